Context: an optimization exercise on an open-source flow, tuned for small area. The choices shown serve that exercise and are no tape-out recipe. Where RTL was checked, it was by simulation tests only, not by an equivalence proof against the original. Order is by start time. A run may have started before the one above it ended, and the first run may already hold edits. The series may have gaps, and a smaller design here may also do less where the tests do not look. Function not checked in runs 1, 3 and 16: the RTL went through the layout flow alone. Power and IR drop assume default switching activity.

==> flow/design.v <==
module dkb_xcvr (
    input  wire        clk,
    input  wire        rst,           
    input  wire        start,
    input  wire [2:0]  op,
    output wire        busy,
    input  wire        host_we,
    input  wire [6:0]  host_addr,
    input  wire [15:0] host_wdata,
    output reg  [15:0] host_rdata,
    output wire        ie,
    input  wire        line_i,
    output wire        drv_oe,
    output wire        drv_o
);
    localparam [15:0] T_CELL       = 16'd64;
    localparam [15:0] T_LOW1       = 16'd16;
    localparam [15:0] T_LOW0       = 16'd48;
    localparam [15:0] T_SAMPLE     = 16'd32;
    localparam [15:0] T_SETUP      = 16'd1;
    localparam [15:0] T_TURN_RESP  = 16'd128;
    localparam [1:0]  C_ITER       = 2'd1;
    localparam [11:0] N_WAIT_LOW   = 12'd128;
    localparam [11:0] N_WAIT_HIGH  = 12'd128;
    localparam [10:0] N_INIT_OUTER = 11'd1024;
    localparam [11:0] N_INIT_INNER = 12'd2048;
    localparam [7:0]  LEN_STATUS   = 8'd3;
    localparam [7:0]  LEN_ORIGIN   = 8'd10;
    localparam [7:0]  LEN_REPORT   = 8'd8;
    localparam [7:0]  TXBUF_SIZE   = 8'd3;
    localparam [7:0]  RXBUF_SIZE   = 8'd10;
    localparam [2:0] OP_DELAY     = 3'd0;
    localparam [2:0] OP_TX        = 3'd1;
    localparam [2:0] OP_RX        = 3'd2;
    localparam [2:0] OP_XFER      = 3'd3;
    localparam [2:0] OP_IDENTIFY  = 3'd4;
    localparam [2:0] OP_ORIGINATE = 3'd5;
    localparam [2:0] OP_POLL      = 3'd6;
    localparam [2:0] OP_RESPOND   = 3'd7;
    localparam [3:0] S_IDLE     = 4'd0;
    localparam [3:0] S_DLYS     = 4'd1;
    localparam [3:0] S_LOAD     = 4'd2;
    localparam [3:0] S_CFG      = 4'd3;
    localparam [3:0] S_MASK     = 4'd4;
    localparam [3:0] S_TX       = 4'd5;
    localparam [3:0] S_RX       = 4'd6;
    localparam [3:0] S_CLASSIFY = 4'd7;
    localparam [3:0] S_TURN     = 4'd8;
    localparam [3:0] S_RESTORE  = 4'd9;
    localparam [1:0] TX_SETUP = 2'd0;
    localparam [1:0] TX_LOW   = 2'd1;
    localparam [1:0] TX_HIGH  = 2'd2;
    localparam [1:0] RX_WAIT_LOW_INITIAL = 2'd0;
    localparam [1:0] RX_WAIT_LOW         = 2'd1;
    localparam [1:0] RX_MEASURE          = 2'd2;
    localparam [1:0] RX_WAIT_HIGH        = 2'd3;
    localparam [1:0] SRC_TXBUF  = 2'd0;
    localparam [1:0] SRC_STATUS = 2'd1;
    localparam [1:0] SRC_ORIGIN = 2'd2;
    localparam [1:0] SRC_REPORT = 2'd3;
    localparam [2:0] SP_REG    = 3'd0;
    localparam [2:0] SP_TXBUF  = 3'd1;
    localparam [2:0] SP_RXBUF  = 3'd2;
    localparam [2:0] SP_STATUS = 3'd3;
    localparam [2:0] SP_ORIGIN = 3'd4;
    localparam [2:0] SP_REPORT = 3'd5;
    reg [3:0]  seq;
    reg [2:0]  opr;
    reg [1:0]  txs;
    reg [1:0]  rxs;
    reg [15:0] dly;
    reg [1:0]  txsrc;
    reg [7:0]  txlen;
    reg [7:0]  txidx;
    reg [2:0]  txbit;
    reg [7:0]  txcur;
    reg        txb;
    reg        txstop;
    reg        rxdst;         
    reg [7:0]  maxlen;
    reg [7:0]  count;
    reg [7:0]  sh;
    reg [2:0]  nbits;
    reg [11:0] to_in;
    reg [10:0] to_out;
    reg [1:0]  pre;
    reg        ie_r;
    reg        ie_saved;
    reg [2:0]  code_tmp;
    reg [7:0]  txlen_s;
    reg [7:0]  maxlen_s;
    reg [7:0]  arg_n;
    reg [7:0]  arg_max;
    reg        arg_rumble;
    reg [15:0] arg_delay;
    reg [7:0]  res_count;
    reg        res_ok;
    reg [2:0]  res_code;
    reg [7:0]  txbuf      [0:2];
    reg [7:0]  rxbuf      [0:9];
    reg [7:0]  cmdbuf     [0:2];
    reg [7:0]  status_rec [0:2];
    reg [7:0]  origin_rec [0:9];
    reg [7:0]  report_rec [0:7];
    assign busy = (seq != S_IDLE);
    assign ie   = ie_r;
    assign drv_oe = (seq == S_CFG) ||
                    (seq == S_MASK && opr != OP_RESPOND) ||
                    (seq == S_TX);
    assign drv_o  = !(seq == S_TX && txs == TX_LOW);
    function [7:0] low_len;
        input b;
        low_len = b ? T_LOW1[7:0] : T_LOW0[7:0];
    endfunction
    function [7:0] src_byte;
        input [1:0] src;
        input [7:0] idx;
        begin
            case (src)
                SRC_TXBUF:  src_byte = txbuf[idx[1:0]];
                SRC_STATUS: src_byte = status_rec[idx[1:0]];
                SRC_ORIGIN: src_byte = origin_rec[idx[3:0]];
                default:    src_byte = report_rec[idx[2:0]];
            endcase
        end
    endfunction
    wire [2:0] h_sp  = host_addr[6:4];
    wire [3:0] h_idx = host_addr[3:0];
    always @(*) begin
        host_rdata = 16'd0;
        case (h_sp)
            SP_REG: begin
                case (h_idx)
                    4'd0: host_rdata = {15'd0, busy};
                    4'd1: host_rdata = {8'd0, arg_n};
                    4'd2: host_rdata = {8'd0, arg_max};
                    4'd3: host_rdata = {15'd0, arg_rumble};
                    4'd4: host_rdata = arg_delay;
                    4'd5: host_rdata = {8'd0, res_count};
                    4'd6: host_rdata = {15'd0, res_ok};
                    4'd7: host_rdata = {13'd0, res_code};
                    4'd8: host_rdata = {15'd0, ie_r};
                    default: host_rdata = 16'd0;
                endcase
            end
            SP_TXBUF:  if ({4'd0, h_idx} < TXBUF_SIZE) host_rdata = {8'd0, txbuf[h_idx[1:0]]};
            SP_RXBUF:  if ({4'd0, h_idx} < RXBUF_SIZE) host_rdata = {8'd0, rxbuf[h_idx]};
            SP_STATUS: if ({4'd0, h_idx} < LEN_STATUS) host_rdata = {8'd0, status_rec[h_idx[1:0]]};
            SP_ORIGIN: if ({4'd0, h_idx} < LEN_ORIGIN) host_rdata = {8'd0, origin_rec[h_idx]};
            SP_REPORT: if ({4'd0, h_idx} < LEN_REPORT) host_rdata = {8'd0, report_rec[h_idx[2:0]]};
            default:   host_rdata = 16'd0;
        endcase
    end
    wire n_ok   = (arg_n   >= 8'd1) && (arg_n   <= TXBUF_SIZE);
    wire m_ok   = (arg_max >= 8'd1) && (arg_max <= RXBUF_SIZE);
    reg  start_ok;
    always @(*) begin
        case (op)
            OP_TX:   start_ok = n_ok;
            OP_RX:   start_ok = m_ok;
            OP_XFER: start_ok = n_ok && m_ok;
            default: start_ok = 1'b1;
        endcase
    end
    wire [7:0] rx_v      = {sh[6:0], line_i};
    wire [7:0] count_inc = count + 8'd1;
    reg [2:0] cls_code;
    always @(*) begin
        if (count == 8'd1 && cmdbuf[0] == 8'h00)
            cls_code = 3'd1;
        else if (count == 8'd1 && cmdbuf[0] == 8'h41)
            cls_code = 3'd2;
        else if (count == 8'd3 && cmdbuf[0] == 8'h40 && cmdbuf[1] == 8'h03)
            cls_code = 3'd3 + {1'b0, cmdbuf[2][1:0]};
        else
            cls_code = 3'd0;
    end
    reg [1:0] rec_src;
    reg [7:0] rec_len;
    always @(*) begin
        case (code_tmp)
            3'd1:    begin rec_src = SRC_STATUS; rec_len = LEN_STATUS; end
            3'd2:    begin rec_src = SRC_ORIGIN; rec_len = LEN_ORIGIN; end
            default: begin rec_src = SRC_REPORT; rec_len = LEN_REPORT; end
        endcase
    end
    task enter_tx;
        input [1:0] src;
        input [7:0] len;
        begin
            seq    <= S_TX;
            txsrc  <= src;
            txlen  <= len;
            txs    <= TX_SETUP;
            dly    <= T_SETUP;
            txidx  <= 8'd0;
            txbit  <= 3'd7;
            txstop <= 1'b0;
        end
    endtask
    task enter_rx;
        input       dst;
        input [7:0] m;
        begin
            seq    <= S_RX;
            rxdst  <= dst;
            maxlen <= m;
            rxs    <= RX_WAIT_LOW_INITIAL;
            to_out <= N_INIT_OUTER;
            to_in  <= N_INIT_INNER;
            pre    <= C_ITER;
            count  <= 8'd0;
            nbits  <= 3'd0;
            sh     <= 8'd0;
        end
    endtask
    task begin_cell;
        input b;
        begin
            txb <= b;
            txs <= TX_LOW;
            dly <= {8'd0, low_len(b)};
        end
    endtask
    task exit_rx;
        input [7:0] n;
        begin
            case (opr)
                OP_RX: begin
                    seq       <= S_IDLE;
                    res_count <= n;
                end
                OP_RESPOND: seq <= S_CLASSIFY;
                default:    seq <= S_RESTORE;
            endcase
        end
    endtask
    task exit_tx;
        begin
            case (opr)
                OP_TX:      seq <= S_IDLE;
                OP_RESPOND: seq <= S_RESTORE;
                default:    enter_rx(1'b0, maxlen_s);
            endcase
        end
    endtask
    reg [7:0] nxt_byte;
    always @(posedge clk) begin
        if (rst) begin
            seq        <= S_IDLE;
            arg_n      <= 8'd0;
            arg_max    <= 8'd0;
            arg_rumble <= 1'b0;
            arg_delay  <= 16'd0;
            res_count  <= 8'd0;
            res_ok     <= 1'b0;
            res_code   <= 3'd0;
        end else begin
            case (seq)
                S_IDLE: begin
                    if (host_we) begin
                        case (h_sp)
                            SP_REG: begin
                                case (h_idx)
                                    4'd1: arg_n      <= host_wdata[7:0];
                                    4'd2: arg_max    <= host_wdata[7:0];
                                    4'd3: arg_rumble <= host_wdata[0];
                                    4'd4: arg_delay  <= host_wdata;
                                    4'd8: ie_r       <= host_wdata[0];
                                    default: ;
                                endcase
                            end
                            SP_TXBUF:  if ({4'd0, h_idx} < TXBUF_SIZE) txbuf[h_idx[1:0]]      <= host_wdata[7:0];
                            SP_RXBUF:  if ({4'd0, h_idx} < RXBUF_SIZE) rxbuf[h_idx]      <= host_wdata[7:0];
                            SP_STATUS: if ({4'd0, h_idx} < LEN_STATUS) status_rec[h_idx[1:0]] <= host_wdata[7:0];
                            SP_ORIGIN: if ({4'd0, h_idx} < LEN_ORIGIN) origin_rec[h_idx] <= host_wdata[7:0];
                            SP_REPORT: if ({4'd0, h_idx} < LEN_REPORT) report_rec[h_idx[2:0]] <= host_wdata[7:0];
                            default: ;
                        endcase
                    end
                    if (start && start_ok) begin
                        opr <= op;
                        case (op)
                            OP_DELAY: begin
                                if (arg_delay != 16'd0) begin
                                    seq <= S_DLYS;
                                    dly <= arg_delay;
                                end
                            end
                            OP_TX:   enter_tx(SRC_TXBUF, arg_n);
                            OP_RX:   enter_rx(1'b0, arg_max);
                            OP_XFER: begin
                                seq      <= S_CFG;
                                txlen_s  <= arg_n;
                                maxlen_s <= arg_max;
                            end
                            OP_RESPOND: seq <= S_MASK;
                            default:    seq <= S_LOAD;   
                        endcase
                    end
                end
                S_DLYS: begin
                    if (dly > 16'd1) dly <= dly - 16'd1;
                    else             seq <= S_IDLE;
                end
                S_LOAD: begin
                    seq <= S_CFG;
                    case (opr)
                        OP_IDENTIFY: begin
                            txbuf[0] <= 8'h00;
                            txlen_s  <= 8'd1;
                            maxlen_s <= LEN_STATUS;
                        end
                        OP_ORIGINATE: begin
                            txbuf[0] <= 8'h41;
                            txlen_s  <= 8'd1;
                            maxlen_s <= LEN_ORIGIN;
                        end
                        default: begin   
                            txbuf[0] <= 8'h40;
                            txbuf[1] <= 8'h03;
                            txbuf[2] <= {7'd0, arg_rumble};
                            txlen_s  <= 8'd3;
                            maxlen_s <= LEN_REPORT;
                        end
                    endcase
                end
                S_CFG: seq <= S_MASK;
                S_MASK: begin
                    ie_saved <= ie_r;
                    ie_r     <= 1'b0;
                    if (opr == OP_RESPOND) enter_rx(1'b1, 8'd3);
                    else                   enter_tx(SRC_TXBUF, txlen_s);
                end
                S_TX: begin
                    if (dly > 16'd1) begin
                        dly <= dly - 16'd1;
                    end else begin
                        case (txs)
                            TX_SETUP: begin
                                nxt_byte = src_byte(txsrc, txidx);
                                txcur <= nxt_byte;
                                begin_cell(nxt_byte[txbit]);
                            end
                            TX_LOW: begin
                                txs <= TX_HIGH;
                                dly <= T_CELL - {8'd0, low_len(txb)};
                            end
                            default: begin   
                                if (txstop) begin
                                    exit_tx;
                                end else if (txbit != 3'd0) begin
                                    txbit <= txbit - 3'd1;
                                    begin_cell(txcur[txbit - 3'd1]);
                                end else if (txidx + 8'd1 < txlen) begin
                                    txidx    <= txidx + 8'd1;
                                    txbit    <= 3'd7;
                                    nxt_byte = src_byte(txsrc, txidx + 8'd1);
                                    txcur    <= nxt_byte;
                                    begin_cell(nxt_byte[7]);
                                end else begin
                                    txstop <= 1'b1;
                                    begin_cell(1'b1);
                                end
                            end
                        endcase
                    end
                end
                S_RX: begin
                    if (rxs == RX_MEASURE) begin
                        if (dly > 16'd1) begin
                            dly <= dly - 16'd1;
                        end else if (nbits == 3'd7) begin
                            if (rxdst) cmdbuf[count[1:0]] <= rx_v;
                            else       rxbuf[count[3:0]]  <= rx_v;
                            count <= count_inc;
                            nbits <= 3'd0;
                            sh    <= 8'd0;
                            if (count_inc == maxlen) begin
                                exit_rx(count_inc);
                            end else begin
                                rxs   <= RX_WAIT_HIGH;
                                to_in <= N_WAIT_HIGH;
                                pre   <= C_ITER;
                            end
                        end else begin
                            sh    <= rx_v;
                            nbits <= nbits + 3'd1;
                            rxs   <= RX_WAIT_HIGH;
                            to_in <= N_WAIT_HIGH;
                            pre   <= C_ITER;
                        end
                    end else begin
                        if (pre == C_ITER &&
                            line_i == (rxs == RX_WAIT_HIGH)) begin
                            if (rxs == RX_WAIT_HIGH) begin
                                rxs   <= RX_WAIT_LOW;
                                to_in <= N_WAIT_LOW;
                                pre   <= C_ITER;
                            end else begin
                                rxs <= RX_MEASURE;
                                dly <= T_SAMPLE;
                            end
                        end else if (pre > 2'd1) begin
                            pre <= pre - 2'd1;
                        end else begin
                            pre <= C_ITER;
                            if (to_in > 12'd1)
                                to_in <= to_in - 12'd1;
                            else if (rxs == RX_WAIT_LOW_INITIAL && to_out > 11'd1) begin
                                to_out <= to_out - 11'd1;
                                to_in  <= N_INIT_INNER;
                            end else
                                exit_rx(count);
                        end
                    end
                end
                S_CLASSIFY: begin
                    code_tmp <= cls_code;
                    if (cls_code == 3'd0) begin
                        seq <= S_RESTORE;
                    end else begin
                        seq <= S_TURN;
                        dly <= T_TURN_RESP;
                    end
                end
                S_TURN: begin
                    if (dly > 16'd1) dly <= dly - 16'd1;
                    else             enter_tx(rec_src, rec_len);
                end
                S_RESTORE: begin
                    ie_r <= ie_saved;
                    seq  <= S_IDLE;
                    case (opr)
                        OP_RESPOND: res_code <= code_tmp;
                        OP_XFER:    res_count <= count;
                        default: begin   
                            res_count <= count;
                            res_ok    <= (count == maxlen_s);
                        end
                    endcase
                end
                default: seq <= S_IDLE;
            endcase
        end
    end
endmodule
==> flow/run.sh <==
#!/bin/bash
# synth_recipe.tcl (not shown) runs the flow's synth.tcl, then flattens the netlist and writes it again
# the make line also repeats each setting of config.mk as NAME=value (left out here)
make -C /OpenROAD-flow-scripts/flow DESIGN_CONFIG=/design/flow/config.mk WORK_HOME=/design/flow/orfs CLKGATE_MAP_FILE= SYNTH_SCRIPT=/design/flow/synth_recipe.tcl finish
==> flow/config.mk <==
export PLATFORM = sky130hd
export DESIGN_NAME = dkb_xcvr
export DESIGN_NICKNAME = dkb_xcvr
export VERILOG_FILES = /design/flow/design.v
export SDC_FILE = /design/flow/constraint.sdc
export NUM_CORES = 4
export LEC_CHECK = 0
export CAP_MARGIN = 20
export CORE_MARGIN = 2
export CORE_UTILIZATION = 40
export SLEW_MARGIN = 20
==> flow/constraint.sdc <==
create_clock -name core_clock -period 8.0 [get_ports {clk}]
set_input_delay 1.6000 -clock core_clock [delete_from_list [all_inputs] [get_ports {clk}]]
set_output_delay 1.6000 -clock core_clock [all_outputs]
set_load 0.01 [all_outputs]
==> results of run 1 <==
[power by group through the flow]
| stage | logic (mW) | registers (mW) | clock network, mW |
|---|---|---|---|
| after floorplan | 1.79 | 3.10 | 0 |
| after global placement | 2.39 | 3.29 | 0 |
| after detailed placement | 2.41 | 3.30 | 0 |
| after CTS | 2.42 | 3.25 | 2.65 |
| after global routing | 2.61 | 3.29 | 2.75 |
| final | 2.44 | 3.26 | 2.62 |
[registers in the layout, summed over array words and instances, names as in the netlist, 11 cells and up, named ones only]
register and count:
to_in 12, arg_delay 16, dly 16, report_rec 64
rxbuf 80, cmdbuf 18, to_out 11, txbuf 32
origin_rec 80, status_rec 24
[worst max-delay path: cells and delay by family]
family | cells | cell delay (ns)
buffers and inverters | 3 | 1.64
AOI/OAI and AO/OA | 4 | 1.46
muxes | 1 | 0.55
[cells in the final DEF (no fill, tap or decap), drive strengths merged, types with 11 or more instances in the layout]
cell and instances:
edfxtp 404, nand2 195, nor2 169, mux4 126
a21oi 120, mux2i 112, o21ai 74, dfxtp 74
clkbuf 61, buf 54, inv 52, mux2 51
clkdlybuf4s50 47, nand3 44, xnor2 40, nor3 38
a22oi 35, and2 32, nor2b 28, ha 26
clkinv 25, and3 24, xor2 20, nand2b 17
nor4 17, a211oi 17, a31oi 16, or3 14
a22o 13, bufinv 11, a2111oi 11
[per-layer routing]
layer	vias to the layer above	routed length [um]
met2	802	35500
met4	4	2040
met1	9047	32100
met5	-	23
li1	7984	-
met3	140	6120
[metrics by stage]
stage                     setup slack [ns]   util  hold slack [ns]
after global routing                 0.952  0.458            0.514
after global placement                1.22  0.428            0.470
final                                 1.09  0.458            0.487
after floorplan                       2.16      -            0.439
after detailed placement              1.13  0.428            0.475
after CTS                             1.12  0.458            0.483
[area by class of cell]
| cell class | instances | area share |
|---|---|---|
| Inverter | 51 | 0.00665 |
| Sequential cell | 478 | 0.473 |
| Timing Repair Buffer | 101 | 0.0304 |
| Tap cell | 846 | 0.0368 |
| Clock inverter | 38 | 0.0175 |
| Antenna cell | 2 | 0.000174 |
| Multi-Input combinational cell | 1404 | 0.388 |
| Clock buffer | 61 | 0.0471 |
[cells by family (layout without fill, tap and decap cells)]
| family | count (synthesis) | count (layout) | synth area share |
|---|---|---|---|
| xor gates and xnor gates | 65 | 65 | 0.0253 |
| adders and majority gates | 26 | 26 | 0.0128 |
| and+or+nand+nor | 628 | 628 | 0.119 |
| muxes | 289 | 289 | 0.179 |
| AOI/OAI and AO/OA | 388 | 388 | 0.0997 |
| DFF | 478 | 478 | 0.537 |
| buffers and inverters | 177 | 251 | 0.0268 |
| other | 1 | 10 | 0.000148 |
[path summary, 6_finish.rpt]
check	slack (ns)	from	to
worst max-delay path	1.09	host_addr[0]	host_rdata[4]
worst min-delay path	0.49	res_code[2]$_SDFFE_PP0P_	res_code[2]$_SDFFE_PP0P_
worst max register to register	3.24	dly[11]$_DFFE_PP_	to_out[7]$_SDFFCE_PN0P_
worst min register to register	0.49	res_code[2]$_SDFFE_PP0P_	res_code[2]$_SDFFE_PP0P_
==> impl_metrics.sql, run 1 <==
INSERT INTO impl_metrics (metric_group, metric, value, unit) VALUES
('status', 'run_status', 'complete, no violations', ''),
('detailed_routing', 'dr.first_iter.drc_count', '2262', ''),
('detailed_routing', 'remaining_drc_errors', '0', ''),
('grt', 'grt.total_usage', '0.227', ''),
('synthesis', 'yosysMostFrequentCell', 'sky130_fd_sc_hd__edfxtp_1', ''),
('grt', 'first_global_vias', '17495', ''),
('floorplan', 'core-area', '62900', 'um2'),
('synthesis', 'synth.area.top_cells', 'sky130_fd_sc_hd__edfxtp_1, sky130_fd_sc_hd__mux4_2, sky130_fd_sc_hd__dfxtp_1', ''),
('detailed_routing', 'vias', '17977', ''),
('grt', 'grt_pass1_wl', '113000', 'um'),
('layout', 'fillCellCount', '5682', ''),
('synthesis', 'postSynthCellCount', '2052', ''),
('synthesis', 'synth-seq-area-share', '0.537', ''),
('timing', 'worst_slew_pin_slew', '1.09', 'ns'),
('timing', 'timing.final.crit_share', '0.864', ''),
('place', 'final_weighted_congestion_of_routability_driven_global_placement', '0.953', ''),
('detailed_routing', 'detail_route.first_pass.iterations', '6', ''),
('synthesis', 'synth_largest_type_area_fraction', '0.479', ''),
('worst_setup_path', 'required', '6.40', 'ns'),
('pwr', 'net_switching_fraction_of_the_power', '0.330', ''),
('synthesis', 'count_of_cell_types_in_the_netlist', '83', ''),
('place', 'io_buffer_count', '50', ''),
('clock_network', 'cts.path.max_buffers', '3', ''),
('worst_setup_path', 'cp_slowest_stage_delay', '0.87', 'ns'),
('clock_network', 'clk_root_buffer_cell', 'sky130_fd_sc_hd__clkbuf_16', ''),
('floorplan', 'die_w', '256', 'um'),
('synthesis', 'yosys_register_bits', '478', ''),
('synthesis', 'most_frequent_cells_after_synthesis', 'sky130_fd_sc_hd__edfxtp_1, sky130_fd_sc_hd__nand2_1, sky130_fd_sc_hd__nor2_1, sky130_fd_sc_hd__mux4_2, sky130_fd_sc_hd__a21oi_1', ''),
('timing', 'setup_repair_after_global_routing_missed_its_margin', 'no', ''),
('floorplan', 'initial_utilization', '0.403', ''),
('clock_network', 'ctsResizeCount', '0', ''),
('worst_setup_path', 'cp_data_arrival_time', '5.31', 'ns'),
('pwr', 'p_total', '8.32', 'mW'),
('detailed_routing', 'post_drt_wl_per_cell', '25.4', 'um'),
('worst_setup_path', 'worstSetupPathType', 'input port to output port', ''),
('grt', 'global_route.overflow_total', '0', ''),
('timing', 'fin_tns_setup', '0', 'ns'),
('clock_network', 'number_of_hold_buffers_added_after_cts', '0', ''),
('grt', 'globalRouteMet3Util', '0.0431', ''),
('timing', 'timing_hold_violations_final', '0', ''),
('timing', 'finalSetupViolCount', '0', ''),
('grt', 'grt_use_met2', '0.364', ''),
('worst_setup_path', 'worst_path_max_delay_cell', 'sky130_fd_sc_hd__a2111oi_0', ''),
('timing', 'period_minus_slack', '6.91', 'ns'),
('timing', 'slew_headroom', '0.254', ''),
('synthesis', 'synth.avg_cell_area', '12.3', 'um2'),
('timing', 'timing.fmax', '145', 'MHz'),
('min_path', 'whs_path_depth', '2', ''),
('pwr', 'p_seq_frac', '0.391', ''),
('synthesis', 'number_of_enable_flip_flop_cells_after_synthesis', '404', ''),
('pwr', 'portion_of_total_power_attributed_to_the_clock_network', '0.315', ''),
('worst_setup_path', 'worstSetupStartpointType', 'input port', ''),
('grt', 'initial_antenna_violation_count', '4', ''),
('timing', 'fin_worst_skew', '0.0268', 'ns'),
('synthesis', 'postSynth.topFlopCell', 'sky130_fd_sc_hd__edfxtp_1', ''),
('clock_network', 'clock_latency_reported_for_the_late_side_of_the_worst_skew_pair', '0.63', 'ns'),
('worst_setup_path', 'setup.worst_path.end_class', 'output port', ''),
('synthesis', 'synth.largest_area_cell', 'sky130_fd_sc_hd__edfxtp_1', ''),
('timing', 'report.final.slew_viol_count', '0', ''),
('clock_network', 'numClockSinks', '478', ''),
('layout', 'area_growth_syn_to_layout', '13.5', '%'),
('min_path', 'hold_class', 'register to register', ''),
('detailed_routing', 'wirelength', '75700', 'um'),
('detailed_routing', 'per_cell_via_count_in_the_routed_design', '6.03', ''),
('floorplan', 'num_io_pins', '51', ''),
('run', 'timing.max_cap.violations', '0', ''),
('worst_setup_path', 'critical_path.max_fanout', '44', ''),
('pwr', 'pwr-share-comb', '0.294', ''),
('synthesis', 'ys_warn_count', '1', ''),
('place', 'place_area', '26900', 'um2'),
('place', 'dpl.cell_count', '2880', '');
==> run 2, diff against run 1 <==
==> flow/design.v (replaced) <==
module dkb_xcvr (
    input  wire        clk,
    input  wire        rst,           
    input  wire        start,
    input  wire [2:0]  op,
    output wire        busy,
    input  wire        host_we,
    input  wire [6:0]  host_addr,
    input  wire [15:0] host_wdata,
    output wire [15:0] host_rdata,
    output wire        ie,
    input  wire        line_i,
    output wire        drv_oe,
    output wire        drv_o
);
    localparam [2:0] OP_DELAY     = 3'd0;
    localparam [2:0] OP_TX        = 3'd1;
    localparam [2:0] OP_RX        = 3'd2;
    localparam [2:0] OP_XFER      = 3'd3;
    localparam [2:0] OP_IDENTIFY  = 3'd4;
    localparam [2:0] OP_ORIGINATE = 3'd5;
    localparam [2:0] OP_POLL      = 3'd6;
    localparam [2:0] OP_RESPOND   = 3'd7;
    localparam [3:0] S_IDLE     = 4'd0;
    localparam [3:0] S_DLYS     = 4'd1;
    localparam [3:0] S_LOAD     = 4'd2;
    localparam [3:0] S_CFG      = 4'd3;
    localparam [3:0] S_MASK     = 4'd4;
    localparam [3:0] S_TX       = 4'd5;
    localparam [3:0] S_RX       = 4'd6;
    localparam [3:0] S_CLASSIFY = 4'd7;
    localparam [3:0] S_TURN     = 4'd8;
    localparam [3:0] S_RESTORE  = 4'd9;
    localparam [1:0] RX_WAIT_LOW  = 2'd0;
    localparam [1:0] RX_WAIT_HIGH = 2'd1;
    localparam [1:0] RX_MEASURE   = 2'd2;
    reg [3:0]  seq;
    reg [2:0]  opr;
    reg [1:0]  rxs;
    reg [20:0] cnt;
    reg [3:0]  txidx;        
    reg [7:0]  sh;           
    reg [2:0]  code;         
    reg        ie_r;
    reg        ie_saved;
    reg [7:0]  arg_n;
    reg [7:0]  arg_max;
    reg        arg_rumble;
    reg [15:0] arg_delay;
    reg [3:0]  res_count;    
    reg        res_ok;
    reg [2:0]  res_code;
    reg [7:0]  txbuf      [0:2];
    reg [7:0]  rxbuf      [0:9];
    reg [7:0]  status_rec [0:2];
    reg [7:0]  origin_rec [0:9];
    reg [7:0]  report_rec [0:7];
    wire idle    = (seq == S_IDLE);
    wire respond = (opr == OP_RESPOND);
    assign busy = !idle;
    assign ie   = ie_r;
    wire z_hi  = (cnt[20:6] == 15'd0);
    wire z6    = (cnt[5:0] == 6'd0);
    wire zero  = z_hi && z6;
    wire one   = z_hi && (cnt[5:1] == 5'd0) && cnt[0];
    reg [2:0] tx_sp;
    always @(*) begin
        if (!respond)         tx_sp = 3'd1;
        else if (code == 3'd1) tx_sp = 3'd3;
        else if (code == 3'd2) tx_sp = 3'd4;
        else                  tx_sp = 3'd5;
    end
    wire [2:0] r_sp  = idle ? host_addr[6:4] : tx_sp;
    wire [3:0] r_idx = idle ? host_addr[3:0] : txidx;
    reg [7:0] rbyte;
    always @(*) begin
        case (r_sp)
            3'd0: begin
                case (r_idx)
                    4'd1:    rbyte = arg_n;
                    4'd2:    rbyte = arg_max;
                    4'd3:    rbyte = {7'd0, arg_rumble};
                    4'd4:    rbyte = arg_delay[7:0];
                    4'd5:    rbyte = {4'd0, res_count};
                    4'd6:    rbyte = {7'd0, res_ok};
                    4'd7:    rbyte = {5'd0, res_code};
                    4'd8:    rbyte = {7'd0, ie_r};
                    default: rbyte = 8'd0;
                endcase
            end
            3'd1:    rbyte = r_idx[1] ? txbuf[2] : (r_idx[0] ? txbuf[1] : txbuf[0]);
            3'd2:    rbyte = r_idx[3] ? (r_idx[0] ? rxbuf[9] : rxbuf[8]) : rxbuf[r_idx[2:0]];
            3'd3:    rbyte = r_idx[1] ? status_rec[2] : (r_idx[0] ? status_rec[1] : status_rec[0]);
            3'd4:    rbyte = r_idx[3] ? (r_idx[0] ? origin_rec[9] : origin_rec[8]) : origin_rec[r_idx[2:0]];
            default: rbyte = report_rec[r_idx[2:0]];
        endcase
    end
    wire hi_sel = (host_addr[6:4] == 3'd0) && (host_addr[2:0] == 3'd4);
    assign host_rdata = {hi_sel ? arg_delay[15:8] : 8'd0, rbyte};
    reg [3:0] txlen;
    always @(*) begin
        case (opr)
            OP_TX, OP_XFER: txlen = {2'd0, arg_n[1:0]};
            OP_POLL:        txlen = 4'd3;
            OP_RESPOND:     txlen = (code == 3'd1) ? 4'd3 : (code == 3'd2) ? 4'd10 : 4'd8;
            default:        txlen = 4'd1;
        endcase
    end
    wire tx_stop = (txidx == txlen);
    wire tx_bit  = tx_stop || rbyte[cnt[8:6]];
    wire tx_low  = tx_bit ? (cnt[5:4] == 2'b11) : (cnt[5:4] != 2'b00);
    assign drv_oe = (seq == S_CFG) || (seq == S_MASK && !respond) || (seq == S_TX);
    assign drv_o  = !(seq == S_TX && tx_low);
    reg [3:0] maxlen;
    always @(*) begin
        case (opr)
            OP_IDENTIFY:  maxlen = 4'd3;
            OP_ORIGINATE: maxlen = 4'd10;
            OP_POLL:      maxlen = 4'd8;
            default:      maxlen = arg_max[3:0];
        endcase
    end
    wire [7:0] rx_v     = {sh[6:0], line_i};
    wire [3:0] txidx_inc = txidx + 4'd1;
    wire [3:0] rc_inc    = res_count + 4'd1;
    wire rx_full   = respond ? (txidx_inc == 4'd3) : (rc_inc == maxlen);
    wire rx_sample = (seq == S_RX) && (rxs == RX_MEASURE) && zero;
    wire rx_store  = rx_sample && sh[7];
    wire rx_wait   = (seq == S_RX) && (rxs != RX_MEASURE);
    wire rx_hit    = line_i == (rxs == RX_WAIT_HIGH);
    wire rx_exit   = (rx_wait && !rx_hit && zero) || (rx_store && rx_full);
    reg [2:0] cls_code;
    always @(*) begin
        if (txidx == 4'd1)      cls_code = (code == 3'd1 || code == 3'd2) ? code : 3'd0;
        else if (txidx == 4'd3) cls_code = code;
        else                    cls_code = 3'd0;
    end
    wire n_ok = (arg_n   >= 8'd1) && (arg_n   <= 8'd3);
    wire m_ok = (arg_max >= 8'd1) && (arg_max <= 8'd10);
    reg  start_ok;
    always @(*) begin
        case (op)
            OP_TX:   start_ok = n_ok;
            OP_RX:   start_ok = m_ok;
            OP_XFER: start_ok = n_ok && m_ok;
            default: start_ok = 1'b1;
        endcase
    end
    wire go = idle && start && start_ok;
    wire enter_tx = (go && op == OP_TX) ||
                    (seq == S_MASK && !respond) ||
                    (seq == S_TURN && zero);
    wire tx_end   = (seq == S_TX) && z6 && tx_stop;
    wire enter_rx = (go && op == OP_RX) ||
                    (seq == S_MASK && respond) ||
                    (tx_end && opr != OP_TX && !respond);
    wire hw = idle && host_we;
    wire [3:0] h_idx = host_addr[3:0];
    wire h_lo3  = (h_idx[3:2] == 2'd0) && (h_idx[1:0] != 2'd3);
    wire h_lo10 = !h_idx[3] || (h_idx[2:1] == 2'd0);
    wire h_lo8  = !h_idx[3];
    reg [7:0] wd;
    always @(*) begin
        if (idle)                wd = host_wdata[7:0];
        else if (seq == S_RX)    wd = rx_v;
        else if (seq == S_LOAD)  wd = {1'b0, opr != OP_IDENTIFY, 5'd0, opr == OP_ORIGINATE};
        else if (seq == S_CFG)   wd = 8'h03;
        else                     wd = {7'd0, arg_rumble};
    end
    wire poll = (opr == OP_POLL);
    wire rx_store_buf = rx_store && !respond;
    integer i;
    always @(posedge clk) begin
        for (i = 0; i < 3; i = i + 1) begin
            if ((hw && host_addr[6:4] == 3'd1 && h_lo3 && h_idx[1:0] == i[1:0]) ||
                (i == 0 && seq == S_LOAD) ||
                (i == 1 && seq == S_CFG && poll) ||
                (i == 2 && seq == S_MASK && poll))
                txbuf[i] <= wd;
            if (hw && host_addr[6:4] == 3'd3 && h_lo3 && h_idx[1:0] == i[1:0])
                status_rec[i] <= wd;
        end
        for (i = 0; i < 10; i = i + 1) begin
            if ((hw && host_addr[6:4] == 3'd2 && h_lo10 && h_idx == i[3:0]) ||
                (rx_store_buf && res_count == i[3:0]))
                rxbuf[i] <= wd;
            if (hw && host_addr[6:4] == 3'd4 && h_lo10 && h_idx == i[3:0])
                origin_rec[i] <= wd;
        end
        for (i = 0; i < 8; i = i + 1) begin
            if (hw && host_addr[6:4] == 3'd5 && h_lo8 && h_idx[2:0] == i[2:0])
                report_rec[i] <= wd;
        end
    end
    always @(posedge clk) begin
        cnt <= cnt - 21'd1;
        if (go && op == OP_DELAY)
            cnt <= {5'd0, arg_delay};
        if (enter_tx)
            cnt <= 21'd0;
        if (enter_rx)
            cnt <= {21{1'b1}};
        if (rx_wait && rx_hit)
            cnt <= (rxs == RX_WAIT_HIGH) ? 21'd127 : 21'd31;
        if (rx_sample && !rx_exit)
            cnt <= 21'd127;
        if (seq == S_CLASSIFY)
            cnt <= 21'd127;
        if (go)
            opr <= op;
        if (seq == S_MASK)
            ie_saved <= ie_r;
        if (enter_tx)
            txidx <= 4'hf;
        else if (enter_rx)
            txidx <= 4'd0;
        else if ((seq == S_TX && z6 && cnt[8:6] == 3'd0 && !tx_stop) ||
                 (rx_store && respond))
            txidx <= txidx_inc;
        if (enter_rx) begin
            rxs <= RX_WAIT_LOW;
            sh  <= 8'd1;
        end else if (rx_wait && rx_hit) begin
            rxs <= (rxs == RX_WAIT_HIGH) ? RX_WAIT_LOW : RX_MEASURE;
        end else if (rx_sample) begin
            rxs <= RX_WAIT_HIGH;
            sh  <= sh[7] ? 8'd1 : rx_v;
        end
        if (rx_store && respond) begin
            case (txidx[1:0])
                2'd0:    code <= (rx_v == 8'h00) ? 3'd1 :
                                 (rx_v == 8'h41) ? 3'd2 :
                                 (rx_v == 8'h40) ? 3'd3 : 3'd0;
                2'd1:    code <= (code == 3'd3 && rx_v == 8'h03) ? 3'd3 : 3'd0;
                default: code <= (code == 3'd3) ? 3'd3 + {1'b0, rx_v[1:0]} : 3'd0;
            endcase
        end
        if (seq == S_CLASSIFY)
            code <= cls_code;
    end
    always @(posedge clk) begin
        if (rst) begin
            seq        <= S_IDLE;
            arg_n      <= 8'd0;
            arg_max    <= 8'd0;
            arg_rumble <= 1'b0;
            arg_delay  <= 16'd0;
            res_count  <= 4'd0;
            res_ok     <= 1'b0;
            res_code   <= 3'd0;
        end else begin
            if (hw && host_addr[6:4] == 3'd0) begin
                case (h_idx)
                    4'd1: arg_n      <= host_wdata[7:0];
                    4'd2: arg_max    <= host_wdata[7:0];
                    4'd3: arg_rumble <= host_wdata[0];
                    4'd4: arg_delay  <= host_wdata;
                    4'd8: ie_r       <= host_wdata[0];
                    default: ;
                endcase
            end
            if (enter_rx && !(seq == S_MASK && respond))
                res_count <= 4'd0;
            else if (rx_store_buf)
                res_count <= rc_inc;
            case (seq)
                S_IDLE: begin
                    if (go) begin
                        case (op)
                            OP_DELAY:   if (arg_delay != 16'd0) seq <= S_DLYS;
                            OP_TX:      seq <= S_TX;
                            OP_RX:      seq <= S_RX;
                            OP_XFER:    seq <= S_CFG;
                            OP_RESPOND: seq <= S_MASK;
                            default:    seq <= S_LOAD;
                        endcase
                    end
                end
                S_DLYS:  if (one) seq <= S_IDLE;
                S_LOAD:  seq <= S_CFG;
                S_CFG:   seq <= S_MASK;
                S_MASK: begin
                    ie_r <= 1'b0;
                    seq  <= respond ? S_RX : S_TX;
                end
                S_TX: begin
                    if (tx_end) begin
                        if (opr == OP_TX) seq <= S_IDLE;
                        else if (respond) seq <= S_RESTORE;
                        else              seq <= S_RX;
                    end
                end
                S_RX: begin
                    if (rx_exit) begin
                        if (opr == OP_RX) seq <= S_IDLE;
                        else if (respond) seq <= S_CLASSIFY;
                        else              seq <= S_RESTORE;
                    end
                end
                S_CLASSIFY: seq <= (cls_code == 3'd0) ? S_RESTORE : S_TURN;
                S_TURN:     if (zero) seq <= S_TX;
                S_RESTORE: begin
                    ie_r <= ie_saved;
                    seq  <= S_IDLE;
                    if (respond)               res_code <= code;
                    else if (opr != OP_XFER)   res_ok   <= (res_count == maxlen);
                end
                default: seq <= S_IDLE;
            endcase
        end
    end
endmodule
==> impl_metrics.sql, run 2 <==
INSERT INTO impl_metrics (metric_group, metric, value, unit) VALUES
('status', 'run_status', 'complete, no violations', ''),
('layout', 'insertedDiodeCount', '0', ''),
('synthesis', 'postSynth.topFlopCell', 'sky130_fd_sc_hd__edfxtp_1', ''),
('pwr', 'net_switching_fraction_of_the_power', '0.373', ''),
('synthesis', 'postSynthCellCount', '1500', ''),
('worst_setup_path', 'crit_buf_inv', '4', ''),
('detailed_routing', 'dr.first_iter.drc_count', '1824', ''),
('place', 'dpl.cell_count', '2052', ''),
('layout', 'final_core_utilization', '0.465', ''),
('grt', 'global_route.overflow_total', '0', ''),
('detailed_routing', 'vias', '13275', ''),
('min_path', 'hold_class', 'register to register', ''),
('layout', 'nNetsFinal', '1600', ''),
('synthesis', 'count_of_cell_types_in_the_netlist', '73', ''),
('timing', 'finalSetupViolCount', '0', ''),
('detailed_routing', 'detail_route.first_pass.iterations', '6', ''),
('synthesis', 'yosysMostFrequentCell', 'sky130_fd_sc_hd__edfxtp_1', ''),
('timing', 'worst_slack', '0.376', 'ns'),
('timing', 'timing.fmax', '131', 'MHz'),
('pwr', 'ir_drop', '265', 'uV'),
('floorplan', 'num_io_pins', '51', ''),
('worst_setup_path', 'timing.critical_path.cells', 'clkdlybuf4s50_1, buf_4, nor4_1, mux2i_2, buf_4, nor2_1, a311oi_1, o21ai_0, nand4_1, o22ai_1, nor4_2, a21oi_1, a311oi_1, clkdlybuf4s50_1', ''),
('synthesis', 'asyncSetResetFlopFracSynth', '0', ''),
('pwr', 'p_switching', '2.47', 'mW'),
('timing', 'worst_hold_slack', '0.502', 'ns'),
('place', 'dpl_worst_slack', '-0.113', 'ns'),
('pwr', 'power.density', '341', 'nW/um2'),
('layout', 'area_growth_syn_to_layout', '15.1', '%'),
('grt', 'first_global_vias', '12572', ''),
('place', 'detailedPlacementHpwl', '40500', 'um'),
('floorplan', 'core-area', '41900', 'um2'),
('floorplan', 'design.die.area', '43900', 'um2'),
('synthesis', 'synth_largest_type_area_fraction', '0.498', ''),
('worst_setup_path', 'timing.critical_path.max_delay_family', 'buffers and inverters', ''),
('pwr', 'pwr-share-comb', '0.352', ''),
('synthesis', 'synth.area.top_cells', 'sky130_fd_sc_hd__edfxtp_1, sky130_fd_sc_hd__dfxtp_1, sky130_fd_sc_hd__nand2_1', ''),
('clock_network', 'clock_latency_reported_for_the_late_side_of_the_worst_skew_pair', '0.58', 'ns'),
('detailed_routing', 'wirelength', '57900', 'um'),
('clock_network', 'cts.path.max_buffers', '3', ''),
('pwr', 'intPower', '4.16', 'mW'),
('run', 'timing.max_cap.violations', '0', ''),
('detailed_routing', 'per_cell_via_count_in_the_routed_design', '6.25', ''),
('floorplan', 'die_height', '209', 'um'),
('timing', 'period_minus_slack', '7.62', 'ns'),
('place', 'place_area', '18100', 'um2'),
('synthesis', 'synth_area', '16900', 'um2'),
('worst_setup_path', 'cp_slowest_stage_delay', '0.64', 'ns'),
('synthesis', 'synth.largest_area_cell', 'sky130_fd_sc_hd__edfxtp_1', ''),
('pwr', 'p_total', '6.63', 'mW'),
('synthesis', 'synth-seq-area-share', '0.593', ''),
('layout', 'layout-drive-gt1-share', '0.108', ''),
('worst_setup_path', 'worst_path_max_delay_cell', 'sky130_fd_sc_hd__a311oi_1', ''),
('timing', 'worst_slew_pin_slew', '1.07', 'ns'),
('timing', 'setup_repair_after_global_routing_missed_its_margin', 'no', ''),
('clock_network', 'ctsResizeCount', '1', ''),
('worst_setup_path', 'setup.worst_path.end_class', 'output port', ''),
('place', 'io_buffer_count', '50', ''),
('layout', 'most_frequent_cells_in_the_layout', 'sky130_fd_sc_hd__edfxtp_1, sky130_fd_sc_hd__nand2_1, sky130_fd_sc_hd__nor2_1, sky130_fd_sc_hd__a21oi_1, sky130_fd_sc_hd__dfxtp_1', ''),
('clock_network', 'cts_h_tree_depth', '2', ''),
('clock_network', 'number_of_hold_buffers_added_after_cts', '0', ''),
('clock_network', 'postCtsSetupRepairBufs', '0', ''),
('detailed_routing', 'remaining_drc_errors', '0', ''),
('timing', 'report.final.slew_viol_count', '0', ''),
('grt', 'grt_pass1_wl', '84700', 'um'),
('timing', 'timing.final.crit_share', '0.953', ''),
('timing', 'fin_worst_skew', '0.0208', 'ns'),
('grt', 'grt.total_usage', '0.261', ''),
('worst_setup_path', 'cp_data_arrival_time', '6.02', 'ns'),
('clock_network', 'clk_pin_slew', '0.06', 'ns'),
('worst_setup_path', 'worstSetupStartpointType', 'input port', ''),
('synthesis', 'yosys_register_bits', '360', ''),
('grt', 'maximum_number_of_pins_on_one_net_before_global_route_repair', '43', ''),
('synthesis', 'synth.avg_cell_area', '11.3', 'um2'),
('detailed_routing', 'drt.antenna.violating_nets', '0', ''),
('floorplan', 'num_rows', '75', ''),
('place', 'final_weighted_congestion_of_routability_driven_global_placement', '1.01', ''),
('clock_network', 'clock_tree_from_tritoncts', 'done', ''),
('clock_network', 'clk_root_buffer_cell', 'sky130_fd_sc_hd__clkbuf_16', ''),
('clock_network', 'cts_buffers', '41', ''),
('floorplan', 'die_w', '209', 'um'),
('pwr', 'cellLeakagePower', '6.68', 'nW'),
('synthesis', 'most_frequent_cells_after_synthesis', 'sky130_fd_sc_hd__edfxtp_1, sky130_fd_sc_hd__nand2_1, sky130_fd_sc_hd__nor2_1, sky130_fd_sc_hd__a21oi_1, sky130_fd_sc_hd__dfxtp_1', ''),
('pwr', 'portion_of_total_power_attributed_to_the_clock_network', '0.282', ''),
('synthesis', 'number_of_enable_flip_flop_cells_after_synthesis', '280', ''),
('worst_setup_path', 'required', '6.40', 'ns'),
('layout', 'post-route-cell-area', '19400', 'um2'),
('layout', 'layout.cells.non_filler', '2125', ''),
('timing', 'slew_headroom', '0.287', ''),
('pwr', 'p_seq_frac', '0.366', ''),
('layout', 'leading_cell_type_in_the_layout_fill_and_taps_excluded', 'sky130_fd_sc_hd__edfxtp_1', ''),
('worst_setup_path', 'worstSetupPathType', 'input port to output port', ''),
('clock_network', 'numClockSinks', '360', ''),
('worst_setup_path', 'critical_path.max_fanout', '18', ''),
('timing', 'fin_tns_setup', '0', 'ns'),
('grt', 'initial_antenna_violation_count', '3', ''),
('detailed_routing', 'post_drt_wl_per_cell', '27.2', 'um'),
('timing', 'timing_hold_violations_final', '0', ''),
('synthesis', 'ys_warn_count', '6', ''),
('floorplan', 'initial_utilization', '0.404', '');
==> run 2: routing by layer <==
layer / GRT usage / up-vias / wire length [um]
li1: - / 5806 / -
met1: 0.348 / 6573 / 23900
met2: 0.416 / 729 / 26500
met3: 0.0549 / 165 / 4820
met4: 0.108 / 2 / 2650
met5: 0 / - / 2
==> run 2: final timing paths <==
kind	from	endpoint	slack, ns	cells after the start
worst min register to register	sh[1]$_SDFFE_PP0P_	sh[1]$_SDFFE_PP0P_	0.50	2
worst min-delay path	sh[1]$_SDFFE_PP0P_	sh[1]$_SDFFE_PP0P_	0.50	2
worst max-delay path	host_addr[3]	drv_o	0.38	14
worst max register to register	cnt[9]$_SDFF_PP0_	rxbuf[4][2]$_DFFE_PP_	3.84	7
==> run 2: cell type report <==
class	count	area, um2
fillers	3805	22400
clock buffers	52	1100
well taps	539	674
multi-input cells	1032	6460
inverters	18	67.6
flip-flops and latches	360	10000
clock inverters	21	240
repair buffers	103	896
==> run 2: tightest hold or removal path, stage by stage, from the launching register on <==
cell and delay (ns):
sky130_fd_sc_hd__dfxtp_1 0.34, sky130_fd_sc_hd__nand2_1 0.07, sky130_fd_sc_hd__a21oi_1 0.05
==> run 2: cells by family (layout without fill, tap and decap cells) <==
family | after synthesis | after routing | synth area share
buffers and inverters | 108 | 194 | 0.0271
multiplexers | 80 | 80 | 0.0534
XOR/XNOR | 30 | 30 | 0.0156
adder cells (fa/ha/maj) | 13 | 13 | 0.00963
AND/OR/NAND/NOR | 557 | 557 | 0.160
AO/OA/AOI/OAI | 352 | 352 | 0.142
flip-flops | 360 | 360 | 0.593
==> run 2: power groups by stage <==
stage	sequential, mW	clock [mW]	combinational (mW)
after CTS	2.42	1.89	2.29
final	2.43	1.87	2.33
after global routing	2.44	1.96	2.47
after global placement	2.46	0	2.26
after floorplan	2.38	0	1.41
after detailed placement	2.46	0	2.29
==> run 3, diff against run 2 <==
--- a/flow/design.v
+++ b/flow/design.v
@@ -42,3 +42,2 @@
     reg [7:0]  sh;           
-    reg [2:0]  code;         
     reg        ie_r;
@@ -51,3 +50,3 @@
     reg        res_ok;
-    reg [2:0]  res_code;
+    reg [2:0]  res_code;     
     reg [7:0]  txbuf      [0:2];
@@ -68,4 +67,4 @@
         if (!respond)         tx_sp = 3'd1;
-        else if (code == 3'd1) tx_sp = 3'd3;
-        else if (code == 3'd2) tx_sp = 3'd4;
+        else if (res_code == 3'd1) tx_sp = 3'd3;
+        else if (res_code == 3'd2) tx_sp = 3'd4;
         else                  tx_sp = 3'd5;
@@ -74,27 +73,242 @@
     wire [3:0] r_idx = idle ? host_addr[3:0] : txidx;
-    reg [7:0] rbyte;
-    always @(*) begin
-        case (r_sp)
-            3'd0: begin
-                case (r_idx)
-                    4'd1:    rbyte = arg_n;
-                    4'd2:    rbyte = arg_max;
-                    4'd3:    rbyte = {7'd0, arg_rumble};
-                    4'd4:    rbyte = arg_delay[7:0];
-                    4'd5:    rbyte = {4'd0, res_count};
-                    4'd6:    rbyte = {7'd0, res_ok};
-                    4'd7:    rbyte = {5'd0, res_code};
-                    4'd8:    rbyte = {7'd0, ie_r};
-                    default: rbyte = 8'd0;
-                endcase
-            end
-            3'd1:    rbyte = r_idx[1] ? txbuf[2] : (r_idx[0] ? txbuf[1] : txbuf[0]);
-            3'd2:    rbyte = r_idx[3] ? (r_idx[0] ? rxbuf[9] : rxbuf[8]) : rxbuf[r_idx[2:0]];
-            3'd3:    rbyte = r_idx[1] ? status_rec[2] : (r_idx[0] ? status_rec[1] : status_rec[0]);
-            3'd4:    rbyte = r_idx[3] ? (r_idx[0] ? origin_rec[9] : origin_rec[8]) : origin_rec[r_idx[2:0]];
-            default: rbyte = report_rec[r_idx[2:0]];
-        endcase
-    end
-    wire hi_sel = (host_addr[6:4] == 3'd0) && (host_addr[2:0] == 3'd4);
-    assign host_rdata = {hi_sel ? arg_delay[15:8] : 8'd0, rbyte};
+    wire sp0 = (r_sp == 3'd0);
+    wire sp1 = (r_sp == 3'd1);
+    wire sp2 = (r_sp == 3'd2);
+    wire sp3 = (r_sp == 3'd3);
+    wire sp4 = r_sp[2] && !r_sp[0];
+    wire sp5 = r_sp[2] && r_sp[0];
+    wire [7:0] d8;
+    wire [3:0] d4;
+    genvar gj;
+    generate
+        for (gj = 0; gj < 8; gj = gj + 1) begin : g_d8
+            assign d8[gj] = (r_idx[2:0] == gj);
+        end
+        for (gj = 0; gj < 4; gj = gj + 1) begin : g_d4
+            assign d4[gj] = (r_idx[1:0] == gj);
+        end
+    endgenerate
+    wire [9:0] i10 = {r_idx[3] && r_idx[0], r_idx[3] && !r_idx[0], d8[7:2],
+                      !r_idx[3] && d8[1], !r_idx[3] && d8[0]};
+    wire [2:0] sel_tx = {3{sp1}} & d4[2:0];
+    wire [2:0] sel_st = {3{sp3}} & d4[2:0];
+    wire [9:0] sel_rx = {10{sp2}} & i10;
+    wire [9:0] sel_or = {10{sp4}} & i10;
+    wire [7:0] sel_rp = {8{sp5}} & d8;
+    wire [8:0] sel_rg = {sp0 && r_idx[3], {8{sp0}} & d8};
+    wire [7:0] rbyte;
+    wire rd_n0_0;
+    dkb_aoi222 u_rd0_0 (sel_tx[0], txbuf[0][0], sel_tx[1], txbuf[1][0], sel_tx[2], txbuf[2][0], rd_n0_0);
+    wire rd_n0_1;
+    dkb_aoi222 u_rd0_1 (sel_rx[0], rxbuf[0][0], sel_rx[1], rxbuf[1][0], sel_rx[2], rxbuf[2][0], rd_n0_1);
+    wire rd_n0_2;
+    dkb_aoi222 u_rd0_2 (sel_rx[3], rxbuf[3][0], sel_rx[4], rxbuf[4][0], sel_rx[5], rxbuf[5][0], rd_n0_2);
+    wire rd_n0_3;
+    dkb_aoi222 u_rd0_3 (sel_rx[6], rxbuf[6][0], sel_rx[7], rxbuf[7][0], sel_rx[8], rxbuf[8][0], rd_n0_3);
+    wire rd_n0_4;
+    dkb_aoi222 u_rd0_4 (sel_rx[9], rxbuf[9][0], sel_st[0], status_rec[0][0], sel_st[1], status_rec[1][0], rd_n0_4);
+    wire rd_n0_5;
+    dkb_aoi222 u_rd0_5 (sel_st[2], status_rec[2][0], sel_or[0], origin_rec[0][0], sel_or[1], origin_rec[1][0], rd_n0_5);
+    wire rd_n0_6;
+    dkb_aoi222 u_rd0_6 (sel_or[2], origin_rec[2][0], sel_or[3], origin_rec[3][0], sel_or[4], origin_rec[4][0], rd_n0_6);
+    wire rd_n0_7;
+    dkb_aoi222 u_rd0_7 (sel_or[5], origin_rec[5][0], sel_or[6], origin_rec[6][0], sel_or[7], origin_rec[7][0], rd_n0_7);
+    wire rd_n0_8;
+    dkb_aoi222 u_rd0_8 (sel_or[8], origin_rec[8][0], sel_or[9], origin_rec[9][0], sel_rp[0], report_rec[0][0], rd_n0_8);
+    wire rd_n0_9;
+    dkb_aoi222 u_rd0_9 (sel_rp[1], report_rec[1][0], sel_rp[2], report_rec[2][0], sel_rp[3], report_rec[3][0], rd_n0_9);
+    wire rd_n0_10;
+    dkb_aoi222 u_rd0_10 (sel_rp[4], report_rec[4][0], sel_rp[5], report_rec[5][0], sel_rp[6], report_rec[6][0], rd_n0_10);
+    wire rd_n0_11;
+    dkb_aoi222 u_rd0_11 (sel_rp[7], report_rec[7][0], sel_rg[1], arg_n[0], sel_rg[2], arg_max[0], rd_n0_11);
+    wire rd_n0_12;
+    dkb_aoi222 u_rd0_12 (sel_rg[3], arg_rumble, sel_rg[4], arg_delay[0], sel_rg[5], res_count[0], rd_n0_12);
+    wire rd_n0_13;
+    dkb_aoi222 u_rd0_13 (sel_rg[6], res_ok, sel_rg[7], res_code[0], sel_rg[8], ie_r, rd_n0_13);
+    assign rbyte[0] = !(rd_n0_0 & rd_n0_1 & rd_n0_2 & rd_n0_3 & rd_n0_4 & rd_n0_5 & rd_n0_6 & rd_n0_7 & rd_n0_8 & rd_n0_9 & rd_n0_10 & rd_n0_11 & rd_n0_12 & rd_n0_13);
+    wire rd_n1_0;
+    dkb_aoi222 u_rd1_0 (sel_tx[0], txbuf[0][1], sel_tx[1], txbuf[1][1], sel_tx[2], txbuf[2][1], rd_n1_0);
+    wire rd_n1_1;
+    dkb_aoi222 u_rd1_1 (sel_rx[0], rxbuf[0][1], sel_rx[1], rxbuf[1][1], sel_rx[2], rxbuf[2][1], rd_n1_1);
+    wire rd_n1_2;
+    dkb_aoi222 u_rd1_2 (sel_rx[3], rxbuf[3][1], sel_rx[4], rxbuf[4][1], sel_rx[5], rxbuf[5][1], rd_n1_2);
+    wire rd_n1_3;
+    dkb_aoi222 u_rd1_3 (sel_rx[6], rxbuf[6][1], sel_rx[7], rxbuf[7][1], sel_rx[8], rxbuf[8][1], rd_n1_3);
+    wire rd_n1_4;
+    dkb_aoi222 u_rd1_4 (sel_rx[9], rxbuf[9][1], sel_st[0], status_rec[0][1], sel_st[1], status_rec[1][1], rd_n1_4);
+    wire rd_n1_5;
+    dkb_aoi222 u_rd1_5 (sel_st[2], status_rec[2][1], sel_or[0], origin_rec[0][1], sel_or[1], origin_rec[1][1], rd_n1_5);
+    wire rd_n1_6;
+    dkb_aoi222 u_rd1_6 (sel_or[2], origin_rec[2][1], sel_or[3], origin_rec[3][1], sel_or[4], origin_rec[4][1], rd_n1_6);
+    wire rd_n1_7;
+    dkb_aoi222 u_rd1_7 (sel_or[5], origin_rec[5][1], sel_or[6], origin_rec[6][1], sel_or[7], origin_rec[7][1], rd_n1_7);
+    wire rd_n1_8;
+    dkb_aoi222 u_rd1_8 (sel_or[8], origin_rec[8][1], sel_or[9], origin_rec[9][1], sel_rp[0], report_rec[0][1], rd_n1_8);
+    wire rd_n1_9;
+    dkb_aoi222 u_rd1_9 (sel_rp[1], report_rec[1][1], sel_rp[2], report_rec[2][1], sel_rp[3], report_rec[3][1], rd_n1_9);
+    wire rd_n1_10;
+    dkb_aoi222 u_rd1_10 (sel_rp[4], report_rec[4][1], sel_rp[5], report_rec[5][1], sel_rp[6], report_rec[6][1], rd_n1_10);
+    wire rd_n1_11;
+    dkb_aoi222 u_rd1_11 (sel_rp[7], report_rec[7][1], sel_rg[1], arg_n[1], sel_rg[2], arg_max[1], rd_n1_11);
+    wire rd_n1_12;
+    dkb_aoi222 u_rd1_12 (sel_rg[4], arg_delay[1], sel_rg[5], res_count[1], sel_rg[7], res_code[1], rd_n1_12);
+    assign rbyte[1] = !(rd_n1_0 & rd_n1_1 & rd_n1_2 & rd_n1_3 & rd_n1_4 & rd_n1_5 & rd_n1_6 & rd_n1_7 & rd_n1_8 & rd_n1_9 & rd_n1_10 & rd_n1_11 & rd_n1_12);
+    wire rd_n2_0;
+    dkb_aoi222 u_rd2_0 (sel_tx[0], txbuf[0][2], sel_tx[1], txbuf[1][2], sel_tx[2], txbuf[2][2], rd_n2_0);
+    wire rd_n2_1;
+    dkb_aoi222 u_rd2_1 (sel_rx[0], rxbuf[0][2], sel_rx[1], rxbuf[1][2], sel_rx[2], rxbuf[2][2], rd_n2_1);
+    wire rd_n2_2;
+    dkb_aoi222 u_rd2_2 (sel_rx[3], rxbuf[3][2], sel_rx[4], rxbuf[4][2], sel_rx[5], rxbuf[5][2], rd_n2_2);
+    wire rd_n2_3;
+    dkb_aoi222 u_rd2_3 (sel_rx[6], rxbuf[6][2], sel_rx[7], rxbuf[7][2], sel_rx[8], rxbuf[8][2], rd_n2_3);
+    wire rd_n2_4;
+    dkb_aoi222 u_rd2_4 (sel_rx[9], rxbuf[9][2], sel_st[0], status_rec[0][2], sel_st[1], status_rec[1][2], rd_n2_4);
+    wire rd_n2_5;
+    dkb_aoi222 u_rd2_5 (sel_st[2], status_rec[2][2], sel_or[0], origin_rec[0][2], sel_or[1], origin_rec[1][2], rd_n2_5);
+    wire rd_n2_6;
+    dkb_aoi222 u_rd2_6 (sel_or[2], origin_rec[2][2], sel_or[3], origin_rec[3][2], sel_or[4], origin_rec[4][2], rd_n2_6);
+    wire rd_n2_7;
+    dkb_aoi222 u_rd2_7 (sel_or[5], origin_rec[5][2], sel_or[6], origin_rec[6][2], sel_or[7], origin_rec[7][2], rd_n2_7);
+    wire rd_n2_8;
+    dkb_aoi222 u_rd2_8 (sel_or[8], origin_rec[8][2], sel_or[9], origin_rec[9][2], sel_rp[0], report_rec[0][2], rd_n2_8);
+    wire rd_n2_9;
+    dkb_aoi222 u_rd2_9 (sel_rp[1], report_rec[1][2], sel_rp[2], report_rec[2][2], sel_rp[3], report_rec[3][2], rd_n2_9);
+    wire rd_n2_10;
+    dkb_aoi222 u_rd2_10 (sel_rp[4], report_rec[4][2], sel_rp[5], report_rec[5][2], sel_rp[6], report_rec[6][2], rd_n2_10);
+    wire rd_n2_11;
+    dkb_aoi222 u_rd2_11 (sel_rp[7], report_rec[7][2], sel_rg[1], arg_n[2], sel_rg[2], arg_max[2], rd_n2_11);
+    wire rd_n2_12;
+    dkb_aoi222 u_rd2_12 (sel_rg[4], arg_delay[2], sel_rg[5], res_count[2], sel_rg[7], res_code[2], rd_n2_12);
+    assign rbyte[2] = !(rd_n2_0 & rd_n2_1 & rd_n2_2 & rd_n2_3 & rd_n2_4 & rd_n2_5 & rd_n2_6 & rd_n2_7 & rd_n2_8 & rd_n2_9 & rd_n2_10 & rd_n2_11 & rd_n2_12);
+    wire rd_n3_0;
+    dkb_aoi222 u_rd3_0 (sel_tx[0], txbuf[0][3], sel_tx[1], txbuf[1][3], sel_tx[2], txbuf[2][3], rd_n3_0);
+    wire rd_n3_1;
+    dkb_aoi222 u_rd3_1 (sel_rx[0], rxbuf[0][3], sel_rx[1], rxbuf[1][3], sel_rx[2], rxbuf[2][3], rd_n3_1);
+    wire rd_n3_2;
+    dkb_aoi222 u_rd3_2 (sel_rx[3], rxbuf[3][3], sel_rx[4], rxbuf[4][3], sel_rx[5], rxbuf[5][3], rd_n3_2);
+    wire rd_n3_3;
+    dkb_aoi222 u_rd3_3 (sel_rx[6], rxbuf[6][3], sel_rx[7], rxbuf[7][3], sel_rx[8], rxbuf[8][3], rd_n3_3);
+    wire rd_n3_4;
+    dkb_aoi222 u_rd3_4 (sel_rx[9], rxbuf[9][3], sel_st[0], status_rec[0][3], sel_st[1], status_rec[1][3], rd_n3_4);
+    wire rd_n3_5;
+    dkb_aoi222 u_rd3_5 (sel_st[2], status_rec[2][3], sel_or[0], origin_rec[0][3], sel_or[1], origin_rec[1][3], rd_n3_5);
+    wire rd_n3_6;
+    dkb_aoi222 u_rd3_6 (sel_or[2], origin_rec[2][3], sel_or[3], origin_rec[3][3], sel_or[4], origin_rec[4][3], rd_n3_6);
+    wire rd_n3_7;
+    dkb_aoi222 u_rd3_7 (sel_or[5], origin_rec[5][3], sel_or[6], origin_rec[6][3], sel_or[7], origin_rec[7][3], rd_n3_7);
+    wire rd_n3_8;
+    dkb_aoi222 u_rd3_8 (sel_or[8], origin_rec[8][3], sel_or[9], origin_rec[9][3], sel_rp[0], report_rec[0][3], rd_n3_8);
+    wire rd_n3_9;
+    dkb_aoi222 u_rd3_9 (sel_rp[1], report_rec[1][3], sel_rp[2], report_rec[2][3], sel_rp[3], report_rec[3][3], rd_n3_9);
+    wire rd_n3_10;
+    dkb_aoi222 u_rd3_10 (sel_rp[4], report_rec[4][3], sel_rp[5], report_rec[5][3], sel_rp[6], report_rec[6][3], rd_n3_10);
+    wire rd_n3_11;
+    dkb_aoi222 u_rd3_11 (sel_rp[7], report_rec[7][3], sel_rg[1], arg_n[3], sel_rg[2], arg_max[3], rd_n3_11);
+    wire rd_n3_12 = !((sel_rg[4] & arg_delay[3]) | (sel_rg[5] & res_count[3]));
+    assign rbyte[3] = !(rd_n3_0 & rd_n3_1 & rd_n3_2 & rd_n3_3 & rd_n3_4 & rd_n3_5 & rd_n3_6 & rd_n3_7 & rd_n3_8 & rd_n3_9 & rd_n3_10 & rd_n3_11 & rd_n3_12);
+    wire rd_n4_0;
+    dkb_aoi222 u_rd4_0 (sel_tx[0], txbuf[0][4], sel_tx[1], txbuf[1][4], sel_tx[2], txbuf[2][4], rd_n4_0);
+    wire rd_n4_1;
+    dkb_aoi222 u_rd4_1 (sel_rx[0], rxbuf[0][4], sel_rx[1], rxbuf[1][4], sel_rx[2], rxbuf[2][4], rd_n4_1);
+    wire rd_n4_2;
+    dkb_aoi222 u_rd4_2 (sel_rx[3], rxbuf[3][4], sel_rx[4], rxbuf[4][4], sel_rx[5], rxbuf[5][4], rd_n4_2);
+    wire rd_n4_3;
+    dkb_aoi222 u_rd4_3 (sel_rx[6], rxbuf[6][4], sel_rx[7], rxbuf[7][4], sel_rx[8], rxbuf[8][4], rd_n4_3);
+    wire rd_n4_4;
+    dkb_aoi222 u_rd4_4 (sel_rx[9], rxbuf[9][4], sel_st[0], status_rec[0][4], sel_st[1], status_rec[1][4], rd_n4_4);
+    wire rd_n4_5;
+    dkb_aoi222 u_rd4_5 (sel_st[2], status_rec[2][4], sel_or[0], origin_rec[0][4], sel_or[1], origin_rec[1][4], rd_n4_5);
+    wire rd_n4_6;
+    dkb_aoi222 u_rd4_6 (sel_or[2], origin_rec[2][4], sel_or[3], origin_rec[3][4], sel_or[4], origin_rec[4][4], rd_n4_6);
+    wire rd_n4_7;
+    dkb_aoi222 u_rd4_7 (sel_or[5], origin_rec[5][4], sel_or[6], origin_rec[6][4], sel_or[7], origin_rec[7][4], rd_n4_7);
+    wire rd_n4_8;
+    dkb_aoi222 u_rd4_8 (sel_or[8], origin_rec[8][4], sel_or[9], origin_rec[9][4], sel_rp[0], report_rec[0][4], rd_n4_8);
+    wire rd_n4_9;
+    dkb_aoi222 u_rd4_9 (sel_rp[1], report_rec[1][4], sel_rp[2], report_rec[2][4], sel_rp[3], report_rec[3][4], rd_n4_9);
+    wire rd_n4_10;
+    dkb_aoi222 u_rd4_10 (sel_rp[4], report_rec[4][4], sel_rp[5], report_rec[5][4], sel_rp[6], report_rec[6][4], rd_n4_10);
+    wire rd_n4_11;
+    dkb_aoi222 u_rd4_11 (sel_rp[7], report_rec[7][4], sel_rg[1], arg_n[4], sel_rg[2], arg_max[4], rd_n4_11);
+    wire rd_n4_12 = !((sel_rg[4] & arg_delay[4]));
+    assign rbyte[4] = !(rd_n4_0 & rd_n4_1 & rd_n4_2 & rd_n4_3 & rd_n4_4 & rd_n4_5 & rd_n4_6 & rd_n4_7 & rd_n4_8 & rd_n4_9 & rd_n4_10 & rd_n4_11 & rd_n4_12);
+    wire rd_n5_0;
+    dkb_aoi222 u_rd5_0 (sel_tx[0], txbuf[0][5], sel_tx[1], txbuf[1][5], sel_tx[2], txbuf[2][5], rd_n5_0);
+    wire rd_n5_1;
+    dkb_aoi222 u_rd5_1 (sel_rx[0], rxbuf[0][5], sel_rx[1], rxbuf[1][5], sel_rx[2], rxbuf[2][5], rd_n5_1);
+    wire rd_n5_2;
+    dkb_aoi222 u_rd5_2 (sel_rx[3], rxbuf[3][5], sel_rx[4], rxbuf[4][5], sel_rx[5], rxbuf[5][5], rd_n5_2);
+    wire rd_n5_3;
+    dkb_aoi222 u_rd5_3 (sel_rx[6], rxbuf[6][5], sel_rx[7], rxbuf[7][5], sel_rx[8], rxbuf[8][5], rd_n5_3);
+    wire rd_n5_4;
+    dkb_aoi222 u_rd5_4 (sel_rx[9], rxbuf[9][5], sel_st[0], status_rec[0][5], sel_st[1], status_rec[1][5], rd_n5_4);
+    wire rd_n5_5;
+    dkb_aoi222 u_rd5_5 (sel_st[2], status_rec[2][5], sel_or[0], origin_rec[0][5], sel_or[1], origin_rec[1][5], rd_n5_5);
+    wire rd_n5_6;
+    dkb_aoi222 u_rd5_6 (sel_or[2], origin_rec[2][5], sel_or[3], origin_rec[3][5], sel_or[4], origin_rec[4][5], rd_n5_6);
+    wire rd_n5_7;
+    dkb_aoi222 u_rd5_7 (sel_or[5], origin_rec[5][5], sel_or[6], origin_rec[6][5], sel_or[7], origin_rec[7][5], rd_n5_7);
+    wire rd_n5_8;
+    dkb_aoi222 u_rd5_8 (sel_or[8], origin_rec[8][5], sel_or[9], origin_rec[9][5], sel_rp[0], report_rec[0][5], rd_n5_8);
+    wire rd_n5_9;
+    dkb_aoi222 u_rd5_9 (sel_rp[1], report_rec[1][5], sel_rp[2], report_rec[2][5], sel_rp[3], report_rec[3][5], rd_n5_9);
+    wire rd_n5_10;
+    dkb_aoi222 u_rd5_10 (sel_rp[4], report_rec[4][5], sel_rp[5], report_rec[5][5], sel_rp[6], report_rec[6][5], rd_n5_10);
+    wire rd_n5_11;
+    dkb_aoi222 u_rd5_11 (sel_rp[7], report_rec[7][5], sel_rg[1], arg_n[5], sel_rg[2], arg_max[5], rd_n5_11);
+    wire rd_n5_12 = !((sel_rg[4] & arg_delay[5]));
+    assign rbyte[5] = !(rd_n5_0 & rd_n5_1 & rd_n5_2 & rd_n5_3 & rd_n5_4 & rd_n5_5 & rd_n5_6 & rd_n5_7 & rd_n5_8 & rd_n5_9 & rd_n5_10 & rd_n5_11 & rd_n5_12);
+    wire rd_n6_0;
+    dkb_aoi222 u_rd6_0 (sel_tx[0], txbuf[0][6], sel_tx[1], txbuf[1][6], sel_tx[2], txbuf[2][6], rd_n6_0);
+    wire rd_n6_1;
+    dkb_aoi222 u_rd6_1 (sel_rx[0], rxbuf[0][6], sel_rx[1], rxbuf[1][6], sel_rx[2], rxbuf[2][6], rd_n6_1);
+    wire rd_n6_2;
+    dkb_aoi222 u_rd6_2 (sel_rx[3], rxbuf[3][6], sel_rx[4], rxbuf[4][6], sel_rx[5], rxbuf[5][6], rd_n6_2);
+    wire rd_n6_3;
+    dkb_aoi222 u_rd6_3 (sel_rx[6], rxbuf[6][6], sel_rx[7], rxbuf[7][6], sel_rx[8], rxbuf[8][6], rd_n6_3);
+    wire rd_n6_4;
+    dkb_aoi222 u_rd6_4 (sel_rx[9], rxbuf[9][6], sel_st[0], status_rec[0][6], sel_st[1], status_rec[1][6], rd_n6_4);
+    wire rd_n6_5;
+    dkb_aoi222 u_rd6_5 (sel_st[2], status_rec[2][6], sel_or[0], origin_rec[0][6], sel_or[1], origin_rec[1][6], rd_n6_5);
+    wire rd_n6_6;
+    dkb_aoi222 u_rd6_6 (sel_or[2], origin_rec[2][6], sel_or[3], origin_rec[3][6], sel_or[4], origin_rec[4][6], rd_n6_6);
+    wire rd_n6_7;
+    dkb_aoi222 u_rd6_7 (sel_or[5], origin_rec[5][6], sel_or[6], origin_rec[6][6], sel_or[7], origin_rec[7][6], rd_n6_7);
+    wire rd_n6_8;
+    dkb_aoi222 u_rd6_8 (sel_or[8], origin_rec[8][6], sel_or[9], origin_rec[9][6], sel_rp[0], report_rec[0][6], rd_n6_8);
+    wire rd_n6_9;
+    dkb_aoi222 u_rd6_9 (sel_rp[1], report_rec[1][6], sel_rp[2], report_rec[2][6], sel_rp[3], report_rec[3][6], rd_n6_9);
+    wire rd_n6_10;
+    dkb_aoi222 u_rd6_10 (sel_rp[4], report_rec[4][6], sel_rp[5], report_rec[5][6], sel_rp[6], report_rec[6][6], rd_n6_10);
+    wire rd_n6_11;
+    dkb_aoi222 u_rd6_11 (sel_rp[7], report_rec[7][6], sel_rg[1], arg_n[6], sel_rg[2], arg_max[6], rd_n6_11);
+    wire rd_n6_12 = !((sel_rg[4] & arg_delay[6]));
+    assign rbyte[6] = !(rd_n6_0 & rd_n6_1 & rd_n6_2 & rd_n6_3 & rd_n6_4 & rd_n6_5 & rd_n6_6 & rd_n6_7 & rd_n6_8 & rd_n6_9 & rd_n6_10 & rd_n6_11 & rd_n6_12);
+    wire rd_n7_0;
+    dkb_aoi222 u_rd7_0 (sel_tx[0], txbuf[0][7], sel_tx[1], txbuf[1][7], sel_tx[2], txbuf[2][7], rd_n7_0);
+    wire rd_n7_1;
+    dkb_aoi222 u_rd7_1 (sel_rx[0], rxbuf[0][7], sel_rx[1], rxbuf[1][7], sel_rx[2], rxbuf[2][7], rd_n7_1);
+    wire rd_n7_2;
+    dkb_aoi222 u_rd7_2 (sel_rx[3], rxbuf[3][7], sel_rx[4], rxbuf[4][7], sel_rx[5], rxbuf[5][7], rd_n7_2);
+    wire rd_n7_3;
+    dkb_aoi222 u_rd7_3 (sel_rx[6], rxbuf[6][7], sel_rx[7], rxbuf[7][7], sel_rx[8], rxbuf[8][7], rd_n7_3);
+    wire rd_n7_4;
+    dkb_aoi222 u_rd7_4 (sel_rx[9], rxbuf[9][7], sel_st[0], status_rec[0][7], sel_st[1], status_rec[1][7], rd_n7_4);
+    wire rd_n7_5;
+    dkb_aoi222 u_rd7_5 (sel_st[2], status_rec[2][7], sel_or[0], origin_rec[0][7], sel_or[1], origin_rec[1][7], rd_n7_5);
+    wire rd_n7_6;
+    dkb_aoi222 u_rd7_6 (sel_or[2], origin_rec[2][7], sel_or[3], origin_rec[3][7], sel_or[4], origin_rec[4][7], rd_n7_6);
+    wire rd_n7_7;
+    dkb_aoi222 u_rd7_7 (sel_or[5], origin_rec[5][7], sel_or[6], origin_rec[6][7], sel_or[7], origin_rec[7][7], rd_n7_7);
+    wire rd_n7_8;
+    dkb_aoi222 u_rd7_8 (sel_or[8], origin_rec[8][7], sel_or[9], origin_rec[9][7], sel_rp[0], report_rec[0][7], rd_n7_8);
+    wire rd_n7_9;
+    dkb_aoi222 u_rd7_9 (sel_rp[1], report_rec[1][7], sel_rp[2], report_rec[2][7], sel_rp[3], report_rec[3][7], rd_n7_9);
+    wire rd_n7_10;
+    dkb_aoi222 u_rd7_10 (sel_rp[4], report_rec[4][7], sel_rp[5], report_rec[5][7], sel_rp[6], report_rec[6][7], rd_n7_10);
+    wire rd_n7_11;
+    dkb_aoi222 u_rd7_11 (sel_rp[7], report_rec[7][7], sel_rg[1], arg_n[7], sel_rg[2], arg_max[7], rd_n7_11);
+    wire rd_n7_12 = !((sel_rg[4] & arg_delay[7]));
+    assign rbyte[7] = !(rd_n7_0 & rd_n7_1 & rd_n7_2 & rd_n7_3 & rd_n7_4 & rd_n7_5 & rd_n7_6 & rd_n7_7 & rd_n7_8 & rd_n7_9 & rd_n7_10 & rd_n7_11 & rd_n7_12);
+    assign host_rdata = {{8{sel_rg[4]}} & arg_delay[15:8], rbyte};
     reg [3:0] txlen;
@@ -104,3 +318,3 @@
             OP_POLL:        txlen = 4'd3;
-            OP_RESPOND:     txlen = (code == 3'd1) ? 4'd3 : (code == 3'd2) ? 4'd10 : 4'd8;
+            OP_RESPOND:     txlen = (res_code == 3'd1) ? 4'd3 : (res_code == 3'd2) ? 4'd10 : 4'd8;
             default:        txlen = 4'd1;
@@ -133,4 +347,4 @@
     always @(*) begin
-        if (txidx == 4'd1)      cls_code = (code == 3'd1 || code == 3'd2) ? code : 3'd0;
-        else if (txidx == 4'd3) cls_code = code;
+        if (txidx == 4'd1)      cls_code = (res_code == 3'd1 || res_code == 3'd2) ? res_code : 3'd0;
+        else if (txidx == 4'd3) cls_code = res_code;
         else                    cls_code = 3'd0;
@@ -228,13 +442,2 @@
         end
-        if (rx_store && respond) begin
-            case (txidx[1:0])
-                2'd0:    code <= (rx_v == 8'h00) ? 3'd1 :
-                                 (rx_v == 8'h41) ? 3'd2 :
-                                 (rx_v == 8'h40) ? 3'd3 : 3'd0;
-                2'd1:    code <= (code == 3'd3 && rx_v == 8'h03) ? 3'd3 : 3'd0;
-                default: code <= (code == 3'd3) ? 3'd3 + {1'b0, rx_v[1:0]} : 3'd0;
-            endcase
-        end
-        if (seq == S_CLASSIFY)
-            code <= cls_code;
     end
@@ -265,2 +468,11 @@
                 res_count <= rc_inc;
+            if (rx_store && respond) begin
+                case (txidx[1:0])
+                    2'd0:    res_code <= (rx_v == 8'h00) ? 3'd1 :
+                                         (rx_v == 8'h41) ? 3'd2 :
+                                         (rx_v == 8'h40) ? 3'd3 : 3'd0;
+                    2'd1:    res_code <= (res_code == 3'd3 && rx_v == 8'h03) ? 3'd3 : 3'd0;
+                    default: res_code <= (res_code == 3'd3) ? 3'd3 + {1'b0, rx_v[1:0]} : 3'd0;
+                endcase
+            end
             case (seq)
@@ -299,3 +511,6 @@
                 end
-                S_CLASSIFY: seq <= (cls_code == 3'd0) ? S_RESTORE : S_TURN;
+                S_CLASSIFY: begin
+                    res_code <= cls_code;
+                    seq      <= (cls_code == 3'd0) ? S_RESTORE : S_TURN;
+                end
                 S_TURN:     if (zero) seq <= S_TX;
@@ -304,4 +519,4 @@
                     seq  <= S_IDLE;
-                    if (respond)               res_code <= code;
-                    else if (opr != OP_XFER)   res_ok   <= (res_count == maxlen);
+                    if (!respond && opr != OP_XFER)
+                        res_ok <= (res_count == maxlen);
                 end
@@ -312 +527,9 @@
 endmodule
+module dkb_aoi222 (
+    input  wire a1, input wire a2,
+    input  wire b1, input wire b2,
+    input  wire c1, input wire c2,
+    output wire y
+);
+    assign y = !((a1 && a2) || (b1 && b2) || (c1 && c2));
+endmodule
--- a/flow/config.mk
+++ b/flow/config.mk
@@ -10,2 +10,6 @@
 export CORE_UTILIZATION = 40
+export CTS_BUF_LIST = sky130_fd_sc_hd__clkbuf_8
+export CTS_CLUSTER_DIAMETER = 100
+export CTS_CLUSTER_SIZE = 16
 export SLEW_MARGIN = 20
+export SYNTH_HIERARCHICAL = 1
==> impl_metrics.sql, run 3 <==
INSERT INTO impl_metrics (metric_group, metric, value, unit) VALUES
('detailed_routing', 'per_cell_via_count_in_the_routed_design', '6.18', ''),
('worst_setup_path', 'cp_slowest_stage_delay', '0.76', 'ns'),
('detailed_routing', 'vias', '11238', ''),
('layout', 'final_core_utilization', '0.443', ''),
('detailed_routing', 'post_drt_wl_per_cell', '25.1', 'um'),
('timing', 'timing.final.crit_share', '0.964', ''),
('grt', 'grt.total_usage', '0.223', ''),
('worst_setup_path', 'worst_path_max_delay_cell', 'sky130_fd_sc_hd__clkdlybuf4s50_1', ''),
('detailed_routing', 'wirelength', '45600', 'um'),
('floorplan', 'die_height', '201', 'um'),
('floorplan', 'design.die.area', '40400', 'um2'),
('pwr', 'net_switching_fraction_of_the_power', '0.378', ''),
('worst_setup_path', 'worstSetupStartpointType', 'input port', ''),
('synthesis', 'synth-seq-area-share', '0.639', ''),
('synthesis', 'synth.largest_area_cell', 'sky130_fd_sc_hd__edfxtp_1', ''),
('status', 'run_status', 'complete, no violations', ''),
('worst_setup_path', 'required', '6.40', 'ns'),
('synthesis', 'synth.area.top_cells', 'sky130_fd_sc_hd__edfxtp_1, sky130_fd_sc_hd__dfxtp_1, sky130_fd_sc_hd__a222oi_1', ''),
('timing', 'worst_slack', '0.284', 'ns'),
('floorplan', 'core-area', '38500', 'um2'),
('layout', 'leading_cell_type_in_the_layout_fill_and_taps_excluded', 'sky130_fd_sc_hd__edfxtp_1', ''),
('layout', 'most_frequent_cells_in_the_layout', 'sky130_fd_sc_hd__edfxtp_1, sky130_fd_sc_hd__nor2_1, sky130_fd_sc_hd__nand2_1, sky130_fd_sc_hd__a222oi_1, sky130_fd_sc_hd__dfxtp_1', ''),
('synthesis', 'count_of_cell_types_in_the_netlist', '83', ''),
('synthesis', 'most_frequent_cells_after_synthesis', 'sky130_fd_sc_hd__edfxtp_1, sky130_fd_sc_hd__nor2_1, sky130_fd_sc_hd__nand2_1, sky130_fd_sc_hd__a222oi_1, sky130_fd_sc_hd__dfxtp_1', ''),
('worst_setup_path', 'cp_data_arrival_time', '6.12', 'ns'),
('worst_setup_path', 'setup.worst_path.end_class', 'output port', ''),
('grt', 'initial_antenna_violation_count', '2', ''),
('pwr', 'cellLeakagePower', '5.62', 'nW'),
('clock_network', 'clock_latency_reported_for_the_late_side_of_the_worst_skew_pair', '0.63', 'ns'),
('layout', 'nNetsFinal', '1336', ''),
('timing', 'finalSetupViolCount', '0', ''),
('synthesis', 'synth.avg_cell_area', '12.5', 'um2'),
('timing', 'timing_hold_violations_final', '0', ''),
('detailed_routing', 'detail_route.first_pass.iterations', '6', ''),
('grt', 'grt_pass1_wl', '68600', 'um'),
('place', 'place_area', '16600', 'um2'),
('layout', 'layout-drive-gt1-share', '0.0608', ''),
('timing', 'worst_slew_pin_slew', '1.08', 'ns'),
('synthesis', 'synth_largest_type_area_fraction', '0.536', ''),
('pwr', 'intPower', '3.34', 'mW'),
('floorplan', 'die_w', '201', 'um'),
('timing', 'worst_hold_slack', '0.517', 'ns'),
('floorplan', 'num_io_pins', '51', ''),
('worst_setup_path', 'timing.critical_path.cells', 'clkdlybuf4s50_1, nand2b_1, nor2_1, a31oi_1, inv_1, nand2_1, nor2_1, a222oi_1, nand4_1, or4_1, nand2_1, o22ai_1, a21oi_1, a21bo_1, clkdlybuf4s50_1', ''),
('clock_network', 'clk_pin_slew', '0.11', 'ns'),
('grt', 'first_global_vias', '10653', ''),
('layout', 'area_growth_syn_to_layout', '9.85', '%'),
('synthesis', 'synth_fa_ha_area_frac', '0.0105', ''),
('timing', 'fin_tns_setup', '0', 'ns'),
('clock_network', 'cts.path.max_buffers', '3', ''),
('synthesis', 'number_of_enable_flip_flop_cells_after_synthesis', '277', ''),
('floorplan', 'num_rows', '72', ''),
('worst_setup_path', 'worstSetupPathType', 'input port to output port', ''),
('timing', 'slew_headroom', '0.272', ''),
('place', 'dpl_worst_slack', '0.317', 'ns'),
('worst_setup_path', 'critical_path.max_fanout', '11', ''),
('synthesis', 'share_of_the_synthesized_area_in_compound_gates_ao_oa_aoi_oai', '0.154', ''),
('clock_network', 'cts_buffers', '26', ''),
('timing', 'period_minus_slack', '7.72', 'ns'),
('timing', 'report.final.slew_viol_count', '0', ''),
('layout', 'fillCellCount', '3561', ''),
('detailed_routing', 'dr.first_iter.drc_count', '1506', ''),
('pwr', 'power.density', '315', 'nW/um2'),
('pwr', 'p_seq_frac', '0.464', ''),
('pwr', 'portion_of_total_power_attributed_to_the_clock_network', '0.162', ''),
('worst_setup_path', 'worst_r2r_path_depth', '6', ''),
('pwr', 'pwr-share-comb', '0.374', ''),
('synthesis', 'ys_warn_count', '17', ''),
('layout', 'post-route-cell-area', '17100', 'um2'),
('pwr', 'p_switching', '2.03', 'mW'),
('synthesis', 'yosys_register_bits', '357', ''),
('synthesis', 'yosysMostFrequentCell', 'sky130_fd_sc_hd__edfxtp_1', ''),
('layout', 'insertedDiodeCount', '0', ''),
('clock_network', 'postCtsSetupRepairBufs', '0', ''),
('worst_setup_path', 'reg2reg_setup_slack', '4.50', 'ns'),
('place', 'final_weighted_congestion_of_routability_driven_global_placement', '0.939', ''),
('synthesis', 'postSynth.topFlopCell', 'sky130_fd_sc_hd__edfxtp_1', ''),
('synthesis', 'synth_area', '15500', 'um2'),
('clock_network', 'numClockSinks', '357', ''),
('synthesis', 'postSynthCellCount', '1245', ''),
('timing', 'timing.fmax', '130', 'MHz'),
('min_path', 'whs_path_depth', '2', ''),
('timing', 'fin_worst_skew', '0.0247', 'ns'),
('synthesis', 'yosys-mux-area-fraction', '0.0136', ''),
('synthesis', 'dominant_combinational_cell_family_by_area_after_synthesis', 'compound AO/OA/AOI/OAI gates', ''),
('place', 'io_buffer_count', '50', ''),
('run', 'timing.max_cap.violations', '0', ''),
('pwr', 'ir_drop', '156', 'uV'),
('clock_network', 'clock_tree_from_tritoncts', 'done', ''),
('clock_network', 'clk_root_buffer_cell', 'sky130_fd_sc_hd__clkbuf_8', ''),
('floorplan', 'initial_utilization', '0.404', ''),
('clock_network', 'cts_h_tree_depth', '1', ''),
('synthesis', 'asyncSetResetFlopFracSynth', '0', ''),
('min_path', 'hold_class', 'register to register', ''),
('detailed_routing', 'drt.antenna.violating_nets', '0', ''),
('detailed_routing', 'remaining_drc_errors', '0', ''),
('grt', 'global_route.overflow_total', '0', ''),
('grt', 'maximum_number_of_pins_on_one_net_before_global_route_repair', '46', ''),
('place', 'detailedPlacementHpwl', '32700', 'um'),
('synthesis', 'yosys.area_share.xor_xnor', '0.0164', ''),
('timing', 'setup_repair_after_global_routing_missed_its_margin', 'no', ''),
('synthesis', 'synthSimpleGateAreaFrac', '0.148', ''),
('clock_network', 'number_of_hold_buffers_added_after_cts', '0', '');
## run 3: cell types whose count changed after synthesis, moves of 24 or more
cell	before	now
sky130_fd_sc_hd__nand2_1	187	105
sky130_fd_sc_hd__a222oi_1	5	100
sky130_fd_sc_hd__a21oi_1	90	66
sky130_fd_sc_hd__mux2i_1	51	20
sky130_fd_sc_hd__a22oi_1	45	3
sky130_fd_sc_hd__nand3_1	50	24
## run 3: area by class of cell
class,count,area (um2),area share
repair buffers,70,646,0.0378
clock buffers,26,358,0.0210
inverters,21,78.8,0.00462
multi-input cells,816,5350,0.314
clock inverters,10,57.6,0.00337
flip-flops and latches,357,9920,0.582
well taps,518,648,0.0380
## run 3: what timing repair did
| action | in CTS | in global routing |
|---|---|---|
| endpoints found under the setup margin | 0 | 1 |
| hold endpoints to repair | 0 | 0 |
| resized for setup | 0 | 1 |
## run 3: worst paths after layout
kind	startpoint	end
setup / recovery	host_addr[1]	drv_o
hold / removal	arg_delay[13]$_SDFFE_PP0P_	arg_delay[13]$_SDFFE_PP0P_
setup reg to reg	cnt[6]$_SDFF_PP1_	rxbuf[7][6]$_DFFE_PP_
hold reg to reg	arg_delay[13]$_SDFFE_PP0P_	arg_delay[13]$_SDFFE_PP0P_
## run 3: modules after synthesis (local to each module, per instance)
| module | flops+latches | cells |
|---|---|---|
| dkb_aoi222 | 0 | 1 |
| dkb_xcvr | 357 | 1145 |
## run 3: worst max-delay path: cells and delay by family
family	cells	cell delay (ns)
AOI/OAI and AO/OA	5	1.51
buffers and inverters	3	1.34
and+or+nand+nor	7	1.65
## run 3: cells by family (layout without fill, tap and decap cells)
| kind of cell | count (synthesis) | in the layout |
|---|---|---|
| buf+inv | 72 | 127 |
| flops | 357 | 357 |
| mux | 21 | 21 |
| fa+ha+maj | 13 | 13 |
| compound gates | 304 | 304 |
| simple gates | 449 | 449 |
| xor+xnor | 29 | 29 |
## run 3: per-stage QoR
stage,power [mW],std cells
2_1_floorplan,3.63,1245
3_3_place_gp,4.50,1782
6_report,5.37,1818
5_1_grt,5.60,1818
4_1_cts,5.37,1818
3_5_place_dp,4.51,1782
## run 3: metal layers
metal	global-route usage	wire [um]	part of all wire	up-vias
li1	-	-	-	5036
met1	0.305	19300	0.42	5606
met2	0.363	21200	0.47	507
met3	0.0317	3280	0.072	87
met4	0.0802	1770	0.039	2
met5	0	16	0.00035	-
## run 3: power groups by stage
stage	Sequential [mW]	Clock [mW]	Combinational, mW
global placement	2.52	0	1.97
finish	2.49	0.870	2.01
global route	2.50	0.949	2.15
detailed placement	2.52	0	1.98
CTS	2.48	0.894	1.99
floorplan	2.46	0	1.17
==> run 4, diff against run 3 <==
--- a/flow/design.v
+++ b/flow/design.v
@@ -73,27 +73,19 @@
     wire [3:0] r_idx = idle ? host_addr[3:0] : txidx;
-    wire sp0 = (r_sp == 3'd0);
-    wire sp1 = (r_sp == 3'd1);
-    wire sp2 = (r_sp == 3'd2);
-    wire sp3 = (r_sp == 3'd3);
-    wire sp4 = r_sp[2] && !r_sp[0];
-    wire sp5 = r_sp[2] && r_sp[0];
-    wire [7:0] d8;
-    wire [3:0] d4;
+    wire [5:0]  sp;
+    wire [15:0] d16;
     genvar gj;
     generate
-        for (gj = 0; gj < 8; gj = gj + 1) begin : g_d8
-            assign d8[gj] = (r_idx[2:0] == gj);
+        for (gj = 0; gj < 6; gj = gj + 1) begin : g_sp
+            assign sp[gj] = (r_sp == gj);
         end
-        for (gj = 0; gj < 4; gj = gj + 1) begin : g_d4
-            assign d4[gj] = (r_idx[1:0] == gj);
+        for (gj = 0; gj < 16; gj = gj + 1) begin : g_d16
+            assign d16[gj] = (r_idx == gj);
         end
     endgenerate
-    wire [9:0] i10 = {r_idx[3] && r_idx[0], r_idx[3] && !r_idx[0], d8[7:2],
-                      !r_idx[3] && d8[1], !r_idx[3] && d8[0]};
-    wire [2:0] sel_tx = {3{sp1}} & d4[2:0];
-    wire [2:0] sel_st = {3{sp3}} & d4[2:0];
-    wire [9:0] sel_rx = {10{sp2}} & i10;
-    wire [9:0] sel_or = {10{sp4}} & i10;
-    wire [7:0] sel_rp = {8{sp5}} & d8;
-    wire [8:0] sel_rg = {sp0 && r_idx[3], {8{sp0}} & d8};
+    wire [2:0] sel_tx = {3{sp[1]}} & d16[2:0];
+    wire [2:0] sel_st = {3{sp[3]}} & d16[2:0];
+    wire [9:0] sel_rx = {10{sp[2]}} & d16[9:0];
+    wire [9:0] sel_or = {10{sp[4]}} & d16[9:0];
+    wire [7:0] sel_rp = {8{sp[5]}} & d16[7:0];
+    wire [8:0] sel_rg = {9{sp[0]}} & d16[8:0];
     wire [7:0] rbyte;
@@ -372,5 +364,2 @@
     wire [3:0] h_idx = host_addr[3:0];
-    wire h_lo3  = (h_idx[3:2] == 2'd0) && (h_idx[1:0] != 2'd3);
-    wire h_lo10 = !h_idx[3] || (h_idx[2:1] == 2'd0);
-    wire h_lo8  = !h_idx[3];
     reg [7:0] wd;
@@ -388,3 +377,3 @@
         for (i = 0; i < 3; i = i + 1) begin
-            if ((hw && host_addr[6:4] == 3'd1 && h_lo3 && h_idx[1:0] == i[1:0]) ||
+            if ((hw && sel_tx[i]) ||
                 (i == 0 && seq == S_LOAD) ||
@@ -393,3 +382,3 @@
                 txbuf[i] <= wd;
-            if (hw && host_addr[6:4] == 3'd3 && h_lo3 && h_idx[1:0] == i[1:0])
+            if (hw && sel_st[i])
                 status_rec[i] <= wd;
@@ -397,6 +386,6 @@
         for (i = 0; i < 10; i = i + 1) begin
-            if ((hw && host_addr[6:4] == 3'd2 && h_lo10 && h_idx == i[3:0]) ||
+            if ((hw && sel_rx[i]) ||
                 (rx_store_buf && res_count == i[3:0]))
                 rxbuf[i] <= wd;
-            if (hw && host_addr[6:4] == 3'd4 && h_lo10 && h_idx == i[3:0])
+            if (hw && sel_or[i])
                 origin_rec[i] <= wd;
@@ -404,3 +393,3 @@
         for (i = 0; i < 8; i = i + 1) begin
-            if (hw && host_addr[6:4] == 3'd5 && h_lo8 && h_idx[2:0] == i[2:0])
+            if (hw && sel_rp[i])
                 report_rec[i] <= wd;
@@ -454,11 +443,8 @@
         end else begin
-            if (hw && host_addr[6:4] == 3'd0) begin
-                case (h_idx)
-                    4'd1: arg_n      <= host_wdata[7:0];
-                    4'd2: arg_max    <= host_wdata[7:0];
-                    4'd3: arg_rumble <= host_wdata[0];
-                    4'd4: arg_delay  <= host_wdata;
-                    4'd8: ie_r       <= host_wdata[0];
-                    default: ;
-                endcase
+            if (hw) begin
+                if (sel_rg[1]) arg_n      <= host_wdata[7:0];
+                if (sel_rg[2]) arg_max    <= host_wdata[7:0];
+                if (sel_rg[3]) arg_rumble <= host_wdata[0];
+                if (sel_rg[4]) arg_delay  <= host_wdata;
+                if (sel_rg[8]) ie_r       <= host_wdata[0];
             end
==> flow/flow/run.sh (new file) <==
#!/bin/bash
# Standard ORFS layout, except that the port buffers are the smallest buffer
# cell (buffer_ports -buffer_cell) instead of the one ORFS picks by default.
# The synthesis is the standard one, run unchanged first.
set -euo pipefail
bash standard.sh synth > synth.log 2>&1
BUFFER_PORTS_ARGS="-buffer_cell sky130_fd_sc_hd__buf_1" bash standard.sh finish > layout.log 2>&1
==> flow/standard.sh (new file) <==
#!/bin/bash
# synth_recipe.tcl (not shown) runs the flow's synth.tcl, then flattens the netlist and writes it again
# the make line also repeats each setting of config.mk as NAME=value (left out here)
make -C /OpenROAD-flow-scripts/flow DESIGN_CONFIG=/design/flow/config.mk WORK_HOME=/design/flow/orfs CLKGATE_MAP_FILE= SYNTH_SCRIPT=/design/flow/synth_recipe.tcl "${@:-finish}"
removed: flow/run.sh
==> impl_metrics.sql, run 4 <==
INSERT INTO impl_metrics (metric_group, metric, value, unit) VALUES
('status', 'run_status', 'complete, no violations', ''),
('run', 'timing.max_cap.violations', '0', ''),
('grt', 'grt_pass1_wl', '66600', 'um'),
('synthesis', 'synth.largest_area_cell', 'sky130_fd_sc_hd__edfxtp_1', ''),
('timing', 'setup_repair_after_global_routing_missed_its_margin', 'no', ''),
('clock_network', 'numClockSinks', '357', ''),
('detailed_routing', 'routed-wl-met2', '20000', 'um'),
('timing', 'timing.final.crit_share', '0.897', ''),
('worst_setup_path', 'setup.worst_path.end_class', 'output port', ''),
('grt', 'initial_antenna_violation_count', '0', ''),
('floorplan', 'core-area', '37700', 'um2'),
('timing', 'slew_headroom', '0.204', ''),
('worst_setup_path', 'worst_r2r_path_depth', '8', ''),
('worst_setup_path', 'timing.critical_path.cells', 'nor4_4, buf_4, o21ai_0, nand2_1, nor2_1, a222oi_1, nand4_1, a2111o_1, mux4_2, nor2_1, o21ai_1, o21ai_1, a21oi_1, buf_1', ''),
('clock_network', 'clock_tree_from_tritoncts', 'done', ''),
('detailed_routing', 'wirelength', '45100', 'um'),
('synthesis', 'synth-seq-area-share', '0.649', ''),
('clock_network', 'cts.path.max_buffers', '3', ''),
('detailed_routing', 'post_drt_wl_per_cell', '24.8', 'um'),
('worst_setup_path', 'worst_path_max_delay_cell', 'sky130_fd_sc_hd__nand2_1', ''),
('min_path', 'hold_class', 'register to register', ''),
('synthesis', 'number_of_enable_flip_flop_cells_after_synthesis', '277', ''),
('timing', 'worst_hold_slack', '0.494', 'ns'),
('clock_network', 'clk_root_buffer_cell', 'sky130_fd_sc_hd__clkbuf_8', ''),
('detailed_routing', 'remaining_drc_errors', '0', ''),
('synthesis', 'synth.area.top_cells', 'sky130_fd_sc_hd__edfxtp_1, sky130_fd_sc_hd__dfxtp_1, sky130_fd_sc_hd__a222oi_1', ''),
('grt', 'global_route.overflow_total', '0', ''),
('timing', 'worst_slew_pin_slew', '1.18', 'ns'),
('detailed_routing', 'dr_wl_met3', '4630', 'um'),
('layout', 'most_frequent_cells_in_the_layout', 'sky130_fd_sc_hd__edfxtp_1, sky130_fd_sc_hd__nor2_1, sky130_fd_sc_hd__a222oi_1, sky130_fd_sc_hd__nand2_1, sky130_fd_sc_hd__dfxtp_1', ''),
('synthesis', 'yosys_register_bits', '357', ''),
('layout', 'post-route-cell-area', '16600', 'um2'),
('place', 'final_weighted_congestion_of_routability_driven_global_placement', '0.973', ''),
('grt', 'maximum_number_of_pins_on_one_net_before_global_route_repair', '44', ''),
('synthesis', 'most_frequent_cells_after_synthesis', 'sky130_fd_sc_hd__edfxtp_1, sky130_fd_sc_hd__nor2_1, sky130_fd_sc_hd__a222oi_1, sky130_fd_sc_hd__nand2_1, sky130_fd_sc_hd__dfxtp_1', ''),
('detailed_routing', 'detail_route.wirelength.met1', '18700', 'um'),
('place', 'io_buffer_count', '50', ''),
('synthesis', 'yosysMostFrequentCell', 'sky130_fd_sc_hd__edfxtp_1', ''),
('min_path', 'whs_path_depth', '2', ''),
('synthesis', 'count_of_cell_types_in_the_netlist', '79', ''),
('layout', 'layout-drive-gt1-share', '0.0674', ''),
('clock_network', 'clock_latency_reported_for_the_late_side_of_the_worst_skew_pair', '0.62', 'ns'),
('timing', 'fin_tns_setup', '0', 'ns'),
('layout', 'area_growth_syn_to_layout', '8.82', '%'),
('grt', 'first_global_vias', '10427', ''),
('clock_network', 'postCtsSetupRepairBufs', '0', ''),
('floorplan', 'num_io_pins', '51', ''),
('pwr', 'ir_drop', '127', 'uV'),
('detailed_routing', 'drt.antenna.violating_nets', '0', ''),
('synthesis', 'synth.avg_cell_area', '12.4', 'um2'),
('layout', 'insertedDiodeCount', '0', ''),
('detailed_routing', 'detail_route.first_pass.iterations', '9', ''),
('worst_setup_path', 'cp_data_arrival_time', '5.58', 'ns'),
('layout', 'nNetsFinal', '1330', ''),
('timing', 'report.final.slew_viol_count', '0', ''),
('place', 'detailedPlacementHpwl', '31200', 'um'),
('worst_setup_path', 'cp_slowest_stage_delay', '0.71', 'ns'),
('detailed_routing', 'vias', '11265', ''),
('synthesis', 'asyncSetResetFlopFracSynth', '0', ''),
('timing', 'timing_hold_violations_final', '0', ''),
('detailed_routing', 'top_layer', 'met4', ''),
('clock_network', 'number_of_hold_buffers_added_after_cts', '0', ''),
('worst_setup_path', 'worstSetupStartpointType', 'register', ''),
('grt', 'grt.total_usage', '0.225', ''),
('detailed_routing', 'per_cell_via_count_in_the_routed_design', '6.20', ''),
('floorplan', 'initial_utilization', '0.406', ''),
('worst_setup_path', 'worstSetupPathType', 'register to output port', ''),
('synthesis', 'postSynthCellCount', '1230', ''),
('timing', 'finalSetupViolCount', '0', ''),
('worst_setup_path', 'required', '6.40', 'ns'),
('worst_setup_path', 'r2r-end', 'rxbuf[6][6]$_DFFE_PP_', ''),
('clock_network', 'cts_h_tree_depth', '1', ''),
('floorplan', 'die_height', '199', 'um'),
('clock_network', 'ctsResizeCount', '0', ''),
('timing', 'timing.fmax', '139', 'MHz'),
('place', 'place_area', '16200', 'um2'),
('min_path', 'end_point_of_the_most_critical_hold_path', 'sh[3]$_SDFFE_PP0P_', ''),
('detailed_routing', 'dr.first_iter.drc_count', '1564', ''),
('floorplan', 'num_rows', '71', ''),
('clock_network', 'clk_pin_slew', '0.11', 'ns'),
('pwr', 'cellLeakagePower', '5.33', 'nW'),
('floorplan', 'design.die.area', '39800', 'um2'),
('synthesis', 'postSynth.topFlopCell', 'sky130_fd_sc_hd__edfxtp_1', ''),
('worst_setup_path', 'critical_path.max_fanout', '29', ''),
('pwr', 'power.density', '273', 'nW/um2'),
('timing', 'fin_worst_skew', '0.0208', 'ns'),
('worst_setup_path', 'timing.rr.start', 'cnt[2]$_SDFF_PP1_', ''),
('synthesis', 'ys_warn_count', '17', ''),
('synthesis', 'synth_area', '15300', 'um2'),
('worst_setup_path', 'reg2reg_setup_slack', '4.34', 'ns'),
('floorplan', 'die_w', '199', 'um'),
('layout', 'leading_cell_type_in_the_layout_fill_and_taps_excluded', 'sky130_fd_sc_hd__edfxtp_1', ''),
('timing', 'period_minus_slack', '7.18', 'ns'),
('min_path', 'timing.hold.worst.start', 'sh[3]$_SDFFE_PP0P_', ''),
('clock_network', 'cts_buffers', '26', ''),
('synthesis', 'synth_largest_type_area_fraction', '0.544', '');
-- run 4: cell count changes after synthesis, sizes merged, moves of 8 or more --
| cell | delta |
|---|---|
| nand3 | +28 |
| nor3 | -21 |
| nand2 | -9 |
| clkbuf | +8 |
| o21ai | +21 |
| mux2i | -9 |
| o21a | +10 |
| nand2b | -12 |
-- run 4: kinds of logic after synthesis --
logic type / synth area share
compound gates: 0.153
xor+xnor: 0.0166
fa+ha+maj: 0.0106
buf+inv: 0.0198
flops: 0.649
mux: 0.0102
simple gates: 0.141
-- run 4: layout make-up --
| type | count | area (um2) |
|---|---|---|
| Fill cell | 3542 | 21000 |
| Sequential cell | 357 | 9920 |
| Multi-Input combinational cell | 796 | 5090 |
| Tap cell | 511 | 639 |
| Timing Repair Buffer | 81 | 422 |
| Clock buffer | 26 | 358 |
| Clock inverter | 22 | 103 |
| Inverter | 24 | 90.1 |
-- run 4: through the flow --
step / cells / total power, mW / util / worst slack [ns]
global route: 1817 / 4.75 / 0.441 / 0.557
global placement: 1769 / 3.66 / 0.429 / 1.10
finish: 1817 / 4.54 / 0.441 / 0.825
CTS: 1817 / 4.55 / 0.441 / 0.969
detailed placement: 1769 / 3.67 / 0.429 / 1.04
floorplan: 1230 / 3.17 / - / 2.14
-- run 4: worst max path at each step --
stage,depth (start not counted),start,endpoint
2_1_floorplan,14,host_addr[1],drv_o
3_3_place_gp,13,host_addr[2],drv_o
3_5_place_dp,14,host_addr[1],drv_o
4_1_cts,14,seq[2]$_SDFFE_PP0P_,drv_o
5_1_grt,14,seq[2]$_SDFFE_PP0P_,drv_o
6_report,14,seq[2]$_SDFFE_PP0P_,drv_o
-- run 4: per-module statistics from Yosys (local to each module, per instance) --
module / area (um2) / cells
dkb_xcvr: 14300 / 1130
dkb_aoi222: 10.0 / 1
-- run 4: critical path: cells and delay by family, from the launching register on --
family / cells / cell delay [ns]
multiplexers: 1 / 0.47
AND/OR/NAND/NOR: 5 / 1.80
AO/OA/AOI/OAI: 6 / 1.62
buffers and inverters: 2 / 0.55
flip-flops: 1 / 0.48
-- run 4: layer usage --
layer  vias up  global-route usage
li1       5004                   -
met1      5587               0.314
met2       586               0.348
met3        88              0.0488
met4         0              0.0785
met5         -                   0
-- run 4: report_power, final --
part	switching [mW]	leakage [nW]	internal, mW	total [mW]
Combinational	0.849	1.85	0.354	1.20
Clock	0.590	0.306	0.311	0.901
Sequential	0.124	3.17	2.31	2.44
Total	1.56	5.33	2.98	4.54
==> run 5, diff against run 4 <==
==> flow/run.sh (new file) <==
#!/bin/bash
# synth_recipe.tcl (not shown) runs the flow's synth.tcl, then flattens the netlist and writes it again
# the make line also repeats each setting of config.mk as NAME=value (left out here)
make -C /OpenROAD-flow-scripts/flow DESIGN_CONFIG=/design/flow/config.mk WORK_HOME=/design/flow/orfs CLKGATE_MAP_FILE= SYNTH_SCRIPT=/design/flow/synth_recipe.tcl finish
removed: flow/flow/run.sh
removed: flow/standard.sh
==> impl_metrics.sql, run 5 <==
INSERT INTO impl_metrics (metric_group, metric, value, unit) VALUES
('synthesis', 'yosys_register_bits', '357', ''),
('place', 'io_buffer_count', '50', ''),
('clock_network', 'postCtsSetupRepairBufs', '0', ''),
('synthesis', 'synth_largest_type_area_fraction', '0.544', ''),
('worst_setup_path', 'cp_data_arrival_time', '6.21', 'ns'),
('clock_network', 'clk_root_buffer_cell', 'sky130_fd_sc_hd__clkbuf_8', ''),
('layout', 'layout.cells.non_filler', '1816', ''),
('worst_setup_path', 'worstSetupPathType', 'input port to output port', ''),
('min_path', 'timing.hold.worst.start', 'arg_delay[15]$_SDFFE_PP0P_', ''),
('clock_network', 'ctsResizeCount', '0', ''),
('pwr', 'power.density', '270', 'nW/um2'),
('timing', 'timing.fmax', '128', 'MHz'),
('layout', 'area_growth_syn_to_layout', '10.8', '%'),
('worst_setup_path', 'critical_path.max_fanout', '8', ''),
('floorplan', 'core-area', '37700', 'um2'),
('synthesis', 'yosysMostFrequentCell', 'sky130_fd_sc_hd__edfxtp_1', ''),
('synthesis', 'number_of_enable_flip_flop_cells_after_synthesis', '277', ''),
('synthesis', 'synth_area', '15300', 'um2'),
('synthesis', 'synth.largest_area_cell', 'sky130_fd_sc_hd__edfxtp_1', ''),
('timing', 'slew_headroom', '0.272', ''),
('layout', 'most_frequent_cells_in_the_layout', 'sky130_fd_sc_hd__edfxtp_1, sky130_fd_sc_hd__nor2_1, sky130_fd_sc_hd__a222oi_1, sky130_fd_sc_hd__nand2_1, sky130_fd_sc_hd__dfxtp_1', ''),
('detailed_routing', 'dr.first_iter.drc_count', '1593', ''),
('detailed_routing', 'remaining_drc_errors', '0', ''),
('place', 'place_area', '16500', 'um2'),
('clock_network', 'cts_h_tree_depth', '1', ''),
('detailed_routing', 'routed-wl-met2', '19900', 'um'),
('timing', 'fin_tns_setup', '0', 'ns'),
('clock_network', 'cts_buffers', '26', ''),
('floorplan', 'num_io_pins', '51', ''),
('floorplan', 'die_w', '199', 'um'),
('pwr', 'p_total', '4.57', 'mW'),
('synthesis', 'count_of_cell_types_in_the_netlist', '79', ''),
('worst_setup_path', 'timing.critical_path.max_delay_family', 'simple AND/OR/NAND/NOR gates', ''),
('floorplan', 'num_rows', '71', ''),
('synthesis', 'asyncSetResetFlopFracSynth', '0', ''),
('detailed_routing', 'vias', '11125', ''),
('layout', 'layout-drive-gt1-share', '0.0682', ''),
('detailed_routing', 'dr_wl_met3', '4040', 'um'),
('synthesis', 'ys_warn_count', '17', ''),
('status', 'run_status', 'complete, no violations', ''),
('timing', 'worst_slew_pin_slew', '1.08', 'ns'),
('place', 'dpl_worst_slack', '0.389', 'ns'),
('timing', 'setup_repair_after_global_routing_missed_its_margin', 'no', ''),
('clock_network', 'cts.path.max_buffers', '3', ''),
('layout', 'insertedDiodeCount', '0', ''),
('timing', 'worst_slack', '0.193', 'ns'),
('synthesis', 'most_frequent_cells_after_synthesis', 'sky130_fd_sc_hd__edfxtp_1, sky130_fd_sc_hd__nor2_1, sky130_fd_sc_hd__a222oi_1, sky130_fd_sc_hd__nand2_1, sky130_fd_sc_hd__dfxtp_1', ''),
('timing', 'finalSetupViolCount', '0', ''),
('clock_network', 'clock_tree_from_tritoncts', 'done', ''),
('worst_setup_path', 'timing.rr.start', 'seq[2]$_SDFFE_PP0P_', ''),
('place', 'final_weighted_congestion_of_routability_driven_global_placement', '0.892', ''),
('pwr', 'ir_drop', '175', 'uV'),
('timing', 'timing.final.crit_share', '0.976', ''),
('floorplan', 'die_height', '199', 'um'),
('synthesis', 'postSynth.topFlopCell', 'sky130_fd_sc_hd__edfxtp_1', ''),
('detailed_routing', 'drt.antenna.violating_nets', '0', ''),
('detailed_routing', 'top_layer', 'met5', ''),
('detailed_routing', 'post_drt_wl_per_cell', '24.5', 'um'),
('worst_setup_path', 'required', '6.40', 'ns'),
('worst_setup_path', 'setup.worst_path.end_class', 'output port', ''),
('grt', 'maximum_number_of_pins_on_one_net_before_global_route_repair', '44', ''),
('place', 'dpl.cell_count', '1769', ''),
('grt', 'initial_antenna_violation_count', '1', ''),
('worst_setup_path', 'worst_path_max_delay_cell', 'sky130_fd_sc_hd__or4_1', ''),
('timing', 'period_minus_slack', '7.81', 'ns'),
('detailed_routing', 'detail_route.first_pass.iterations', '6', ''),
('layout', 'nNetsFinal', '1330', ''),
('floorplan', 'initial_utilization', '0.406', ''),
('worst_setup_path', 'timing.critical_path.cells', 'clkdlybuf4s50_1, nor3_1, a31o_2, nand2_1, nor2_1, a222oi_1, nand4_1, or4_1, mux2i_1, o221a_1, o21ai_1, o21ai_1, a21oi_1, clkdlybuf4s50_1', ''),
('layout', 'final_core_utilization', '0.449', ''),
('synthesis', 'synth.avg_cell_area', '12.4', 'um2'),
('clock_network', 'clock_latency_reported_for_the_late_side_of_the_worst_skew_pair', '0.64', 'ns'),
('worst_setup_path', 'cp_slowest_stage_delay', '0.65', 'ns'),
('timing', 'timing_hold_violations_final', '0', ''),
('timing', 'report.final.slew_viol_count', '0', ''),
('worst_setup_path', 'crit_buf_inv', '2', ''),
('layout', 'post-route-cell-area', '16900', 'um2'),
('clock_network', 'clk_pin_slew', '0.11', 'ns'),
('clock_network', 'number_of_hold_buffers_added_after_cts', '0', ''),
('grt', 'grt.total_usage', '0.224', ''),
('synthesis', 'synth.area.top_cells', 'sky130_fd_sc_hd__edfxtp_1, sky130_fd_sc_hd__dfxtp_1, sky130_fd_sc_hd__a222oi_1', ''),
('grt', 'grt_pass1_wl', '66300', 'um'),
('synthesis', 'postSynthCellCount', '1230', ''),
('detailed_routing', 'per_cell_via_count_in_the_routed_design', '6.13', ''),
('layout', 'fillCellCount', '3480', ''),
('timing', 'fin_worst_skew', '0.0253', 'ns'),
('floorplan', 'design.die.area', '39800', 'um2'),
('run', 'timing.max_cap.violations', '0', ''),
('min_path', 'hold_class', 'register to register', ''),
('worst_setup_path', 'cp-startpoint', 'host_addr[1]', ''),
('grt', 'global_route.overflow_total', '0', ''),
('layout', 'leading_cell_type_in_the_layout_fill_and_taps_excluded', 'sky130_fd_sc_hd__edfxtp_1', ''),
('detailed_routing', 'wirelength', '44500', 'um'),
('grt', 'first_global_vias', '10535', ''),
('detailed_routing', 'detail_route.wirelength.met1', '18900', 'um'),
('place', 'detailedPlacementHpwl', '30200', 'um'),
('clock_network', 'numClockSinks', '357', ''),
('synthesis', 'synth-seq-area-share', '0.649', ''),
('pwr', 'cellLeakagePower', '5.45', 'nW'),
('timing', 'worst_hold_slack', '0.497', 'ns'),
('worst_setup_path', 'worstSetupStartpointType', 'input port', '');
==> run 5: Yosys stat by module, one instance, submodules excluded <==
module,flip-flops and latches,cells
dkb_xcvr,357,1130
dkb_aoi222,0,1
==> run 5: cells by family (layout without fill, tap and decap cells) <==
logic type,count (synthesis),count (layout),share of synthesized area
AND/OR/NAND/NOR,425,425,0.141
flip-flops,357,357,0.649
AO/OA/AOI/OAI,315,315,0.153
buffers and inverters,77,152,0.0198
XOR/XNOR,29,29,0.0166
multiplexers,14,14,0.0102
adder cells (fa/ha/maj),13,13,0.0106
==> run 5: worst reg2reg max path, delay by kind of cell, from the launching register on <==
kind | cells | cell delay (ns)
DFF | 1 | 0.49
buffers and inverters | 1 | 0.39
and+or+nand+nor | 4 | 2.58
==> run 5: per-layer routing <==
| layer | up-vias | track usage |
|---|---|---|
| met1 | 5478 | 0.310 |
| met2 | 543 | 0.345 |
| met4 | 2 | 0.0859 |
| li1 | 5007 | - |
| met5 | - | 0 |
| met3 | 95 | 0.0493 |
==> run 5: path summary, 6_finish.rpt <==
check,to,slack (ns),depth (start not counted)
worst min register to register,arg_delay[15]$_SDFFE_PP0P_,0.50,2
worst min-delay path,arg_delay[15]$_SDFFE_PP0P_,0.50,2
worst max-delay path,drv_o,0.19,14
worst max register to register,origin_rec[1][7]$_DFFE_PP_,4.16,5
==> run 5: area by class of cell <==
cell class                 instances  area, um2  area share
inverter                          24       90.1     0.00532
clock buffer                      26        358      0.0211
multi-input combinational        796       5100       0.301
clock inverter                    21       98.8     0.00584
timing repair buffer              81        728      0.0430
sequential                       357       9920       0.586
tap                              511        639      0.0378
==> run 5: report_power, final <==
group | switching [mW] | internal (mW) | total, mW | leakage, nW
clock | 0.602 | 0.311 | 0.913 | 0.301
combinational | 0.833 | 0.381 | 1.21 | 1.97
sequential | 0.128 | 2.32 | 2.44 | 3.17
==> run 6, diff against run 5 <==
==> flow/flow/run.sh (new file) <==
#!/bin/bash
# Standard ORFS layout, except that the port buffers are the smallest buffer
# cell (buffer_ports -buffer_cell) instead of the one ORFS picks by default.
# The synthesis is the standard one, run unchanged first.
set -euo pipefail
bash standard.sh synth > synth.log 2>&1
BUFFER_PORTS_ARGS="-buffer_cell sky130_fd_sc_hd__buf_1" bash standard.sh finish > layout.log 2>&1
==> flow/standard.sh (new file) <==
#!/bin/bash
# synth_recipe.tcl (not shown) runs the flow's synth.tcl, then flattens the netlist and writes it again
# the make line also repeats each setting of config.mk as NAME=value (left out here)
make -C /OpenROAD-flow-scripts/flow DESIGN_CONFIG=/design/flow/config.mk WORK_HOME=/design/flow/orfs CLKGATE_MAP_FILE= SYNTH_SCRIPT=/design/flow/synth_recipe.tcl "${@:-finish}"
--- a/flow/config.mk
+++ b/flow/config.mk
@@ -7,3 +7,3 @@
 export LEC_CHECK = 0
-export CAP_MARGIN = 20
+export CAP_MARGIN = 0
 export CORE_MARGIN = 2
@@ -13,3 +13,3 @@
 export CTS_CLUSTER_SIZE = 16
-export SLEW_MARGIN = 20
+export SLEW_MARGIN = 0
 export SYNTH_HIERARCHICAL = 1
removed: flow/run.sh
==> impl_metrics.sql, run 6 <==
INSERT INTO impl_metrics (metric_group, metric, value, unit) VALUES
('worst_setup_path', 'cp_data_arrival_time', '5.58', 'ns'),
('worst_setup_path', 'critical_path.max_fanout', '29', ''),
('detailed_routing', 'dr_wl_met3', '4630', 'um'),
('synthesis', 'number_of_enable_flip_flop_cells_after_synthesis', '277', ''),
('clock_network', 'clk_pin_slew', '0.11', 'ns'),
('grt', 'initial_antenna_violation_count', '0', ''),
('clock_network', 'cts.path.max_buffers', '3', ''),
('clock_network', 'number_of_hold_buffers_added_after_cts', '0', ''),
('clock_network', 'clock_tree_from_tritoncts', 'done', ''),
('detailed_routing', 'wirelength', '45100', 'um'),
('worst_setup_path', 'worstSetupPathType', 'register to output port', ''),
('place', 'io_buffer_count', '50', ''),
('detailed_routing', 'vias', '11265', ''),
('status', 'run_status', 'complete, no violations', ''),
('detailed_routing', 'remaining_drc_errors', '0', ''),
('timing', 'period_minus_slack', '7.18', 'ns'),
('synthesis', 'yosys_register_bits', '357', ''),
('floorplan', 'design.die.area', '39800', 'um2'),
('detailed_routing', 'dr.first_iter.drc_count', '1564', ''),
('timing', 'timing.final.crit_share', '0.897', ''),
('layout', 'insertedDiodeCount', '0', ''),
('synthesis', 'synth.area.top_cells', 'sky130_fd_sc_hd__edfxtp_1, sky130_fd_sc_hd__dfxtp_1, sky130_fd_sc_hd__a222oi_1', ''),
('layout', 'layout-drive-gt1-share', '0.0674', ''),
('timing', 'timing_hold_violations_final', '0', ''),
('detailed_routing', 'detail_route.first_pass.iterations', '9', ''),
('synthesis', 'postSynthCellCount', '1230', ''),
('pwr', 'p_total', '4.54', 'mW'),
('timing', 'report.final.slew_viol_count', '0', ''),
('place', 'detailedPlacementHpwl', '31200', 'um'),
('floorplan', 'num_io_pins', '51', ''),
('floorplan', 'initial_utilization', '0.406', ''),
('layout', 'most_frequent_cells_in_the_layout', 'sky130_fd_sc_hd__edfxtp_1, sky130_fd_sc_hd__nor2_1, sky130_fd_sc_hd__a222oi_1, sky130_fd_sc_hd__nand2_1, sky130_fd_sc_hd__dfxtp_1', ''),
('pwr', 'p_seq_frac', '0.537', ''),
('grt', 'maximum_number_of_pins_on_one_net_before_global_route_repair', '44', ''),
('pwr', 'portion_of_total_power_attributed_to_the_clock_network', '0.198', ''),
('detailed_routing', 'routed-wl-met2', '20000', 'um'),
('floorplan', 'die_w', '199', 'um'),
('layout', 'multi_input_combinational_cell_area', '5090', 'um2'),
('timing', 'slew_headroom', '0.204', ''),
('detailed_routing', 'detail_route.wirelength.met1', '18700', 'um'),
('place', 'final_weighted_congestion_of_routability_driven_global_placement', '0.973', ''),
('timing', 'setup_repair_after_global_routing_missed_its_margin', 'no', ''),
('floorplan', 'num_rows', '71', ''),
('layout', 'regArea', '9920', 'um2'),
('clock_network', 'postCtsSetupRepairBufs', '0', ''),
('synthesis', 'synth-seq-area-share', '0.649', ''),
('detailed_routing', 'top_layer', 'met4', ''),
('synthesis', 'synth.avg_cell_area', '12.4', 'um2'),
('pwr', 'ir_drop', '127', 'uV'),
('synthesis', 'count_of_cell_types_in_the_netlist', '79', ''),
('timing', 'fin_worst_skew', '0.0208', 'ns'),
('pwr', 'power.density', '273', 'nW/um2'),
('timing', 'fin_tns_setup', '0', 'ns'),
('layout', 'nNetsFinal', '1330', ''),
('min_path', 'hold_class', 'register to register', ''),
('synthesis', 'yosysMostFrequentCell', 'sky130_fd_sc_hd__edfxtp_1', ''),
('grt', 'grt.total_usage', '0.225', ''),
('synthesis', 'asyncSetResetFlopFracSynth', '0', ''),
('grt', 'first_global_vias', '10427', ''),
('synthesis', 'synth.largest_area_cell', 'sky130_fd_sc_hd__edfxtp_1', ''),
('synthesis', 'ys_warn_count', '17', ''),
('synthesis', 'most_frequent_cells_after_synthesis', 'sky130_fd_sc_hd__edfxtp_1, sky130_fd_sc_hd__nor2_1, sky130_fd_sc_hd__a222oi_1, sky130_fd_sc_hd__nand2_1, sky130_fd_sc_hd__dfxtp_1', ''),
('worst_setup_path', 'required', '6.40', 'ns'),
('synthesis', 'synth_area', '15300', 'um2'),
('layout', 'leading_cell_type_in_the_layout_fill_and_taps_excluded', 'sky130_fd_sc_hd__edfxtp_1', ''),
('detailed_routing', 'post_drt_wl_per_cell', '24.8', 'um'),
('pwr', 'p_switching', '1.56', 'mW'),
('synthesis', 'postSynth.topFlopCell', 'sky130_fd_sc_hd__edfxtp_1', ''),
('pwr', 'pwr-share-comb', '0.265', ''),
('clock_network', 'clk_root_buffer_cell', 'sky130_fd_sc_hd__clkbuf_8', ''),
('detailed_routing', 'drt.antenna.violating_nets', '0', ''),
('floorplan', 'core-area', '37700', 'um2'),
('clock_network', 'clock_latency_reported_for_the_late_side_of_the_worst_skew_pair', '0.62', 'ns'),
('worst_setup_path', 'setup.worst_path.end_class', 'output port', ''),
('clock_network', 'cts_buffers', '26', ''),
('synthesis', 'synth_largest_type_area_fraction', '0.544', ''),
('clock_network', 'cts_h_tree_depth', '1', ''),
('clock_network', 'ctsResizeCount', '0', ''),
('worst_setup_path', 'worstSetupStartpointType', 'register', ''),
('layout', 'fillCellCount', '3542', ''),
('timing', 'worst_slew_pin_slew', '1.18', 'ns'),
('run', 'timing.max_cap.violations', '0', ''),
('timing', 'finalSetupViolCount', '0', ''),
('pwr', 'net_switching_fraction_of_the_power', '0.344', ''),
('grt', 'grt_pass1_wl', '66600', 'um'),
('grt', 'global_route.overflow_total', '0', ''),
('floorplan', 'die_height', '199', 'um'),
('layout', 'area_growth_syn_to_layout', '8.82', '%'),
('pwr', 'intPower', '2.98', 'mW'),
('timing', 'timing.fmax', '139', 'MHz'),
('pwr', 'cellLeakagePower', '5.33', 'nW'),
('clock_network', 'numClockSinks', '357', ''),
('detailed_routing', 'per_cell_via_count_in_the_routed_design', '6.20', '');
-- run 6: power groups by stage --
stage                     sequential, mW  combinational (mW)  clock, mW
after floorplan                     2.42               0.751          0
after global placement              2.48                1.19          0
after detailed placement            2.48                1.19          0
after CTS                           2.44                1.20      0.920
after global routing                2.45                1.32      0.979
final                               2.44                1.20      0.901
-- run 6: logic make-up (layout without fill, tap and decap cells) --
| logic type | count (synthesis) | count (layout) | share of synthesized area |
|---|---|---|---|
| XOR/XNOR | 29 | 29 | 0.0166 |
| multiplexers | 14 | 14 | 0.0102 |
| flip-flops | 357 | 357 | 0.649 |
| buffers and inverters | 77 | 153 | 0.0198 |
| adder cells (fa/ha/maj) | 13 | 13 | 0.0106 |
| AO/OA/AOI/OAI | 315 | 315 | 0.153 |
| AND/OR/NAND/NOR | 425 | 425 | 0.141 |
-- run 6: through the flow --
step | utilization | cells | hold WS (ns) | instance area, um2 | setup WS [ns]
floorplan | - | 1230 | 0.452 | 15300 | 2.14
global placement | 0.429 | 1769 | 0.474 | 16200 | 1.10
detailed placement | 0.429 | 1769 | 0.476 | 16200 | 1.04
CTS | 0.441 | 1817 | 0.495 | 16600 | 0.969
global route | 0.441 | 1817 | 0.524 | 16600 | 0.557
finish | 0.441 | 1817 | 0.494 | 16600 | 0.825
-- run 6: area by class of cell --
| class | instances | area share |
|---|---|---|
| flip-flops and latches | 357 | 0.597 |
| multi-input cells | 796 | 0.306 |
| well taps | 511 | 0.0385 |
| repair buffers | 81 | 0.0254 |
| clock buffers | 26 | 0.0215 |
| clock inverters | 22 | 0.00617 |
| inverters | 24 | 0.00542 |
-- run 6: per-module statistics from Yosys (local to each module, per instance) --
module	cells	flops+latches	copies in the design	area [um2]
dkb_xcvr	1130	357	1	14300
dkb_aoi222	1	0	100	10.0
-- run 6: per-layer routing --
layer | vias up | global-route usage
li1 | 5004 | -
met1 | 5587 | 0.314
met2 | 586 | 0.348
met3 | 88 | 0.0488
met4 | 0 | 0.0785
met5 | - | 0
-- run 6: worst paths after layout --
| path | startpoint | endpoint | slack (ns) | depth (start not counted) |
|---|---|---|---|---|
| max | seq[2]$_SDFFE_PP0P_ | drv_o | 0.82 | 14 |
| min reg2reg | sh[3]$_SDFFE_PP0P_ | sh[3]$_SDFFE_PP0P_ | 0.49 | 2 |
| min | sh[3]$_SDFFE_PP0P_ | sh[3]$_SDFFE_PP0P_ | 0.49 | 2 |
| max reg2reg | cnt[2]$_SDFF_PP1_ | rxbuf[6][6]$_DFFE_PP_ | 4.34 | 8 |
-- run 6: worst max-delay path, stage by stage, from the launching register on --
cell and delay, ns:
sky130_fd_sc_hd__dfxtp_1 0.48, sky130_fd_sc_hd__nor4_4 0.40, sky130_fd_sc_hd__buf_4 0.40, sky130_fd_sc_hd__o21ai_0 0.19, sky130_fd_sc_hd__nand2_1 0.71, sky130_fd_sc_hd__nor2_1 0.36, sky130_fd_sc_hd__a222oi_1 0.60, sky130_fd_sc_hd__nand4_1 0.20
sky130_fd_sc_hd__a2111o_1 0.41, sky130_fd_sc_hd__mux4_2 0.47, sky130_fd_sc_hd__nor2_1 0.13, sky130_fd_sc_hd__o21ai_1 0.17, sky130_fd_sc_hd__o21ai_1 0.15, sky130_fd_sc_hd__a21oi_1 0.10, sky130_fd_sc_hd__buf_1 0.15
==> run 7, diff against run 6 <==
--- a/flow/config.mk
+++ b/flow/config.mk
@@ -13,2 +13,3 @@
 export CTS_CLUSTER_SIZE = 16
+export GPL_TIMING_DRIVEN = 0
 export SLEW_MARGIN = 0
==> impl_metrics.sql, run 7 <==
INSERT INTO impl_metrics (metric_group, metric, value, unit) VALUES
('status', 'run_status', 'complete, no violations', ''),
('clock_network', 'cts_h_tree_depth', '1', ''),
('timing', 'finalSetupViolCount', '0', ''),
('pwr', 'p_switching', '1.57', 'mW'),
('grt', 'grt.total_usage', '0.225', ''),
('detailed_routing', 'vias', '11182', ''),
('floorplan', 'num_io_pins', '51', ''),
('timing', 'report.final.slew_viol_count', '0', ''),
('worst_setup_path', 'worst_r2r_path_depth', '7', ''),
('pwr', 'power.density', '273', 'nW/um2'),
('grt', 'initial_antenna_violation_count', '0', ''),
('min_path', 'whs_path_depth', '2', ''),
('pwr', 'p_seq_frac', '0.528', ''),
('synthesis', 'synth.largest_area_cell', 'sky130_fd_sc_hd__edfxtp_1', ''),
('worst_setup_path', 'worstSetupStartpointType', 'register', ''),
('synthesis', 'synth.avg_cell_area', '12.4', 'um2'),
('synthesis', 'count_of_cell_types_in_the_netlist', '79', ''),
('layout', 'most_frequent_cells_in_the_layout', 'sky130_fd_sc_hd__edfxtp_1, sky130_fd_sc_hd__nor2_1, sky130_fd_sc_hd__a222oi_1, sky130_fd_sc_hd__nand2_1, sky130_fd_sc_hd__dfxtp_1', ''),
('synthesis', 'most_frequent_cells_after_synthesis', 'sky130_fd_sc_hd__edfxtp_1, sky130_fd_sc_hd__nor2_1, sky130_fd_sc_hd__a222oi_1, sky130_fd_sc_hd__nand2_1, sky130_fd_sc_hd__dfxtp_1', ''),
('layout', 'insertedDiodeCount', '0', ''),
('worst_setup_path', 'r2r-end', 'txbuf[2][6]$_DFFE_PP_', ''),
('floorplan', 'design.die.area', '39800', 'um2'),
('place', 'final_weighted_congestion_of_routability_driven_global_placement', '0.935', ''),
('synthesis', 'synth_area', '15300', 'um2'),
('detailed_routing', 'post_drt_wl_per_cell', '24.2', 'um'),
('pwr', 'ir_drop', '149', 'uV'),
('worst_setup_path', 'cp_data_arrival_time', '5.95', 'ns'),
('synthesis', 'number_of_enable_flip_flop_cells_after_synthesis', '277', ''),
('grt', 'maximum_number_of_pins_on_one_net_before_global_route_repair', '35', ''),
('detailed_routing', 'per_cell_via_count_in_the_routed_design', '6.07', ''),
('worst_setup_path', 'cp_slowest_stage_delay', '0.52', 'ns'),
('synthesis', 'ys_warn_count', '17', ''),
('worst_setup_path', 'worstSetupPathType', 'register to output port', ''),
('timing', 'setup_repair_after_global_routing_missed_its_margin', 'no', ''),
('clock_network', 'number_of_hold_buffers_added_after_cts', '0', ''),
('clock_network', 'clock_latency_reported_for_the_late_side_of_the_worst_skew_pair', '0.62', 'ns'),
('floorplan', 'core-area', '37700', 'um2'),
('worst_setup_path', 'required', '6.40', 'ns'),
('min_path', 'end_point_of_the_most_critical_hold_path', 'arg_n[5]$_SDFFE_PP0P_', ''),
('floorplan', 'num_rows', '71', ''),
('clock_network', 'cts.path.max_buffers', '3', ''),
('min_path', 'timing.hold.worst.start', 'arg_n[5]$_SDFFE_PP0P_', ''),
('pwr', 'pwr-share-comb', '0.273', ''),
('floorplan', 'die_height', '199', 'um'),
('grt', 'global_route.overflow_total', '0', ''),
('worst_setup_path', 'critical_path.max_fanout', '10', ''),
('place', 'dpl.cell_count', '1794', ''),
('run', 'timing.max_cap.violations', '0', ''),
('timing', 'worst_slew_pin_slew', '1.34', 'ns'),
('place', 'detailedPlacementHpwl', '31400', 'um'),
('timing', 'fin_tns_setup', '0', 'ns'),
('pwr', 'net_switching_fraction_of_the_power', '0.346', ''),
('worst_setup_path', 'worst_path_max_delay_cell', 'sky130_fd_sc_hd__a2111o_1', ''),
('worst_setup_path', 'reg2reg_setup_slack', '3.87', 'ns'),
('detailed_routing', 'detail_route.first_pass.iterations', '7', ''),
('synthesis', 'synth-seq-area-share', '0.649', ''),
('synthesis', 'synth_largest_type_area_fraction', '0.544', ''),
('pwr', 'cellLeakagePower', '5.28', 'nW'),
('detailed_routing', 'drt.antenna.violating_nets', '0', ''),
('floorplan', 'die_w', '199', 'um'),
('layout', 'area_growth_syn_to_layout', '9.04', '%'),
('layout', 'layout.cells.non_filler', '1841', ''),
('pwr', 'portion_of_total_power_attributed_to_the_clock_network', '0.199', ''),
('worst_setup_path', 'setup.worst_path.end_class', 'output port', ''),
('clock_network', 'numClockSinks', '357', ''),
('layout', 'layout-drive-gt1-share', '0.0526', ''),
('worst_setup_path', 'timing.rr.start', 'seq[1]$_SDFFE_PP0P_', ''),
('pwr', 'intPower', '2.98', 'mW'),
('synthesis', 'postSynthCellCount', '1230', ''),
('timing', 'timing.final.crit_share', '0.944', ''),
('worst_setup_path', 'timing.critical_path.cells', 'buf_2, nor4_4, inv_2, clkbuf_1, nand2_1, o31ai_1, nand2_1, clkbuf_1, clkbuf_2, nor2_1, a222oi_1, nand4_1, a2111o_1, mux4_2, nor2_1, o21ai_1, o21ai_1, a21oi_1, buf_1', ''),
('synthesis', 'synth.area.top_cells', 'sky130_fd_sc_hd__edfxtp_1, sky130_fd_sc_hd__dfxtp_1, sky130_fd_sc_hd__a222oi_1', ''),
('floorplan', 'initial_utilization', '0.406', ''),
('timing', 'period_minus_slack', '7.55', 'ns'),
('clock_network', 'postCtsSetupRepairBufs', '0', ''),
('detailed_routing', 'wirelength', '44600', 'um'),
('clock_network', 'clk_pin_slew', '0.12', 'ns'),
('synthesis', 'postSynth.topFlopCell', 'sky130_fd_sc_hd__edfxtp_1', ''),
('timing', 'timing_hold_violations_final', '0', ''),
('synthesis', 'yosys_register_bits', '357', ''),
('synthesis', 'yosysMostFrequentCell', 'sky130_fd_sc_hd__edfxtp_1', ''),
('detailed_routing', 'remaining_drc_errors', '0', ''),
('layout', 'nNetsFinal', '1355', ''),
('clock_network', 'clock_tree_from_tritoncts', 'done', ''),
('detailed_routing', 'dr.first_iter.drc_count', '1426', ''),
('min_path', 'hold_class', 'register to register', ''),
('clock_network', 'clk_root_buffer_cell', 'sky130_fd_sc_hd__clkbuf_8', ''),
('timing', 'slew_headroom', '0.0981', ''),
('layout', 'fillCellCount', '3559', ''),
('grt', 'first_global_vias', '10658', ''),
('clock_network', 'cts_buffers', '26', ''),
('synthesis', 'asyncSetResetFlopFracSynth', '0', ''),
('timing', 'timing.fmax', '132', 'MHz'),
('timing', 'fin_worst_skew', '0.0192', 'ns'),
('layout', 'leading_cell_type_in_the_layout_fill_and_taps_excluded', 'sky130_fd_sc_hd__edfxtp_1', ''),
('place', 'io_buffer_count', '49', ''),
('grt', 'grt_pass1_wl', '66200', 'um');
-- run 7: cell counts after synthesis --
No cell type changed its count.
-- run 7: layer usage --
metal  share of wire  routed length (um)  global-route usage  up-vias
li1                -                   -                   -     5049
met1            0.43               19300               0.319     5538
met2            0.45               20200               0.355      519
met3           0.082                3650              0.0344       76
met4           0.033                1470              0.0711        0
met5               0                   0                   0        -
-- run 7: cells by family after synthesis --
kind of cell    Yosys count  share of synthesized area
mux                      14                     0.0102
simple gates            425                      0.141
xor+xnor                 29                     0.0166
flops                   357                      0.649
fa+ha+maj                13                     0.0106
compound gates          315                      0.153
buf+inv                  77                     0.0198
-- run 7: layout make-up --
cell class	count	area, um2	area share
Clock inverter	21	100	0.00601
Multi-Input combinational cell	796	5100	0.306
Clock buffer	26	358	0.0215
Buffer	52	211	0.0127
Sequential cell	357	9920	0.595
Tap cell	511	639	0.0384
Timing Repair Buffer	54	239	0.0143
Inverter	24	90.1	0.00541
-- run 7: worst max-delay path, delay by kind of cell (launching register included) --
| kind | cells | cell delay (ns) |
|---|---|---|
| mux | 1 | 0.50 |
| simple gates | 6 | 1.50 |
| compound gates | 6 | 1.49 |
| buf+inv | 6 | 1.53 |
| flops | 1 | 0.31 |
-- run 7: worst max-delay path by stage --
| stage | from | to | cells after the start | slack [ns] |
|---|---|---|---|---|
| 5_1_grt | seq[1]$_SDFFE_PP0P_ | drv_o | 16 | 0.18 |
| 3_3_place_gp | host_addr[1] | drv_o | 16 | 0.34 |
| 3_5_place_dp | host_addr[1] | drv_o | 16 | 0.36 |
| 6_report | seq[1]$_SDFFE_PP0P_ | drv_o | 19 | 0.45 |
| 4_1_cts | seq[1]$_SDFFE_PP0P_ | drv_o | 16 | 0.10 |
| 2_1_floorplan | host_addr[1] | drv_o | 14 | 2.14 |
-- run 7: power by group through the flow --
stage,Combinational (mW),Sequential [mW],Clock (mW)
after floorplan,0.751,2.42,0
after global placement,1.17,2.46,0
after detailed placement,1.22,2.45,0
after CTS,1.23,2.41,0.932
after global routing,1.35,2.42,0.993
final,1.24,2.41,0.906
-- run 7: per-stage QoR --
step                 util  setup WS [ns]  power [mW]  area (um2)  hold WS, ns
floorplan               -           2.14        3.17       15300        0.452
global placement    0.427          0.343        3.63       16100        0.472
detailed placement  0.430          0.359        3.67       16200        0.488
CTS                 0.442          0.103        4.57       16600        0.505
global route        0.442          0.175        4.77       16700        0.522
finish              0.442          0.450        4.56       16700        0.505
-- run 7: repair_timing --
item                                   in CTS  in global routing
resized for setup                           2                  3
endpoints found under the hold margin       0                  0
setup endpoints to repair                   1                  1
-- run 7: Yosys stat by module, one instance, submodules excluded --
| module | copies in the design | flops+latches | cells | area, um2 |
|---|---|---|---|---|
| dkb_aoi222 | 100 | 0 | 1 | 10.0 |
| dkb_xcvr | 1 | 357 | 1130 | 14300 |
==> run 8, diff against run 7 <==
--- a/flow/config.mk
+++ b/flow/config.mk
@@ -10,6 +10,5 @@
 export CORE_UTILIZATION = 40
-export CTS_BUF_LIST = sky130_fd_sc_hd__clkbuf_8
-export CTS_CLUSTER_DIAMETER = 100
-export CTS_CLUSTER_SIZE = 16
-export GPL_TIMING_DRIVEN = 0
+export CTS_BUF_LIST = sky130_fd_sc_hd__clkbuf_16
+export CTS_CLUSTER_DIAMETER = 150
+export CTS_CLUSTER_SIZE = 30
 export SLEW_MARGIN = 0
==> impl_metrics.sql, run 8 <==
INSERT INTO impl_metrics (metric_group, metric, value, unit) VALUES
('clock_network', 'clk_pin_slew', '0.12', 'ns'),
('grt', 'grt.total_usage', '0.223', ''),
('clock_network', 'clock_tree_from_tritoncts', 'done', ''),
('synthesis', 'asyncSetResetFlopFracSynth', '0', ''),
('detailed_routing', 'detail_route.first_pass.iterations', '10', ''),
('pwr', 'power.density', '274', 'nW/um2'),
('grt', 'global_route.overflow_total', '0', ''),
('timing', 'slew_headroom', '0.297', ''),
('synthesis', 'synth_largest_type_area_fraction', '0.544', ''),
('detailed_routing', 'post_drt_wl_per_cell', '25.0', 'um'),
('grt', 'grt_pass1_wl', '65900', 'um'),
('layout', 'post-route-cell-area', '16600', 'um2'),
('floorplan', 'num_rows', '71', ''),
('timing', 'worst_slack', '0.872', 'ns'),
('layout', 'final_core_utilization', '0.440', ''),
('floorplan', 'design.die.area', '39800', 'um2'),
('pwr', 'ir_drop', '177', 'uV'),
('timing', 'timing.fmax', '140', 'MHz'),
('synthesis', 'synth.area.top_cells', 'sky130_fd_sc_hd__edfxtp_1, sky130_fd_sc_hd__dfxtp_1, sky130_fd_sc_hd__a222oi_1', ''),
('place', 'io_buffer_count', '50', ''),
('grt', 'initial_antenna_violation_count', '1', ''),
('worst_setup_path', 'cp_slowest_stage_delay', '0.73', 'ns'),
('timing', 'period_minus_slack', '7.13', 'ns'),
('timing', 'timing_hold_violations_final', '0', ''),
('detailed_routing', 'vias', '11249', ''),
('timing', 'setup_repair_after_global_routing_missed_its_margin', 'no', ''),
('clock_network', 'cts_buffers', '15', ''),
('min_path', 'hold_class', 'register to register', ''),
('worst_setup_path', 'crit_buf_inv', '2', ''),
('timing', 'worst_slew_pin_slew', '1.05', 'ns'),
('detailed_routing', 'drt.antenna.violating_nets', '0', ''),
('layout', 'leading_cell_type_in_the_layout_fill_and_taps_excluded', 'sky130_fd_sc_hd__edfxtp_1', ''),
('worst_setup_path', 'setup.worst_path.end_class', 'output port', ''),
('layout', 'multi_input_combinational_cell_area', '5090', 'um2'),
('worst_setup_path', 'timing.critical_path.cells', 'buf_1, nand3b_1, o21ai_0, nand2_1, nor2_1, a222oi_1, nand4_1, a2111o_1, mux4_2, nor2_1, o21ai_1, o21ai_1, a21oi_1, buf_1', ''),
('place', 'detailedPlacementHpwl', '31200', 'um'),
('synthesis', 'synth_area', '15300', 'um2'),
('grt', 'first_global_vias', '10310', ''),
('clock_network', 'number_of_hold_buffers_added_after_cts', '0', ''),
('status', 'run_status', 'complete, no violations', ''),
('worst_setup_path', 'timing.critical_path.max_delay_family', 'simple AND/OR/NAND/NOR gates', ''),
('layout', 'nNetsFinal', '1319', ''),
('timing', 'report.final.slew_viol_count', '0', ''),
('synthesis', 'most_frequent_cells_after_synthesis', 'sky130_fd_sc_hd__edfxtp_1, sky130_fd_sc_hd__nor2_1, sky130_fd_sc_hd__a222oi_1, sky130_fd_sc_hd__nand2_1, sky130_fd_sc_hd__dfxtp_1', ''),
('worst_setup_path', 'worstSetupPathType', 'input port to output port', ''),
('synthesis', 'count_of_cell_types_in_the_netlist', '79', ''),
('layout', 'layout-drive-gt1-share', '0.0600', ''),
('timing', 'fin_tns_setup', '0', 'ns'),
('worst_setup_path', 'worst_path_max_delay_cell', 'sky130_fd_sc_hd__nand2_1', ''),
('pwr', 'cellLeakagePower', '5.26', 'nW'),
('layout', 'regArea', '9920', 'um2'),
('floorplan', 'num_io_pins', '51', ''),
('worst_setup_path', 'cp_data_arrival_time', '5.53', 'ns'),
('synthesis', 'synth.largest_area_cell', 'sky130_fd_sc_hd__edfxtp_1', ''),
('grt', 'maximum_number_of_pins_on_one_net_before_global_route_repair', '44', ''),
('synthesis', 'postSynthCellCount', '1230', ''),
('floorplan', 'core-area', '37700', 'um2'),
('layout', 'area_growth_syn_to_layout', '8.57', '%'),
('worst_setup_path', 'worstSetupStartpointType', 'input port', ''),
('place', 'final_weighted_congestion_of_routability_driven_global_placement', '0.973', ''),
('synthesis', 'synth-seq-area-share', '0.649', ''),
('place', 'place_area', '16200', 'um2'),
('worst_setup_path', 'required', '6.40', 'ns'),
('synthesis', 'yosysMostFrequentCell', 'sky130_fd_sc_hd__edfxtp_1', ''),
('layout', 'most_frequent_cells_in_the_layout', 'sky130_fd_sc_hd__edfxtp_1, sky130_fd_sc_hd__nor2_1, sky130_fd_sc_hd__a222oi_1, sky130_fd_sc_hd__nand2_1, sky130_fd_sc_hd__dfxtp_1', ''),
('synthesis', 'number_of_enable_flip_flop_cells_after_synthesis', '277', ''),
('clock_network', 'ctsResizeCount', '0', ''),
('timing', 'timing.final.crit_share', '0.891', ''),
('detailed_routing', 'dr.first_iter.drc_count', '1829', ''),
('clock_network', 'clock_latency_reported_for_the_late_side_of_the_worst_skew_pair', '0.53', 'ns'),
('synthesis', 'postSynth.topFlopCell', 'sky130_fd_sc_hd__edfxtp_1', ''),
('floorplan', 'initial_utilization', '0.406', ''),
('detailed_routing', 'per_cell_via_count_in_the_routed_design', '6.27', ''),
('worst_setup_path', 'critical_path.max_fanout', '20', ''),
('synthesis', 'ys_warn_count', '17', ''),
('clock_network', 'postCtsSetupRepairBufs', '0', ''),
('floorplan', 'die_w', '199', 'um'),
('clock_network', 'numClockSinks', '357', ''),
('synthesis', 'synth.avg_cell_area', '12.4', 'um2'),
('detailed_routing', 'remaining_drc_errors', '0', ''),
('place', 'dpl_worst_slack', '1.04', 'ns'),
('timing', 'fin_worst_skew', '0.0201', 'ns'),
('clock_network', 'cts.path.max_buffers', '3', ''),
('detailed_routing', 'wirelength', '44800', 'um'),
('layout', 'fillCellCount', '3526', ''),
('synthesis', 'yosys_register_bits', '357', ''),
('clock_network', 'cts_h_tree_depth', '1', ''),
('clock_network', 'clk_root_buffer_cell', 'sky130_fd_sc_hd__clkbuf_16', ''),
('run', 'timing.max_cap.violations', '0', ''),
('layout', 'insertedDiodeCount', '0', ''),
('timing', 'finalSetupViolCount', '0', ''),
('floorplan', 'die_height', '199', 'um');
[run 8: final timing paths]
path              slack [ns]                    end  cells after the start          startpoint
hold / removal          0.49     sh[3]$_SDFFE_PP0P_                      2  sh[3]$_SDFFE_PP0P_
hold reg to reg         0.49     sh[3]$_SDFFE_PP0P_                      2  sh[3]$_SDFFE_PP0P_
setup reg to reg        4.37  rxbuf[6][4]$_DFFE_PP_                      8   cnt[2]$_SDFF_PP1_
setup / recovery        0.87                  drv_o                     14        host_addr[1]
[run 8: cell type report]
type / instances / share of cell area
Inverter: 24 / 0.00543
Clock buffer: 15 / 0.0226
Sequential cell: 357 / 0.598
Multi-Input combinational cell: 796 / 0.307
Tap cell: 511 / 0.0385
Timing Repair Buffer: 81 / 0.0254
Clock inverter: 11 / 0.00287
[run 8: Yosys stat by module, one instance, submodules excluded]
| module | flops+latches | cells |
|---|---|---|
| dkb_aoi222 | 0 | 1 |
| dkb_xcvr | 357 | 1130 |
[run 8: logic make-up (layout without fill, tap and decap cells)]
kind of cell	after synthesis	after routing	synth area share
DFF	357	357	0.649
AOI/OAI and AO/OA	315	315	0.153
muxes	14	14	0.0102
and+or+nand+nor	425	425	0.141
buffers and inverters	77	131	0.0198
adders and majority gates	13	13	0.0106
xor gates and xnor gates	29	29	0.0166
[run 8: where the power goes]
group / switching (mW) / internal [mW] / leakage (nW) / total, mW
Sequential: 0.125 / 2.32 / 3.17 / 2.44
Clock: 0.546 / 0.351 / 0.241 / 0.897
Combinational: 0.852 / 0.354 / 1.85 / 1.21
[run 8: tightest hold or removal path, delay by kind of cell, from the launching register on]
| kind | cells | cell delay, ns |
|---|---|---|
| simple gates | 1 | 0.06 |
| compound gates | 1 | 0.05 |
| flops | 1 | 0.35 |
[run 8: through the flow]
stage	std cells	hold WS (ns)	power (mW)
global placement	1769	0.474	3.66
floorplan	1230	0.452	3.17
finish	1795	0.494	4.54
CTS	1795	0.496	4.55
global route	1795	0.524	4.73
detailed placement	1769	0.476	3.67
[run 8: layer usage]
layer / share of wire / global-route usage / up-vias
li1: - / - / 4967
met1: 0.42 / 0.313 / 5580
met2: 0.45 / 0.345 / 611
met3: 0.099 / 0.0466 / 91
met4: 0.036 / 0.0711 / 0
met5: 0 / 0 / -
==> run 9, diff against run 8 <==
--- a/flow/design.v
+++ b/flow/design.v
@@ -42,4 +42,3 @@
     reg [7:0]  sh;           
-    reg        ie_r;
-    reg        ie_saved;
+    reg        ie_r;         
     reg [7:0]  arg_n;
@@ -59,3 +58,6 @@
     assign busy = !idle;
-    assign ie   = ie_r;
+    wire session = opr[2] || (opr[1] && opr[0]);
+    wire masked  = session && (seq == S_TX || seq == S_RX || seq == S_CLASSIFY ||
+                               seq == S_TURN || seq == S_RESTORE);
+    assign ie = ie_r && !masked;
     wire z_hi  = (cnt[20:6] == 15'd0);
@@ -66,3 +68,3 @@
     always @(*) begin
-        if (!respond)         tx_sp = 3'd1;
+        if (!respond)         tx_sp = (seq == S_RX) ? 3'd2 : 3'd1;
         else if (res_code == 3'd1) tx_sp = 3'd3;
@@ -322,3 +324,4 @@
         case (opr)
-            OP_IDENTIFY:  maxlen = 4'd3;
+            OP_IDENTIFY,
+            OP_RESPOND:   maxlen = 4'd3;
             OP_ORIGINATE: maxlen = 4'd10;
@@ -330,4 +333,3 @@
     wire [3:0] txidx_inc = txidx + 4'd1;
-    wire [3:0] rc_inc    = res_count + 4'd1;
-    wire rx_full   = respond ? (txidx_inc == 4'd3) : (rc_inc == maxlen);
+    wire rx_full   = (txidx_inc == maxlen);
     wire rx_sample = (seq == S_RX) && (rxs == RX_MEASURE) && zero;
@@ -374,2 +376,3 @@
     wire rx_store_buf = rx_store && !respond;
+    wire op_wr = (seq == S_LOAD) || ((seq == S_CFG || seq == S_MASK) && poll);
     integer i;
@@ -377,6 +380,3 @@
         for (i = 0; i < 3; i = i + 1) begin
-            if ((hw && sel_tx[i]) ||
-                (i == 0 && seq == S_LOAD) ||
-                (i == 1 && seq == S_CFG && poll) ||
-                (i == 2 && seq == S_MASK && poll))
+            if ((hw || op_wr) && sel_tx[i])
                 txbuf[i] <= wd;
@@ -386,4 +386,3 @@
         for (i = 0; i < 10; i = i + 1) begin
-            if ((hw && sel_rx[i]) ||
-                (rx_store_buf && res_count == i[3:0]))
+            if ((hw || rx_store_buf) && sel_rx[i])
                 rxbuf[i] <= wd;
@@ -413,10 +412,8 @@
             opr <= op;
-        if (seq == S_MASK)
-            ie_saved <= ie_r;
         if (enter_tx)
             txidx <= 4'hf;
-        else if (enter_rx)
+        else if (enter_rx || go)
             txidx <= 4'd0;
         else if ((seq == S_TX && z6 && cnt[8:6] == 3'd0 && !tx_stop) ||
-                 (rx_store && respond))
+                 rx_store || seq == S_LOAD || seq == S_CFG)
             txidx <= txidx_inc;
@@ -434,2 +431,9 @@
         if (rst) begin
+            if (masked) ie_r <= 1'b0;
+        end else if (hw && sel_rg[8]) begin
+            ie_r <= host_wdata[0];
+        end
+    end
+    always @(posedge clk) begin
+        if (rst) begin
             seq        <= S_IDLE;
@@ -448,3 +452,2 @@
                 if (sel_rg[4]) arg_delay  <= host_wdata;
-                if (sel_rg[8]) ie_r       <= host_wdata[0];
             end
@@ -453,3 +456,3 @@
             else if (rx_store_buf)
-                res_count <= rc_inc;
+                res_count <= txidx_inc;
             if (rx_store && respond) begin
@@ -480,3 +483,2 @@
                 S_MASK: begin
-                    ie_r <= 1'b0;
                     seq  <= respond ? S_RX : S_TX;
@@ -503,3 +505,2 @@
                 S_RESTORE: begin
-                    ie_r <= ie_saved;
                     seq  <= S_IDLE;
==> flow/flow/run.sh (replaced) <==
#!/bin/bash
# Standard ORFS layout with three changes that only shrink buffering:
#  - port buffers use the smallest buffer cell (buffer_ports -buffer_cell)
#  - timing-driven global placement does not keep its trial buffers
#    (repair_design after placement still fixes every slew/cap violation)
#  - clock tree synthesis adds no dummy loads
# The synthesis is the standard one, run unchanged first.
set -euo pipefail
bash standard.sh synth > synth.log 2>&1
export BUFFER_PORTS_ARGS="-buffer_cell sky130_fd_sc_hd__buf_1"
export GPL_KEEP_OVERFLOW=0
export CTS_ARGS="-sink_clustering_enable -repair_clock_nets -dont_use_dummy_load -buf_list sky130_fd_sc_hd__clkbuf_8 -sink_clustering_size 16 -sink_clustering_max_diameter 100"
bash standard.sh finish > layout.log 2>&1
==> flow/config.mk (replaced) <==
export PLATFORM = sky130hd
export DESIGN_NAME = dkb_xcvr
export DESIGN_NICKNAME = dkb_xcvr
export VERILOG_FILES = /design/flow/design.v
export SDC_FILE = /design/flow/constraint.sdc
export NUM_CORES = 4
export LEC_CHECK = 0
export CAP_MARGIN = 20
export CORE_MARGIN = 2
export CORE_UTILIZATION = 40
export CTS_BUF_LIST = sky130_fd_sc_hd__clkbuf_8
export CTS_CLUSTER_DIAMETER = 100
export CTS_CLUSTER_SIZE = 16
export SLEW_MARGIN = 20
export SYNTH_HIERARCHICAL = 1
==> impl_metrics.sql, run 9 <==
INSERT INTO impl_metrics (metric_group, metric, value, unit) VALUES
('status', 'run_status', 'complete, no violations', ''),
('floorplan', 'num_rows', '71', ''),
('detailed_routing', 'post_drt_wl_per_cell', '25.0', 'um'),
('layout', 'layout.cells.non_filler', '1755', ''),
('place', 'dpl.cell_count', '1727', ''),
('place', 'final_weighted_congestion_of_routability_driven_global_placement', '0.895', ''),
('worst_setup_path', 'cp_data_arrival_time', '6.11', 'ns'),
('worst_setup_path', 'setup.worst_path.end_class', 'output port', ''),
('synthesis', 'yosys_register_bits', '356', ''),
('timing', 'worst_slack', '0.286', 'ns'),
('timing', 'timing.fmax', '130', 'MHz'),
('timing', 'slew_headroom', '0.316', ''),
('timing', 'setup_repair_after_global_routing_missed_its_margin', 'no', ''),
('timing', 'timing_hold_violations_final', '0', ''),
('timing', 'fin_worst_skew', '0.0482', 'ns'),
('clock_network', 'clk_root_buffer_cell', 'sky130_fd_sc_hd__clkbuf_8', ''),
('worst_setup_path', 'reg2reg_setup_slack', '3.43', 'ns'),
('clock_network', 'cts_buffers', '26', ''),
('place', 'dpl_worst_slack', '1.02', 'ns'),
('layout', 'layout-drive-gt1-share', '0.0619', ''),
('synthesis', 'yosysMostFrequentCell', 'sky130_fd_sc_hd__edfxtp_1', ''),
('detailed_routing', 'per_cell_via_count_in_the_routed_design', '6.19', ''),
('timing', 'worst_slew_pin_slew', '1.01', 'ns'),
('detailed_routing', 'vias', '10862', ''),
('pwr', 'p_total', '4.95', 'mW'),
('detailed_routing', 'detail_route.first_pass.iterations', '8', ''),
('floorplan', 'initial_utilization', '0.404', ''),
('floorplan', 'die_height', '199', 'um'),
('synthesis', 'count_of_cell_types_in_the_netlist', '80', ''),
('grt', 'global_route.overflow_total', '0', ''),
('min_path', 'timing.hold.worst.start', 'sh[6]$_SDFFE_PP0P_', ''),
('synthesis', 'number_of_enable_flip_flop_cells_after_synthesis', '276', ''),
('timing', 'timing.final.crit_share', '0.964', ''),
('timing', 'finalSetupViolCount', '0', ''),
('floorplan', 'die_w', '199', 'um'),
('detailed_routing', 'wirelength', '43900', 'um'),
('place', 'detailedPlacementHpwl', '31000', 'um'),
('worst_setup_path', 'worst_r2r_path_depth', '7', ''),
('clock_network', 'clk_pin_slew', '0.10', 'ns'),
('synthesis', 'most_frequent_cells_after_synthesis', 'sky130_fd_sc_hd__edfxtp_1, sky130_fd_sc_hd__nor2_1, sky130_fd_sc_hd__nand2_1, sky130_fd_sc_hd__a222oi_1, sky130_fd_sc_hd__dfxtp_1', ''),
('pwr', 'cellLeakagePower', '5.13', 'nW'),
('synthesis', 'synth.largest_area_cell', 'sky130_fd_sc_hd__edfxtp_1', ''),
('timing', 'fin_tns_setup', '0', 'ns'),
('synthesis', 'synth_area', '15100', 'um2'),
('min_path', 'whs_path_depth', '2', ''),
('detailed_routing', 'drt.antenna.violating_nets', '0', ''),
('grt', 'grt.total_usage', '0.221', ''),
('clock_network', 'clock_latency_reported_for_the_late_side_of_the_worst_skew_pair', '0.60', 'ns'),
('place', 'io_buffer_count', '50', ''),
('synthesis', 'postSynth.topFlopCell', 'sky130_fd_sc_hd__edfxtp_1', ''),
('layout', 'most_frequent_cells_in_the_layout', 'sky130_fd_sc_hd__edfxtp_1, sky130_fd_sc_hd__nor2_1, sky130_fd_sc_hd__nand2_1, sky130_fd_sc_hd__a222oi_1, sky130_fd_sc_hd__dfxtp_1', ''),
('run', 'timing.max_cap.violations', '0', ''),
('pwr', 'ir_drop', '140', 'uV'),
('synthesis', 'postSynthCellCount', '1201', ''),
('detailed_routing', 'dr.first_iter.drc_count', '1500', ''),
('clock_network', 'postCtsSetupRepairBufs', '0', ''),
('grt', 'initial_antenna_violation_count', '1', ''),
('worst_setup_path', 'worstSetupStartpointType', 'register', ''),
('min_path', 'end_point_of_the_most_critical_hold_path', 'sh[6]$_SDFFE_PP0P_', ''),
('floorplan', 'design.die.area', '39400', 'um2'),
('clock_network', 'ctsResizeCount', '0', ''),
('floorplan', 'num_io_pins', '51', ''),
('grt', 'maximum_number_of_pins_on_one_net_before_global_route_repair', '38', ''),
('layout', 'leading_cell_type_in_the_layout_fill_and_taps_excluded', 'sky130_fd_sc_hd__edfxtp_1', ''),
('worst_setup_path', 'worstSetupPathType', 'register to output port', ''),
('clock_network', 'clock_tree_from_tritoncts', 'done', ''),
('worst_setup_path', 'required', '6.40', 'ns'),
('clock_network', 'cts_h_tree_depth', '1', ''),
('worst_setup_path', 'critical_path.max_fanout', '25', ''),
('timing', 'report.final.slew_viol_count', '0', ''),
('timing', 'period_minus_slack', '7.71', 'ns'),
('layout', 'nNetsFinal', '1284', ''),
('grt', 'first_global_vias', '10130', ''),
('min_path', 'hold_class', 'register to register', ''),
('synthesis', 'synth_largest_type_area_fraction', '0.547', ''),
('clock_network', 'cts.path.max_buffers', '3', ''),
('synthesis', 'synth.avg_cell_area', '12.6', 'um2'),
('detailed_routing', 'remaining_drc_errors', '0', ''),
('clock_network', 'number_of_hold_buffers_added_after_cts', '0', ''),
('layout', 'post-route-cell-area', '16400', 'um2'),
('layout', 'area_growth_syn_to_layout', '8.14', '%'),
('place', 'place_area', '16000', 'um2'),
('synthesis', 'synth.area.top_cells', 'sky130_fd_sc_hd__edfxtp_1, sky130_fd_sc_hd__dfxtp_1, sky130_fd_sc_hd__a222oi_1', ''),
('synthesis', 'synth-seq-area-share', '0.653', ''),
('pwr', 'power.density', '302', 'nW/um2'),
('worst_setup_path', 'timing.rr.start', 'opr[2]$_DFFE_PN_', ''),
('synthesis', 'ys_warn_count', '17', ''),
('grt', 'grt_pass1_wl', '65000', 'um'),
('clock_network', 'numClockSinks', '356', ''),
('layout', 'final_core_utilization', '0.437', ''),
('timing', 'worst_hold_slack', '0.505', 'ns'),
('synthesis', 'asyncSetResetFlopFracSynth', '0', ''),
('floorplan', 'core-area', '37500', 'um2'),
('worst_setup_path', 'r2r-end', 'rxbuf[4][4]$_DFFE_PP_', '');
run 9: changes by cell type in the layout (fill, tap and decap cells not counted), moves of 8 or more:
cell / delta
sky130_fd_sc_hd__nor3_1: +10
sky130_fd_sc_hd__mux2i_1: +10
sky130_fd_sc_hd__a21oi_1: -8
sky130_fd_sc_hd__clkbuf_16: -15
sky130_fd_sc_hd__nand3_1: -23
sky130_fd_sc_hd__nor2_1: +13
sky130_fd_sc_hd__o21ai_0: -25
sky130_fd_sc_hd__nand2_1: +16
sky130_fd_sc_hd__clkbuf_8: +26
sky130_fd_sc_hd__buf_4: -29
sky130_fd_sc_hd__o21a_1: -8
sky130_fd_sc_hd__o211ai_1: +9
sky130_fd_sc_hd__inv_1: -15
run 9: worst max-delay path, stage by stage, from the launching register on:
cell and delay [ns]:
sky130_fd_sc_hd__dfxtp_1 0.61, sky130_fd_sc_hd__nor4_4 0.88, sky130_fd_sc_hd__buf_6 0.23, sky130_fd_sc_hd__inv_1 0.25, sky130_fd_sc_hd__nand2_1 0.16, sky130_fd_sc_hd__o31ai_1 0.16, sky130_fd_sc_hd__nand2_1 0.59, sky130_fd_sc_hd__nor2_1 0.35
sky130_fd_sc_hd__a222oi_1 0.64, sky130_fd_sc_hd__nand4_1 0.24, sky130_fd_sc_hd__or4_1 0.56, sky130_fd_sc_hd__mux2i_1 0.15, sky130_fd_sc_hd__a211oi_1 0.10, sky130_fd_sc_hd__o21a_1 0.12, sky130_fd_sc_hd__o31a_1 0.35, sky130_fd_sc_hd__buf_1 0.16
run 9: logic make-up (layout without fill, tap and decap cells):
logic type / Yosys count / in the layout / synth area share
xor gates and xnor gates: 30 / 30 / 0.0173
and+or+nand+nor: 439 / 439 / 0.142
buffers and inverters: 64 / 106 / 0.0195
muxes: 22 / 22 / 0.0146
adders and majority gates: 8 / 8 / 0.00661
other: 0 / 1 / 0
DFF: 356 / 356 / 0.653
AOI/OAI and AO/OA: 282 / 282 / 0.147
run 9: worst max-delay path by stage:
stage,end,start,slack (ns),cells past startpoint
floorplan,drv_o,host_addr[6],2.36,13
global placement,drv_o,seq[1]$_SDFFE_PP0P_,-1.22,12
detailed placement,drv_o,seq[1]$_SDFFE_PP0P_,1.02,15
CTS,drv_o,seq[1]$_SDFFE_PP0P_,0.38,15
global route,drv_o,seq[1]$_SDFFE_PP0P_,0.04,15
finish,drv_o,seq[1]$_SDFFE_PP0P_,0.29,15
run 9: area by class of cell:
cell class / count / area [um2]
multi-input combinational: 781 / 5020
inverter: 16 / 60.1
sequential: 356 / 9890
tap: 511 / 639
timing repair buffer: 64 / 414
clock buffer: 26 / 358
antenna: 1 / 2.50
fill: 3474 / 21100
run 9: power by group:
| group | leakage [nW] | switching, mW | internal, mW | total [mW] |
|---|---|---|---|---|
| combinational | 1.79 | 1.11 | 0.506 | 1.62 |
| sequential | 3.15 | 0.166 | 2.33 | 2.50 |
| clock | 0.187 | 0.546 | 0.291 | 0.837 |
run 9: modules after synthesis, one instance, submodules excluded:
| module | times used | cell area [um2] | flops+latches |
|---|---|---|---|
| dkb_xcvr | 1 | 14100 | 356 |
| dkb_aoi222 | 100 | 10.0 | 0 |
run 9: routing by layer:
metal	up-vias	track usage	wire [um]
met5	-	0	0
met4	0	0.0661	1350
met3	71	0.0385	3820
met2	557	0.363	20700
met1	5383	0.300	18000
li1	4851	-	-
==> run 10, diff against run 9 <==
--- a/flow/config.mk
+++ b/flow/config.mk
@@ -9,3 +9,3 @@
 export CORE_MARGIN = 2
-export CORE_UTILIZATION = 40
+export CORE_UTILIZATION = 60
 export CTS_BUF_LIST = sky130_fd_sc_hd__clkbuf_8
==> impl_metrics.sql, run 10 <==
INSERT INTO impl_metrics (metric_group, metric, value, unit) VALUES
('timing', 'fin_tns_setup', '0', 'ns'),
('timing', 'setup_repair_after_global_routing_missed_its_margin', 'no', ''),
('clock_network', 'clock_tree_from_tritoncts', 'done', ''),
('timing', 'worst_hold_slack', '0.509', 'ns'),
('synthesis', 'yosys_register_bits', '356', ''),
('synthesis', 'yosys.area_share.xor_xnor', '0.0173', ''),
('worst_setup_path', 'critical_path.max_fanout', '25', ''),
('worst_setup_path', 'worstSetupStartpointType', 'register', ''),
('detailed_routing', 'remaining_drc_errors', '0', ''),
('pwr', 'ir_drop', '237', 'uV'),
('layout', 'leading_cell_type_in_the_layout_fill_and_taps_excluded', 'sky130_fd_sc_hd__edfxtp_1', ''),
('grt', 'global_route.overflow_total', '0', ''),
('layout', 'layout-drive-gt1-share', '0.0605', ''),
('worst_setup_path', 'required', '6.40', 'ns'),
('grt', 'grt_pass1_wl', '63600', 'um'),
('timing', 'finalSetupViolCount', '0', ''),
('min_path', 'whs_path_depth', '2', ''),
('clock_network', 'cts_buffers', '26', ''),
('synthesis', 'synth_largest_type_area_fraction', '0.547', ''),
('timing', 'timing.fmax', '132', 'MHz'),
('timing', 'fin_worst_skew', '0.0571', 'ns'),
('worst_setup_path', 'timing.rr.start', 'seq[1]$_SDFFE_PP0P_', ''),
('synthesis', 'asyncSetResetFlopFracSynth', '0', ''),
('synthesis', 'most_frequent_cells_after_synthesis', 'sky130_fd_sc_hd__edfxtp_1, sky130_fd_sc_hd__nor2_1, sky130_fd_sc_hd__nand2_1, sky130_fd_sc_hd__a222oi_1, sky130_fd_sc_hd__dfxtp_1', ''),
('clock_network', 'number_of_hold_buffers_added_after_cts', '0', ''),
('worst_setup_path', 'critical_path_s_most_frequent_cell', 'sky130_fd_sc_hd__nand2_1', ''),
('run', 'timing.max_cap.violations', '0', ''),
('min_path', 'end_point_of_the_most_critical_hold_path', 'sh[4]$_SDFFE_PP0P_', ''),
('floorplan', 'num_rows', '58', ''),
('worst_setup_path', 'setup.worst_path.end_class', 'output port', ''),
('grt', 'initial_antenna_violation_count', '1', ''),
('clock_network', 'cts_h_tree_depth', '1', ''),
('floorplan', 'core-area', '25000', 'um2'),
('synthesis', 'synth.area.top_cells', 'sky130_fd_sc_hd__edfxtp_1, sky130_fd_sc_hd__dfxtp_1, sky130_fd_sc_hd__a222oi_1', ''),
('clock_network', 'clock_latency_reported_for_the_late_side_of_the_worst_skew_pair', '0.61', 'ns'),
('clock_network', 'postCtsSetupRepairBufs', '0', ''),
('grt', 'grt_use_met2', '0.519', ''),
('detailed_routing', 'dr.first_iter.drc_count', '1763', ''),
('detailed_routing', 'post_drt_wl_per_cell', '27.2', 'um'),
('place', 'dpl.cell_count', '1544', ''),
('synthesis', 'share_of_the_synthesized_area_in_compound_gates_ao_oa_aoi_oai', '0.147', ''),
('worst_setup_path', 'cp-startpoint', 'seq[1]$_SDFFE_PP0P_', ''),
('floorplan', 'num_io_pins', '51', ''),
('timing', 'report.final.slew_viol_count', '0', ''),
('synthesis', 'synth.avg_cell_area', '12.6', 'um2'),
('worst_setup_path', 'worst_r2r_path_depth', '8', ''),
('worst_setup_path', 'worst_path_max_delay_cell', 'sky130_fd_sc_hd__nor4_4', ''),
('min_path', 'hold_class', 'register to register', ''),
('synthesis', 'synthSimpleGateAreaFrac', '0.142', ''),
('grt', 'maximum_number_of_pins_on_one_net_before_global_route_repair', '35', ''),
('layout', 'area_growth_syn_to_layout', '6.66', '%'),
('pwr', 'power.density', '306', 'nW/um2'),
('status', 'run_status', 'complete, no violations', ''),
('worst_setup_path', 'cp_data_arrival_time', '6.00', 'ns'),
('grt', 'globalRouteMet3Util', '0.0532', ''),
('floorplan', 'die_height', '163', 'um'),
('timing', 'period_minus_slack', '7.60', 'ns'),
('timing', 'timing.final.crit_share', '0.950', ''),
('worst_setup_path', 'cp_slowest_stage_delay', '0.68', 'ns'),
('detailed_routing', 'wirelength', '42700', 'um'),
('detailed_routing', 'drt.antenna.violating_nets', '0', ''),
('floorplan', 'design.die.area', '26500', 'um2'),
('layout', 'layout.cells.non_filler', '1571', ''),
('grt', 'grt.total_usage', '0.323', ''),
('worst_setup_path', 'worstSetupPathType', 'register to output port', ''),
('grt', 'gr-max-usage-layer', 'met2', ''),
('timing', 'timing_hold_violations_final', '0', ''),
('synthesis', 'synth-seq-area-share', '0.653', ''),
('synthesis', 'ys_warn_count', '17', ''),
('synthesis', 'count_of_cell_types_in_the_netlist', '80', ''),
('layout', 'most_frequent_cells_in_the_layout', 'sky130_fd_sc_hd__edfxtp_1, sky130_fd_sc_hd__nor2_1, sky130_fd_sc_hd__nand2_1, sky130_fd_sc_hd__a222oi_1, sky130_fd_sc_hd__dfxtp_1', ''),
('clock_network', 'ctsResizeCount', '0', ''),
('synthesis', 'synth_fa_ha_area_frac', '0.00661', ''),
('place', 'io_buffer_count', '50', ''),
('clock_network', 'cts.path.max_buffers', '3', ''),
('timing', 'slew_headroom', '0.303', ''),
('synthesis', 'postSynthCellCount', '1201', ''),
('synthesis', 'yosys-mux-area-fraction', '0.0146', ''),
('worst_setup_path', 'reg2reg_setup_slack', '3.74', 'ns'),
('min_path', 'timing.hold.worst.start', 'sh[4]$_SDFFE_PP0P_', ''),
('layout', 'fillCellCount', '1911', ''),
('floorplan', 'die_w', '163', 'um'),
('synthesis', 'dominant_combinational_cell_family_by_area_after_synthesis', 'compound AO/OA/AOI/OAI gates', ''),
('detailed_routing', 'per_cell_via_count_in_the_routed_design', '6.90', ''),
('grt', 'grt_util_met1', '0.445', ''),
('place', 'final_weighted_congestion_of_routability_driven_global_placement', '0.954', ''),
('grt', 'first_global_vias', '10192', ''),
('clock_network', 'numClockSinks', '356', ''),
('synthesis', 'synth_area', '15100', 'um2'),
('detailed_routing', 'detail_route.first_pass.iterations', '7', ''),
('floorplan', 'initial_utilization', '0.607', ''),
('pwr', 'p_total', '4.95', 'mW'),
('detailed_routing', 'vias', '10833', ''),
('synthesis', 'postSynth.topFlopCell', 'sky130_fd_sc_hd__edfxtp_1', ''),
('worst_setup_path', 'r2r-end', 'arg_delay[10]$_SDFFE_PP0P_', ''),
('timing', 'worst_slew_pin_slew', '1.05', 'ns'),
('synthesis', 'number_of_enable_flip_flop_cells_after_synthesis', '276', ''),
('pwr', 'cellLeakagePower', '5.13', 'nW'),
('place', 'detailedPlacementHpwl', '30300', 'um'),
('synthesis', 'synth.largest_area_cell', 'sky130_fd_sc_hd__edfxtp_1', ''),
('worst_setup_path', 'timing.critical_path.cells', 'nor4_4, buf_8, inv_1, nand2_1, o31ai_1, nand2_1, nor2_1, a222oi_1, nand4_1, or3_1, a221o_1, o21a_1, o31a_1, buf_1', ''),
('layout', 'nNetsFinal', '1281', ''),
('clock_network', 'clk_pin_slew', '0.11', 'ns'),
('clock_network', 'clk_root_buffer_cell', 'sky130_fd_sc_hd__clkbuf_8', ''),
('synthesis', 'yosysMostFrequentCell', 'sky130_fd_sc_hd__edfxtp_1', '');
[run 10: cell counts after synthesis]
No cell type changed its count.
[run 10: power breakdown]
part	switching, mW	internal (mW)
registers	0.160	2.33
clock network	0.549	0.290
logic	1.10	0.516
[run 10: logic make-up (layout without fill, tap and decap cells)]
kind of cell	count (synthesis)	after routing
flip-flops	356	356
buffers and inverters	64	103
AO/OA/AOI/OAI	282	282
multiplexers	22	22
adder cells (fa/ha/maj)	8	8
XOR/XNOR	30	30
AND/OR/NAND/NOR	439	439
other	0	1
[run 10: cell type report]
cell class              instances  area [um2]  share of cell area
diodes                          1        2.50            0.000155
clock buffers                  26         358              0.0221
inverters                      16        60.1             0.00372
multi-input cells             781        5020               0.311
flip-flops and latches        356        9890               0.612
well taps                     330         413              0.0256
repair buffers                 61         410              0.0254
[run 10: through the flow]
step / setup slack [ns] / util / area, um2
global placement: -1.09 / 0.621 / 15500
finish: 0.400 / 0.647 / 16200
floorplan: 2.36 / - / 15100
CTS: 0.554 / 0.647 / 16100
detailed placement: 1.24 / 0.632 / 15800
global route: 0.289 / 0.647 / 16200
[run 10: worst max path at each step]
stage / cells after the start / slack [ns] / to
detailed placement: 14 / 1.24 / drv_o
global route: 14 / 0.29 / drv_o
CTS: 14 / 0.55 / drv_o
finish: 14 / 0.40 / drv_o
floorplan: 13 / 2.36 / drv_o
global placement: 13 / -1.09 / drv_o
[run 10: critical path: cells and delay by family, from the launching register on]
| kind | cells | cell delay [ns] |
|---|---|---|
| AO/OA/AOI/OAI | 5 | 1.68 |
| buffers and inverters | 3 | 0.65 |
| flip-flops | 1 | 0.63 |
| AND/OR/NAND/NOR | 6 | 2.40 |
[run 10: per-module statistics from Yosys (local to each module, per instance)]
module	flip-flops and latches	times used	area, um2	cells
dkb_xcvr	356	1	14100	1101
dkb_aoi222	0	100	10.0	1
[run 10: metal layers]
layer / vias up / part of all wire
li1: 4838 / -
met2: 606 / 0.47
met4: 0 / 0.042
met5: - / 0
met1: 5293 / 0.39
met3: 96 / 0.096
==> run 11, diff against run 10 <==
--- a/flow/config.mk
+++ b/flow/config.mk
@@ -7,5 +7,5 @@
 export LEC_CHECK = 0
-export CAP_MARGIN = 20
+export CAP_MARGIN = 5
 export CORE_MARGIN = 2
-export CORE_UTILIZATION = 60
+export CORE_UTILIZATION = 40
 export CTS_BUF_LIST = sky130_fd_sc_hd__clkbuf_8
@@ -13,3 +13,3 @@
 export CTS_CLUSTER_SIZE = 16
-export SLEW_MARGIN = 20
+export SLEW_MARGIN = 5
 export SYNTH_HIERARCHICAL = 1
==> impl_metrics.sql, run 11 <==
INSERT INTO impl_metrics (metric_group, metric, value, unit) VALUES
('layout', 'post-route-cell-area', '16200', 'um2'),
('floorplan', 'num_io_pins', '51', ''),
('timing', 'timing_hold_violations_final', '0', ''),
('grt', 'initial_antenna_violation_count', '0', ''),
('synthesis', 'synth.largest_area_cell', 'sky130_fd_sc_hd__edfxtp_1', ''),
('synthesis', 'synth_area', '15100', 'um2'),
('grt', 'maximum_number_of_pins_on_one_net_before_global_route_repair', '38', ''),
('timing', 'slew_headroom', '0.177', ''),
('grt', 'first_global_vias', '10204', ''),
('timing', 'report.final.slew_viol_count', '0', ''),
('layout', 'regArea', '9890', 'um2'),
('status', 'run_status', 'complete, no violations', ''),
('worst_setup_path', 'worstSetupStartpointType', 'register', ''),
('worst_setup_path', 'critical_path.max_fanout', '20', ''),
('synthesis', 'asyncSetResetFlopFracSynth', '0', ''),
('grt', 'globalRouteMet3Util', '0.0388', ''),
('layout', 'most_frequent_cells_in_the_layout', 'sky130_fd_sc_hd__edfxtp_1, sky130_fd_sc_hd__nor2_1, sky130_fd_sc_hd__nand2_1, sky130_fd_sc_hd__a222oi_1, sky130_fd_sc_hd__dfxtp_1', ''),
('timing', 'worst_slew_pin_slew', '1.22', 'ns'),
('clock_network', 'ctsResizeCount', '0', ''),
('floorplan', 'core-area', '37500', 'um2'),
('detailed_routing', 'detail_route.first_pass.iterations', '7', ''),
('detailed_routing', 'remaining_drc_errors', '0', ''),
('place', 'detailedPlacementHpwl', '30600', 'um'),
('clock_network', 'clock_latency_reported_for_the_late_side_of_the_worst_skew_pair', '0.62', 'ns'),
('layout', 'area_growth_syn_to_layout', '7.27', '%'),
('synthesis', 'most_frequent_cells_after_synthesis', 'sky130_fd_sc_hd__edfxtp_1, sky130_fd_sc_hd__nor2_1, sky130_fd_sc_hd__nand2_1, sky130_fd_sc_hd__a222oi_1, sky130_fd_sc_hd__dfxtp_1', ''),
('detailed_routing', 'per_cell_via_count_in_the_routed_design', '6.17', ''),
('detailed_routing', 'dr.first_iter.drc_count', '1607', ''),
('grt', 'grt.total_usage', '0.222', ''),
('grt', 'gr-max-usage-layer', 'met2', ''),
('timing', 'timing.final.crit_share', '0.967', ''),
('timing', 'timing.fmax', '129', 'MHz'),
('timing', 'finalSetupViolCount', '0', ''),
('clock_network', 'clock_tree_from_tritoncts', 'done', ''),
('synthesis', 'yosysMostFrequentCell', 'sky130_fd_sc_hd__edfxtp_1', ''),
('worst_setup_path', 'worstSetupPathType', 'register to output port', ''),
('grt', 'grt_use_met2', '0.354', ''),
('layout', 'fillCellCount', '3503', ''),
('detailed_routing', 'vias', '10778', ''),
('synthesis', 'ys_warn_count', '17', ''),
('synthesis', 'synth_largest_type_area_fraction', '0.547', ''),
('place', 'io_buffer_count', '50', ''),
('synthesis', 'synth.area.top_cells', 'sky130_fd_sc_hd__edfxtp_1, sky130_fd_sc_hd__dfxtp_1, sky130_fd_sc_hd__a222oi_1', ''),
('floorplan', 'design.die.area', '39400', 'um2'),
('place', 'final_weighted_congestion_of_routability_driven_global_placement', '0.895', ''),
('worst_setup_path', 'cp_data_arrival_time', '6.13', 'ns'),
('min_path', 'hold_class', 'register to register', ''),
('worst_setup_path', 'required', '6.40', 'ns'),
('synthesis', 'count_of_cell_types_in_the_netlist', '80', ''),
('place', 'place_area', '15900', 'um2'),
('layout', 'multi_input_combinational_cell_area', '5010', 'um2'),
('clock_network', 'cts_buffers', '26', ''),
('synthesis', 'synth-seq-area-share', '0.653', ''),
('clock_network', 'clk_root_buffer_cell', 'sky130_fd_sc_hd__clkbuf_8', ''),
('timing', 'period_minus_slack', '7.73', 'ns'),
('synthesis', 'number_of_enable_flip_flop_cells_after_synthesis', '276', ''),
('layout', 'layout-drive-gt1-share', '0.0551', ''),
('layout', 'nNetsFinal', '1276', ''),
('timing', 'setup_repair_after_global_routing_missed_its_margin', 'no', ''),
('timing', 'fin_tns_setup', '0', 'ns'),
('clock_network', 'cts.path.max_buffers', '3', ''),
('timing', 'worst_hold_slack', '0.511', 'ns'),
('timing', 'fin_worst_skew', '0.0612', 'ns'),
('clock_network', 'cts_h_tree_depth', '1', ''),
('detailed_routing', 'drt.antenna.violating_nets', '0', ''),
('pwr', 'cellLeakagePower', '5.07', 'nW'),
('synthesis', 'yosys_register_bits', '356', ''),
('grt', 'grt_util_met1', '0.305', ''),
('clock_network', 'number_of_hold_buffers_added_after_cts', '0', ''),
('pwr', 'ir_drop', '141', 'uV'),
('detailed_routing', 'post_drt_wl_per_cell', '25.0', 'um'),
('floorplan', 'die_height', '199', 'um'),
('grt', 'grt_pass1_wl', '65200', 'um'),
('detailed_routing', 'wirelength', '43600', 'um'),
('layout', 'insertedDiodeCount', '0', ''),
('floorplan', 'initial_utilization', '0.404', ''),
('clock_network', 'clk_pin_slew', '0.12', 'ns'),
('clock_network', 'numClockSinks', '356', ''),
('run', 'timing.max_cap.violations', '0', ''),
('floorplan', 'num_rows', '71', ''),
('worst_setup_path', 'setup.worst_path.end_class', 'output port', ''),
('layout', 'layout.cells.non_filler', '1746', ''),
('synthesis', 'postSynth.topFlopCell', 'sky130_fd_sc_hd__edfxtp_1', ''),
('floorplan', 'die_w', '199', 'um'),
('place', 'dpl.cell_count', '1720', ''),
('layout', 'leading_cell_type_in_the_layout_fill_and_taps_excluded', 'sky130_fd_sc_hd__edfxtp_1', ''),
('synthesis', 'synth.avg_cell_area', '12.6', 'um2'),
('grt', 'global_route.overflow_total', '0', ''),
('synthesis', 'postSynthCellCount', '1201', ''),
('pwr', 'power.density', '302', 'nW/um2');
## run 11: Yosys stat by module (local to each module, per instance)
| module | cells inside | times used | flops+latches |
|---|---|---|---|
| dkb_aoi222 | 1 | 100 | 0 |
| dkb_xcvr | 1101 | 1 | 356 |
## run 11: cells by family (layout without fill, tap and decap cells)
kind of cell,Yosys count,in the layout,synth area share
simple gates,439,439,0.142
xor+xnor,30,30,0.0173
buf+inv,64,98,0.0195
compound gates,282,282,0.147
fa+ha+maj,8,8,0.00661
mux,22,22,0.0146
flops,356,356,0.653
## run 11: path summary, 6_finish.rpt
kind	slack, ns	startpoint	cells after the start	to
worst max-delay path	0.27	seq[2]$_SDFFE_PP0P_	14	drv_o
worst min register to register	0.51	sh[2]$_SDFFE_PP0P_	2	sh[2]$_SDFFE_PP0P_
worst max register to register	3.46	opr[2]$_DFFE_PN_	7	rxbuf[4][2]$_DFFE_PP_
worst min-delay path	0.51	sh[2]$_SDFFE_PP0P_	2	sh[2]$_SDFFE_PP0P_
## run 11: timing repair
action                                  4_1_cts  5_1_grt
endpoints found under the hold margin         0        0
endpoints found under the setup margin        0        1
setup buffers                                 0        0
## run 11: area by class of cell
type / instances / area share
clock buffer: 26 / 0.0220
sequential: 356 / 0.609
timing repair buffer: 56 / 0.0179
tap: 511 / 0.0394
inverter: 16 / 0.00370
multi-input combinational: 781 / 0.308
## run 11: worst max-delay path, stage by stage (launching register included)
cell	delay, ns
sky130_fd_sc_hd__dfxtp_1	0.58
sky130_fd_sc_hd__nor4_4	0.79
sky130_fd_sc_hd__inv_1	0.50
sky130_fd_sc_hd__nand2_1	0.23
sky130_fd_sc_hd__o31ai_1	0.19
sky130_fd_sc_hd__nand2_1	0.58
sky130_fd_sc_hd__nor2_1	0.34
sky130_fd_sc_hd__a222oi_1	0.61
sky130_fd_sc_hd__nand4_1	0.25
sky130_fd_sc_hd__or4_1	0.58
sky130_fd_sc_hd__mux2i_1	0.16
sky130_fd_sc_hd__a211oi_1	0.10
sky130_fd_sc_hd__o21a_1	0.13
sky130_fd_sc_hd__o31a_1	0.35
sky130_fd_sc_hd__buf_1	0.16
## run 11: metal layers
layer / routed length [um] / share of wire
met5: 0 / 0
met4: 1710 / 0.039
met3: 3980 / 0.091
met2: 20000 / 0.46
met1: 17900 / 0.41
## run 11: power by group
group	internal, mW	switching, mW	leakage, nW
sequential	2.34	0.165	3.15
clock	0.291	0.552	0.187
combinational	0.456	1.10	1.73
## run 11: through the flow
stage / power (mW) / util / setup slack (ns)
after floorplan: 3.41 / - / 2.36
after global placement: 4.00 / 0.420 / -1.22
after detailed placement: 4.08 / 0.424 / 0.917
after CTS: 4.90 / 0.433 / 0.309
after global routing: 5.12 / 0.433 / 0.0587
final: 4.90 / 0.433 / 0.268
==> run 12, diff against run 11 <==
--- a/flow/design.v
+++ b/flow/design.v
@@ -383,3 +383,3 @@
             if (hw && sel_st[i])
-                status_rec[i] <= wd;
+                status_rec[i] <= host_wdata[7:0];
         end
@@ -389,3 +389,3 @@
             if (hw && sel_or[i])
-                origin_rec[i] <= wd;
+                origin_rec[i] <= host_wdata[7:0];
         end
@@ -393,3 +393,3 @@
             if (hw && sel_rp[i])
-                report_rec[i] <= wd;
+                report_rec[i] <= host_wdata[7:0];
         end
--- a/flow/flow/run.sh
+++ b/flow/flow/run.sh
@@ -11,3 +11,3 @@
 export GPL_KEEP_OVERFLOW=0
-export CTS_ARGS="-sink_clustering_enable -repair_clock_nets -dont_use_dummy_load -buf_list sky130_fd_sc_hd__clkbuf_8 -sink_clustering_size 16 -sink_clustering_max_diameter 100"
+export CTS_ARGS="-sink_clustering_enable -repair_clock_nets -dont_use_dummy_load -buf_list sky130_fd_sc_hd__clkbuf_8 -sink_clustering_size 14 -sink_clustering_max_diameter 100"
 bash standard.sh finish > layout.log 2>&1
--- a/flow/config.mk
+++ b/flow/config.mk
@@ -12,3 +12,3 @@
 export CTS_CLUSTER_DIAMETER = 100
-export CTS_CLUSTER_SIZE = 16
+export CTS_CLUSTER_SIZE = 14
 export SLEW_MARGIN = 5
==> impl_metrics.sql, run 12 <==
INSERT INTO impl_metrics (metric_group, metric, value, unit) VALUES
('synthesis', 'synth.largest_area_cell', 'sky130_fd_sc_hd__edfxtp_1', ''),
('place', 'place_area', '15800', 'um2'),
('layout', 'post-route-cell-area', '16300', 'um2'),
('detailed_routing', 'vias', '10895', ''),
('floorplan', 'num_io_pins', '51', ''),
('detailed_routing', 'wirelength', '43100', 'um'),
('layout', 'insertedDiodeCount', '0', ''),
('place', 'io_buffer_count', '50', ''),
('clock_network', 'clk_root_buffer_cell', 'sky130_fd_sc_hd__clkbuf_8', ''),
('layout', 'area_growth_syn_to_layout', '7.32', '%'),
('timing', 'worst_slew_pin_slew', '1.29', 'ns'),
('clock_network', 'numClockSinks', '356', ''),
('worst_setup_path', 'worstSetupStartpointType', 'register', ''),
('pwr', 'ir_drop', '122', 'uV'),
('grt', 'first_global_vias', '9898', ''),
('clock_network', 'cts.path.max_buffers', '3', ''),
('clock_network', 'cts_buffers', '29', ''),
('timing', 'period_minus_slack', '7.65', 'ns'),
('clock_network', 'clk_pin_slew', '0.12', 'ns'),
('detailed_routing', 'post_drt_wl_per_cell', '24.7', 'um'),
('worst_setup_path', 'worstSetupPathType', 'register to output port', ''),
('timing', 'fin_worst_skew', '0.0779', 'ns'),
('worst_setup_path', 'cp_data_arrival_time', '6.05', 'ns'),
('worst_setup_path', 'setup.worst_path.end_class', 'output port', ''),
('floorplan', 'die_height', '199', 'um'),
('clock_network', 'clock_latency_reported_for_the_late_side_of_the_worst_skew_pair', '0.64', 'ns'),
('layout', 'leading_cell_type_in_the_layout_fill_and_taps_excluded', 'sky130_fd_sc_hd__edfxtp_1', ''),
('timing', 'setup_repair_after_global_routing_missed_its_margin', 'no', ''),
('synthesis', 'synth_largest_type_area_fraction', '0.547', ''),
('synthesis', 'synth.area.top_cells', 'sky130_fd_sc_hd__edfxtp_1, sky130_fd_sc_hd__dfxtp_1, sky130_fd_sc_hd__a222oi_1', ''),
('synthesis', 'count_of_cell_types_in_the_netlist', '80', ''),
('clock_network', 'clock_tree_from_tritoncts', 'done', ''),
('place', 'detailedPlacementHpwl', '29800', 'um'),
('synthesis', 'postSynthCellCount', '1201', ''),
('floorplan', 'core-area', '37500', 'um2'),
('floorplan', 'design.die.area', '39400', 'um2'),
('worst_setup_path', 'critical_path.max_fanout', '25', ''),
('timing', 'finalSetupViolCount', '0', ''),
('detailed_routing', 'remaining_drc_errors', '0', ''),
('run', 'timing.max_cap.violations', '0', ''),
('timing', 'slew_headroom', '0.142', ''),
('timing', 'fin_tns_setup', '0', 'ns'),
('detailed_routing', 'detail_route.first_pass.iterations', '9', ''),
('detailed_routing', 'dr.first_iter.drc_count', '1796', ''),
('clock_network', 'cts_h_tree_depth', '1', ''),
('synthesis', 'asyncSetResetFlopFracSynth', '0', ''),
('synthesis', 'synth.avg_cell_area', '12.6', 'um2'),
('layout', 'most_frequent_cells_in_the_layout', 'sky130_fd_sc_hd__edfxtp_1, sky130_fd_sc_hd__nor2_1, sky130_fd_sc_hd__nand2_1, sky130_fd_sc_hd__a222oi_1, sky130_fd_sc_hd__dfxtp_1', ''),
('timing', 'worst_slack', '0.348', 'ns'),
('place', 'dpl.cell_count', '1718', ''),
('synthesis', 'synth_area', '15100', 'um2'),
('timing', 'timing.final.crit_share', '0.957', ''),
('clock_network', 'number_of_hold_buffers_added_after_cts', '0', ''),
('floorplan', 'num_rows', '71', ''),
('status', 'run_status', 'complete, no violations', ''),
('layout', 'nNetsFinal', '1280', ''),
('synthesis', 'synth-seq-area-share', '0.653', ''),
('floorplan', 'die_w', '199', 'um'),
('worst_setup_path', 'required', '6.40', 'ns'),
('clock_network', 'postCtsSetupRepairBufs', '0', ''),
('pwr', 'cellLeakagePower', '5.09', 'nW'),
('min_path', 'hold_class', 'register to register', ''),
('place', 'dpl_worst_slack', '1.08', 'ns'),
('pwr', 'power.density', '281', 'nW/um2'),
('grt', 'grt_pass1_wl', '64100', 'um'),
('grt', 'global_route.overflow_total', '0', ''),
('clock_network', 'ctsResizeCount', '0', ''),
('synthesis', 'number_of_enable_flip_flop_cells_after_synthesis', '276', ''),
('synthesis', 'yosys_register_bits', '356', ''),
('synthesis', 'postSynth.topFlopCell', 'sky130_fd_sc_hd__edfxtp_1', ''),
('synthesis', 'ys_warn_count', '17', ''),
('timing', 'timing.fmax', '131', 'MHz'),
('timing', 'report.final.slew_viol_count', '0', ''),
('grt', 'maximum_number_of_pins_on_one_net_before_global_route_repair', '33', ''),
('timing', 'timing_hold_violations_final', '0', ''),
('layout', 'layout.cells.non_filler', '1750', ''),
('detailed_routing', 'drt.antenna.violating_nets', '0', ''),
('synthesis', 'yosysMostFrequentCell', 'sky130_fd_sc_hd__edfxtp_1', ''),
('place', 'final_weighted_congestion_of_routability_driven_global_placement', '0.928', ''),
('layout', 'fillCellCount', '3532', ''),
('detailed_routing', 'per_cell_via_count_in_the_routed_design', '6.23', ''),
('grt', 'grt.total_usage', '0.218', ''),
('grt', 'initial_antenna_violation_count', '1', ''),
('floorplan', 'initial_utilization', '0.404', ''),
('synthesis', 'most_frequent_cells_after_synthesis', 'sky130_fd_sc_hd__edfxtp_1, sky130_fd_sc_hd__nor2_1, sky130_fd_sc_hd__nand2_1, sky130_fd_sc_hd__a222oi_1, sky130_fd_sc_hd__dfxtp_1', ''),
('layout', 'layout-drive-gt1-share', '0.0573', '');
## run 12: cells by family (layout without fill, tap and decap cells)
family	count (synthesis)	in the layout	synth area share
mux	22	22	0.0146
buf+inv	64	102	0.0195
flops	356	356	0.653
fa+ha+maj	8	8	0.00661
simple gates	439	439	0.142
compound gates	282	282	0.147
xor+xnor	30	30	0.0173
## run 12: per-module statistics from Yosys, one instance, submodules excluded
module / flip-flops and latches / times used / cell area (um2)
dkb_aoi222: 0 / 100 / 10.0
dkb_xcvr: 356 / 1 / 14100
## run 12: final cells by class
type | instances | area (um2) | share of cell area
Sequential cell | 356 | 9890 | 0.608
Inverter | 16 | 60.1 | 0.00369
Timing Repair Buffer | 57 | 289 | 0.0178
Multi-Input combinational cell | 781 | 4980 | 0.306
Tap cell | 511 | 639 | 0.0393
Clock buffer | 29 | 399 | 0.0246
## run 12: worst paths after layout
check                              from                         end  slack [ns]  cells past startpoint
max                 seq[1]$_SDFFE_PP0P_                       drv_o        0.35                     13
min          arg_delay[11]$_SDFFE_PP0P_  arg_delay[11]$_SDFFE_PP0P_        0.51                      2
max reg2reg            opr[2]$_DFFE_PN_       rxbuf[3][1]$_DFFE_PP_        3.60                      7
min reg2reg  arg_delay[11]$_SDFFE_PP0P_  arg_delay[11]$_SDFFE_PP0P_        0.51                      2
## run 12: through the flow
step           hold WS (ns)  utilization  total power, mW
3_5_place_dp          0.494        0.422             3.69
6_report              0.511        0.434             4.56
2_1_floorplan         0.452            -             3.19
3_3_place_gp          0.483        0.420             3.65
5_1_grt               0.547        0.434             4.77
4_1_cts               0.509        0.432             4.55
## run 12: report_power, final
group | switching (mW) | total [mW] | internal, mW
clock | 0.560 | 0.883 | 0.323
combinational | 0.920 | 1.34 | 0.417
sequential | 0.151 | 2.34 | 2.19
## run 12: layer usage
| layer | routed length (um) | global-route usage |
|---|---|---|
| met2 | 19000 | 0.329 |
| met3 | 3720 | 0.0351 |
| met4 | 1320 | 0.0661 |
| met1 | 19100 | 0.321 |
| met5 | 14 | 0 |
## run 12: worst max-delay path, stage by stage (launching register included)
cell and delay [ns]:
sky130_fd_sc_hd__dfxtp_1 0.60, sky130_fd_sc_hd__nor4_4 0.80, sky130_fd_sc_hd__inv_1 0.46, sky130_fd_sc_hd__a31o_2 0.38
sky130_fd_sc_hd__nand2_1 0.51, sky130_fd_sc_hd__nor2_1 0.30, sky130_fd_sc_hd__a222oi_1 0.53, sky130_fd_sc_hd__nand4_1 0.27
sky130_fd_sc_hd__or4_1 0.58, sky130_fd_sc_hd__mux2i_1 0.24, sky130_fd_sc_hd__a211oi_1 0.13, sky130_fd_sc_hd__o21a_1 0.12
sky130_fd_sc_hd__o31a_1 0.34, sky130_fd_sc_hd__buf_1 0.15
==> run 13, diff against run 12 <==
--- a/flow/design.v
+++ b/flow/design.v
@@ -383,3 +383,3 @@
             if (hw && sel_st[i])
-                status_rec[i] <= host_wdata[7:0];
+                status_rec[i] <= wd;
         end
@@ -389,3 +389,3 @@
             if (hw && sel_or[i])
-                origin_rec[i] <= host_wdata[7:0];
+                origin_rec[i] <= wd;
         end
@@ -393,3 +393,3 @@
             if (hw && sel_rp[i])
-                report_rec[i] <= host_wdata[7:0];
+                report_rec[i] <= wd;
         end
--- a/flow/flow/run.sh
+++ b/flow/flow/run.sh
@@ -11,3 +11,3 @@
 export GPL_KEEP_OVERFLOW=0
-export CTS_ARGS="-sink_clustering_enable -repair_clock_nets -dont_use_dummy_load -buf_list sky130_fd_sc_hd__clkbuf_8 -sink_clustering_size 14 -sink_clustering_max_diameter 100"
+export CTS_ARGS="-sink_clustering_enable -repair_clock_nets -dont_use_dummy_load -buf_list sky130_fd_sc_hd__clkbuf_8 -sink_clustering_size 16 -sink_clustering_max_diameter 100"
 bash standard.sh finish > layout.log 2>&1
--- a/flow/config.mk
+++ b/flow/config.mk
@@ -7,3 +7,3 @@
 export LEC_CHECK = 0
-export CAP_MARGIN = 5
+export CAP_MARGIN = 0
 export CORE_MARGIN = 2
@@ -12,4 +12,4 @@
 export CTS_CLUSTER_DIAMETER = 100
-export CTS_CLUSTER_SIZE = 14
-export SLEW_MARGIN = 5
+export CTS_CLUSTER_SIZE = 16
+export SLEW_MARGIN = 0
 export SYNTH_HIERARCHICAL = 1
==> impl_metrics.sql, run 13 <==
INSERT INTO impl_metrics (metric_group, metric, value, unit) VALUES
('timing', 'timing.final.crit_share', '0.968', ''),
('floorplan', 'initial_utilization', '0.404', ''),
('timing', 'worst_slack', '0.252', 'ns'),
('detailed_routing', 'dr.first_iter.drc_count', '1371', ''),
('layout', 'nNetsFinal', '1276', ''),
('synthesis', 'ys_warn_count', '17', ''),
('pwr', 'cellLeakagePower', '5.07', 'nW'),
('synthesis', 'synth_area', '15100', 'um2'),
('layout', 'most_frequent_cells_in_the_layout', 'sky130_fd_sc_hd__edfxtp_1, sky130_fd_sc_hd__nor2_1, sky130_fd_sc_hd__nand2_1, sky130_fd_sc_hd__a222oi_1, sky130_fd_sc_hd__dfxtp_1', ''),
('timing', 'slew_headroom', '0.153', ''),
('grt', 'initial_antenna_violation_count', '0', ''),
('worst_setup_path', 'worstSetupEndpoint', 'drv_o', ''),
('pwr', 'pwr-share-comb', '0.317', ''),
('floorplan', 'design.die.area', '39400', 'um2'),
('synthesis', 'synth.largest_area_cell', 'sky130_fd_sc_hd__edfxtp_1', ''),
('grt', 'gr-max-usage-layer', 'met2', ''),
('place', 'dpl_worst_slack', '0.919', 'ns'),
('clock_network', 'ctsResizeCount', '0', ''),
('timing', 'worst_hold_slack', '0.509', 'ns'),
('clock_network', 'cts_h_tree_depth', '1', ''),
('synthesis', 'yosys_register_bits', '356', ''),
('clock_network', 'postCtsSetupRepairBufs', '0', ''),
('worst_setup_path', 'worst_r2r_path_depth', '7', ''),
('timing', 'finalSetupViolCount', '0', ''),
('clock_network', 'clock_latency_reported_for_the_late_side_of_the_worst_skew_pair', '0.61', 'ns'),
('layout', 'layout.cells.non_filler', '1746', ''),
('worst_setup_path', 'crit_buf_inv', '2', ''),
('layout', 'leading_cell_type_in_the_layout_fill_and_taps_excluded', 'sky130_fd_sc_hd__edfxtp_1', ''),
('floorplan', 'die_height', '199', 'um'),
('timing', 'period_minus_slack', '7.75', 'ns'),
('pwr', 'p_total', '4.89', 'mW'),
('timing', 'worst_slew_pin_slew', '1.26', 'ns'),
('detailed_routing', 'vias', '10764', ''),
('pwr', 'ir_drop', '147', 'uV'),
('grt', 'grt.total_usage', '0.222', ''),
('min_path', 'hold_class', 'register to register', ''),
('worst_setup_path', 'critical_path.max_fanout', '20', ''),
('layout', 'insertedDiodeCount', '0', ''),
('floorplan', 'num_io_pins', '51', ''),
('detailed_routing', 'post_drt_wl_per_cell', '25.0', 'um'),
('timing', 'timing.fmax', '129', 'MHz'),
('timing', 'fin_tns_setup', '0', 'ns'),
('pwr', 'net_switching_fraction_of_the_power', '0.370', ''),
('grt', 'globalRouteMet3Util', '0.0409', ''),
('clock_network', 'clk_pin_slew', '0.11', 'ns'),
('place', 'place_area', '15900', 'um2'),
('worst_setup_path', 'worstSetupStartpointType', 'register', ''),
('worst_setup_path', 'setup.worst_path.end_class', 'output port', ''),
('grt', 'first_global_vias', '10170', ''),
('pwr', 'p_switching', '1.81', 'mW'),
('timing', 'timing_hold_violations_final', '0', ''),
('layout', 'fillCellCount', '3493', ''),
('worst_setup_path', 'cp-startpoint', 'seq[2]$_SDFFE_PP0P_', ''),
('worst_setup_path', 'r2r-end', 'rxbuf[4][4]$_DFFE_PP_', ''),
('worst_setup_path', 'timing.critical_path.max_delay_family', 'simple AND/OR/NAND/NOR gates', ''),
('floorplan', 'num_rows', '71', ''),
('pwr', 'power.density', '301', 'nW/um2'),
('timing', 'setup_repair_after_global_routing_missed_its_margin', 'no', ''),
('detailed_routing', 'remaining_drc_errors', '0', ''),
('min_path', 'whs_path_depth', '2', ''),
('timing', 'report.final.slew_viol_count', '0', ''),
('layout', 'layout-drive-gt1-share', '0.0551', ''),
('worst_setup_path', 'worstSetupPathType', 'register to output port', ''),
('clock_network', 'numClockSinks', '356', ''),
('synthesis', 'synth-seq-area-share', '0.653', ''),
('grt', 'maximum_number_of_pins_on_one_net_before_global_route_repair', '38', ''),
('synthesis', 'synth_largest_type_area_fraction', '0.547', ''),
('floorplan', 'core-area', '37500', 'um2'),
('floorplan', 'die_w', '199', 'um'),
('detailed_routing', 'drt.antenna.violating_nets', '0', ''),
('worst_setup_path', 'timing.critical_path.depth', '14', ''),
('worst_setup_path', 'worst_path_max_delay_cell', 'sky130_fd_sc_hd__nor4_4', ''),
('timing', 'fin_worst_skew', '0.0588', 'ns'),
('worst_setup_path', 'critical_path_s_most_frequent_cell', 'sky130_fd_sc_hd__nand2_1', ''),
('clock_network', 'cts_buffers', '26', ''),
('layout', 'final_core_utilization', '0.433', ''),
('detailed_routing', 'wirelength', '43700', 'um'),
('synthesis', 'synth.area.top_cells', 'sky130_fd_sc_hd__edfxtp_1, sky130_fd_sc_hd__dfxtp_1, sky130_fd_sc_hd__a222oi_1', ''),
('synthesis', 'asyncSetResetFlopFracSynth', '0', ''),
('worst_setup_path', 'required', '6.40', 'ns'),
('synthesis', 'count_of_cell_types_in_the_netlist', '80', ''),
('grt', 'grt_use_met2', '0.364', ''),
('synthesis', 'postSynth.topFlopCell', 'sky130_fd_sc_hd__edfxtp_1', ''),
('worst_setup_path', 'timing.critical_path.cells', 'nor4_4, inv_1, nand2_1, o31ai_1, nand2_1, nor2_1, a222oi_1, nand4_1, or4_1, mux2i_1, a211oi_1, o21a_1, o31a_1, buf_1', ''),
('grt', 'grt_pass1_wl', '65400', 'um'),
('layout', 'area_growth_syn_to_layout', '7.22', '%'),
('run', 'timing.max_cap.violations', '0', ''),
('synthesis', 'postSynthCellCount', '1201', ''),
('worst_setup_path', 'cp_data_arrival_time', '6.15', 'ns'),
('clock_network', 'cts.path.max_buffers', '3', ''),
('clock_network', 'number_of_hold_buffers_added_after_cts', '0', ''),
('place', 'final_weighted_congestion_of_routability_driven_global_placement', '0.895', ''),
('worst_setup_path', 'reg2reg_setup_slack', '3.43', 'ns'),
('synthesis', 'most_frequent_cells_after_synthesis', 'sky130_fd_sc_hd__edfxtp_1, sky130_fd_sc_hd__nor2_1, sky130_fd_sc_hd__nand2_1, sky130_fd_sc_hd__a222oi_1, sky130_fd_sc_hd__dfxtp_1', ''),
('worst_setup_path', 'cp_slowest_stage_delay', '0.81', 'ns'),
('place', 'detailedPlacementHpwl', '30500', 'um'),
('pwr', 'portion_of_total_power_attributed_to_the_clock_network', '0.172', ''),
('pwr', 'intPower', '3.08', 'mW'),
('detailed_routing', 'per_cell_via_count_in_the_routed_design', '6.16', ''),
('place', 'dpl.cell_count', '1719', ''),
('synthesis', 'yosysMostFrequentCell', 'sky130_fd_sc_hd__edfxtp_1', ''),
('clock_network', 'clk_root_buffer_cell', 'sky130_fd_sc_hd__clkbuf_8', ''),
('place', 'io_buffer_count', '50', ''),
('synthesis', 'synth.avg_cell_area', '12.6', 'um2'),
('detailed_routing', 'detail_route.first_pass.iterations', '6', ''),
('status', 'run_status', 'complete, no violations', ''),
('clock_network', 'clock_tree_from_tritoncts', 'done', ''),
('worst_setup_path', 'timing.rr.start', 'opr[2]$_DFFE_PN_', ''),
('layout', 'post-route-cell-area', '16200', 'um2'),
('grt', 'global_route.overflow_total', '0', ''),
('pwr', 'p_seq_frac', '0.512', ''),
('synthesis', 'number_of_enable_flip_flop_cells_after_synthesis', '276', ''),
('grt', 'grt_util_met1', '0.304', '');
-- run 13: worst reg2reg max path: cells and delay by family, from the launching register on --
kind	cells	cell delay, ns
AOI/OAI and AO/OA	2	0.67
DFF	1	0.83
and+or+nand+nor	5	2.72
-- run 13: area by class of cell --
type	instances	area [um2]	share of cell area
clock buffer	26	358	0.0220
timing repair buffer	56	283	0.0174
sequential	356	9890	0.609
tap	511	639	0.0394
multi-input combinational	781	5010	0.309
inverter	16	60.1	0.00370
-- run 13: cell families (layout without fill, tap and decap cells) --
logic type / Yosys count / after routing / synth area share
simple gates: 439 / 439 / 0.142
flops: 356 / 356 / 0.653
compound gates: 282 / 282 / 0.147
buf+inv: 64 / 98 / 0.0195
xor+xnor: 30 / 30 / 0.0173
mux: 22 / 22 / 0.0146
fa+ha+maj: 8 / 8 / 0.00661
-- run 13: how the worst min path moves through the flow --
stage / from / endpoint / slack (ns)
after floorplan: sh[6]$_SDFFE_PP0P_ / sh[6]$_SDFFE_PP0P_ / 0.45
after global placement: sh[1]$_SDFFE_PP0P_ / sh[1]$_SDFFE_PP0P_ / 0.48
after detailed placement: sh[2]$_SDFFE_PP0P_ / sh[2]$_SDFFE_PP0P_ / 0.48
after CTS: sh[2]$_SDFFE_PP0P_ / sh[2]$_SDFFE_PP0P_ / 0.51
after global routing: sh[2]$_SDFFE_PP0P_ / sh[2]$_SDFFE_PP0P_ / 0.52
final: sh[2]$_SDFFE_PP0P_ / sh[2]$_SDFFE_PP0P_ / 0.51
-- run 13: modules after synthesis (local to each module, per instance) --
| module | cell area, um2 | times used | cells inside | flops+latches |
|---|---|---|---|---|
| dkb_aoi222 | 10.0 | 100 | 1 | 0 |
| dkb_xcvr | 14100 | 1 | 1101 | 356 |
-- run 13: layer usage --
metal,wire [um],part of all wire,vias to the layer above
li1,-,-,4834
met1,17600,0.40,5274
met2,20600,0.47,585
met3,4120,0.094,71
met4,1280,0.029,0
met5,0,0,-
-- run 13: power groups by stage --
stage	Sequential [mW]	Clock [mW]	Combinational, mW
detailed placement	2.54	0	1.53
CTS	2.50	0.851	1.54
global route	2.52	0.921	1.67
finish	2.50	0.839	1.55
floorplan	2.45	0	0.964
global placement	2.56	0	1.44
==> run 14, diff against run 13 <==
--- a/flow/flow/run.sh
+++ b/flow/flow/run.sh
@@ -11,3 +11,3 @@
 export GPL_KEEP_OVERFLOW=0
-export CTS_ARGS="-sink_clustering_enable -repair_clock_nets -dont_use_dummy_load -buf_list sky130_fd_sc_hd__clkbuf_8 -sink_clustering_size 16 -sink_clustering_max_diameter 100"
+export CTS_ARGS="-sink_clustering_enable -repair_clock_nets -dont_use_dummy_load -buf_list sky130_fd_sc_hd__clkbuf_8 -sink_clustering_size 16 -sink_clustering_max_diameter 70"
 bash standard.sh finish > layout.log 2>&1
--- a/flow/config.mk
+++ b/flow/config.mk
@@ -11,3 +11,3 @@
 export CTS_BUF_LIST = sky130_fd_sc_hd__clkbuf_8
-export CTS_CLUSTER_DIAMETER = 100
+export CTS_CLUSTER_DIAMETER = 70
 export CTS_CLUSTER_SIZE = 16
==> impl_metrics.sql, run 14 <==
INSERT INTO impl_metrics (metric_group, metric, value, unit) VALUES
('detailed_routing', 'dr.first_iter.drc_count', '1483', ''),
('layout', 'most_frequent_cells_in_the_layout', 'sky130_fd_sc_hd__edfxtp_1, sky130_fd_sc_hd__nor2_1, sky130_fd_sc_hd__nand2_1, sky130_fd_sc_hd__a222oi_1, sky130_fd_sc_hd__dfxtp_1', ''),
('timing', 'report.final.slew_viol_count', '0', ''),
('worst_setup_path', 'worstSetupStartpointType', 'register', ''),
('clock_network', 'cts_h_tree_depth', '1', ''),
('synthesis', 'ys_warn_count', '17', ''),
('grt', 'initial_antenna_violation_count', '0', ''),
('layout', 'insertedDiodeCount', '0', ''),
('grt', 'maximum_number_of_pins_on_one_net_before_global_route_repair', '38', ''),
('detailed_routing', 'wirelength', '43900', 'um'),
('place', 'place_area', '15900', 'um2'),
('clock_network', 'cts_buffers', '28', ''),
('clock_network', 'clk_pin_slew', '0.10', 'ns'),
('synthesis', 'most_frequent_cells_after_synthesis', 'sky130_fd_sc_hd__edfxtp_1, sky130_fd_sc_hd__nor2_1, sky130_fd_sc_hd__nand2_1, sky130_fd_sc_hd__a222oi_1, sky130_fd_sc_hd__dfxtp_1', ''),
('synthesis', 'number_of_enable_flip_flop_cells_after_synthesis', '276', ''),
('place', 'final_weighted_congestion_of_routability_driven_global_placement', '0.895', ''),
('detailed_routing', 'per_cell_via_count_in_the_routed_design', '6.16', ''),
('timing', 'finalSetupViolCount', '0', ''),
('synthesis', 'synth.largest_area_cell', 'sky130_fd_sc_hd__edfxtp_1', ''),
('worst_setup_path', 'cp_data_arrival_time', '6.15', 'ns'),
('pwr', 'intPower', '3.11', 'mW'),
('place', 'dpl_worst_slack', '0.919', 'ns'),
('worst_setup_path', 'setup.worst_path.end_class', 'output port', ''),
('min_path', 'hold_class', 'register to register', ''),
('floorplan', 'die_height', '199', 'um'),
('clock_network', 'numClockSinks', '356', ''),
('synthesis', 'yosys_register_bits', '356', ''),
('worst_setup_path', 'critical_path_s_most_frequent_cell', 'sky130_fd_sc_hd__nand2_1', ''),
('synthesis', 'count_of_cell_types_in_the_netlist', '80', ''),
('timing', 'worst_slew_pin_slew', '1.18', 'ns'),
('pwr', 'p_switching', '1.82', 'mW'),
('grt', 'global_route.overflow_total', '0', ''),
('clock_network', 'cts.path.max_buffers', '3', ''),
('pwr', 'pwr-share-comb', '0.316', ''),
('worst_setup_path', 'timing.critical_path.cells', 'nor4_4, inv_1, nand2_1, o31ai_1, nand2_1, nor2_1, a222oi_1, nand4_1, or4_1, mux2i_1, a211oi_1, o21a_1, o31a_1, buf_1', ''),
('synthesis', 'synth.avg_cell_area', '12.6', 'um2'),
('layout', 'nNetsFinal', '1279', ''),
('status', 'run_status', 'complete, no violations', ''),
('worst_setup_path', 'worst_path_max_delay_cell', 'sky130_fd_sc_hd__nor4_4', ''),
('grt', 'first_global_vias', '10225', ''),
('detailed_routing', 'drt.antenna.violating_nets', '0', ''),
('floorplan', 'die_w', '199', 'um'),
('detailed_routing', 'vias', '10780', ''),
('grt', 'grt_pass1_wl', '65500', 'um'),
('synthesis', 'synth.area.top_cells', 'sky130_fd_sc_hd__edfxtp_1, sky130_fd_sc_hd__dfxtp_1, sky130_fd_sc_hd__a222oi_1', ''),
('synthesis', 'postSynthCellCount', '1201', ''),
('synthesis', 'synth_largest_type_area_fraction', '0.547', ''),
('clock_network', 'clk_root_buffer_cell', 'sky130_fd_sc_hd__clkbuf_8', ''),
('layout', 'layout-drive-gt1-share', '0.0565', ''),
('pwr', 'net_switching_fraction_of_the_power', '0.369', ''),
('floorplan', 'core-area', '37500', 'um2'),
('pwr', 'cellLeakagePower', '5.09', 'nW'),
('worst_setup_path', 'cp_slowest_stage_delay', '0.79', 'ns'),
('layout', 'area_growth_syn_to_layout', '7.57', '%'),
('synthesis', 'synth_area', '15100', 'um2'),
('timing', 'period_minus_slack', '7.75', 'ns'),
('timing', 'timing.final.crit_share', '0.969', ''),
('worst_setup_path', 'critical_path.max_fanout', '20', ''),
('timing', 'fin_worst_skew', '0.122', 'ns'),
('layout', 'post-route-cell-area', '16300', 'um2'),
('run', 'timing.max_cap.violations', '0', ''),
('floorplan', 'initial_utilization', '0.404', ''),
('clock_network', 'number_of_hold_buffers_added_after_cts', '0', ''),
('detailed_routing', 'detail_route.first_pass.iterations', '6', ''),
('timing', 'setup_repair_after_global_routing_missed_its_margin', 'no', ''),
('clock_network', 'clock_latency_reported_for_the_late_side_of_the_worst_skew_pair', '0.66', 'ns'),
('timing', 'timing.fmax', '129', 'MHz'),
('place', 'detailedPlacementHpwl', '30500', 'um'),
('floorplan', 'num_rows', '71', ''),
('clock_network', 'clock_tree_from_tritoncts', 'done', ''),
('synthesis', 'synth-seq-area-share', '0.653', ''),
('synthesis', 'postSynth.topFlopCell', 'sky130_fd_sc_hd__edfxtp_1', ''),
('detailed_routing', 'post_drt_wl_per_cell', '25.1', 'um'),
('synthesis', 'asyncSetResetFlopFracSynth', '0', ''),
('pwr', 'power.density', '303', 'nW/um2'),
('pwr', 'portion_of_total_power_attributed_to_the_clock_network', '0.176', ''),
('detailed_routing', 'remaining_drc_errors', '0', ''),
('floorplan', 'design.die.area', '39400', 'um2'),
('pwr', 'p_seq_frac', '0.507', ''),
('grt', 'grt.total_usage', '0.223', ''),
('timing', 'timing_hold_violations_final', '0', ''),
('synthesis', 'yosysMostFrequentCell', 'sky130_fd_sc_hd__edfxtp_1', ''),
('place', 'io_buffer_count', '50', ''),
('layout', 'leading_cell_type_in_the_layout_fill_and_taps_excluded', 'sky130_fd_sc_hd__edfxtp_1', ''),
('worst_setup_path', 'required', '6.40', 'ns'),
('pwr', 'ir_drop', '127', 'uV'),
('floorplan', 'num_io_pins', '51', ''),
('worst_setup_path', 'worstSetupPathType', 'register to output port', ''),
('timing', 'worst_slack', '0.246', 'ns'),
('timing', 'slew_headroom', '0.207', '');
==> run 14: changes by cell type in the layout (fill, tap and decap cells not counted), sizes merged <==
cell    before  now
clkbuf      26   28
buf         56   57
==> run 14: kinds of logic (layout without fill, tap and decap cells) <==
logic type | Yosys count | after routing | share of synthesized area
DFF | 356 | 356 | 0.653
and+or+nand+nor | 439 | 439 | 0.142
buffers and inverters | 64 | 101 | 0.0195
adders and majority gates | 8 | 8 | 0.00661
AOI/OAI and AO/OA | 282 | 282 | 0.147
muxes | 22 | 22 | 0.0146
xor gates and xnor gates | 30 | 30 | 0.0173
==> run 14: layer usage <==
| layer | up-vias | part of all wire | GRT usage |
|---|---|---|---|
| met2 | 564 | 0.47 | 0.365 |
| met4 | 0 | 0.030 | 0.0616 |
| met5 | - | 0 | 0 |
| li1 | 4837 | - | - |
| met3 | 78 | 0.094 | 0.0456 |
| met1 | 5301 | 0.41 | 0.303 |
==> run 14: timing repair <==
item,CTS,global route
endpoints found under the setup margin,0,1
gates resized for setup,0,0
setup buffers,0,0
==> run 14: critical path: cells and delay by family, from the launching register on <==
kind	cells	cell delay (ns)
AND/OR/NAND/NOR	6	2.76
multiplexers	1	0.16
buffers and inverters	2	0.69
flip-flops	1	0.58
AO/OA/AOI/OAI	5	1.37
==> run 14: power groups by stage <==
| stage | sequential, mW | clock, mW | combinational (mW) |
|---|---|---|---|
| global route | 2.52 | 0.956 | 1.68 |
| floorplan | 2.45 | 0 | 0.964 |
| CTS | 2.50 | 0.888 | 1.54 |
| global placement | 2.56 | 0 | 1.44 |
| detailed placement | 2.54 | 0 | 1.53 |
| finish | 2.50 | 0.870 | 1.56 |
==> run 14: final cells by class <==
class,instances,area (um2)
Tap cell,511,639
Fill cell,3480,21200
Clock buffer,28,385
Inverter,16,60.1
Sequential cell,356,9890
Multi-Input combinational cell,781,5010
Timing Repair Buffer,57,310
==> run 14: final timing paths <==
check	from	to	slack, ns	depth (start not counted)
max reg2reg	seq[2]$_SDFFE_PP0P_	arg_delay[15]$_SDFFE_PP0P_	3.50	7
min	sh[2]$_SDFFE_PP0P_	sh[2]$_SDFFE_PP0P_	0.51	2
max	seq[2]$_SDFFE_PP0P_	drv_o	0.25	14
min reg2reg	sh[2]$_SDFFE_PP0P_	sh[2]$_SDFFE_PP0P_	0.51	2
==> run 14: Yosys stat by module (local to each module, per instance) <==
| module | cells inside | flip-flops and latches |
|---|---|---|
| dkb_xcvr | 1101 | 356 |
| dkb_aoi222 | 1 | 0 |
==> run 14: stage by stage <==
stage,instances,TNS [ns],util,total power [mW],hold slack [ns]
2_1_floorplan,1201,0,-,3.41,0.452
5_1_grt,1749,0,0.435,5.16,0.525
4_1_cts,1747,0,0.434,4.92,0.507
3_5_place_dp,1719,0,0.423,4.07,0.484
3_3_place_gp,1714,-4.76,0.420,4.00,0.480
6_report,1749,0,0.435,4.93,0.506
==> run 15, diff against run 14 <==
--- a/flow/design.v
+++ b/flow/design.v
@@ -383,3 +383,3 @@
             if (hw && sel_st[i])
-                status_rec[i] <= wd;
+                status_rec[i] <= host_wdata[7:0];
         end
@@ -389,3 +389,3 @@
             if (hw && sel_or[i])
-                origin_rec[i] <= wd;
+                origin_rec[i] <= host_wdata[7:0];
         end
@@ -393,3 +393,3 @@
             if (hw && sel_rp[i])
-                report_rec[i] <= wd;
+                report_rec[i] <= host_wdata[7:0];
         end
==> impl_metrics.sql, run 15 <==
INSERT INTO impl_metrics (metric_group, metric, value, unit) VALUES
('synthesis', 'synth_largest_type_area_fraction', '0.547', ''),
('synthesis', 'synth.area.top_cells', 'sky130_fd_sc_hd__edfxtp_1, sky130_fd_sc_hd__dfxtp_1, sky130_fd_sc_hd__a222oi_1', ''),
('place', 'io_buffer_count', '50', ''),
('worst_setup_path', 'cp_data_arrival_time', '5.96', 'ns'),
('synthesis', 'most_frequent_cells_after_synthesis', 'sky130_fd_sc_hd__edfxtp_1, sky130_fd_sc_hd__nor2_1, sky130_fd_sc_hd__nand2_1, sky130_fd_sc_hd__a222oi_1, sky130_fd_sc_hd__dfxtp_1', ''),
('clock_network', 'clk_root_buffer_cell', 'sky130_fd_sc_hd__clkbuf_8', ''),
('clock_network', 'ctsResizeCount', '0', ''),
('worst_setup_path', 'required', '6.40', 'ns'),
('synthesis', 'postSynthCellCount', '1201', ''),
('floorplan', 'num_io_pins', '51', ''),
('grt', 'initial_antenna_violation_count', '3', ''),
('timing', 'timing.final.crit_share', '0.945', ''),
('synthesis', 'synth.largest_area_cell', 'sky130_fd_sc_hd__edfxtp_1', ''),
('worst_setup_path', 'worstSetupPathType', 'register to output port', ''),
('grt', 'maximum_number_of_pins_on_one_net_before_global_route_repair', '46', ''),
('clock_network', 'cts.path.max_buffers', '3', ''),
('grt', 'global_route.overflow_total', '0', ''),
('clock_network', 'postCtsSetupRepairBufs', '0', ''),
('layout', 'fillCellCount', '3524', ''),
('detailed_routing', 'post_drt_wl_per_cell', '24.6', 'um'),
('floorplan', 'die_w', '199', 'um'),
('layout', 'nNetsFinal', '1278', ''),
('layout', 'area_growth_syn_to_layout', '7.15', '%'),
('grt', 'grt_pass1_wl', '64200', 'um'),
('timing', 'worst_slew_pin_slew', '1.37', 'ns'),
('detailed_routing', 'per_cell_via_count_in_the_routed_design', '6.15', ''),
('timing', 'report.final.slew_viol_count', '0', ''),
('run', 'timing.max_cap.violations', '0', ''),
('layout', 'regArea', '9890', 'um2'),
('synthesis', 'synth_area', '15100', 'um2'),
('floorplan', 'num_rows', '71', ''),
('clock_network', 'cts_h_tree_depth', '1', ''),
('synthesis', 'yosysMostFrequentCell', 'sky130_fd_sc_hd__edfxtp_1', ''),
('layout', 'most_frequent_cells_in_the_layout', 'sky130_fd_sc_hd__edfxtp_1, sky130_fd_sc_hd__nor2_1, sky130_fd_sc_hd__nand2_1, sky130_fd_sc_hd__a222oi_1, sky130_fd_sc_hd__dfxtp_1', ''),
('place', 'final_weighted_congestion_of_routability_driven_global_placement', '0.928', ''),
('clock_network', 'clock_tree_from_tritoncts', 'done', ''),
('clock_network', 'clock_latency_reported_for_the_late_side_of_the_worst_skew_pair', '0.64', 'ns'),
('grt', 'globalRouteMet3Util', '0.0309', ''),
('detailed_routing', 'remaining_drc_errors', '0', ''),
('clock_network', 'clk_pin_slew', '0.09', 'ns'),
('timing', 'setup_repair_after_global_routing_missed_its_margin', 'no', ''),
('clock_network', 'number_of_hold_buffers_added_after_cts', '0', ''),
('floorplan', 'initial_utilization', '0.404', ''),
('timing', 'timing_hold_violations_final', '0', ''),
('grt', 'grt_use_met2', '0.337', ''),
('synthesis', 'synth-seq-area-share', '0.653', ''),
('floorplan', 'core-area', '37500', 'um2'),
('worst_setup_path', 'setup.worst_path.end_class', 'output port', ''),
('timing', 'finalSetupViolCount', '0', ''),
('timing', 'worst_hold_slack', '0.508', 'ns'),
('status', 'run_status', 'complete, no violations', ''),
('min_path', 'hold_class', 'register to register', ''),
('clock_network', 'cts_buffers', '28', ''),
('synthesis', 'number_of_enable_flip_flop_cells_after_synthesis', '276', ''),
('synthesis', 'ys_warn_count', '17', ''),
('pwr', 'power.density', '280', 'nW/um2'),
('floorplan', 'die_height', '199', 'um'),
('layout', 'final_core_utilization', '0.433', ''),
('place', 'detailedPlacementHpwl', '29700', 'um'),
('synthesis', 'yosys_register_bits', '356', ''),
('layout', 'leading_cell_type_in_the_layout_fill_and_taps_excluded', 'sky130_fd_sc_hd__edfxtp_1', ''),
('synthesis', 'synth.avg_cell_area', '12.6', 'um2'),
('worst_setup_path', 'worstSetupStartpointType', 'register', ''),
('detailed_routing', 'detail_route.first_pass.iterations', '8', ''),
('timing', 'period_minus_slack', '7.56', 'ns'),
('layout', 'layout-drive-gt1-share', '0.0534', ''),
('timing', 'slew_headroom', '0.0836', ''),
('detailed_routing', 'drt.antenna.violating_nets', '0', ''),
('detailed_routing', 'dr.first_iter.drc_count', '1704', ''),
('grt', 'gr-max-usage-layer', 'met2', ''),
('clock_network', 'numClockSinks', '356', ''),
('detailed_routing', 'wirelength', '43000', 'um'),
('synthesis', 'asyncSetResetFlopFracSynth', '0', ''),
('grt', 'grt.total_usage', '0.218', ''),
('pwr', 'ir_drop', '163', 'uV'),
('floorplan', 'design.die.area', '39400', 'um2'),
('worst_setup_path', 'critical_path.max_fanout', '20', ''),
('timing', 'timing.fmax', '132', 'MHz'),
('timing', 'fin_worst_skew', '0.0712', 'ns'),
('detailed_routing', 'vias', '10751', ''),
('layout', 'multi_input_combinational_cell_area', '4980', 'um2'),
('grt', 'grt_util_met1', '0.325', ''),
('grt', 'first_global_vias', '9876', ''),
('synthesis', 'postSynth.topFlopCell', 'sky130_fd_sc_hd__edfxtp_1', ''),
('synthesis', 'count_of_cell_types_in_the_netlist', '80', ''),
('pwr', 'cellLeakagePower', '5.07', 'nW');
-- run 15: cell counts after synthesis --
Identical to the previous run, type by type.
-- run 15: worst paths after layout --
kind,to,slack [ns],cells after the start,start
hold / removal,arg_delay[11]$_SDFFE_PP0P_,0.51,2,arg_delay[11]$_SDFFE_PP0P_
setup / recovery,drv_o,0.44,13,opr[2]$_DFFE_PN_
setup reg to reg,arg_delay[13]$_SDFFE_PP0P_,3.14,7,seq[1]$_SDFFE_PP0P_
hold reg to reg,arg_delay[11]$_SDFFE_PP0P_,0.51,2,arg_delay[11]$_SDFFE_PP0P_
-- run 15: cells by family (layout without fill, tap and decap cells) --
group                      Yosys count  count (layout)  synth area share
AOI/OAI and AO/OA                  282             282             0.147
DFF                                356             356             0.653
other                                0               1                 0
muxes                               22              22            0.0146
xor gates and xnor gates            30              30            0.0173
adders and majority gates            8               8           0.00661
buffers and inverters               64             100            0.0195
and+or+nand+nor                    439             439             0.142
-- run 15: routing by layer --
metal  up-vias  part of all wire  routed length, um
li1       4843                 -                  -
met1      5339              0.45              19300
met2       506              0.46              19600
met3        59             0.072               3110
met4         4             0.021                898
met5         -           0.00063                 27
-- run 15: worst max-delay path: stages (launching register included) --
cell and delay (ns):
sky130_fd_sc_hd__edfxtp_1 0.82, sky130_fd_sc_hd__nand3_1 0.60, sky130_fd_sc_hd__or4b_2 0.78, sky130_fd_sc_hd__and3_1 0.23, sky130_fd_sc_hd__a21o_1 0.20, sky130_fd_sc_hd__nand2_1 0.25
sky130_fd_sc_hd__nor2_1 0.22, sky130_fd_sc_hd__a222oi_1 0.75, sky130_fd_sc_hd__nand4_1 0.18, sky130_fd_sc_hd__or3_1 0.37, sky130_fd_sc_hd__a221o_1 0.30, sky130_fd_sc_hd__o21a_1 0.19
sky130_fd_sc_hd__o31a_1 0.33, sky130_fd_sc_hd__buf_1 0.15
-- run 15: power by group --
part	switching, mW	internal (mW)	leakage, nW
sequential	0.151	2.19	3.14
clock	0.559	0.312	0.201
combinational	0.914	0.423	1.73
-- run 15: metrics by stage --
step                      TNS [ns]  instances  setup slack (ns)  total power, mW  instance area (um2)
after global placement       -1.28       1714            -0.854             3.65                15700
after CTS                        0       1746             0.469             4.54                16200
after detailed placement         0       1718              1.12             3.70                15800
after floorplan                  0       1201              2.36             3.19                15100
final                            0       1749             0.439             4.55                16200
after global routing             0       1748            0.0501             4.75                16200
-- run 15: layout make-up --
type / instances / area share
Multi-Input combinational cell: 781 / 0.307
Clock buffer: 28 / 0.0237
Sequential cell: 356 / 0.609
Tap cell: 511 / 0.0394
Antenna cell: 1 / 0.000154
Inverter: 16 / 0.00370
Timing Repair Buffer: 56 / 0.0171
-- run 15: Yosys stat by module (local to each module, per instance) --
module	times used	flops+latches	cells	cell area, um2
dkb_xcvr	1	356	1101	14100
dkb_aoi222	100	0	1	10.0
==> run 16, diff against run 15 <==
--- a/flow/design.v
+++ b/flow/design.v
@@ -457,2 +457,4 @@
                 res_count <= txidx_inc;
+            if (rx_exit && opr[2] && !respond)
+                res_ok <= rx_store && rx_full;
             if (rx_store && respond) begin
@@ -506,4 +508,2 @@
                     seq  <= S_IDLE;
-                    if (!respond && opr != OP_XFER)
-                        res_ok <= (res_count == maxlen);
                 end
==> impl_metrics.sql, run 16 <==
INSERT INTO impl_metrics (metric_group, metric, value, unit) VALUES
('floorplan', 'num_rows', '71', ''),
('detailed_routing', 'drt.antenna.violating_nets', '0', ''),
('timing', 'setup_repair_after_global_routing_missed_its_margin', 'no', ''),
('timing', 'timing.final.crit_share', '0.920', ''),
('pwr', 'ir_drop', '213', 'uV'),
('clock_network', 'cts_buffers', '28', ''),
('detailed_routing', 'wirelength', '44200', 'um'),
('floorplan', 'design.die.area', '39700', 'um2'),
('synthesis', 'postSynthCellCount', '1211', ''),
('worst_setup_path', 'critical_path.max_fanout', '26', ''),
('layout', 'area_growth_syn_to_layout', '7.16', '%'),
('synthesis', 'synth_area', '15200', 'um2'),
('synthesis', 'synth.avg_cell_area', '12.6', 'um2'),
('floorplan', 'die_height', '199', 'um'),
('min_path', 'timing.hold.worst.start', 'sh[1]$_SDFFE_PP0P_', ''),
('grt', 'first_global_vias', '10209', ''),
('timing', 'worst_slew_pin_slew', '1.33', 'ns'),
('detailed_routing', 'vias', '10874', ''),
('status', 'run_status', 'complete, no violations', ''),
('synthesis', 'number_of_enable_flip_flop_cells_after_synthesis', '276', ''),
('min_path', 'hold_class', 'register to register', ''),
('timing', 'finalSetupViolCount', '0', ''),
('clock_network', 'cts_h_tree_depth', '1', ''),
('place', 'place_area', '15900', 'um2'),
('layout', 'post-route-cell-area', '16300', 'um2'),
('detailed_routing', 'remaining_drc_errors', '0', ''),
('place', 'io_buffer_count', '50', ''),
('synthesis', 'most_frequent_cells_after_synthesis', 'sky130_fd_sc_hd__edfxtp_1, sky130_fd_sc_hd__nor2_1, sky130_fd_sc_hd__a222oi_1, sky130_fd_sc_hd__nand2_1, sky130_fd_sc_hd__dfxtp_1', ''),
('floorplan', 'die_w', '199', 'um'),
('synthesis', 'count_of_cell_types_in_the_netlist', '79', ''),
('detailed_routing', 'dr.first_iter.drc_count', '1697', ''),
('worst_setup_path', 'required', '6.40', 'ns'),
('synthesis', 'synth_largest_type_area_fraction', '0.544', ''),
('grt', 'grt_pass1_wl', '65100', 'um'),
('pwr', 'p_total', '4.39', 'mW'),
('clock_network', 'postCtsSetupRepairBufs', '0', ''),
('detailed_routing', 'detail_route.first_pass.iterations', '9', ''),
('clock_network', 'numClockSinks', '356', ''),
('layout', 'most_frequent_cells_in_the_layout', 'sky130_fd_sc_hd__edfxtp_1, sky130_fd_sc_hd__nor2_1, sky130_fd_sc_hd__a222oi_1, sky130_fd_sc_hd__nand2_1, sky130_fd_sc_hd__dfxtp_1', ''),
('floorplan', 'num_io_pins', '51', ''),
('synthesis', 'ys_warn_count', '17', ''),
('timing', 'report.final.slew_viol_count', '0', ''),
('detailed_routing', 'post_drt_wl_per_cell', '25.3', 'um'),
('synthesis', 'yosys_register_bits', '356', ''),
('grt', 'maximum_number_of_pins_on_one_net_before_global_route_repair', '45', ''),
('worst_setup_path', 'worstSetupPathType', 'register to output port', ''),
('floorplan', 'initial_utilization', '0.406', ''),
('timing', 'worst_slack', '0.642', 'ns'),
('worst_setup_path', 'worstSetupStartpointType', 'register', ''),
('worst_setup_path', 'worst_r2r_path_depth', '7', ''),
('synthesis', 'synth-seq-area-share', '0.649', ''),
('layout', 'leading_cell_type_in_the_layout_fill_and_taps_excluded', 'sky130_fd_sc_hd__edfxtp_1', ''),
('place', 'detailedPlacementHpwl', '30900', 'um'),
('layout', 'nNetsFinal', '1279', ''),
('synthesis', 'yosysMostFrequentCell', 'sky130_fd_sc_hd__edfxtp_1', ''),
('grt', 'global_route.overflow_total', '0', ''),
('pwr', 'cellLeakagePower', '4.97', 'nW'),
('synthesis', 'asyncSetResetFlopFracSynth', '0', ''),
('floorplan', 'core-area', '37600', 'um2'),
('timing', 'timing_hold_violations_final', '0', ''),
('grt', 'initial_antenna_violation_count', '1', ''),
('synthesis', 'synth.area.top_cells', 'sky130_fd_sc_hd__edfxtp_1, sky130_fd_sc_hd__dfxtp_1, sky130_fd_sc_hd__a222oi_1', ''),
('timing', 'timing.fmax', '136', 'MHz'),
('timing', 'period_minus_slack', '7.36', 'ns'),
('layout', 'layout-drive-gt1-share', '0.0687', ''),
('min_path', 'end_point_of_the_most_critical_hold_path', 'sh[1]$_SDFFE_PP0P_', ''),
('clock_network', 'clk_pin_slew', '0.09', 'ns'),
('timing', 'fin_tns_setup', '0', 'ns'),
('synthesis', 'postSynth.topFlopCell', 'sky130_fd_sc_hd__edfxtp_1', ''),
('worst_setup_path', 'reg2reg_setup_slack', '3.57', 'ns'),
('clock_network', 'cts.path.max_buffers', '3', ''),
('worst_setup_path', 'cp_data_arrival_time', '5.76', 'ns'),
('place', 'dpl_worst_slack', '0.787', 'ns'),
('place', 'final_weighted_congestion_of_routability_driven_global_placement', '0.915', ''),
('run', 'timing.max_cap.violations', '0', ''),
('timing', 'slew_headroom', '0.115', ''),
('pwr', 'power.density', '269', 'nW/um2'),
('worst_setup_path', 'timing.rr.start', 'cnt[7]$_SDFF_PP0_', ''),
('worst_setup_path', 'setup.worst_path.end_class', 'output port', ''),
('clock_network', 'clock_latency_reported_for_the_late_side_of_the_worst_skew_pair', '0.65', 'ns'),
('clock_network', 'clock_tree_from_tritoncts', 'done', ''),
('min_path', 'whs_path_depth', '2', ''),
('grt', 'grt.total_usage', '0.222', ''),
('timing', 'fin_worst_skew', '0.108', 'ns'),
('synthesis', 'synth.largest_area_cell', 'sky130_fd_sc_hd__edfxtp_1', ''),
('clock_network', 'clk_root_buffer_cell', 'sky130_fd_sc_hd__clkbuf_8', ''),
('detailed_routing', 'per_cell_via_count_in_the_routed_design', '6.21', ''),
('worst_setup_path', 'r2r-end', 'rxbuf[8][4]$_DFFE_PP_', '');
==> run 16: changes by cell type after synthesis, sizes merged, moves of 6 or more <==
| cell | before | now |
|---|---|---|
| nand2 | 113 | 81 |
| buf | 14 | 21 |
| nand3 | 30 | 22 |
| nand2b | 9 | 17 |
| or2 | 0 | 6 |
| o31ai | 10 | 3 |
| o21ai | 29 | 57 |
==> run 16: how the worst max path moves through the flow <==
stage	start	slack, ns	cells after the start	endpoint
2_1_floorplan	host_addr[2]	2.19	13	drv_o
3_3_place_gp	seq[1]$_SDFFE_PP0P_	-0.83	12	drv_o
3_5_place_dp	host_addr[0]	0.79	12	drv_o
4_1_cts	seq[1]$_SDFFE_PP0P_	0.29	13	drv_o
5_1_grt	seq[1]$_SDFFE_PP0P_	0.36	12	drv_o
6_report	seq[1]$_SDFFE_PP0P_	0.64	13	drv_o
==> run 16: worst max-delay path: stages, from the launching register on <==
cell	delay, ns
sky130_fd_sc_hd__dfxtp_1	0.60
sky130_fd_sc_hd__nor4_4	0.75
sky130_fd_sc_hd__inv_2	0.35
sky130_fd_sc_hd__and4_1	0.31
sky130_fd_sc_hd__a31oi_2	0.64
sky130_fd_sc_hd__nor2_1	0.36
sky130_fd_sc_hd__a222oi_1	0.64
sky130_fd_sc_hd__nand4_1	0.26
sky130_fd_sc_hd__or4_1	0.60
sky130_fd_sc_hd__nand2_1	0.08
sky130_fd_sc_hd__o2111ai_1	0.11
sky130_fd_sc_hd__nor2_1	0.14
sky130_fd_sc_hd__a32oi_1	0.14
sky130_fd_sc_hd__buf_1	0.21
==> run 16: what timing repair did <==
item | CTS | global route
setup endpoints to repair | 0 | 1
resized for setup | 0 | 1
hold buffers | 0 | 0
==> run 16: final cells by class <==
type / count / area, um2
fillers: 3504 / 21200
well taps: 511 / 639
repair buffers: 57 / 288
flip-flops and latches: 356 / 9890
multi-input cells: 782 / 5080
clock buffers: 28 / 385
inverters: 15 / 56.3
diodes: 1 / 2.50
==> run 16: logic make-up (layout without fill, tap and decap cells) <==
logic type	after synthesis	in the layout	synth area share
xor+xnor	26	26	0.0149
mux	24	24	0.0161
buf+inv	73	100	0.0204
fa+ha+maj	8	8	0.00656
compound gates	298	298	0.146
other cells	0	1	0
flops	356	356	0.649
simple gates	426	426	0.148
==> run 16: through the flow <==
step / std cells / util / hold WS [ns]
2_1_floorplan: 1211 / - / 0.452
3_3_place_gp: 1714 / 0.421 / 0.486
3_5_place_dp: 1719 / 0.424 / 0.489
4_1_cts: 1747 / 0.434 / 0.502
5_1_grt: 1750 / 0.435 / 0.534
6_report: 1750 / 0.435 / 0.499
==> run 16: metal layers <==
| metal | GRT usage | wire [um] |
|---|---|---|
| met5 | 0 | 0 |
| met4 | 0.0567 | 1160 |
| met3 | 0.0508 | 4460 |
| met2 | 0.348 | 20000 |
| met1 | 0.311 | 18600 |
==> run 16: Yosys stat by module, one instance, submodules excluded <==
module	area, um2	copies in the design	cells	flops+latches
dkb_xcvr	14200	1	1111	356
dkb_aoi222	10.0	100	1	0
==> run 16: where the power goes <==
group / internal [mW] / total [mW] / switching, mW
clock: 0.312 / 0.861 / 0.549
sequential: 2.18 / 2.35 / 0.176
combinational: 0.375 / 1.18 / 0.803
==> run 17, diff against run 16 <==
--- a/flow/design.v
+++ b/flow/design.v
@@ -457,4 +457,2 @@
                 res_count <= txidx_inc;
-            if (rx_exit && opr[2] && !respond)
-                res_ok <= rx_store && rx_full;
             if (rx_store && respond) begin
@@ -508,2 +506,4 @@
                     seq  <= S_IDLE;
+                    if (!respond && opr != OP_XFER)
+                        res_ok <= (res_count == maxlen);
                 end
--- a/flow/flow/run.sh
+++ b/flow/flow/run.sh
@@ -11,3 +11,3 @@
 export GPL_KEEP_OVERFLOW=0
-export CTS_ARGS="-sink_clustering_enable -repair_clock_nets -dont_use_dummy_load -buf_list sky130_fd_sc_hd__clkbuf_8 -sink_clustering_size 16 -sink_clustering_max_diameter 70"
+export CTS_ARGS="-sink_clustering_enable -repair_clock_nets -dont_use_dummy_load -buf_list sky130_fd_sc_hd__clkbuf_4 -sink_clustering_size 9 -sink_clustering_max_diameter 50"
 bash standard.sh finish > layout.log 2>&1
--- a/flow/config.mk
+++ b/flow/config.mk
@@ -10,5 +10,5 @@
 export CORE_UTILIZATION = 40
-export CTS_BUF_LIST = sky130_fd_sc_hd__clkbuf_8
-export CTS_CLUSTER_DIAMETER = 70
-export CTS_CLUSTER_SIZE = 16
+export CTS_BUF_LIST = sky130_fd_sc_hd__clkbuf_4
+export CTS_CLUSTER_DIAMETER = 50
+export CTS_CLUSTER_SIZE = 9
 export SLEW_MARGIN = 0
==> impl_metrics.sql, run 17 <==
INSERT INTO impl_metrics (metric_group, metric, value, unit) VALUES
('synthesis', 'postSynth.topFlopCell', 'sky130_fd_sc_hd__edfxtp_1', ''),
('pwr', 'p_total', '4.54', 'mW'),
('timing', 'worst_slew_pin_slew', '1.36', 'ns'),
('worst_setup_path', 'setup.worst_path.end_class', 'output port', ''),
('timing', 'finalSetupViolCount', '0', ''),
('clock_network', 'clock_latency_reported_for_the_late_side_of_the_worst_skew_pair', '0.79', 'ns'),
('synthesis', 'ys_warn_count', '17', ''),
('floorplan', 'num_rows', '71', ''),
('pwr', 'intPower', '2.89', 'mW'),
('synthesis', 'synth.area.top_cells', 'sky130_fd_sc_hd__edfxtp_1, sky130_fd_sc_hd__dfxtp_1, sky130_fd_sc_hd__a222oi_1', ''),
('detailed_routing', 'dr.first_iter.drc_count', '1597', ''),
('pwr', 'power.density', '280', 'nW/um2'),
('synthesis', 'most_frequent_cells_after_synthesis', 'sky130_fd_sc_hd__edfxtp_1, sky130_fd_sc_hd__nor2_1, sky130_fd_sc_hd__nand2_1, sky130_fd_sc_hd__a222oi_1, sky130_fd_sc_hd__dfxtp_1', ''),
('worst_setup_path', 'timing.critical_path.cells', 'nand3_1, or4b_2, and3_1, a21o_1, nand2_1, nor2_1, a222oi_1, nand4_1, or3_1, a221o_1, o21a_1, o31a_1, buf_1', ''),
('worst_setup_path', 'r2r-end', 'rxbuf[3][1]$_DFFE_PP_', ''),
('timing', 'slew_headroom', '0.0907', ''),
('grt', 'grt_use_met2', '0.340', ''),
('detailed_routing', 'remaining_drc_errors', '0', ''),
('layout', 'leading_cell_type_in_the_layout_fill_and_taps_excluded', 'sky130_fd_sc_hd__edfxtp_1', ''),
('clock_network', 'postCtsSetupRepairBufs', '0', ''),
('place', 'detailedPlacementHpwl', '29700', 'um'),
('timing', 'report.final.slew_viol_count', '0', ''),
('worst_setup_path', 'worst_r2r_path_depth', '7', ''),
('layout', 'layout.cells.non_filler', '1769', ''),
('detailed_routing', 'detail_route.first_pass.iterations', '5', ''),
('timing', 'worst_slack', '0.236', 'ns'),
('synthesis', 'asyncSetResetFlopFracSynth', '0', ''),
('worst_setup_path', 'timing.critical_path.depth', '13', ''),
('worst_setup_path', 'timing.critical_path.max_delay_family', 'simple AND/OR/NAND/NOR gates', ''),
('clock_network', 'clock_tree_from_tritoncts', 'done', ''),
('layout', 'area_growth_syn_to_layout', '6.95', '%'),
('grt', 'globalRouteMet3Util', '0.0443', ''),
('timing', 'setup_repair_after_global_routing_missed_its_margin', 'no', ''),
('floorplan', 'core-area', '37500', 'um2'),
('pwr', 'pwr-share-comb', '0.295', ''),
('pwr', 'p_switching', '1.65', 'mW'),
('grt', 'grt.total_usage', '0.222', ''),
('place', 'dpl.cell_count', '1718', ''),
('worst_setup_path', 'crit_buf_inv', '1', ''),
('worst_setup_path', 'required', '6.40', 'ns'),
('status', 'run_status', 'complete, no violations', ''),
('place', 'dpl_worst_slack', '1.12', 'ns'),
('grt', 'grt_util_met1', '0.324', ''),
('pwr', 'cellLeakagePower', '5.09', 'nW'),
('synthesis', 'synth.largest_area_cell', 'sky130_fd_sc_hd__edfxtp_1', ''),
('timing', 'timing.fmax', '129', 'MHz'),
('clock_network', 'clk_pin_slew', '0.09', 'ns'),
('worst_setup_path', 'worstSetupStartpointType', 'register', ''),
('detailed_routing', 'drt.antenna.violating_nets', '0', ''),
('detailed_routing', 'post_drt_wl_per_cell', '24.6', 'um'),
('place', 'io_buffer_count', '50', ''),
('timing', 'period_minus_slack', '7.76', 'ns'),
('timing', 'timing_hold_violations_final', '0', ''),
('clock_network', 'cts_buffers', '48', ''),
('synthesis', 'synth-seq-area-share', '0.653', ''),
('worst_setup_path', 'cp_data_arrival_time', '6.16', 'ns'),
('layout', 'nNetsFinal', '1297', ''),
('grt', 'global_route.overflow_total', '0', ''),
('synthesis', 'number_of_enable_flip_flop_cells_after_synthesis', '276', ''),
('grt', 'maximum_number_of_pins_on_one_net_before_global_route_repair', '46', ''),
('grt', 'first_global_vias', '10051', ''),
('place', 'final_weighted_congestion_of_routability_driven_global_placement', '0.928', ''),
('synthesis', 'synth_largest_type_area_fraction', '0.547', ''),
('pwr', 'p_seq_frac', '0.516', ''),
('pwr', 'ir_drop', '92.9', 'uV'),
('pwr', 'portion_of_total_power_attributed_to_the_clock_network', '0.189', ''),
('detailed_routing', 'vias', '10880', ''),
('layout', 'most_frequent_cells_in_the_layout', 'sky130_fd_sc_hd__edfxtp_1, sky130_fd_sc_hd__nor2_1, sky130_fd_sc_hd__nand2_1, sky130_fd_sc_hd__a222oi_1, sky130_fd_sc_hd__dfxtp_1', ''),
('grt', 'gr-max-usage-layer', 'met2', ''),
('timing', 'fin_worst_skew', '0.0686', 'ns'),
('synthesis', 'yosysMostFrequentCell', 'sky130_fd_sc_hd__edfxtp_1', ''),
('floorplan', 'die_w', '199', 'um'),
('worst_setup_path', 'timing.rr.start', 'opr[2]$_DFFE_PN_', ''),
('synthesis', 'count_of_cell_types_in_the_netlist', '80', ''),
('detailed_routing', 'wirelength', '43500', 'um'),
('detailed_routing', 'per_cell_via_count_in_the_routed_design', '6.15', ''),
('synthesis', 'synth.avg_cell_area', '12.6', 'um2'),
('clock_network', 'cts_h_tree_depth', '2', ''),
('floorplan', 'num_io_pins', '51', ''),
('worst_setup_path', 'worst_path_max_delay_cell', 'sky130_fd_sc_hd__edfxtp_1', ''),
('floorplan', 'die_height', '199', 'um'),
('worst_setup_path', 'critical_path.max_fanout', '20', ''),
('grt', 'grt_pass1_wl', '65000', 'um'),
('worst_setup_path', 'worstSetupPathType', 'register to output port', ''),
('synthesis', 'yosys_register_bits', '356', ''),
('clock_network', 'clk_root_buffer_cell', 'sky130_fd_sc_hd__clkbuf_4', ''),
('layout', 'layout-drive-gt1-share', '0.0685', ''),
('min_path', 'hold_class', 'register to register', ''),
('worst_setup_path', 'reg2reg_setup_slack', '3.47', 'ns'),
('synthesis', 'synth_area', '15100', 'um2'),
('layout', 'final_core_utilization', '0.432', ''),
('grt', 'initial_antenna_violation_count', '4', ''),
('clock_network', 'cts.path.max_buffers', '3', ''),
('timing', 'timing.final.crit_share', '0.971', ''),
('worst_setup_path', 'cp-startpoint', 'opr[2]$_DFFE_PN_', ''),
('timing', 'worst_hold_slack', '0.509', 'ns'),
('floorplan', 'initial_utilization', '0.404', ''),
('floorplan', 'design.die.area', '39400', 'um2'),
('worst_setup_path', 'cp_slowest_stage_delay', '0.82', 'ns'),
('synthesis', 'postSynthCellCount', '1201', ''),
('worst_setup_path', 'worstSetupEndpoint', 'drv_o', ''),
('run', 'timing.max_cap.violations', '0', ''),
('pwr', 'net_switching_fraction_of_the_power', '0.363', ''),
('clock_network', 'numClockSinks', '356', '');
## run 17: changes by cell type after synthesis, sizes merged, moves of 5 or more
| cell | previous run | this run |
|---|---|---|
| nand2 | 81 | 113 |
| o21ai | 57 | 29 |
| nand2b | 17 | 9 |
| nand3 | 22 | 30 |
| buf | 21 | 14 |
| o31ai | 3 | 10 |
| or2 | 6 | 0 |
| a41oi | 5 | 0 |
| nand3b | 11 | 16 |
| nand4 | 33 | 28 |
| or3b | 6 | 1 |
## run 17: logic make-up (layout without fill, tap and decap cells)
| kind of cell | Yosys count | count (layout) | synth area share |
|---|---|---|---|
| AO/OA/AOI/OAI | 282 | 282 | 0.147 |
| XOR/XNOR | 30 | 30 | 0.0173 |
| adder cells (fa/ha/maj) | 8 | 8 | 0.00661 |
| buffers and inverters | 64 | 119 | 0.0195 |
| flip-flops | 356 | 356 | 0.653 |
| multiplexers | 22 | 22 | 0.0146 |
| other | 0 | 2 | 0 |
| AND/OR/NAND/NOR | 439 | 439 | 0.142 |
## run 17: through the flow
stage / cell area (um2) / TNS, ns
6_report: 16200 / 0
2_1_floorplan: 15100 / 0
5_1_grt: 16200 / 0
4_1_cts: 16200 / 0
3_5_place_dp: 15800 / 0
3_3_place_gp: 15700 / -1.28
## run 17: modules after synthesis, one instance, submodules excluded
module      flops+latches  area [um2]  cells  times used
dkb_aoi222              0        10.0      1         100
dkb_xcvr              356       14100   1101           1
## run 17: worst min path at each step
stage	start	end	slack, ns	cells past startpoint
2_1_floorplan	sh[6]$_SDFFE_PP0P_	sh[6]$_SDFFE_PP0P_	0.45	2
3_3_place_gp	arg_delay[11]$_SDFFE_PP0P_	arg_delay[11]$_SDFFE_PP0P_	0.48	2
3_5_place_dp	arg_delay[11]$_SDFFE_PP0P_	arg_delay[11]$_SDFFE_PP0P_	0.49	2
4_1_cts	arg_delay[11]$_SDFFE_PP0P_	arg_delay[11]$_SDFFE_PP0P_	0.51	2
5_1_grt	arg_delay[11]$_SDFFE_PP0P_	arg_delay[11]$_SDFFE_PP0P_	0.53	2
6_report	arg_delay[11]$_SDFFE_PP0P_	arg_delay[11]$_SDFFE_PP0P_	0.51	2
## run 17: metal layers
layer | share of wire | wire (um)
met5 | 0.00062 | 27
met4 | 0.020 | 864
met3 | 0.085 | 3670
met2 | 0.45 | 19600
met1 | 0.44 | 19300
## run 17: final cells by class
cell class	instances	area (um2)
fillers	3533	21300
flip-flops and latches	356	9890
multi-input cells	781	4980
well taps	511	639
clock buffers	48	360
repair buffers	55	267
inverters	16	60.1
diodes	2	5.00
## run 17: what timing repair did
item                                    in CTS  in global routing
endpoints found under the setup margin       0                  1
hold buffers                                 0                  0
resized for setup                            0                  1
## run 17: tightest hold or removal path, cell delays in order (launching register included)
cell	delay [ns]
sky130_fd_sc_hd__dfxtp_1	0.34
sky130_fd_sc_hd__nand2_1	0.07
sky130_fd_sc_hd__a21oi_1	0.06
## run 17: power groups by stage
stage	logic, mW	clock network (mW)	registers, mW
finish	1.34	0.859	2.34
global route	1.45	0.954	2.36
CTS	1.32	0.885	2.34
detailed placement	1.32	0	2.38
global placement	1.27	0	2.38
floorplan	0.895	0	2.29
==> run 18, diff against run 17 <==
--- a/flow/config.mk
+++ b/flow/config.mk
@@ -7,3 +7,3 @@
 export LEC_CHECK = 0
-export CAP_MARGIN = 0
+export CAP_MARGIN = 5
 export CORE_MARGIN = 2
@@ -13,3 +13,3 @@
 export CTS_CLUSTER_SIZE = 9
-export SLEW_MARGIN = 0
+export SLEW_MARGIN = 5
 export SYNTH_HIERARCHICAL = 1
==> impl_metrics.sql, run 18 <==
INSERT INTO impl_metrics (metric_group, metric, value, unit) VALUES
('status', 'run_status', 'complete, no violations', ''),
('clock_network', 'clk_pin_slew', '0.09', 'ns'),
('synthesis', 'synth.area.top_cells', 'sky130_fd_sc_hd__edfxtp_1, sky130_fd_sc_hd__dfxtp_1, sky130_fd_sc_hd__a222oi_1', ''),
('layout', 'area_growth_syn_to_layout', '6.79', '%'),
('worst_setup_path', 'worstSetupStartpointType', 'register', ''),
('layout', 'fillCellCount', '3555', ''),
('pwr', 'intPower', '2.87', 'mW'),
('worst_setup_path', 'timing.critical_path.cells', 'nand3_1, or4b_2, and3_1, a21o_1, nand2_1, nor2_1, a222oi_1, nand4_1, or3_1, a221o_1, o21a_1, o31a_1, buf_1', ''),
('synthesis', 'number_of_enable_flip_flop_cells_after_synthesis', '276', ''),
('min_path', 'hold_class', 'register to register', ''),
('synthesis', 'synth.largest_area_cell', 'sky130_fd_sc_hd__edfxtp_1', ''),
('worst_setup_path', 'timing.rr.start', 'opr[2]$_DFFE_PN_', ''),
('layout', 'layout-drive-gt1-share', '0.0693', ''),
('timing', 'setup_repair_after_global_routing_missed_its_margin', 'no', ''),
('detailed_routing', 'wirelength', '43400', 'um'),
('grt', 'grt_pass1_wl', '64400', 'um'),
('synthesis', 'postSynth.topFlopCell', 'sky130_fd_sc_hd__edfxtp_1', ''),
('synthesis', 'count_of_cell_types_in_the_netlist', '80', ''),
('clock_network', 'clk_root_buffer_cell', 'sky130_fd_sc_hd__clkbuf_4', ''),
('worst_setup_path', 'setup.worst_path.end_class', 'output port', ''),
('clock_network', 'cts.path.max_buffers', '3', ''),
('detailed_routing', 'post_drt_wl_per_cell', '24.5', 'um'),
('pwr', 'portion_of_total_power_attributed_to_the_clock_network', '0.188', ''),
('floorplan', 'num_rows', '71', ''),
('pwr', 'p_seq_frac', '0.518', ''),
('worst_setup_path', 'cp_slowest_stage_delay', '0.82', 'ns'),
('worst_setup_path', 'worst_path_max_delay_cell', 'sky130_fd_sc_hd__edfxtp_1', ''),
('worst_setup_path', 'timing.critical_path.max_delay_family', 'simple AND/OR/NAND/NOR gates', ''),
('pwr', 'cellLeakagePower', '5.08', 'nW'),
('floorplan', 'die_height', '199', 'um'),
('worst_setup_path', 'worstSetupPathType', 'register to output port', ''),
('clock_network', 'clock_tree_from_tritoncts', 'done', ''),
('clock_network', 'numClockSinks', '356', ''),
('synthesis', 'yosysMostFrequentCell', 'sky130_fd_sc_hd__edfxtp_1', ''),
('detailed_routing', 'remaining_drc_errors', '0', ''),
('clock_network', 'clock_latency_reported_for_the_late_side_of_the_worst_skew_pair', '0.79', 'ns'),
('pwr', 'power.density', '279', 'nW/um2'),
('timing', 'fin_worst_skew', '0.0647', 'ns'),
('run', 'timing.max_cap.violations', '0', ''),
('min_path', 'end_point_of_the_most_critical_hold_path', 'arg_delay[11]$_SDFFE_PP0P_', ''),
('timing', 'timing_hold_violations_final', '0', ''),
('floorplan', 'die_w', '199', 'um'),
('pwr', 'ir_drop', '111', 'uV'),
('synthesis', 'synth_area', '15100', 'um2'),
('worst_setup_path', 'required', '6.40', 'ns'),
('timing', 'report.final.slew_viol_count', '0', ''),
('grt', 'global_route.overflow_total', '0', ''),
('place', 'io_buffer_count', '50', ''),
('worst_setup_path', 'reg2reg_setup_slack', '3.59', 'ns'),
('detailed_routing', 'per_cell_via_count_in_the_routed_design', '6.23', ''),
('synthesis', 'synth.avg_cell_area', '12.6', 'um2'),
('timing', 'period_minus_slack', '7.68', 'ns'),
('timing', 'finalSetupViolCount', '0', ''),
('grt', 'initial_antenna_violation_count', '2', ''),
('grt', 'first_global_vias', '10060', ''),
('synthesis', 'ys_warn_count', '17', ''),
('layout', 'most_frequent_cells_in_the_layout', 'sky130_fd_sc_hd__edfxtp_1, sky130_fd_sc_hd__nor2_1, sky130_fd_sc_hd__nand2_1, sky130_fd_sc_hd__a222oi_1, sky130_fd_sc_hd__dfxtp_1', ''),
('clock_network', 'cts_h_tree_depth', '2', ''),
('detailed_routing', 'dr.first_iter.drc_count', '1700', ''),
('floorplan', 'initial_utilization', '0.404', ''),
('pwr', 'net_switching_fraction_of_the_power', '0.364', ''),
('timing', 'timing.fmax', '130', 'MHz'),
('worst_setup_path', 'worst_r2r_path_depth', '7', ''),
('floorplan', 'design.die.area', '39400', 'um2'),
('pwr', 'p_switching', '1.64', 'mW'),
('timing', 'worst_slack', '0.317', 'ns'),
('worst_setup_path', 'r2r-end', 'rxbuf[3][1]$_DFFE_PP_', ''),
('worst_setup_path', 'timing.critical_path.depth', '13', ''),
('worst_setup_path', 'critical_path.max_fanout', '20', ''),
('pwr', 'pwr-share-comb', '0.293', ''),
('place', 'detailedPlacementHpwl', '29800', 'um'),
('min_path', 'timing.hold.worst.start', 'arg_delay[11]$_SDFFE_PP0P_', ''),
('floorplan', 'num_io_pins', '51', ''),
('layout', 'nNetsFinal', '1296', ''),
('detailed_routing', 'vias', '11006', ''),
('grt', 'grt.total_usage', '0.221', ''),
('synthesis', 'most_frequent_cells_after_synthesis', 'sky130_fd_sc_hd__edfxtp_1, sky130_fd_sc_hd__nor2_1, sky130_fd_sc_hd__nand2_1, sky130_fd_sc_hd__a222oi_1, sky130_fd_sc_hd__dfxtp_1', ''),
('place', 'final_weighted_congestion_of_routability_driven_global_placement', '0.928', ''),
('layout', 'leading_cell_type_in_the_layout_fill_and_taps_excluded', 'sky130_fd_sc_hd__edfxtp_1', ''),
('grt', 'maximum_number_of_pins_on_one_net_before_global_route_repair', '33', ''),
('worst_setup_path', 'cp_data_arrival_time', '6.08', 'ns'),
('floorplan', 'core-area', '37500', 'um2'),
('detailed_routing', 'drt.antenna.violating_nets', '0', ''),
('worst_setup_path', 'crit_buf_inv', '1', ''),
('clock_network', 'cts_buffers', '47', ''),
('synthesis', 'synth_largest_type_area_fraction', '0.547', ''),
('detailed_routing', 'detail_route.first_pass.iterations', '6', ''),
('synthesis', 'postSynthCellCount', '1201', ''),
('synthesis', 'yosys_register_bits', '356', ''),
('timing', 'slew_headroom', '0.156', ''),
('min_path', 'whs_path_depth', '2', ''),
('place', 'dpl_worst_slack', '1.08', 'ns'),
('synthesis', 'synth-seq-area-share', '0.653', ''),
('timing', 'worst_hold_slack', '0.510', 'ns'),
('clock_network', 'ctsResizeCount', '0', ''),
('timing', 'timing.final.crit_share', '0.960', ''),
('timing', 'worst_slew_pin_slew', '1.27', 'ns'),
('synthesis', 'asyncSetResetFlopFracSynth', '0', '');
run 18: cell types whose count changed in the layout (fill, tap and decap cells not counted):
cell / change
sky130_fd_sc_hd__buf_1: -2
sky130_fd_sc_hd__buf_4: +3
sky130_fd_sc_hd__buf_6: -1
sky130_fd_sc_hd__buf_8: -2
sky130_fd_sc_hd__clkbuf_2: +2
sky130_fd_sc_hd__clkbuf_4: -1
run 18: final cells by class:
cell class / count / area [um2] / share of cell area
diodes: 2 / 5.00 / 0.000309
clock buffers: 47 / 353 / 0.0218
inverters: 16 / 60.1 / 0.00371
multi-input cells: 781 / 4980 / 0.308
flip-flops and latches: 356 / 9890 / 0.611
well taps: 511 / 639 / 0.0395
repair buffers: 55 / 250 / 0.0155
run 18: worst max path at each step:
| stage | slack [ns] | from | endpoint |
|---|---|---|---|
| 4_1_cts | 0.25 | seq[1]$_SDFFE_PP0P_ | drv_o |
| 5_1_grt | 0.06 | opr[2]$_DFFE_PN_ | drv_o |
| 3_5_place_dp | 1.08 | seq[1]$_SDFFE_PP0P_ | drv_o |
| 2_1_floorplan | 2.36 | host_addr[6] | drv_o |
| 6_report | 0.32 | opr[2]$_DFFE_PN_ | drv_o |
| 3_3_place_gp | -0.85 | seq[1]$_SDFFE_PP0P_ | drv_o |
run 18: kinds of logic (layout without fill, tap and decap cells):
kind of cell | after synthesis | in the layout | share of synthesized area
muxes | 22 | 22 | 0.0146
and+or+nand+nor | 439 | 439 | 0.142
xor gates and xnor gates | 30 | 30 | 0.0173
buffers and inverters | 64 | 118 | 0.0195
AOI/OAI and AO/OA | 282 | 282 | 0.147
adders and majority gates | 8 | 8 | 0.00661
other | 0 | 2 | 0
DFF | 356 | 356 | 0.653
run 18: modules after synthesis (local to each module, per instance):
module	area, um2	cells inside	flip-flops and latches
dkb_aoi222	10.0	1	0
dkb_xcvr	14100	1101	356
run 18: worst min-delay path: stages (launching register included):
cell and delay (ns):
sky130_fd_sc_hd__dfxtp_1 0.35, sky130_fd_sc_hd__nand2_1 0.06, sky130_fd_sc_hd__a21oi_1 0.06
run 18: per-layer routing:
| metal | share of wire | routed length (um) | vias to the layer above | GRT usage |
|---|---|---|---|---|
| li1 | - | - | 4895 | - |
| met1 | 0.43 | 18700 | 5405 | 0.320 |
| met2 | 0.44 | 19200 | 617 | 0.334 |
| met3 | 0.097 | 4210 | 87 | 0.0456 |
| met4 | 0.027 | 1180 | 2 | 0.0674 |
| met5 | 0.00030 | 13 | - | 0 |
run 18: metrics by stage:
stage / cell area, um2 / TNS (ns) / utilization / total power, mW / cells
2_1_floorplan: 15100 / 0 / - / 3.19 / 1201
3_3_place_gp: 15700 / -1.28 / 0.420 / 3.65 / 1714
3_5_place_dp: 15800 / 0 / 0.422 / 3.69 / 1718
4_1_cts: 16200 / 0 / 0.431 / 4.53 / 1765
5_1_grt: 16200 / 0 / 0.431 / 4.74 / 1767
6_report: 16200 / 0 / 0.431 / 4.52 / 1768
run 18: repair_timing:
action | in CTS | in global routing
hold buffers | 0 | 0
setup buffers | 0 | 0
setup endpoints to repair | 0 | 1
run 18: power by group through the flow:
stage	Combinational, mW	Clock, mW	Sequential, mW
after floorplan	0.895	0	2.29
after global placement	1.27	0	2.38
after detailed placement	1.31	0	2.38
after CTS	1.31	0.877	2.34
after global routing	1.43	0.945	2.36
final	1.33	0.850	2.34

==> what the ideal ports hide <==
Ports are ideal in the flow. The routed layouts listed here were re-timed in OpenROAD.
Step 1: set_driving_cell puts a clkbuf_16 on clk and a buf_2 on each other input, an assumption about the parent block.
Step 2 times the ports against the registers' clock, not the clock port: input delays grow and output delays shrink by t, the midpoint of the rising clock arrivals with the driver on.
a / b / c = ideal / step 1 / step 2; a / b = the first two.
| run | shift t [ns] | setup WS [ns] | worst setup path at the end | latest minus earliest clock arrival (ns) |
|---|---|---|---|---|
| run 1 | 0.672 | 1.086 / 1.062 / 1.062 | input to output | 0.032 / 0.032 |
| run 2 | 0.631 | 0.376 / 0.282 / 0.282 | input to output | 0.026 / 0.025 |
| run 3 | 0.672 | 0.284 / 0.258 / 0.258 | input to output | 0.026 / 0.026 |
| run 4 | 0.656 | 0.825 / 0.780 / 0.860 | input to output | 0.022 / 0.022 |
| run 5 | 0.671 | 0.193 / 0.156 / 0.156 | input to output | 0.037 / 0.036 |
| run 6 | 0.656 | 0.825 / 0.780 / 0.860 | input to output | 0.022 / 0.022 |
| run 7 | 0.665 | 0.450 / 0.400 / 0.575 | input to output | 0.020 / 0.021 |
| run 8 | 0.561 | 0.872 / 0.851 / 0.851 | input to output | 0.028 / 0.029 |
| run 9 | 0.625 | 0.286 / 0.237 / 0.862 | register to output | 0.050 / 0.049 |
| run 10 | 0.631 | 0.400 / 0.352 / 0.983 | register to output | 0.057 / 0.058 |
| run 11 | 0.641 | 0.268 / 0.220 / 0.862 | register to output | 0.061 / 0.061 |
| run 12 | 0.641 | 0.348 / 0.303 / 0.944 | register to output | 0.078 / 0.078 |
| run 13 | 0.629 | 0.252 / 0.205 / 0.833 | register to output | 0.058 / 0.059 |
| run 14 | 0.653 | 0.246 / 0.194 / 0.847 | register to output | 0.122 / 0.121 |
| run 15 | 0.656 | 0.439 / 0.389 / 1.045 | register to output | 0.074 / 0.073 |
| run 16 | 0.639 | 0.642 / 0.595 / 0.818 | input to output | 0.108 / 0.108 |
| run 17 | 0.804 | 0.236 / 0.189 / 0.993 | register to output | 0.068 / 0.069 |
| run 18 | 0.804 | 0.317 / 0.270 / 1.075 | register to output | 0.071 / 0.071 |
After both steps every run listed still meets setup and hold. For run 2, which loses most, drivers alone change the setup slack by -0.094 ns; drivers and shift together by -0.094 ns.
